From an optimization exercise on the open Yosys and OpenROAD flow, aimed at small area, a short achievable clock period and few clock cycles per item; shortcuts taken in it are not production practice.
Where RTL was checked, it was by simulation tests only, not by an equivalence proof against the original.
The runs stand in the order in which they began. Some may have run side by side, so a run need not build on the results above it, and the first need not be the original design.
Some runs may be left out. An edit can pass the tests and still lose a function that they never use.
No functional check of the RTL was part of runs 2 to 7 and 10 to 13.

<file path="flow/design.v">
module qrow_decoder (
    input  wire         clk,
    input  wire         rst_n,
    input  wire         in_valid,
    output wire         in_ready,
    input  wire [127:0] in_bits,
    input  wire [7:0]   in_avail,
    output reg          out_valid,
    input  wire         out_ready,
    output reg          out_err,
    output reg  [6:0]   out_len,
    output reg          out_is_last,
    output reg          out_is_neighbor,
    output reg  [7:0]   out_qrow,
    output reg  [15:0]  out_hitmap,
    output reg  [63:0]  out_tot
);
    function automatic bit_at(input [127:0] w, input [6:0] p);
        bit_at = w[7'd127 - p];
    endfunction
    reg         d_is_last;
    reg         d_is_neighbor;
    reg [7:0]   d_qrow;
    reg [15:0]  d_hitmap;
    reg [63:0]  d_tot;
    reg [6:0]   d_len;
    reg         d_err;
    reg [1:0]   row_mask;
    reg [1:0]   quad_mask;
    reg [1:0]   pair_mask [0:1];
    reg [1:0]   pix_mask;
    reg [7:0]   px;
    reg [6:0]   pos;        
    reg [4:0]   k;          
    integer     r, q, p, x, i, j;
    always @* begin
        pos           = 7'd0;
        d_hitmap      = 16'd0;
        d_tot         = 64'd0;
        d_qrow        = 8'd0;
        pair_mask[0]  = 2'b00;
        pair_mask[1]  = 2'b00;
        quad_mask     = 2'b00;
        pix_mask      = 2'b00;
        px            = 8'd0;
        d_is_last     = bit_at(in_bits, 0);
        d_is_neighbor = bit_at(in_bits, 1);
        pos           = 7'd2;
        if (!d_is_neighbor) begin
            for (j = 0; j < 8; j = j + 1)
                d_qrow[7 - j] = bit_at(in_bits, pos + j[6:0]);
            pos = pos + 7'd8;
        end
        row_mask = {bit_at(in_bits, pos), bit_at(in_bits, pos + 7'd1)};
        pos = pos + 7'd2;
        for (r = 0; r < 2; r = r + 1) begin
            if (row_mask[1 - r]) begin
                quad_mask = {bit_at(in_bits, pos), bit_at(in_bits, pos + 7'd1)};
                pos = pos + 7'd2;
                pair_mask[0] = 2'b00;
                pair_mask[1] = 2'b00;
                for (q = 0; q < 2; q = q + 1) begin
                    if (quad_mask[1 - q]) begin
                        if (!bit_at(in_bits, pos)) begin
                            pair_mask[q] = 2'b01;
                            pos = pos + 7'd1;
                        end else begin
                            pair_mask[q] = {1'b1, bit_at(in_bits, pos + 7'd1)};
                            pos = pos + 7'd2;
                        end
                    end
                end
                px = 8'd0;
                for (q = 0; q < 2; q = q + 1) begin
                    for (p = 0; p < 2; p = p + 1) begin
                        if (pair_mask[q][1 - p]) begin
                            if (!bit_at(in_bits, pos)) begin
                                pix_mask = 2'b01;
                                pos = pos + 7'd1;
                            end else begin
                                pix_mask = {1'b1, bit_at(in_bits, pos + 7'd1)};
                                pos = pos + 7'd2;
                            end
                            for (x = 0; x < 2; x = x + 1)
                                px[4*q + 2*p + x] = pix_mask[1 - x];
                        end
                    end
                end
                for (i = 0; i < 8; i = i + 1)
                    d_hitmap[8*r + i] = px[i];
            end
        end
        k = 5'd0;
        for (i = 0; i < 16; i = i + 1) begin
            if (d_hitmap[i]) begin
                for (j = 0; j < 4; j = j + 1)
                    d_tot[4*i + 3 - j] = bit_at(in_bits, pos + {k, 2'b00} + j[6:0]);
                k = k + 5'd1;
            end
        end
        pos = pos + {k, 2'b00};
        d_len = pos;
        d_err = ({1'b0, pos} > in_avail);
    end
    assign in_ready = !out_valid || out_ready;
    always @(posedge clk) begin
        if (!rst_n) begin
            out_valid       <= 1'b0;
            out_err         <= 1'b0;
            out_len         <= 7'd0;
            out_is_last     <= 1'b0;
            out_is_neighbor <= 1'b0;
            out_qrow        <= 8'd0;
            out_hitmap      <= 16'd0;
            out_tot         <= 64'd0;
        end else begin
            if (out_valid && out_ready)
                out_valid <= 1'b0;
            if (in_valid && in_ready) begin
                out_valid       <= 1'b1;
                out_err         <= d_err;
                out_len         <= d_err ? 7'd0   : d_len;
                out_is_last     <= d_err ? 1'b0   : d_is_last;
                out_is_neighbor <= d_err ? 1'b0   : d_is_neighbor;
                out_qrow        <= d_err ? 8'd0   : d_qrow;
                out_hitmap      <= d_err ? 16'd0  : d_hitmap;
                out_tot         <= d_err ? 64'd0  : d_tot;
            end
        end
    end
endmodule
</file>
<file path="flow/constraint.sdc">
create_clock -name core_clock -period 32.0 [get_ports {clk}]
set_input_delay 6.4000 -clock core_clock [delete_from_list [all_inputs] [get_ports {clk}]]
set_output_delay 6.4000 -clock core_clock [all_outputs]
set_load 0.01 [all_outputs]
</file>
<file path="flow/config.mk">
export PLATFORM = sky130hd
export DESIGN_NAME = qrow_decoder
export DESIGN_NICKNAME = qrow_decoder
export VERILOG_FILES = /design/flow/design.v
export SDC_FILE = /design/flow/constraint.sdc
export NUM_CORES = 4
export LEC_CHECK = 0
export CAP_MARGIN = 20
export CORE_MARGIN = 2
export CORE_UTILIZATION = 30
export PLACE_DENSITY = 0.35
export SETUP_SLACK_MARGIN = 0.3
export SLEW_MARGIN = 20
</file>
<file path="flow/run.sh">
#!/bin/bash
# synth_recipe.tcl (not shown) runs the flow's synth.tcl, then flattens the netlist and writes it again
# the make line also repeats each setting of config.mk as NAME=value (left out here)
make -C /OpenROAD-flow-scripts/flow DESIGN_CONFIG=/design/flow/config.mk WORK_HOME=/design/flow/orfs CLKGATE_MAP_FILE= SYNTH_SCRIPT=/design/flow/synth_recipe.tcl finish
</file>
==> out/results.txt, run 1 <==
Startpoint Class -> input port
status -> no timing/DRC/antenna violations
R2R setup slack -> 29550 ps
clk root buf -> clkbuf_16
total wire length -> 491500 um
Synth area leaders -> mux4_2, mux2i_1, nand2_1
nets@finish -> 8666
Yosys cell types -> 153
max-cap viol count -> 0
core box area -> 199200 um^2
DP Cell Count -> 10970
# DRC -> 0
Area Growth Syn to Fin -> 38.93%
IO Port Bufs -> 239
Die X-Extent -> 451.1 um
DR vias/cell -> 6.907
critical path endpoint category -> flop
num rows -> 164
Seq/Total Area, Yosys -> 3.305%
setup TNS -> 0 ps
antenna violations before repair -> 88
final instance area -> 83300 um^2
FILL cells -> 19900
actual slew at the worst max-slew pin -> 1310 ps
Fin. Hold Viols -> 0
max incr delay on CP -> 540 ps
total congestion overflow -> 0
Register-to-Register Path Depth -> 6
CTS tree -> done
Final HPWL DP -> 368800 um
Tmin final -> 31390 ps
Final GP Congestion -> 1.091
die area -> 203500 um^2
post-synth net total -> 7069
Via Count -> 76550
Mapped Avg Cell Area -> 8.867 um^2
top_reg_cell synth -> dfxtp_1
DR WL/cell -> 44.34 um
multi-input logic area -> 55220 um^2
first-pass GRT wire length -> 648900 um
Yosys top cell area share -> 32.98%
number of synthesis warnings -> 2
Period Utilization, post-route -> 98.09%
max_slew headroom -> 12.07%
Initial Utilization -> 30.09%
RSZ-0062 raised after global routing -> no
num ports -> 240
synth cell count leaders -> mux4_2, nand2_1, mux2i_1
vias in the first global route -> 70310
share of cells above drive strength 1 -> 43.30%
FF+latch count, synth -> 99
crit path kind -> in -> reg
fmax -> 0.03186 GHz
worst flop-to-flop path startpoint -> out_valid
Crit. Startpoint -> in_bits[126]
number of flops mapped to enable cells by yosys -> 0
Cell Area, Placed -> 81620 um^2
Final setup viols -> 0
Crit path arrival time -> 31740 ps
DR pass1 iterations -> 9
clock slew at reported path FFs -> 90 ps
CP dominant cell by count -> buf_4
Final Slew Violations -> 0
Async SR Flop Fraction -> 0%
latest clock arrival within the worst-skew pair -> 460 ps
Die H -> 451.1 um
DR iter-0 viols -> 12720
clock sinks -> 99
crit-path max FO -> 15
Cells after Synth -> 6762
clk_skew -> 27.03 ps
CTS Buf Count -> 9
Critical Path RT -> 32350 ps
pin count of the biggest net entering global routing -> 68
slowest CP cell -> fa_2
GRT Util Overall -> 46.51%
Sequential cell area -> 1982 um^2
CTS H-tree depth -> 3
cell taking the most area after synthesis -> mux4_2
DRT antenna net count -> 0
most common cell in the netlist -> mux4_2
Final Non-Filler Cells -> 11080
area of the mapped netlist -> 59960 um^2
crit path to -> out_tot[33]
min-delay worst type -> reg -> reg
reg2reg end -> out_tot[21]
CTS Buffer Depth -> 2
-- through the flow --
stage	util [%]	hold slack (ps)	setup WS, ps
6_report	41.81	447.1	612.1
4_1_cts	41.19	450.7	443.2
2_1_floorplan	-	466.6	353.8
3_5_place_dp	40.96	436.7	-1678
3_3_place_gp	40.95	432.7	-2125
5_1_grt	41.73	464.5	161.8
-- cell type report --
cell class / count / area share [%]
repair buffers: 2443 / 26.09
multi-input cells: 5658 / 66.29
clock buffers: 9 / 0.2704
inverters: 148 / 0.7165
clock inverters: 7 / 0.07210
flip-flops and latches: 99 / 2.379
diodes: 63 / 0.1893
well taps: 2656 / 3.989
-- how the worst min path moves through the flow --
stage	from	endpoint	slack, ps	cells past startpoint
global route	out_tot[62]	out_tot[62]	460	2
floorplan	out_tot[39]	out_tot[39]	470	2
detailed placement	out_tot[47]	out_tot[47]	440	2
CTS	out_tot[47]	out_tot[47]	450	2
global placement	out_tot[47]	out_tot[47]	430	2
finish	out_tot[47]	out_tot[47]	450	2
-- cells in the final DEF (no fill, tap or decap), types with 66 or more instances in the layout --
master / netlist / layout
buf_4: 30 / 1959
mux4_2: 878 / 878
nand2_1: 738 / 733
mux2i_1: 650 / 589
nor2_1: 357 / 344
a21oi_1: 347 / 342
buf_12: 0 / 223
xnor2_1: 236 / 221
nand3_1: 217 / 215
clkdlybuf4s50_1: 0 / 212
o21ai_0: 165 / 159
ha_1: 152 / 147
xor2_1: 153 / 137
a211oi_1: 146 / 129
inv_1: 114 / 113
nor3_1: 125 / 113
a31oi_1: 118 / 112
dfxtp_1: 99 / 99
o211ai_1: 96 / 96
mux2_2: 90 / 90
o21ai_1: 84 / 82
nand4_1: 80 / 80
nor2b_1: 76 / 75
a22oi_1: 72 / 66
-- repair_timing --
| item | CTS | global route |
|---|---|---|
| setup endpoints to repair | 98 | 98 |
| setup buffers | 4 | 24 |
| cloned | 1 | 6 |
| resized for setup | 24 | 173 |
| pin swaps | 4 | 39 |
| hold buffers | 0 | 0 |
-- metal layers --
| layer | wire length [um] | up-vias | global-route usage (%) |
|---|---|---|---|
| li1 | - | 29860 | - |
| met1 | 202700 | 38670 | 64.02 |
| met2 | 184800 | 6622 | 61.15 |
| met3 | 76550 | 1387 | 21.64 |
| met4 | 27010 | 22 | 19.65 |
| met5 | 425 | - | 1.065 |
-- sequential cells by signal (all words and copies together) (netlist names) --
signal,flops
out_err,1
out_hitmap,16
out_is_last,1
out_is_neighbor,1
out_len,7
out_qrow,8
out_tot,64
out_valid,1
-- cell families after synthesis --
family,Yosys count,share of synthesized area [%]
adders and majority gates,167,3.673
and+or+nand+nor,1845,14.56
xor gates and xnor gates,412,6.398
AOI/OAI and AO/OA,1591,19.00
other,1,0.006254
DFF,99,3.305
buffers and inverters,1009,7.126
muxes,1638,45.93
-- worst max-delay path: cells and delay by family --
family                     cells  cell delay, ps
buffers and inverters         39            6960
xor gates and xnor gates       3             690
AOI/OAI and AO/OA             43           10140
and+or+nand+nor               19            3490
adders and majority gates      2             750
muxes                         11            3190
Testbench counts, summed over its fixed seeds: cycles 24,008, items 24,000.
Power of run 1 is not shown: default switching activity piles up to over one toggle a cycle in this logic, so the estimate is an artifact.
==> inputs of run 2 (changes only) <==
==> flow/design.v (replaced) <==
module qrow_decoder (
    input  wire         clk,
    input  wire         rst_n,
    input  wire         in_valid,
    output wire         in_ready,
    input  wire [127:0] in_bits,
    input  wire [7:0]   in_avail,
    output reg          out_valid,
    input  wire         out_ready,
    output reg          out_err,
    output reg  [6:0]   out_len,
    output reg          out_is_last,
    output reg          out_is_neighbor,
    output reg  [7:0]   out_qrow,
    output reg  [15:0]  out_hitmap,
    output reg  [63:0]  out_tot
);
    wire [127:0] w;
    genvar g;
    generate
        for (g = 0; g < 128; g = g + 1) begin : g_rev
            assign w[g] = in_bits[127 - g];
        end
    endgenerate
    wire is_last = w[0];
    wire is_nb   = w[1];
    wire [29:0] v = is_nb ? w[31:2] : w[39:10];
    function automatic [11:0] quadrow(input [13:0] b);
        reg [3:0] ps;
        reg [1:0] pm0, pm1, pk;
        reg [7:0] px;
        reg [3:0] pairs;
        integer   n, s;
        begin
            s   = 2;
            pm0 = 2'b00;
            pm1 = 2'b00;
            if (b[0]) begin
                if (!b[s]) begin pm0 = 2'b01; s = s + 1; end
                else       begin pm0 = {1'b1, b[s+1]}; s = s + 2; end
            end
            if (b[1]) begin
                if (!b[s]) begin pm1 = 2'b01; s = s + 1; end
                else       begin pm1 = {1'b1, b[s+1]}; s = s + 2; end
            end
            pairs = {pm0[1], pm0[0], pm1[1], pm1[0]};   
            px = 8'd0;
            for (n = 0; n < 4; n = n + 1) begin
                if (pairs[3 - n]) begin
                    if (!b[s]) begin pk = 2'b01; s = s + 1; end
                    else       begin pk = {1'b1, b[s+1]}; s = s + 2; end
                    px[2*n]     = pk[1];
                    px[2*n + 1] = pk[0];
                end
            end
            quadrow = {s[3:0], px};
        end
    endfunction
    wire [11:0] qr0 = quadrow(v[15:2]);
    wire [3:0]  l0  = v[0] ? qr0[11:8] : 4'd0;
    wire [7:0]  px0 = v[0] ? qr0[7:0]  : 8'd0;
    wire [13:0] b1  = v[29:2] >> l0;
    wire [11:0] qr1 = quadrow(b1);
    wire [3:0]  l1  = v[1] ? qr1[11:8] : 4'd0;
    wire [7:0]  px1 = v[1] ? qr1[7:0]  : 8'd0;
    wire [15:0] hm = {px1, px0};
    wire [4:0]  hl = 5'd2 + l0 + l1;               
    wire [5:0]  base = (is_nb ? 6'd2 : 6'd10) + hl;
    wire [63:0] t = w[103:0] >> base;
    wire [3:0] c0  = hm[0] + hm[1] + hm[2] + hm[3] + hm[4] + hm[5] + hm[6] + hm[7];
    wire [3:0] c1  = hm[8] + hm[9] + hm[10] + hm[11] + hm[12] + hm[13] + hm[14] + hm[15];
    wire [31:0] r0 = t[31:0];
    wire [31:0] r1 = t[63:0] >> {c0, 2'b00};
    wire [31:0] rr [0:1];
    assign rr[0] = r0;
    assign rr[1] = r1;
    wire [63:0] n;                   
    generate
        for (g = 0; g < 2; g = g + 1) begin : g_row
            wire [7:0]  m   = hm[8*g +: 8];
            wire [2:0]  cq  = m[0] + m[1] + m[2] + m[3];
            wire [15:0] q0  = rr[g][15:0];
            wire [15:0] q1  = rr[g][31:0] >> {cq, 2'b00};
            wire [31:0] qq  = {q1, q0};
            genvar h;
            for (h = 0; h < 2; h = h + 1) begin : g_quad
                wire [3:0]  mq = m[4*h +: 4];
                wire [1:0]  cp = mq[0] + mq[1];
                wire [15:0] s  = qq[16*h +: 16];
                wire [7:0]  p0 = s[7:0];
                wire [7:0]  p1 = s[15:0] >> {cp, 2'b00};
                wire [15:0] pp = {p1, p0};
                genvar e;
                for (e = 0; e < 2; e = e + 1) begin : g_pair
                    wire [7:0] u = pp[8*e +: 8];
                    wire       a = mq[2*e];
                    assign n[32*g + 16*h + 8*e +: 4]     = u[3:0];
                    assign n[32*g + 16*h + 8*e + 4 +: 4] = a ? u[7:4] : u[3:0];
                end
            end
        end
    endgenerate
    wire [4:0] k = c0 + c1;
    wire [6:0] len = {1'b0, base} + {k, 2'b00};
    wire       err = {1'b0, len} > in_avail;
    wire       ok  = !err;
    wire [15:0] hit = ok ? hm : 16'd0;
    wire [63:0] tot;
    generate
        for (g = 0; g < 16; g = g + 1) begin : g_tot
            assign tot[4*g + 3] = hit[g] & n[4*g + 0];
            assign tot[4*g + 2] = hit[g] & n[4*g + 1];
            assign tot[4*g + 1] = hit[g] & n[4*g + 2];
            assign tot[4*g + 0] = hit[g] & n[4*g + 3];
        end
    endgenerate
    assign in_ready = !out_valid || out_ready;
    always @(posedge clk) begin
        if (!rst_n)
            out_valid <= 1'b0;
        else
            out_valid <= in_valid || (out_valid && !out_ready);
    end
    always @(posedge clk) begin
        if (in_ready) begin
            out_err         <= err;
            out_len         <= ok ? len : 7'd0;
            out_is_last     <= ok & is_last;
            out_is_neighbor <= ok & is_nb;
            out_qrow        <= (ok & !is_nb) ? in_bits[125:118] : 8'd0;
            out_hitmap      <= hit;
            out_tot         <= tot;
        end
    end
endmodule
==> run 2 against run 1 <==
  * Worst hold slack better by 580 ps
  * Cell count decreased by 65%
  * Die area shrank 62%
  * Setup slack better by 1700 ps
  * Register-to-register slack better by 340 ps
  * Still clean
  * Clock skew down 14 ps
  * First-iteration DRC count decreased by 87%
  * Count of clock-buffer cells in the layout stayed put
  * Critical path depth down 43
  * Via count fell by 70%
  * Non-clock buffer count decreased by 2128
==> out/results.txt, run 2 <==
CTS Hold Bufs -> 0
core box area -> 73210 um^2
nets@finish -> 3105
Critical Path RT -> 32110 ps
Final Slew Violations -> 0
max-cap viol count -> 0
top flop regs -> out_tot: 64 flops, out_hitmap: 16 flops, out_qrow: 8 flops
cell taking the most area after synthesis -> mux2i_1
number of synthesis warnings -> 1
total wire length -> 97230 um
CTS tree -> done
DR pass1 iterations -> 5
CTS Buffer Depth -> 2
total congestion overflow -> 0
clk_skew -> 12.80 ps
DP Cell Count -> 3848
Final GP Congestion -> 0.8819
Area Growth Syn to Fin -> 16.37%
antenna violations before repair -> 2
min-delay worst type -> reg -> reg
Mapped Avg Cell Area -> 7.963 um^2
Startpoint Class -> input port
clk root buf -> clkbuf_16
Die H -> 276.6 um
Die X-Extent -> 276.6 um
clock sinks -> 99
DR WL/cell -> 25.16 um
Cell Area, Placed -> 25630 um^2
DRT antenna net count -> 0
most common cell in the netlist -> mux2i_1
number of inserted diodes -> 0
# DRC -> 0
GRT Util Overall -> 24.67%
RSZ-0062 raised after global routing -> no
first-pass GRT wire length -> 145700 um
die area -> 76490 um^2
area of the mapped netlist -> 22290 um^2
Final Non-Filler Cells -> 3864
post-CTS sizing -> 0
CP dominant cell by count -> mux2i_1
R2R setup slack -> 29890 ps
Via Count -> 23090
IO Port Bufs -> 215
CTS H-tree depth -> 3
fmax -> 0.03365 GHz
final instance area -> 25940 um^2
critical path endpoint category -> flop
num ports -> 240
top_reg_cell synth -> edfxtp_1
latest clock arrival within the worst-skew pair -> 400 ps
number of flops mapped to enable cells by yosys -> 98
FF+latch count, synth -> 99
Initial Utilization -> 30.45%
Tmin final -> 29710 ps
vias in the first global route -> 22600
Seq/Total Area, Yosys -> 13.29%
Setup Buffers After CTS -> 0
crit-path max FO -> 68
max_slew headroom -> 26.64%
actual slew at the worst max-slew pin -> 1089 ps
post-synth net total -> 3004
Top reg by flops -> out_tot
Final setup viols -> 0
Async SR Flop Fraction -> 0%
Cells after Synth -> 2799
setup TNS -> 0 ps
share of cells above drive strength 1 -> 15.77%
pin count of the biggest net entering global routing -> 96
Final Hold Slack -> 1027 ps
clock slew at reported path FFs -> 90 ps
num rows -> 99
crit path kind -> in -> reg
FILL cells -> 7714
Synth area leaders -> mux2i_1, edfxtp_1, mux4_2
most frequent cells in the layout -> nand2_1, mux2i_1, nor2_1
max reg flops -> 64
Yosys cell types -> 120
DR iter-0 viols -> 1603
Fin. Hold Viols -> 0
Yosys top cell area share -> 13.61%
DR vias/cell -> 5.975
status -> no timing/DRC/antenna violations
slowest CP cell -> ha_4
Period Utilization, post-route -> 92.86%
Crit path arrival time -> 29830 ps
CTS Buf Count -> 9
synth cell count leaders -> mux2i_1, nand2_1, nor2_1
Final HPWL DP -> 76850 um
max incr delay on CP -> 850 ps
run 2: cell types whose count changed in the layout (fill, tap and decap cells not counted), moves of 202 or more:
cell     delta
mux4_2    -764
buf_12    -218
nand2_1   -433
buf_4    -1864
mux2i_1   -289
xnor2_1   -202
run 2: critical path, delay by kind of cell:
kind | cells | cell delay (ps)
AO/OA/AOI/OAI | 29 | 9910
adder cells (fa/ha/maj) | 7 | 3130
buffers and inverters | 10 | 2660
multiplexers | 12 | 3820
AND/OR/NAND/NOR | 16 | 3720
run 2: final cells by class:
type / instances / area (um^2) / share of cell area (%)
inverter: 93 / 350.3 / 1.351
sequential: 99 / 2963 / 11.42
clock inverter: 7 / 75.07 / 0.2894
clock buffer: 9 / 225.2 / 0.8683
timing repair buffer: 315 / 2960 / 11.41
tap: 959 / 1200 / 4.626
multi-input combinational: 2382 / 18160 / 70.03
run 2: kinds of logic after synthesis:
family	Yosys count	synth area share [%]
flops	99	13.29
fa+ha+maj	66	4.104
buf+inv	318	5.849
compound gates	867	26.09
mux	546	31.78
simple gates	879	17.95
xor+xnor	24	0.9431
run 2: per-stage QoR:
step	util, %	worst slack [ps]
detailed placement	35.02	2110
global route	35.43	778.2
global placement	35.02	2253
CTS	35.43	2527
finish	35.43	2286
floorplan	-	7478
run 2: layer usage:
metal / GRT usage (%) / vias up / wire (um)
met5: 0 / - / 0
met4: 6.417 / 0 / 2302
met3: 2.227 / 110 / 3788
met2: 44.07 / 664 / 48960
met1: 31.74 / 11430 / 42180
li1: - / 10890 / -
run 2: path summary, 6_finish.rpt:
kind	start	to	depth (start not counted)
worst max-delay path	in_bits[123]	out_tot[62]	74
worst min-delay path	out_valid	out_tot[46]	2
worst max register to register	out_valid	out_qrow[6]	3
worst min register to register	out_valid	out_tot[46]	2
Power of run 2 is left out for the same reason.
==> inputs of run 3 (changes only) <==
==> flow/design.v (replaced) <==
module qrow_decoder (
    input  wire         clk,
    input  wire         rst_n,
    input  wire         in_valid,
    output wire         in_ready,
    input  wire [127:0] in_bits,
    input  wire [7:0]   in_avail,
    output reg          out_valid,
    input  wire         out_ready,
    output reg          out_err,
    output reg  [6:0]   out_len,
    output reg          out_is_last,
    output reg          out_is_neighbor,
    output reg  [7:0]   out_qrow,
    output reg  [15:0]  out_hitmap,
    output wire [63:0]  out_tot
);
    wire [127:0] w;
    genvar g;
    generate
        for (g = 0; g < 128; g = g + 1) begin : g_rev
            assign w[g] = in_bits[127 - g];
        end
    endgenerate
    wire is_last = w[0];
    wire is_nb   = w[1];
    wire [29:0] v = is_nb ? w[31:2] : w[39:10];
    wire [7:0]  px0, px1;
    wire [3:0]  q0, q1;
    qrow_decoder_quadrow u_r0 (.b(v[15:2]), .px(px0), .l(q0));
    wire [3:0]  l0 = v[0] ? q0 : 4'd0;
    wire [13:0] b1 = v[29:2] >> l0;
    qrow_decoder_quadrow u_r1 (.b(b1), .px(px1), .l(q1));
    wire [3:0]  l1 = v[1] ? q1 : 4'd0;
    wire [15:0] hm = {v[1] ? px1 : 8'd0, v[0] ? px0 : 8'd0};
    wire [5:0]  sh = {1'b0, !is_nb, 3'd0} + l0 + l1;
    wire [94:0] ta = {w[98:72], sh[5] ? w[103:36] : w[71:4]};
    wire [78:0] tb = sh[4] ? ta[94:16] : ta[78:0];
    wire [70:0] tc = sh[3] ? tb[78:8]  : tb[70:0];
    wire [66:0] td = sh[2] ? tc[70:4]  : tc[66:0];
    wire [64:0] te = sh[1] ? td[66:2]  : td[64:0];
    wire [63:0] t  = sh[0] ? te[64:1]  : te[63:0];
    reg [63:0] tr;
    reg [5:0]  shr;
    reg [7:0]  avr;
    reg        lastr, nbr;
    reg [7:0]  qrowr;
    reg [15:0] h;
    assign in_ready = !out_valid || out_ready;
    always @(posedge clk) begin
        if (!rst_n)
            out_valid <= 1'b0;
        else
            out_valid <= in_valid || (out_valid && !out_ready);
    end
    always @(posedge clk) begin
        if (in_ready) begin
            lastr <= is_last;
            nbr   <= is_nb;
            qrowr <= in_bits[125:118];
            h     <= hm;
            shr   <= sh;
            avr   <= in_avail;
            tr    <= t;
        end
    end
    wire [2:0]  ca = (h[0] + h[1]) + (h[2] + h[3]);
    wire [2:0]  cb = (h[4] + h[5]) + (h[6] + h[7]);
    wire [2:0]  cc = (h[8] + h[9]) + (h[10] + h[11]);
    wire [2:0]  cd = (h[12] + h[13]) + (h[14] + h[15]);
    wire [3:0]  c0 = ca + cb;
    wire [4:0]  c  = c0 + (cc + cd);
    wire [6:0]  len = shr + {c, 2'b00} + 7'd4;
    wire        ok  = !(len > avr);
    wire [15:0] hit = ok ? h : 16'd0;
    always @* begin
        out_err         = !ok;
        out_len         = ok ? len : 7'd0;
        out_is_last     = ok & lastr;
        out_is_neighbor = ok & nbr;
        out_qrow        = (ok & !nbr) ? qrowr : 8'd0;
        out_hitmap      = hit;
    end
    wire [31:0] rr [0:1];
    assign rr[0] = tr[31:0];
    assign rr[1] = tr[63:0] >> {c0, 2'b00};
    wire [63:0] n;                   
    generate
        for (g = 0; g < 2; g = g + 1) begin : g_row
            wire [7:0]  m   = h[8*g +: 8];
            wire [2:0]  cq  = (m[0] + m[1]) + (m[2] + m[3]);
            wire [15:0] q0  = rr[g][15:0];
            wire [15:0] q1  = rr[g][31:0] >> {cq, 2'b00};
            wire [31:0] qq  = {q1, q0};
            genvar hq;
            for (hq = 0; hq < 2; hq = hq + 1) begin : g_quad
                wire [3:0]  mq = m[4*hq +: 4];
                wire [15:0] s  = qq[16*hq +: 16];
                wire [7:0]  p0 = s[7:0];
                wire [7:0]  p1 = (mq[0] & mq[1]) ? s[15:8] : (mq[0] | mq[1]) ? s[11:4] : s[7:0];
                wire [15:0] pp = {p1, p0};
                genvar e;
                for (e = 0; e < 2; e = e + 1) begin : g_pair
                    wire [7:0] u = pp[8*e +: 8];
                    wire       a = mq[2*e];
                    assign n[32*g + 16*hq + 8*e +: 4]     = u[3:0];
                    assign n[32*g + 16*hq + 8*e + 4 +: 4] = a ? u[7:4] : u[3:0];
                end
            end
        end
        for (g = 0; g < 16; g = g + 1) begin : g_tot
            assign out_tot[4*g + 3] = hit[g] & n[4*g + 0];
            assign out_tot[4*g + 2] = hit[g] & n[4*g + 1];
            assign out_tot[4*g + 1] = hit[g] & n[4*g + 2];
            assign out_tot[4*g + 0] = hit[g] & n[4*g + 3];
        end
    endgenerate
endmodule
module qrow_decoder_quadrow (
    input  wire [13:0] b,
    output wire [7:0]  px,
    output wire [3:0]  l
);
    wire [15:0] bb = {2'b00, b};
    reg  [15:0] p [1:7];     
    reg  [1:0]  m [1:6];     
    integer j, k;
    always @* begin
        for (k = 1; k <= 7; k = k + 1) p[k] = 16'd0;
        p[1][2] = 1'b1;
        for (k = 1; k < 7; k = k + 1)
            for (j = 3; j < 16; j = j + 1)
                p[k+1][j] = (p[k][j-1] & ~bb[j-1]) | (p[k][j-2] & bb[j-2]);
        for (k = 1; k <= 6; k = k + 1) begin
            m[k][1] = |(p[k] & bb);
            m[k][0] = ~m[k][1] | |(p[k][14:0] & bb[15:1]);
        end
    end
    wire       qa = b[0], qb = b[1];
    wire [1:0] pa = qa ? m[1] : 2'b00;
    wire [1:0] pb = qb ? (qa ? m[2] : m[1]) : 2'b00;
    wire [3:0] pr = {pb[0], pb[1], pa[0], pa[1]};     
    reg  [7:0]  sel;
    reg  [7:0]  x;
    reg  [15:0] pe;
    integer t, i;
    always @* begin
        sel = 8'd0;
        sel[1] = ~qa & ~qb; sel[2] = qa ^ qb; sel[3] = qa & qb;
        x = 8'd0;
        for (t = 0; t < 4; t = t + 1) begin
            for (i = 1; i <= 6; i = i + 1) begin
                x[2*t]     = x[2*t]     | (pr[t] & sel[i] & m[i][1]);
                x[2*t + 1] = x[2*t + 1] | (pr[t] & sel[i] & m[i][0]);
            end
            if (pr[t]) sel = {sel[6:0], 1'b0};
        end
        pe = 16'd0;
        for (i = 1; i <= 7; i = i + 1)
            if (sel[i]) pe = pe | p[i];
    end
    assign px = x;
    assign l = {|pe[15:8],
                |{pe[15:12], pe[7:4]},
                |{pe[15:14], pe[11:10], pe[7:6], pe[3:2]},
                |{pe[15], pe[13], pe[11], pe[9], pe[7], pe[5], pe[3], pe[1]}};
endmodule
==> run 3 against run 2 <==
  * Utilization fell by 0.20 points
  * Wire length fell by 14%
  * Cell count fell by 14%
  * Critical path depth fell by 34
  * Critical path type unchanged
==> out/results.txt, run 3 <==
max reg flops -> 64
Via Count -> 19260
Top reg by flops -> tr
Fin. Hold Viols -> 0
nets@finish -> 2665
CTS H-tree depth -> 3
post-CTS sizing -> 0
Die H -> 254.9 um
die area -> 64980 um^2
Cell Area, Placed -> 21520 um^2
Compound-Gate Fraction of Synth Area -> 24.35%
Core Util, Final -> 35.24%
total wire length -> 83280 um
post-synthesis adder-cell area fraction -> 4.213%
Setup Buffers After CTS -> 0
DR iter-0 viols -> 1706
area of the mapped netlist -> 18890 um^2
top_reg_cell synth -> edfxtp_1
Cells after Synth -> 2408
Final setup viols -> 0
clock slew at reported path FFs -> 80 ps
IO Port Bufs -> 215
kind of cell adding the most delay to the critical path -> compound AO/OA/AOI/OAI gates
fmax -> 0.05054 GHz
Worst Hold Path EP -> out_valid
largest family of logic cells by synthesized area -> multiplexers
number of synthesis warnings -> 4
DR pass1 iterations -> 7
status -> no timing/DRC/antenna violations
Async SR Flop Fraction -> 0%
num rows -> 91
GRT Util Overall -> 25.19%
setup ws final -> 12210 ps
fraction of synthesized area in multiplexers -> 29.98%
Crit. path cell count -> 40
CTS Hold Bufs -> 0
Critical Path RT -> 32080 ps
CTS tree -> done
final instance area -> 21820 um^2
Crit path arrival time -> 19870 ps
R2R setup slack -> 29990 ps
crit-path max FO -> 68
Startpoint Class -> input port
CP dominant cell by count -> nand2_1
max incr delay on CP -> 940 ps
worst flop-to-flop path startpoint -> out_valid
CTS Buffer Depth -> 2
Yosys cell types -> 109
Hold Crit Depth -> 2
num ports -> 240
Die X-Extent -> 254.9 um
Register-to-Register Path Depth -> 2
clock sinks -> 105
max-cap viol count -> 0
critical path endpoint category -> flop
DP Worst Slack -> 12040 ps
post-synth net total -> 2605
number of inserted diodes -> 0
slowest CP cell -> clkinv_1
Mapped Avg Cell Area -> 7.844 um^2
HP Start -> out_valid
antenna violations before repair -> 0
first-pass GRT wire length -> 123200 um
Tmin final -> 19790 ps
Yosys top cell area share -> 22.20%
CTS Buf Count -> 9
top flop regs -> tr: 64 flops, h: 16 flops
commonest non-fill, non-tap cell in the layout -> mux2i_1
most frequent cells in the layout -> mux2i_1, nand2_1, nor2_1
DR WL/cell -> 25.16 um
Initial Utilization -> 30.49%
number of flops mapped to enable cells by yosys -> 104
reg2reg end -> tr[60]
Synth area leaders -> mux2i_1, edfxtp_1, nand2_1
cell taking the most area after synthesis -> mux2i_1
Area Growth Syn to Fin -> 15.55%
total congestion overflow -> 0
DR vias/cell -> 5.818
clk root buf -> clkbuf_16
FF+latch count, synth -> 105
RSZ-0062 raised after global routing -> no
latest clock arrival within the worst-skew pair -> 370 ps
Final HPWL DP -> 67340 um
Seq/Total Area, Yosys -> 16.64%
Period Utilization, post-route -> 61.84%
# DRC -> 0
xor-xnor portion of the synthesized cell area -> 0.4173%
Final Slew Violations -> 0
min-delay worst type -> reg -> reg
max_slew headroom -> 27.58%
vias in the first global route -> 18790
actual slew at the worst max-slew pin -> 1086 ps
share of cells above drive strength 1 -> 7.966%
crit path kind -> in -> reg
Final GP Congestion -> 0.9188
WP buf/inv -> 5
post-synthesis simple-gate area fraction -> 18.32%
clk_skew -> 14.96 ps
DRT antenna net count -> 0
most common cell in the netlist -> mux2i_1
core box area -> 61940 um^2
setup TNS -> 0 ps
pin count of the biggest net entering global routing -> 87
synth cell count leaders -> mux2i_1, nand2_1, nor2_1
-- run 3: area by class of cell --
type                    count  area (um^2)
repair buffers            241         2342
inverters                  80        302.8
fillers                  6633        40110
flip-flops and latches    105         3143
clock inverters             7        80.08
clock buffers               9        225.2
well taps                 837         1047
multi-input cells        2031        14680
-- run 3: per-layer routing --
layer,part of all wire [%],wire [um],GRT usage [%],vias up
li1,-,-,-,9202
met4,1.8,1532,5.380,0
met3,3.9,3238,1.851,68
met5,0,0,0,-
met1,45,37640,34.06,9447
met2,49,40870,43.80,539
-- run 3: logic make-up after synthesis --
logic type | Yosys count
buffers and inverters | 272
flip-flops | 105
adder cells (fa/ha/maj) | 57
AND/OR/NAND/NOR | 770
multiplexers | 508
AO/OA/AOI/OAI | 687
XOR/XNOR | 9
-- run 3: per-stage QoR --
step	hold slack, ps	std cells
after floorplan	2827	2408
after global placement	979.2	3294
after detailed placement	994.9	3294
after CTS	1014	3310
after global routing	1071	3310
final	988.3	3310
-- run 3: worst register-to-register path, stage by stage, from the launching register on --
cell	delay [ps]
dfxtp_1	350
nand2b_4	430
buf_4	790
-- run 3: how the worst max path moves through the flow --
stage / start / end / slack, ps
6_report: in_bits[126] / tr[1] / 12210
3_5_place_dp: in_bits[126] / tr[21] / 12040
3_3_place_gp: in_bits[126] / tr[0] / 11990
2_1_floorplan: in_bits[126] / tr[0] / 16020
5_1_grt: in_bits[126] / tr[1] / 11250
4_1_cts: in_bits[126] / tr[21] / 12390
Power of run 3 is left out for the same reason.
==> inputs of run 4 (changes only) <==
--- a/flow/config.mk
+++ b/flow/config.mk
@@ -5,9 +5,10 @@
 export SDC_FILE = /design/flow/constraint.sdc
 export NUM_CORES = 4
 export LEC_CHECK = 0
-export CAP_MARGIN = 20
+export CAP_MARGIN = 60
 export CORE_MARGIN = 2
 export CORE_UTILIZATION = 30
+export GPL_TIMING_DRIVEN = 0
 export PLACE_DENSITY = 0.35
 export SETUP_SLACK_MARGIN = 0.3
-export SLEW_MARGIN = 20
+export SLEW_MARGIN = 60
==> run 4 against run 3 <==
  * Design area up 5.1%
  * Critical path type unchanged
  * Count of clock-buffer cells in the layout unchanged
  * Setup slack better by 1400 ps
==> out/results.txt, run 4 <==
fmax -> 0.05426 GHz
commonest non-fill, non-tap cell in the layout -> mux2i_1
max reg flops -> 64
top flop regs -> tr: 64 flops, h: 16 flops
DP Cell Count -> 3469
Final GP Congestion -> 0.9904
die area -> 64980 um^2
post-synth net total -> 2605
Final setup viols -> 0
DR iter-0 viols -> 1862
num ports -> 240
CP dominant cell by count -> mux2i_1
crit-path max FO -> 10
setup TNS -> 0 ps
CTS Buffer Depth -> 2
Via Count -> 20380
RSZ-0062 raised after global routing -> no
crit path kind -> in -> reg
latest clock arrival within the worst-skew pair -> 380 ps
most common cell in the netlist -> mux2i_1
share of cells above drive strength 1 -> 11.93%
top_reg_cell synth -> edfxtp_1
GRT Util Overall -> 27.86%
CTS H-tree depth -> 3
first-pass GRT wire length -> 135000 um
Tmin final -> 18430 ps
Initial Utilization -> 30.49%
IO Port Bufs -> 215
Startpoint Class -> input port
kind of cell adding the most delay to the critical path -> compound AO/OA/AOI/OAI gates
total congestion overflow -> 0
critical path endpoint category -> flop
area of the mapped netlist -> 18890 um^2
Synth area leaders -> mux2i_1, edfxtp_1, nand2_1
Mapped Avg Cell Area -> 7.844 um^2
number of synthesis warnings -> 4
num rows -> 91
Crit. Startpoint -> in_bits[126]
DR pass1 iterations -> 8
DR vias/cell -> 5.843
post-CTS sizing -> 0
WP buf/inv -> 15
CTS tree -> done
number of flops mapped to enable cells by yosys -> 104
total wire length -> 92240 um
pin count of the biggest net entering global routing -> 29
Critical Path RT -> 32120 ps
clk_skew -> 13.10 ps
Crit. path cell count -> 46
R2R setup slack -> 30630 ps
Yosys cell types -> 109
nets@finish -> 2841
max incr delay on CP -> 530 ps
Fin. Hold Viols -> 0
synth cell count leaders -> mux2i_1, nand2_1, nor2_1
max_slew headroom -> 55.76%
status -> no timing/DRC/antenna violations
DRT antenna net count -> 0
clk root buf -> clkbuf_16
clock sinks -> 105
Async SR Flop Fraction -> 0%
Register-to-Register Path Depth -> 3
CTS Buf Count -> 9
Top reg by flops -> tr
DR WL/cell -> 26.44 um
slowest CP cell -> clkdlybuf4s50_1
clock slew at reported path FFs -> 90 ps
min-delay worst type -> reg -> reg
Seq/Total Area, Yosys -> 16.64%
antenna violations before repair -> 1
reg2reg end -> h[8]
# DRC -> 0
Cells after Synth -> 2408
Final Non-Filler Cells -> 3488
FF+latch count, synth -> 105
vias in the first global route -> 20050
Final Slew Violations -> 0
Setup Buffers After CTS -> 0
Area Growth Syn to Fin -> 21.43%
crit path to -> tr[10]
Crit path arrival time -> 18550 ps
CTS Hold Bufs -> 0
cell taking the most area after synthesis -> mux2i_1
Period Utilization, post-route -> 57.59%
Die H -> 254.9 um
Yosys top cell area share -> 22.20%
worst flop-to-flop path startpoint -> out_valid
max-cap viol count -> 0
Die X-Extent -> 254.9 um
core box area -> 61940 um^2
Final HPWL DP -> 77550 um
actual slew at the worst max-slew pin -> 656.6 ps
most frequent cells in the layout -> mux2i_1, nand2_1, nor2_1
## run 4: cell counts after synthesis
No cell type changed its count.
## run 4: kinds of logic (layout without fill, tap and decap cells)
family                   after synthesis  count (layout)  share of synthesized area, %
XOR/XNOR                               9               9                        0.4173
flip-flops                           105             105                         16.64
other                                  0               2                             0
AND/OR/NAND/NOR                      770             770                         18.32
buffers and inverters                272             513                         6.081
adder cells (fa/ha/maj)               57              57                         4.213
multiplexers                         508             508                         29.98
AO/OA/AOI/OAI                        687             687                         24.35
## run 4: metrics by stage
step,setup slack [ps],utilization [%],cell area (um^2),hold slack [ps]
floorplan,16020,-,18890,2827
global placement,12650,35.66,22090,3794
detailed placement,13100,36.35,22510,739.9
CTS,13480,36.88,22850,767.2
global route,12810,37.02,22930,795.5
finish,13570,37.03,22940,752.6
## run 4: area by class of cell
cell class / count / area [um^2]
fill: 6566 / 39000
multi-input combinational: 2031 / 14890
inverter: 80 / 302.8
antenna: 2 / 5.005
sequential: 105 / 3143
timing repair buffer: 225 / 2278
buffer: 192 / 934.6
clock buffer: 9 / 225.2
clock inverter: 7 / 107.6
tap: 837 / 1047
## run 4: metal layers
| layer | vias to the layer above | share of wire (%) | global-route usage [%] | routed length [um] |
|---|---|---|---|---|
| met5 | - | 0 | 0 | 0 |
| met4 | 0 | 4.7 | 12.08 | 4300 |
| met3 | 159 | 4.5 | 1.973 | 4158 |
| met2 | 765 | 47 | 46.22 | 42910 |
| met1 | 9930 | 44 | 37.22 | 40870 |
| li1 | 9527 | - | - | - |
## run 4: worst min-delay path by stage
stage | start | endpoint | slack, ps | cells past startpoint
2_1_floorplan | out_valid | avr[0] | 2830 | 1
3_3_place_gp | out_valid | lastr | 3790 | 1
3_5_place_dp | out_valid | lastr | 740 | 1
4_1_cts | out_valid | lastr | 770 | 1
5_1_grt | out_valid | lastr | 800 | 1
6_report | out_valid | lastr | 750 | 1
## run 4: worst register-to-register path, cell delays in order (launching register included)
cell,delay (ps)
dfxtp_1,350
nand2b_4,230
buf_12,240
buf_12,220
Power of run 4 is left out for the same reason.
==> inputs of run 5 (changes only) <==
--- a/flow/config.mk
+++ b/flow/config.mk
@@ -5,10 +5,10 @@
 export SDC_FILE = /design/flow/constraint.sdc
 export NUM_CORES = 4
 export LEC_CHECK = 0
-export CAP_MARGIN = 60
+export CAP_MARGIN = 20
 export CORE_MARGIN = 2
 export CORE_UTILIZATION = 30
 export GPL_TIMING_DRIVEN = 0
 export PLACE_DENSITY = 0.35
 export SETUP_SLACK_MARGIN = 0.3
-export SLEW_MARGIN = 60
+export SLEW_MARGIN = 20
==> run 5 against run 4 <==
  * Critical endpoint is now tr[29]
  * Utilization decreased by 0.77 points
  * First-iteration DRC count up 4.3%
  * Design area fell by 2.1%
  * Global-route usage down 0.16 points
  * Synthesized area did not move
  * Register-to-register slack better by 120 ps
  * Worst hold slack lost 3.0 ps
  * Synthesized cell count unchanged
  * Sequential share of layout area is 0.29 points higher
  * Critical path depth down 2
  * Non-clock buffer count is 8 lower
  * Cell count shrank 0.29%
==> out/results.txt, run 5 <==
nets@finish -> 2833
# DRC -> 0
top flop regs -> tr: 64 flops, h: 16 flops
vias in the first global route -> 19900
antenna violations before repair -> 1
kind of cell adding the most delay to the critical path -> compound AO/OA/AOI/OAI gates
FF+latch count, synth -> 105
Tmin final -> 19160 ps
core box area -> 61940 um^2
Yosys cell types -> 109
CTS Buf Count -> 9
IO Port Bufs -> 215
Startpoint Class -> input port
commonest non-fill, non-tap cell in the layout -> mux2i_1
setup TNS -> 0 ps
Top reg by flops -> tr
DR WL/cell -> 26.35 um
first-pass GRT wire length -> 134300 um
Setup Buffers After CTS -> 0
top_reg_cell synth -> edfxtp_1
pin count of the biggest net entering global routing -> 55
die area -> 64980 um^2
CTS Buffer Depth -> 2
Die X-Extent -> 254.9 um
Via Count -> 20420
GRT Util Overall -> 27.70%
crit path kind -> in -> reg
Final HPWL DP -> 77090 um
Seq/Total Area, Yosys -> 16.64%
latest clock arrival within the worst-skew pair -> 380 ps
Final Slew Violations -> 0
cell taking the most area after synthesis -> mux2i_1
HP Start -> out_valid
Mapped Avg Cell Area -> 7.844 um^2
Yosys top cell area share -> 22.20%
Crit path arrival time -> 19250 ps
Area Growth Syn to Fin -> 18.91%
max-cap viol count -> 0
CP dominant cell by count -> mux2i_1
clk_skew -> 18.57 ps
Period Utilization, post-route -> 59.87%
DR vias/cell -> 5.871
crit-path max FO -> 10
critical path endpoint category -> flop
number of synthesis warnings -> 4
CTS H-tree depth -> 3
synth cell count leaders -> mux2i_1, nand2_1, nor2_1
DRT antenna net count -> 0
clk root buf -> clkbuf_16
clock slew at reported path FFs -> 90 ps
WP buf/inv -> 13
Initial Utilization -> 30.49%
max reg flops -> 64
most common cell in the netlist -> mux2i_1
post-synth net total -> 2605
num ports -> 240
actual slew at the worst max-slew pin -> 1046 ps
Critical Path RT -> 32090 ps
multi-input logic area -> 14600 um^2
slowest CP cell -> buf_1
worst flop-to-flop path startpoint -> out_valid
max incr delay on CP -> 650 ps
min-delay worst type -> reg -> reg
CTS tree -> done
CTS Hold Bufs -> 0
Die H -> 254.9 um
reg2reg end -> h[8]
Register-to-Register Path Depth -> 2
DR pass1 iterations -> 8
num rows -> 91
Cells after Synth -> 2408
clock sinks -> 105
max_slew headroom -> 28.46%
total congestion overflow -> 0
post-CTS sizing -> 0
Sequential cell area -> 3143 um^2
number of flops mapped to enable cells by yosys -> 104
share of cells above drive strength 1 -> 7.346%
RSZ-0062 raised after global routing -> no
Final setup viols -> 0
Worst Hold Path EP -> lastr
Fin. Hold Viols -> 0
most frequent cells in the layout -> mux2i_1, nand2_1, nor2_1
Async SR Flop Fraction -> 0%
Hold Crit Depth -> 1
DR iter-0 viols -> 1942
Final GP Congestion -> 0.9904
number of inserted diodes -> 0
area of the mapped netlist -> 18890 um^2
total wire length -> 91650 um
R2R setup slack -> 30750 ps
Synth area leaders -> mux2i_1, edfxtp_1, nand2_1
fmax -> 0.05220 GHz
FILL cells -> 6592
status -> no timing/DRC/antenna violations
[run 5: cell types whose count changed in the layout (fill, tap and decap cells not counted), moves of 11 or more]
cell      previous run  this run
buf_1                5        37
buf_2               49        19
clkbuf_2            45         0
clkbuf_1            83       121
o21ai_0            132       145
o21ai_1             18         7
[run 5: worst max-delay path by stage]
stage | cells past startpoint | end | start | slack, ps
floorplan | 43 | tr[0] | in_bits[126] | 16020
global placement | 46 | tr[31] | in_bits[126] | 12650
detailed placement | 44 | tr[29] | in_bits[126] | 12600
CTS | 44 | tr[29] | in_bits[126] | 12970
global route | 46 | tr[29] | in_bits[126] | 12110
finish | 44 | tr[29] | in_bits[126] | 12840
[run 5: cell type report]
| class | count | share of cell area (%) |
|---|---|---|
| timing repair buffer | 217 | 9.794 |
| sequential | 105 | 13.99 |
| tap | 837 | 4.663 |
| buffer | 192 | 3.766 |
| clock buffer | 9 | 1.003 |
| multi-input combinational | 2031 | 65.03 |
| clock inverter | 7 | 0.4067 |
| inverter | 80 | 1.348 |
[run 5: logic make-up (layout without fill, tap and decap cells)]
family | after synthesis | count (layout) | share of synthesized area, %
adders and majority gates | 57 | 57 | 4.213
muxes | 508 | 508 | 29.98
AOI/OAI and AO/OA | 687 | 687 | 24.35
and+or+nand+nor | 770 | 770 | 18.32
DFF | 105 | 105 | 16.64
xor gates and xnor gates | 9 | 9 | 0.4173
buffers and inverters | 272 | 505 | 6.081
[run 5: layer usage]
| layer | GRT usage (%) | up-vias | wire length (um) |
|---|---|---|---|
| li1 | - | 9517 | - |
| met2 | 45.95 | 727 | 42800 |
| met1 | 36.88 | 10040 | 40400 |
| met5 | 0 | - | 0 |
| met4 | 12.16 | 0 | 4180 |
| met3 | 2.064 | 138 | 4265 |
[run 5: worst register-to-register path, delay by kind of cell (launching register included)]
kind                   cells  cell delay (ps)
DFF                        1              350
and+or+nand+nor            1              230
buffers and inverters      1              290
[run 5: metrics by stage]
| stage | setup slack (ps) | util (%) | cell area [um^2] | hold WS (ps) | std cells |
|---|---|---|---|---|---|
| 2_1_floorplan | 16020 | - | 18890 | 2827 | 2408 |
| 3_3_place_gp | 12650 | 35.66 | 22090 | 3794 | 3460 |
| 3_5_place_dp | 12600 | 35.75 | 22140 | 733.6 | 3462 |
| 4_1_cts | 12970 | 36.26 | 22460 | 761.3 | 3478 |
| 5_1_grt | 12110 | 36.26 | 22460 | 786.1 | 3478 |
| 6_report | 12840 | 36.26 | 22460 | 749.6 | 3478 |
Power of run 5 is left out for the same reason.
==> inputs of run 6 (changes only) <==
==> flow/flow/run.sh (new file) <==
#!/bin/bash
# The standard layout, with plain port buffers and setup repair aimed
# well inside the clock period (the clock and constraints are unchanged).
set -euo pipefail
bash standard.sh "SETUP_SLACK_MARGIN=0.3" "BUFFER_PORTS_ARGS=-buffer_cell sky130_fd_sc_hd__buf_2" finish > make_flow.log 2>&1
==> flow/standard.sh (new file) <==
#!/bin/bash
# synth_recipe.tcl (not shown) runs the flow's synth.tcl, then flattens the netlist and writes it again
# the make line also repeats each setting of config.mk as NAME=value (left out here)
make -C /OpenROAD-flow-scripts/flow DESIGN_CONFIG=/design/flow/config.mk WORK_HOME=/design/flow/orfs CLKGATE_MAP_FILE= SYNTH_SCRIPT=/design/flow/synth_recipe.tcl "${@:-finish}"
--- a/flow/config.mk
+++ b/flow/config.mk
@@ -8,7 +8,6 @@
 export CAP_MARGIN = 20
 export CORE_MARGIN = 2
 export CORE_UTILIZATION = 30
-export GPL_TIMING_DRIVEN = 0
 export PLACE_DENSITY = 0.35
 export SETUP_SLACK_MARGIN = 0.3
 export SLEW_MARGIN = 20
removed: flow/run.sh
==> run 6 against run 5 <==
  * Still clean on timing, DRC and antenna
  * Clock skew shrank 1.4 ps
  * Design area shrank 7.5%
  * Register-to-register slack lost 780 ps
  * Sequential share of layout area grew 1.1 points
  * Non-clock buffer count shrank 166
  * Fmax shrank 4.3%
  * Worst hold slack gained 300 ps
  * Utilization shrank 2.7 points
  * Critical path type unchanged
==> out/results.txt, run 6 <==
status -> no timing/DRC/antenna violations
Seq/Total Area, Yosys -> 16.64%
Crit path arrival time -> 20100 ps
number of synthesis warnings -> 4
Die H -> 254.9 um
Top reg by flops -> tr
setup TNS -> 0 ps
total wire length -> 84670 um
commonest non-fill, non-tap cell in the layout -> mux2i_1
# DRC -> 0
die area -> 64980 um^2
Yosys top cell area share -> 22.20%
first-pass GRT wire length -> 123700 um
area of the mapped netlist -> 18890 um^2
Yosys cell types -> 109
Final Slew Violations -> 0
cell taking the most area after synthesis -> mux2i_1
Area Growth Syn to Fin -> 9.930%
total congestion overflow -> 0
GRT Util Overall -> 25.49%
clk root buf -> clkbuf_16
post-CTS sizing -> 0
CTS Buffer Depth -> 2
DR vias/cell -> 5.834
post-synth net total -> 2605
post-synthesis adder-cell area fraction -> 4.213%
CTS Hold Bufs -> 0
number of flops mapped to enable cells by yosys -> 104
max reg flops -> 64
crit-path max FO -> 68
DR iter-0 viols -> 1767
IO Port Bufs -> 215
FILL cells -> 6697
Async SR Flop Fraction -> 0%
slowest CP cell -> clkinv_1
clock sinks -> 105
synth cell count leaders -> mux2i_1, nand2_1, nor2_1
Final HPWL DP -> 68140 um
critical path endpoint category -> flop
crit path kind -> in -> reg
DRT antenna net count -> 0
fraction of synthesized area in multiplexers -> 29.98%
Final setup viols -> 0
Mapped Avg Cell Area -> 7.844 um^2
Startpoint Class -> input port
core box area -> 61940 um^2
antenna violations before repair -> 6
fmax -> 0.04994 GHz
RSZ-0062 raised after global routing -> no
DR pass1 iterations -> 6
xor-xnor portion of the synthesized cell area -> 0.4173%
pin count of the biggest net entering global routing -> 71
latest clock arrival within the worst-skew pair -> 370 ps
Die X-Extent -> 254.9 um
Period Utilization, post-route -> 62.57%
clk_skew -> 17.22 ps
top flop regs -> tr: 64 flops, h: 16 flops
clock slew at reported path FFs -> 90 ps
FF+latch count, synth -> 105
Cell Area, Placed -> 20460 um^2
nets@finish -> 2667
Initial Utilization -> 30.49%
Synth area leaders -> mux2i_1, edfxtp_1, nand2_1
top_reg_cell synth -> edfxtp_1
min-delay worst type -> reg -> reg
Cells after Synth -> 2408
post-synthesis simple-gate area fraction -> 18.32%
Via Count -> 19330
share of cells above drive strength 1 -> 16.65%
Tmin final -> 20020 ps
kind of cell adding the most delay to the critical path -> compound AO/OA/AOI/OAI gates
DR WL/cell -> 25.55 um
most frequent cells in the layout -> mux2i_1, nand2_1, nor2_1
CTS tree -> done
largest family of logic cells by synthesized area -> multiplexers
WP buf/inv -> 5
num ports -> 240
Compound-Gate Fraction of Synth Area -> 24.35%
CTS Buf Count -> 9
vias in the first global route -> 18610
actual slew at the worst max-slew pin -> 1116 ps
Setup Buffers After CTS -> 0
max_slew headroom -> 25.04%
num rows -> 91
max incr delay on CP -> 910 ps
Fin. Hold Viols -> 0
Critical Path RT -> 32080 ps
CTS H-tree depth -> 3
max-cap viol count -> 0
most common cell in the netlist -> mux2i_1
final instance area -> 20760 um^2
Final GP Congestion -> 0.9166
[run 6: cell counts after synthesis]
No cell type changed its count.
[run 6: worst paths after layout]
kind / startpoint / end / slack (ps) / depth (start not counted)
max reg2reg: out_valid / tr[60] / 29970 / 2
min reg2reg: out_valid / out_valid / 1050 / 2
max: in_bits[126] / tr[1] / 11980 / 41
min: out_valid / out_valid / 1050 / 2
[run 6: kinds of logic after synthesis]
kind of cell	Yosys count
AND/OR/NAND/NOR	770
AO/OA/AOI/OAI	687
multiplexers	508
buffers and inverters	272
flip-flops	105
adder cells (fa/ha/maj)	57
XOR/XNOR	9
[run 6: cell type report]
class | count | area (um^2) | share of cell area, %
diodes | 3 | 7.507 | 0.03616
clock buffers | 9 | 225.2 | 1.085
clock inverters | 6 | 67.56 | 0.3254
inverters | 80 | 302.8 | 1.458
multi-input cells | 2031 | 14680 | 70.72
flip-flops and latches | 105 | 3143 | 15.14
well taps | 837 | 1047 | 5.044
repair buffers | 243 | 1286 | 6.195
[run 6: layer usage]
layer  global-route usage (%)  routed length (um)
met1                    34.71               38470
met5                        0                  10
met4                    5.196                1507
met2                    43.87               41080
met3                    2.248                3593
[run 6: stage by stage]
step           setup slack [ps]  std cells  utilization [%]  hold slack (ps)
2_1_floorplan             16020       2408                -             2827
3_3_place_gp              11780       3296            33.04             1034
3_5_place_dp              11860       3296            33.04             1051
4_1_cts                   12260       3311            33.51             1079
5_1_grt                   11290       3311            33.51             1124
6_report                  11980       3314            33.52             1053
[run 6: worst register-to-register path: cells and delay by family (launching register included)]
family,cells,cell delay [ps]
simple gates,1,470
flops,1,350
buf+inv,1,790
Power of run 6 is left out for the same reason.
==> inputs of run 7 (changes only) <==
==> flow/flow/run.sh (replaced) <==
#!/bin/bash
# The standard layout, with plain port buffers and setup repair aimed
# well inside the clock period (the clock and constraints are unchanged).
set -euo pipefail
bash standard.sh "SETUP_SLACK_MARGIN=17" "BUFFER_PORTS_ARGS=-buffer_cell sky130_fd_sc_hd__buf_2" finish > make_flow.log 2>&1
==> run 7 against run 6 <==
  * Utilization grew 7.7 points
  * Critical endpoint is now tr[25]
  * Non-clock buffer count increased by 222
  * Fmax rose by 32%
  * Via count grew 6.4%
  * Synthesized cell count unchanged
  * Clock skew shrank 1.2 ps
  * Wire length is 7.1% higher
  * Critical path type unchanged
  * Synthesized area stayed put
  * Still clean
  * Highest routed layer is now met4
  * Critical path depth decreased by 1
==> out/results.txt, run 7 <==
status -> no timing/DRC/antenna violations
fmax -> 0.06596 GHz
CTS Buf Count -> 9
Die X-Extent -> 254.9 um
CTS Buffer Depth -> 2
max reg flops -> 64
DR pass1 iterations -> 6
crit path kind -> in -> reg
Final HPWL DP -> 67670 um
DR iter-0 viols -> 1701
num rows -> 91
Final GP Congestion -> 0.9568
max_slew headroom -> 29.79%
antenna violations before repair -> 1
worst flop-to-flop path startpoint -> out_valid
Startpoint Class -> input port
DR vias/cell -> 5.811
Yosys cell types -> 109
number of flops mapped to enable cells by yosys -> 104
max incr delay on CP -> 590 ps
Die H -> 254.9 um
Initial Utilization -> 30.49%
IO Port Bufs -> 215
CTS tree -> done
DR WL/cell -> 25.61 um
number of inserted diodes -> 0
latest clock arrival within the worst-skew pair -> 370 ps
commonest non-fill, non-tap cell in the layout -> mux2i_1
Crit. Startpoint -> in_bits[126]
Via Count -> 20580
pin count of the biggest net entering global routing -> 71
GRT Util Overall -> 27.01%
total congestion overflow -> 0
RSZ-0062 raised after global routing -> yes
num ports -> 240
number of synthesis warnings -> 4
Synth area leaders -> mux2i_1, edfxtp_1, nand2_1
cell taking the most area after synthesis -> mux2i_1
first-pass GRT wire length -> 131400 um
setup TNS -> 0 ps
clock sinks -> 105
Crit path arrival time -> 15330 ps
Cells after Synth -> 2408
Cell Area, Placed -> 20510 um^2
CTS H-tree depth -> 3
Core Util, Final -> 41.25%
Seq/Total Area, Yosys -> 16.64%
share of cells above drive strength 1 -> 34.84%
vias in the first global route -> 20150
core box area -> 61940 um^2
most frequent cells in the layout -> mux2i_1, nand2_1, nor2_1
top flop regs -> tr: 64 flops, h: 16 flops
max-cap viol count -> 0
clk_skew -> 16.00 ps
final instance area -> 25550 um^2
clock slew at reported path FFs -> 80 ps
area of the mapped netlist -> 18890 um^2
nets@finish -> 2897
DP Cell Count -> 3295
DRT antenna net count -> 0
min-delay worst type -> reg -> reg
Final Slew Violations -> 0
critical path endpoint category -> flop
slowest CP cell -> or4_4
CTS Hold Bufs -> 0
Area Growth Syn to Fin -> 35.26%
actual slew at the worst max-slew pin -> 1053 ps
Fin. Hold Viols -> 0
Final setup viols -> 0
Tmin final -> 15160 ps
Mapped Avg Cell Area -> 7.844 um^2
Top reg by flops -> tr
Yosys top cell area share -> 22.20%
Final Non-Filler Cells -> 3541
FF+latch count, synth -> 105
synth cell count leaders -> mux2i_1, nand2_1, nor2_1
Period Utilization, post-route -> 47.38%
CP dominant cell by count -> mux2i_1
die area -> 64980 um^2
Async SR Flop Fraction -> 0%
total wire length -> 90680 um
top_reg_cell synth -> edfxtp_1
post-synth net total -> 2605
crit-path max FO -> 21
Critical Path RT -> 32170 ps
clk root buf -> clkbuf_16
HP Start -> out_valid
most common cell in the netlist -> mux2i_1
# DRC -> 0
run 7: changes by cell type in the layout (fill, tap and decap cells not counted), sizes merged:
| cell | change |
|---|---|
| xor2 | +1 |
| mux2 | +1 |
| bufbuf | +5 |
| clkinvlp | +4 |
| diode | -3 |
| nand2 | +1 |
| clkbuf | +2 |
| mux2i | +1 |
| buf | +215 |
run 7: per-stage QoR:
| step | worst slack [ps] | hold WS (ps) |
|---|---|---|
| 2_1_floorplan | 17010 | 1845 |
| 3_3_place_gp | 12310 | 1027 |
| 3_5_place_dp | 12340 | 1048 |
| 4_1_cts | 16950 | 1069 |
| 5_1_grt | 16540 | 1122 |
| 6_report | 16840 | 1022 |
run 7: per-layer routing:
metal,routed length (um),vias up,track usage (%)
met2,44010,621,46.22
met5,0,-,0
met1,40200,10150,36.15
met3,3557,134,1.942
li1,-,9675,-
met4,2909,0,8.555
run 7: final timing paths:
| kind | to | slack [ps] | cells past startpoint |
|---|---|---|---|
| worst max-delay path | tr[25] | 16840 | 40 |
| worst min-delay path | out_valid | 1020 | 2 |
| worst max register to register | tr[60] | 29990 | 2 |
| worst min register to register | out_valid | 1020 | 2 |
run 7: kinds of logic after synthesis:
logic type	count (synthesis)	synth area share, %
buffers and inverters	272	6.081
AND/OR/NAND/NOR	770	18.32
XOR/XNOR	9	0.4173
multiplexers	508	29.98
flip-flops	105	16.64
adder cells (fa/ha/maj)	57	4.213
AO/OA/AOI/OAI	687	24.35
run 7: critical path: cells and delay by family:
| family | cells | cell delay (ps) |
|---|---|---|
| XOR/XNOR | 1 | 270 |
| buffers and inverters | 11 | 1510 |
| AND/OR/NAND/NOR | 7 | 1680 |
| multiplexers | 8 | 2200 |
| adder cells (fa/ha/maj) | 3 | 670 |
| AO/OA/AOI/OAI | 10 | 2550 |
run 7: final cells by class:
cell class / count / area (um^2)
clock buffer: 9 / 225.2
clock inverter: 6 / 62.56
fill: 6382 / 36390
inverter: 80 / 397.9
multi-input combinational: 2035 / 16980
sequential: 105 / 3143
tap: 837 / 1047
timing repair buffer: 465 / 3664
timing repair inverter: 4 / 33.78
run 7: what timing repair did:
action / in CTS / in global routing
pin swaps: 61 / 55
setup endpoints to repair: 169 / 106
resized for setup: 330 / 227
cloned: 17 / 4
setup buffers: 164 / 46
Power of run 7 is left out for the same reason.
==> inputs of run 8 (changes only) <==
==> flow/design.v (replaced) <==
module qrow_decoder (
    input  wire         clk,
    input  wire         rst_n,
    input  wire         in_valid,
    output wire         in_ready,
    input  wire [127:0] in_bits,
    input  wire [7:0]   in_avail,
    output reg          out_valid,
    input  wire         out_ready,
    output wire         out_err,
    output wire [6:0]   out_len,
    output wire         out_is_last,
    output wire         out_is_neighbor,
    output wire [7:0]   out_qrow,
    output wire [15:0]  out_hitmap,
    output wire [63:0]  out_tot
);
    genvar g;
    wire        is_nb = in_bits[126];
    wire [29:0] v;
    generate
        for (g = 0; g < 30; g = g + 1) begin : g_v
            assign v[g] = is_nb ? in_bits[125 - g] : in_bits[117 - g];
        end
    endgenerate
    wire [7:0]  px0, px1;
    wire [3:0]  q0, q1;
    qrow_decoder_quadrow u_r0 (.b(v[15:2]), .px(px0), .l(q0));
    wire [3:0]  l0 = v[0] ? q0 : 4'd0;
    wire [13:0] b1 = v[29:2] >> l0;
    qrow_decoder_quadrow u_r1 (.b(b1), .px(px1), .l(q1));
    wire [3:0]  l1 = v[1] ? q1 : 4'd0;
    wire [15:0] hm = {v[1] ? px1 : 8'd0, v[0] ? px0 : 8'd0};
    reg [103:0] rb;          
    reg [7:0]   ra;          
    reg [15:0]  h;           
    reg [3:0]   rl0, rl1;    
    assign in_ready = !out_valid || out_ready;
    wire load = in_valid && (!out_valid || out_ready);
    always @(posedge clk) begin
        if (!rst_n)
            out_valid <= 1'b0;
        else
            out_valid <= in_valid || (out_valid && !out_ready);
    end
    integer i;
    always @(posedge clk) begin
        if (load) begin
            for (i = 0; i < 104; i = i + 1)
                rb[i] <= in_bits[127 - i];
            ra  <= in_avail;
            h   <= hm;
            rl0 <= l0;
            rl1 <= l1;
        end
    end
    wire [5:0]  sh = {2'b00, !rb[1], 3'd0} + rl0 + rl1;
    wire [94:0] ta = {rb[98:72], sh[5] ? rb[103:36] : rb[71:4]};
    wire [78:0] tb = sh[4] ? ta[94:16] : ta[78:0];
    wire [70:0] tc = sh[3] ? tb[78:8]  : tb[70:0];
    wire [66:0] td = sh[2] ? tc[70:4]  : tc[66:0];
    wire [64:0] te = sh[1] ? td[66:2]  : td[64:0];
    wire [63:0] t  = sh[0] ? te[64:1]  : te[63:0];
    wire [2:0]  ca = (h[0] + h[1]) + (h[2] + h[3]);
    wire [2:0]  cb = (h[4] + h[5]) + (h[6] + h[7]);
    wire [2:0]  cc = (h[8] + h[9]) + (h[10] + h[11]);
    wire [2:0]  cd = (h[12] + h[13]) + (h[14] + h[15]);
    wire [3:0]  c0 = ca + cb;
    wire [4:0]  c  = c0 + (cc + cd);
    wire [6:0]  len = sh + {c, 2'b00} + 7'd4;
    wire        ok  = !(len > ra);
    wire [15:0] hit = ok ? h : 16'd0;
    assign out_err         = !ok;
    assign out_len         = ok ? len : 7'd0;
    assign out_is_last     = ok & rb[0];
    assign out_is_neighbor = ok & rb[1];
    assign out_qrow        = (ok & !rb[1]) ? {rb[2], rb[3], rb[4], rb[5], rb[6], rb[7], rb[8], rb[9]} : 8'd0;
    assign out_hitmap      = hit;
    wire [31:0] rr [0:1];
    assign rr[0] = t[31:0];
    assign rr[1] = t[63:0] >> {c0, 2'b00};
    wire [63:0] n;                   
    generate
        for (g = 0; g < 2; g = g + 1) begin : g_row
            wire [7:0]  m   = h[8*g +: 8];
            wire [2:0]  cq  = (m[0] + m[1]) + (m[2] + m[3]);
            wire [15:0] q0  = rr[g][15:0];
            wire [15:0] q1  = rr[g][31:0] >> {cq, 2'b00};
            wire [31:0] qq  = {q1, q0};
            genvar hq;
            for (hq = 0; hq < 2; hq = hq + 1) begin : g_quad
                wire [3:0]  mq = m[4*hq +: 4];
                wire [15:0] s  = qq[16*hq +: 16];
                wire [7:0]  p0 = s[7:0];
                wire [7:0]  p1 = (mq[0] & mq[1]) ? s[15:8] : (mq[0] | mq[1]) ? s[11:4] : s[7:0];
                wire [15:0] pp = {p1, p0};
                genvar e;
                for (e = 0; e < 2; e = e + 1) begin : g_pair
                    wire [7:0] u = pp[8*e +: 8];
                    wire       a = mq[2*e];
                    assign n[32*g + 16*hq + 8*e +: 4]     = u[3:0];
                    assign n[32*g + 16*hq + 8*e + 4 +: 4] = a ? u[7:4] : u[3:0];
                end
            end
        end
        for (g = 0; g < 16; g = g + 1) begin : g_tot
            assign out_tot[4*g + 3] = hit[g] & n[4*g + 0];
            assign out_tot[4*g + 2] = hit[g] & n[4*g + 1];
            assign out_tot[4*g + 1] = hit[g] & n[4*g + 2];
            assign out_tot[4*g + 0] = hit[g] & n[4*g + 3];
        end
    endgenerate
endmodule
module qrow_decoder_quadrow (
    input  wire [13:0] b,
    output wire [7:0]  px,
    output wire [3:0]  l
);
    wire [15:0] bb = {2'b00, b};
    reg  [15:0] p [1:7];     
    reg  [1:0]  m [1:7];     
    integer j, k;
    always @* begin
        for (k = 1; k <= 7; k = k + 1) p[k] = 16'd0;
        p[1][2] = 1'b1;
        for (k = 1; k < 7; k = k + 1)
            for (j = 3; j < 16; j = j + 1)
                p[k+1][j] = (p[k][j-1] & ~bb[j-1]) | (p[k][j-2] & bb[j-2]);
        for (k = 1; k <= 6; k = k + 1) begin
            m[k][1] = |(p[k] & bb);
            m[k][0] = ~m[k][1] | |(p[k][14:0] & bb[15:1]);
        end
        m[7] = 2'b00;
    end
    wire       qa = b[0], qb = b[1];
    wire [1:0] pa = qa ? m[1] : 2'b00;
    wire [1:0] pb = qb ? (qa ? m[2] : m[1]) : 2'b00;
    wire [3:0] pr = {pb[0], pb[1], pa[0], pa[1]};     
    reg  [1:0]  mp [1:6];
    reg  [15:0] pp [1:6];
    always @* begin
        for (k = 1; k <= 6; k = k + 1) begin
            mp[k] = qa ? m[k+1] : m[k];
            pp[k] = qa ? p[k+1] : p[k];
        end
        for (k = 1; k <= 5; k = k + 1) begin
            mp[k] = qb ? mp[k+1] : mp[k];
            pp[k] = qb ? pp[k+1] : pp[k];
        end
    end
    reg  [4:0]  sel;
    reg  [7:0]  x;
    reg  [15:0] pe;
    integer t;
    always @* begin
        sel = 5'b00001;
        x = 8'd0;
        for (t = 0; t < 4; t = t + 1) begin
            for (k = 1; k <= 4; k = k + 1) begin
                x[2*t]     = x[2*t]     | (pr[t] & sel[k-1] & mp[k][1]);
                x[2*t + 1] = x[2*t + 1] | (pr[t] & sel[k-1] & mp[k][0]);
            end
            if (pr[t]) sel = {sel[3:0], 1'b0};
        end
        pe = 16'd0;
        for (k = 1; k <= 5; k = k + 1)
            if (sel[k-1]) pe = pe | pp[k];
    end
    assign px = x;
    assign l = {|pe[15:8],
                |{pe[15:12], pe[7:4]},
                |{pe[15:14], pe[11:10], pe[7:6], pe[3:2]},
                |{pe[15], pe[13], pe[11], pe[9], pe[7], pe[5], pe[3], pe[1]}};
endmodule
==> flow/flow/run.sh (replaced) <==
#!/bin/bash
# The standard layout, with plain port buffers and setup repair aimed
# well inside the clock period (the clock and constraints are unchanged).
set -euo pipefail
bash standard.sh "SETUP_SLACK_MARGIN=15" "BUFFER_PORTS_ARGS=-buffer_cell sky130_fd_sc_hd__buf_2" finish > make_flow.log 2>&1
==> run 8 against run 7 <==
  * Utilization fell by 7.6 points
  * Setup slack lost 240 ps
  * Count of clock-buffer cells in the layout up 9
  * Synthesized cell count decreased by 1.5%
  * Via count up 0.68%
  * Non-clock buffer count shrank 197
  * Global-route usage shrank 1.8 points
  * Wire length grew 4.0%
  * Clock skew grew 5.4 ps
  * Flip-flop and latch count up 32
  * First-iteration DRC count increased by 7.5%
  * Highest routed layer unchanged
  * Fmax is 1.6% lower
==> out/results.txt, run 8 <==
Mapped Avg Cell Area -> 9.046 um^2
CTS H-tree depth -> 4
clk_skew -> 21.36 ps
CP dominant cell by count -> ha_1
IO Port Bufs -> 215
# DRC -> 0
max reg flops -> 104
Final setup viols -> 0
post-synth net total -> 2570
CTS Buffer Depth -> 2
DRT antenna net count -> 0
status -> no timing/DRC/antenna violations
first-pass GRT wire length -> 140400 um
Die X-Extent -> 271.5 um
most common cell in the netlist -> mux2i_1
Critical Path RT -> 25600 ps
min-delay worst type -> reg -> reg
CTS Hold Bufs -> 0
Area Growth Syn to Fin -> 11.55%
Final GP Congestion -> 0.8848
Crit path arrival time -> 9000 ps
RSZ-0062 raised after global routing -> no
most frequent cells in the layout -> mux2i_1, nor2_1, buf_2
number of flops mapped to enable cells by yosys -> 136
Startpoint Class -> flop
Period Utilization, post-route -> 48.13%
Yosys cell types -> 117
Final Slew Violations -> 0
Async SR Flop Fraction -> 0%
DR vias/cell -> 6.038
Fin. Hold Viols -> 0
area of the mapped netlist -> 21470 um^2
clock slew at reported path FFs -> 70 ps
pin count of the biggest net entering global routing -> 78
Initial Utilization -> 30.18%
Crit. Startpoint -> h[0]
crit path kind -> reg -> out
Yosys top cell area share -> 19.02%
Synth area leaders -> edfxtp_1, mux2i_1, mux4_2
Core Util, Final -> 33.67%
final instance area -> 23950 um^2
antenna violations before repair -> 3
crit-path max FO -> 44
Seq/Total Area, Yosys -> 19.12%
CTS tree -> done
share of cells above drive strength 1 -> 23.19%
Register-to-Register Path Depth -> 3
cell taking the most area after synthesis -> edfxtp_1
CTS Buf Count -> 17
Final HPWL DP -> 74250 um
DR WL/cell -> 27.48 um
worst flop-to-flop path startpoint -> out_valid
max_slew headroom -> 22.11%
Final Hold Slack -> 535.2 ps
FF+latch count, synth -> 137
max incr delay on CP -> 660 ps
core box area -> 71120 um^2
top_reg_cell synth -> edfxtp_1
fmax -> 0.06492 GHz
Cell Area, Placed -> 23340 um^2
actual slew at the worst max-slew pin -> 1136 ps
DR pass1 iterations -> 8
clock sinks -> 137
post-CTS sizing -> 0
top flop regs -> rb: 104 flops, h: 16 flops, ra: 8 flops
latest clock arrival within the worst-skew pair -> 460 ps
HP Start -> out_valid
nets@finish -> 2663
Die H -> 271.5 um
max-cap viol count -> 0
commonest non-fill, non-tap cell in the layout -> mux2i_1
setup TNS -> 0 ps
synth cell count leaders -> mux2i_1, nor2_1, nand2_1
slowest CP cell -> fa_1
DR iter-0 viols -> 1829
clk root buf -> clkbuf_16
GRT Util Overall -> 25.23%
num ports -> 240
total congestion overflow -> 0
Setup Buffers After CTS -> 0
number of synthesis warnings -> 6
total wire length -> 94280 um
vias in the first global route -> 20460
num rows -> 98
Hold Crit Depth -> 2
die area -> 73710 um^2
Cells after Synth -> 2373
Top reg by flops -> rb
critical path endpoint category -> primary output
Via Count -> 20720
Tmin final -> 15400 ps
## run 8: layout make-up
type                    count  area (um^2)
clock buffers              18        439.2
fillers                  7449        47170
well taps                 950         1189
diodes                      2        5.005
flip-flops and latches    137         4104
multi-input cells        1934        16160
repair buffers            268         1476
clock inverters            14        165.2
inverters                 108        409.1
## run 8: cell families after synthesis
family                   share of synthesized area, %
AO/OA/AOI/OAI                                   20.71
XOR/XNOR                                       0.5362
adder cells (fa/ha/maj)                         3.754
buffers and inverters                           5.858
flip-flops                                      19.12
multiplexers                                    35.55
AND/OR/NAND/NOR                                 14.47
## run 8: metrics by stage
step / setup slack, ps / cells
2_1_floorplan: 17920 / 2373
3_3_place_gp: 17160 / 3397
3_5_place_dp: 17110 / 3397
4_1_cts: 16530 / 3429
5_1_grt: 15890 / 3429
6_report: 16600 / 3431
## run 8: critical path, delay by kind of cell (launching register included)
kind	cells	cell delay, ps
buffers and inverters	6	1520
xor gates and xnor gates	4	660
adders and majority gates	10	3420
and+or+nand+nor	3	620
AOI/OAI and AO/OA	8	1620
DFF	1	630
## run 8: final timing paths
path	to	slack, ps
max	out_tot[61]	16600
min	out_valid	540
max reg2reg	ra[5]	29570
min reg2reg	out_valid	540
## run 8: routing by layer
| layer | GRT usage, % | vias up | share of wire [%] |
|---|---|---|---|
| li1 | - | 9448 | - |
| met1 | 33.40 | 10510 | 43 |
| met2 | 44.23 | 673 | 50 |
| met3 | 2.565 | 88 | 4.7 |
| met4 | 5.596 | 0 | 1.8 |
| met5 | 0 | - | 0 |
Testbench counts for the RTL of run 8, summed over its fixed seeds: cycles 24,008, items 24,000.
Power of run 8 is left out for the same reason.
==> inputs of run 9 (changes only) <==
==> flow/flow/run.sh (replaced) <==
#!/bin/bash
# The standard layout, with plain port buffers and setup repair aimed
# well inside the clock period (the clock and constraints are unchanged).
set -euo pipefail
bash standard.sh "SETUP_SLACK_MARGIN=18" "BUFFER_PORTS_ARGS=-buffer_cell sky130_fd_sc_hd__buf_2" finish > make_flow.log 2>&1
==> run 9 against run 8 <==
  * Clock skew decreased by 5.0 ps
  * Setup slack better by 1700 ps
  * Non-clock buffer count is 57 higher
  * Critical path depth unchanged
  * Utilization up 1.5 points
  * Die area did not move
  * Wire length is 3.5% higher
  * Synthesized cell count stayed put
  * First-iteration DRC count grew 12%
  * Critical endpoint unchanged
==> out/results.txt, run 9 <==
top_reg_cell synth -> edfxtp_1
Sequential cell area -> 4104 um^2
setup ws final -> 18280 ps
Crit path arrival time -> 7320 ps
reg2reg end -> ra[3]
nets@finish -> 2720
max reg flops -> 104
max_slew headroom -> 26.26%
Cells after Synth -> 2373
met1 Track Usage GR -> 34.80%
pin count of the biggest net entering global routing -> 71
Die X-Extent -> 271.5 um
max-cap viol count -> 0
multi-input logic area -> 16470 um^2
Register-to-Register Path Depth -> 3
FILL cells -> 7507
num ports -> 240
Final setup viols -> 0
area of the mapped netlist -> 21470 um^2
commonest non-fill, non-tap cell in the layout -> mux2i_1
min-delay worst type -> reg -> reg
Via Count -> 21110
status -> no timing/DRC/antenna violations
first-pass GRT wire length -> 141800 um
most common cell in the netlist -> mux2i_1
Fin. Hold Viols -> 0
CTS Buf Count -> 17
Tmin final -> 13720 ps
Most Used Layer, Global Route -> met2
# DRC -> 0
Top reg by flops -> rb
CTS Buffer Depth -> 2
Mapped Avg Cell Area -> 9.046 um^2
DR iter-0 viols -> 2054
Final GP Congestion -> 0.8886
cell taking the most area after synthesis -> edfxtp_1
worst flop-to-flop path startpoint -> out_valid
DR WL/cell -> 27.98 um
WP buf/inv -> 6
CTS Hold Bufs -> 0
vias in the first global route -> 20480
DR vias/cell -> 6.055
actual slew at the worst max-slew pin -> 1075 ps
die area -> 73710 um^2
CTS H-tree depth -> 4
Die H -> 271.5 um
setup TNS -> 0 ps
latest clock arrival within the worst-skew pair -> 460 ps
DP Worst Slack -> 16700 ps
max incr delay on CP -> 540 ps
antenna violations before repair -> 1
HP Start -> out_valid
kind of cell adding the most delay to the critical path -> adder cells
CTS tree -> done
met2 GRT Util -> 43.91%
CP dominant cell by count -> ha_1
Startpoint Class -> flop
critical path endpoint category -> primary output
Seq/Total Area, Yosys -> 19.12%
RSZ-0062 raised after global routing -> yes
met3 Track Usage GR -> 1.946%
number of flops mapped to enable cells by yosys -> 136
crit path kind -> reg -> out
Area Growth Syn to Fin -> 16.42%
Yosys cell types -> 117
post-synth net total -> 2570
number of synthesis warnings -> 6
Worst Hold Path EP -> out_valid
clk_skew -> 16.35 ps
DRT antenna net count -> 0
Final Hold Slack -> 532.8 ps
GRT Util Overall -> 25.49%
Initial Utilization -> 30.18%
Final HPWL DP -> 74590 um
Async SR Flop Fraction -> 0%
DR pass1 iterations -> 6
IO Port Bufs -> 215
num rows -> 98
slowest CP cell -> fa_1
Synth area leaders -> edfxtp_1, mux2i_1, mux4_2
Core Util, Final -> 35.14%
Final Slew Violations -> 0
share of cells above drive strength 1 -> 26.70%
FF+latch count, synth -> 137
clk root buf -> clkbuf_16
Period Utilization, post-route -> 42.88%
crit-path max FO -> 22
most frequent cells in the layout -> mux2i_1, nor2_1, buf_2
total congestion overflow -> 0
Yosys top cell area share -> 19.02%
fmax -> 0.07289 GHz
Critical Path RT -> 25600 ps
core box area -> 71120 um^2
R2R setup slack -> 29550 ps
clock slew at reported path FFs -> 70 ps
Hold Crit Depth -> 2
total wire length -> 97580 um
top flop regs -> rb: 104 flops, h: 16 flops, ra: 8 flops
clock sinks -> 137
synth cell count leaders -> mux2i_1, nor2_1, nand2_1
-- run 9: changes by cell type in the layout (fill, tap and decap cells not counted), moves of 5 or more --
cell	delta
buf_4	+34
ha_1	-6
o21ai_0	-9
a21oi_2	+5
a21oi_1	-5
o21ai_1	+7
clkbuf_16	+6
ha_4	+6
buf_12	+10
-- run 9: how the worst max path moves through the flow --
stage,depth (start not counted),end,startpoint
floorplan,31,out_tot[61],h[1]
global placement,24,h[15],in_bits[126]
detailed placement,24,h[15],in_bits[126]
CTS,31,out_tot[61],h[1]
global route,28,rl1[1],in_bits[126]
finish,31,out_tot[61],h[3]
-- run 9: through the flow --
step | std cells | cell area [um^2]
floorplan | 2373 | 21470
global placement | 3400 | 23350
detailed placement | 3400 | 23350
CTS | 3450 | 24370
global route | 3486 | 24990
finish | 3487 | 24990
-- run 9: what timing repair did --
action                     in CTS  in global routing
resized for setup              65                 51
pin swaps                       5                 18
gates cloned                    4                  6
setup endpoints to repair     110                 42
setup buffers                  14                 30
-- run 9: cell type report --
type	count	area share, %
clock inverter	14	0.5056
multi-input combinational	1934	65.88
timing repair buffer	325	8.966
clock buffer	18	1.717
inverter	108	1.742
sequential	137	16.42
tap	950	4.756
antenna	1	0.01001
-- run 9: cells by family after synthesis --
logic type / share of synthesized area, %
AO/OA/AOI/OAI: 20.71
XOR/XNOR: 0.5362
adder cells (fa/ha/maj): 3.754
buffers and inverters: 5.858
flip-flops: 19.12
multiplexers: 35.55
AND/OR/NAND/NOR: 14.47
-- run 9: worst register-to-register path: cells and delay by family, from the launching register on --
family | cells | cell delay, ps
buffers and inverters | 1 | 850
flip-flops | 1 | 310
AND/OR/NAND/NOR | 2 | 830
-- run 9: routing by layer --
layer | share of wire, % | routed length, um | vias up
met3 | 4.5 | 4358 | 85
met5 | 0 | 0 | -
met2 | 49 | 48020 | 740
met1 | 44 | 43290 | 10730
met4 | 2.0 | 1910 | 0
li1 | - | - | 9563
Power of run 9 is left out for the same reason.
==> inputs of run 10 (changes only) <==
--- a/flow/design.v
+++ b/flow/design.v
@@ -118,7 +118,7 @@
 );
     wire [15:0] bb = {2'b00, b};
     reg  [15:0] p [1:7];     
-    reg  [1:0]  m [1:7];     
+    reg  [1:0]  m [1:6];     
     integer j, k;
     always @* begin
         for (k = 1; k <= 7; k = k + 1) p[k] = 16'd0;
@@ -130,41 +130,29 @@
             m[k][1] = |(p[k] & bb);
             m[k][0] = ~m[k][1] | |(p[k][14:0] & bb[15:1]);
         end
-        m[7] = 2'b00;
     end
     wire       qa = b[0], qb = b[1];
     wire [1:0] pa = qa ? m[1] : 2'b00;
     wire [1:0] pb = qb ? (qa ? m[2] : m[1]) : 2'b00;
     wire [3:0] pr = {pb[0], pb[1], pa[0], pa[1]};     
-    reg  [1:0]  mp [1:6];
-    reg  [15:0] pp [1:6];
-    always @* begin
-        for (k = 1; k <= 6; k = k + 1) begin
-            mp[k] = qa ? m[k+1] : m[k];
-            pp[k] = qa ? p[k+1] : p[k];
-        end
-        for (k = 1; k <= 5; k = k + 1) begin
-            mp[k] = qb ? mp[k+1] : mp[k];
-            pp[k] = qb ? pp[k+1] : pp[k];
-        end
-    end
-    reg  [4:0]  sel;
+    reg  [7:0]  sel;
     reg  [7:0]  x;
     reg  [15:0] pe;
-    integer t;
+    integer t, i;
     always @* begin
-        sel = 5'b00001;
+        sel = 8'd0;
+        sel[1] = ~qa & ~qb; sel[2] = qa ^ qb; sel[3] = qa & qb;
         x = 8'd0;
         for (t = 0; t < 4; t = t + 1) begin
-            for (k = 1; k <= 4; k = k + 1) begin
-                x[2*t]     = x[2*t]     | (pr[t] & sel[k-1] & mp[k][1]);
-                x[2*t + 1] = x[2*t + 1] | (pr[t] & sel[k-1] & mp[k][0]);
+            for (i = 1; i <= 6; i = i + 1) begin
+                x[2*t]     = x[2*t]     | (pr[t] & sel[i] & m[i][1]);
+                x[2*t + 1] = x[2*t + 1] | (pr[t] & sel[i] & m[i][0]);
             end
-            if (pr[t]) sel = {sel[3:0], 1'b0};
+            if (pr[t]) sel = {sel[6:0], 1'b0};
         end
         pe = 16'd0;
-        for (k = 1; k <= 5; k = k + 1)
-            if (sel[k-1]) pe = pe | pp[k];
+        for (i = 1; i <= 7; i = i + 1)
+            if (sel[i]) pe = pe | p[i];
     end
     assign px = x;
     assign l = {|pe[15:8],
==> run 10 against run 9 <==
  * Still clean on timing, DRC and antenna
  * Flip-flop and latch count did not move
  * Global-route usage rose by 0.64 points
  * Design area fell by 2.1%
  * First-iteration DRC count rose by 0.54%
  * Die area fell by 2.2%
  * Register-to-register slack improved by 390 ps
  * Wire length fell by 2.4%
  * Critical path depth rose by 2
  * Utilization rose by 0.36 points
  * Non-clock buffer count fell by 38
  * Critical path type unchanged
  * Critical endpoint is now out_tot[62]
==> out/results.txt, run 10 <==
crit-path max FO -> 5
Yosys cell types -> 112
Hold Crit Depth -> 2
number of synthesis warnings -> 4
fmax -> 0.07240 GHz
DR iter-0 viols -> 2065
status -> no timing/DRC/antenna violations
Final Slew Violations -> 0
Area Growth Syn to Fin -> 16.60%
CTS Buffer Depth -> 2
FILL cells -> 7163
first-pass GRT wire length -> 138800 um
Die H -> 268.5 um
commonest non-fill, non-tap cell in the layout -> mux2i_1
synth cell count leaders -> mux2i_1, nand2_1, nor2_1
Final setup viols -> 0
R2R setup slack -> 29940 ps
total congestion overflow -> 0
clock sinks -> 137
CTS Buf Count -> 17
IO Port Bufs -> 215
Fin. Hold Viols -> 0
most frequent cells in the layout -> mux2i_1, nand2_1, buf_2
multi-input logic area -> 16330 um^2
RSZ-0062 raised after global routing -> yes
num ports -> 240
latest clock arrival within the worst-skew pair -> 470 ps
num rows -> 96
critical path endpoint category -> primary output
CTS tree -> done
WP buf/inv -> 8
DR vias/cell -> 6.025
most common cell in the netlist -> mux2i_1
DR pass1 iterations -> 5
clk root buf -> clkbuf_16
Sequential cell area -> 4104 um^2
Via Count -> 20440
Synth area leaders -> edfxtp_1, mux2i_1, mux4_2
Register-to-Register Path Depth -> 3
Worst Hold Path EP -> out_valid
cell taking the most area after synthesis -> edfxtp_1
CP dominant cell by count -> ha_4
worst flop-to-flop path startpoint -> out_valid
post-synth net total -> 2519
max incr delay on CP -> 640 ps
Period Utilization, post-route -> 43.16%
core box area -> 68950 um^2
Final HPWL DP -> 73180 um
GRT Util Overall -> 26.12%
Initial Utilization -> 30.44%
Yosys top cell area share -> 19.46%
Top reg by flops -> rb
top_reg_cell synth -> edfxtp_1
DRT antenna net count -> 0
number of flops mapped to enable cells by yosys -> 136
max-cap viol count -> 0
clock slew at reported path FFs -> 70 ps
max reg flops -> 104
Final GP Congestion -> 0.8832
Cells after Synth -> 2322
Critical Path RT -> 25600 ps
max_slew headroom -> 29.05%
kind of cell adding the most delay to the critical path -> adder cells
min-delay worst type -> reg -> reg
pin count of the biggest net entering global routing -> 64
total wire length -> 95230 um
CTS H-tree depth -> 4
share of cells above drive strength 1 -> 27.40%
Crit path arrival time -> 7410 ps
DR WL/cell -> 28.07 um
nets@finish -> 2644
HP Start -> out_valid
die area -> 72100 um^2
Crit. path cell count -> 33
Tmin final -> 13810 ps
Async SR Flop Fraction -> 0%
antenna violations before repair -> 1
top flop regs -> rb: 104 flops, h: 16 flops, ra: 8 flops
slowest CP cell -> fa_1
Mapped Avg Cell Area -> 9.040 um^2
actual slew at the worst max-slew pin -> 1063 ps
clk_skew -> 21.81 ps
setup TNS -> 0 ps
crit path kind -> reg -> out
Die X-Extent -> 268.5 um
area of the mapped netlist -> 20990 um^2
reg2reg end -> rl1[2]
vias in the first global route -> 19770
FF+latch count, synth -> 137
Seq/Total Area, Yosys -> 19.55%
# DRC -> 0
Startpoint Class -> flop
==> run 10: cell count changes in the layout (fill, tap and decap cells not counted), moves of 8 or more <==
cell      previous run  this run
buf_4               88        52
inv_1               93        67
o21ai_0             82        97
mux2_2              43        71
a211oi_1            59        36
mux4_2             153       133
o22ai_1             40        27
nand2_1            192       257
nor2_1             227       181
mux2i_4              4        12
a21oi_1            161       141
==> run 10: cells by family (layout without fill, tap and decap cells) <==
logic type | count (synthesis) | count (layout) | share of synthesized area (%)
AO/OA/AOI/OAI | 589 | 589 | 19.67
XOR/XNOR | 11 | 11 | 0.4948
adder cells (fa/ha/maj) | 57 | 57 | 3.791
buffers and inverters | 272 | 410 | 5.359
flip-flops | 137 | 137 | 19.55
multiplexers | 573 | 573 | 35.98
other | 0 | 2 | 0
AND/OR/NAND/NOR | 683 | 683 | 15.15
==> run 10: stage by stage <==
stage / utilization [%] / hold slack, ps / std cells / area (um^2) / setup slack, ps
6_report: 35.50 / 537.6 / 3393 / 24470 / 18190
5_1_grt: 35.49 / 594.7 / 3391 / 24470 / 17910
4_1_cts: 35.01 / 548.6 / 3384 / 24140 / 17980
3_5_place_dp: 33.07 / 537.9 / 3324 / 22800 / 15860
3_3_place_gp: 33.07 / 514.3 / 3324 / 22800 / 15910
2_1_floorplan: - / 609.6 / 2322 / 20990 / 18230
==> run 10: worst reg2reg max path, cell delays in order, from the launching register on <==
cell and delay (ps):
dfxtp_1 310, nand2b_1 100, and2_4 500, buf_4 700
==> run 10: area by class of cell <==
class	count	share of cell area [%]
Inverter	90	1.544
Sequential cell	137	16.77
Tap cell	931	4.759
Timing Repair Buffer	287	7.714
Multi-Input combinational cell	1913	66.71
Timing Repair inverter	1	0.02045
Clock buffer	17	1.738
Clock inverter	15	0.7259
Antenna cell	2	0.02045
==> run 10: how the worst max path moves through the flow <==
stage / slack (ps) / to / start
finish: 18190 / out_tot[62] / h[1]
global route: 17910 / out_tot[63] / h[1]
CTS: 17980 / out_tot[63] / h[0]
detailed placement: 15860 / out_tot[63] / h[0]
global placement: 15910 / out_tot[63] / h[0]
floorplan: 18230 / out_tot[63] / h[1]
==> run 10: routing by layer <==
metal | wire (um) | share of wire, % | track usage [%] | vias up
met2 | 44110 | 46 | 41.66 | 712
met3 | 4809 | 5.0 | 3.041 | 90
li1 | - | - | - | 9274
met5 | 0 | 0 | 0 | -
met1 | 43830 | 46 | 37.20 | 10370
met4 | 2482 | 2.6 | 7.252 | 0
==> run 10: timing repair <==
action	in CTS	in global routing
pin swaps	12	13
setup buffers	22	6
endpoints found under the setup margin	108	60
hold buffers	0	0
gates cloned	6	1
resized for setup	77	53
Power of run 10 is left out for the same reason.
==> inputs of run 11 (changes only) <==
--- a/flow/config.mk
+++ b/flow/config.mk
@@ -5,6 +5,7 @@
 export SDC_FILE = /design/flow/constraint.sdc
 export NUM_CORES = 4
 export LEC_CHECK = 0
+export ABC_AREA = 1
 export CAP_MARGIN = 20
 export CORE_MARGIN = 2
 export CORE_UTILIZATION = 30
==> run 11 against run 10 <==
  * Critical endpoint is now out_tot[14]
  * Still clean
  * Largest cell class unchanged
  * Sequential share of layout area is 2.0 points higher
  * Global-route usage grew 0.27 points
  * Clock skew up 9.2 ps
==> out/results.txt, run 11 <==
status -> no timing/DRC/antenna violations
number of synthesis warnings -> 4
Final setup viols -> 0
min-delay worst type -> reg -> reg
DR iter-0 viols -> 2199
FF+latch count, synth -> 137
clock sinks -> 137
nets@finish -> 3632
CTS Buf Count -> 17
# DRC -> 0
first-pass GRT wire length -> 133200 um
CTS H-tree depth -> 4
setup TNS -> 0 ps
DRT antenna net count -> 0
RSZ-0062 raised after global routing -> yes
number of flops mapped to enable cells by yosys -> 136
Critical Path RT -> 25600 ps
FILL cells -> 7240
DR pass1 iterations -> 6
Die X-Extent -> 257.2 um
IO Port Bufs -> 215
share of cells above drive strength 1 -> 14.18%
Crit path arrival time -> 7400 ps
GRT Util Overall -> 26.39%
critical path endpoint category -> primary output
Area Growth Syn to Fin -> 14.00%
area of the mapped netlist -> 19230 um^2
top_reg_cell synth -> edfxtp_1
most common cell in the netlist -> nand2_1
clock slew at reported path FFs -> 90 ps
CTS Hold Bufs -> 0
post-synth net total -> 3538
Via Count -> 22580
max_slew headroom -> 29.46%
CTS tree -> done
actual slew at the worst max-slew pin -> 1047 ps
Startpoint Class -> flop
core box area -> 63200 um^2
Fin. Hold Viols -> 0
crit path kind -> reg -> out
clk_skew -> 31.04 ps
final instance area -> 21920 um^2
crit-path max FO -> 16
total congestion overflow -> 0
met1 Track Usage GR -> 36.41%
Sequential cell area -> 4104 um^2
max-cap viol count -> 0
CTS Buffer Depth -> 2
Seq/Total Area, Yosys -> 21.34%
Most Used Layer, Global Route -> met2
fmax -> 0.07245 GHz
Period Utilization, post-route -> 43.14%
commonest non-fill, non-tap cell in the layout -> nand2_1
met2 GRT Util -> 44.28%
cell taking the most area after synthesis -> nand2_1
Final Slew Violations -> 0
top flop regs -> rb: 104 flops, h: 16 flops, ra: 8 flops
num rows -> 92
Cells after Synth -> 3341
pin count of the biggest net entering global routing -> 79
met3 Track Usage GR -> 2.423%
vias in the first global route -> 21020
antenna violations before repair -> 0
Synth area leaders -> nand2_1, edfxtp_1, o21ai_0
Mapped Avg Cell Area -> 5.755 um^2
die area -> 66140 um^2
Cell Area, Placed -> 20830 um^2
Final GP Congestion -> 0.9395
most frequent cells in the layout -> nand2_1, o21ai_0, nand3_1
Final Hold Slack -> 564.9 ps
max reg flops -> 104
Tmin final -> 13800 ps
Final HPWL DP -> 70190 um
Yosys top cell area share -> 23.85%
Die H -> 257.2 um
num ports -> 240
clk root buf -> clkbuf_16
DR vias/cell -> 5.257
total wire length -> 89340 um
DR WL/cell -> 20.80 um
multi-input logic area -> 13360 um^2
Yosys cell types -> 54
latest clock arrival within the worst-skew pair -> 480 ps
Async SR Flop Fraction -> 0%
synth cell count leaders -> nand2_1, o21ai_0, nand3_1
Initial Utilization -> 30.43%
Top reg by flops -> rb
-- run 11: cell count changes after synthesis, sizes merged, moves of 36 or more --
cell	delta
o21ai	+429
mux2i	-348
mux4	-133
mux2	-73
nand2	+1022
inv	+206
o211ai	+39
a21oi	-44
nand3	+297
and2	-38
and3	-36
-- run 11: cell families after synthesis --
logic type | Yosys count | synth area share (%)
flip-flops | 137 | 21.34
multiplexers | 19 | 0.9891
buffers and inverters | 497 | 10.24
AO/OA/AOI/OAI | 783 | 22.31
XOR/XNOR | 7 | 0.3189
adder cells (fa/ha/maj) | 57 | 4.138
AND/OR/NAND/NOR | 1841 | 40.66
-- run 11: what timing repair did --
item | in CTS | in global routing
pin swaps | 1 | 8
endpoints found under the hold margin | 0 | 0
setup endpoints to repair | 98 | 69
setup buffers | 5 | 11
cloned | 5 | 3
resized for setup | 33 | 36
-- run 11: layout make-up --
class                      count  share of cell area [%]
multi-input combinational   2707                   60.96
sequential                   137                   18.72
timing repair buffer         267                   7.546
inverter                     303                   5.331
tap                          846                   4.829
clock buffer                  17                   1.941
clock inverter                15                  0.5993
timing repair inverter         2                 0.05708
antenna                        1                 0.01142
-- run 11: through the flow --
stage	std cells	util, %	setup WS (ps)
6_report	4295	34.69	18200
3_3_place_gp	4238	32.95	16740
5_1_grt	4294	34.68	17970
4_1_cts	4280	34.25	17960
2_1_floorplan	3341	-	18340
3_5_place_dp	4238	32.95	16650
-- run 11: worst paths after layout --
path,cells after the start,to,from,slack (ps)
worst min-delay path,2,out_valid,out_valid,560
worst max register to register,3,h[8],out_valid,29460
worst min register to register,2,out_valid,out_valid,560
worst max-delay path,26,out_tot[14],h[1],18200
-- run 11: metal layers --
| metal | routed length, um | up-vias | part of all wire, % |
|---|---|---|---|
| met5 | 0 | - | 0 |
| met4 | 1796 | 0 | 2.0 |
| met3 | 4231 | 75 | 4.7 |
| met2 | 42070 | 662 | 47 |
| met1 | 41240 | 10560 | 46 |
| li1 | - | 11280 | - |
-- run 11: worst max-delay path, cell delays in order, from the launching register on --
cell      delay (ps)
edfxtp_1         440
fa_1             530
ha_4             300
buf_12           140
fa_2             220
inv_1             60
fa_2             610
buf_12           110
clkinv_1          80
ha_1             300
ha_1             320
fa_1             510
ha_1             310
ha_1             130
inv_1             60
fa_1             420
or2_2            300
nand2_1           70
ha_1             230
a21oi_1          150
o21ai_0          110
a21oi_1          130
nor2_1            80
nand2_4          160
nand2_1          170
a211oi_1         700
buf_2            270
Power of run 11 is left out for the same reason.
==> inputs of run 12 (changes only) <==
--- a/flow/design.v
+++ b/flow/design.v
@@ -31,10 +31,14 @@
     qrow_decoder_quadrow u_r1 (.b(b1), .px(px1), .l(q1));
     wire [3:0]  l1 = v[1] ? q1 : 4'd0;
     wire [15:0] hm = {v[1] ? px1 : 8'd0, v[0] ? px0 : 8'd0};
+    wire [4:0]  a   = {1'b0, !is_nb, 3'd0} + l0;
+    wire [3:0]  hc0 = ((hm[0] + hm[1]) + (hm[2] + hm[3])) + ((hm[4] + hm[5]) + (hm[6] + hm[7]));
+    wire [8:0]  rm  = {1'b0, in_avail} - 9'd4 - a - {hc0, 2'b00};
     reg [103:0] rb;          
-    reg [7:0]   ra;          
+    reg [8:0]   rroom;       
     reg [15:0]  h;           
-    reg [3:0]   rl0, rl1;    
+    reg [4:0]   ra;          
+    reg [3:0]   rl1;         
     assign in_ready = !out_valid || out_ready;
     wire load = in_valid && (!out_valid || out_ready);
     always @(posedge clk) begin
@@ -48,27 +52,25 @@
         if (load) begin
             for (i = 0; i < 104; i = i + 1)
                 rb[i] <= in_bits[127 - i];
-            ra  <= in_avail;
-            h   <= hm;
-            rl0 <= l0;
-            rl1 <= l1;
+            rroom <= rm;
+            h     <= hm;
+            ra    <= a;
+            rl1   <= l1;
         end
     end
-    wire [5:0]  sh = {2'b00, !rb[1], 3'd0} + rl0 + rl1;
+    wire [5:0]  sh = ra + rl1;
     wire [94:0] ta = {rb[98:72], sh[5] ? rb[103:36] : rb[71:4]};
     wire [78:0] tb = sh[4] ? ta[94:16] : ta[78:0];
     wire [70:0] tc = sh[3] ? tb[78:8]  : tb[70:0];
     wire [66:0] td = sh[2] ? tc[70:4]  : tc[66:0];
     wire [64:0] te = sh[1] ? td[66:2]  : td[64:0];
     wire [63:0] t  = sh[0] ? te[64:1]  : te[63:0];
-    wire [2:0]  ca = (h[0] + h[1]) + (h[2] + h[3]);
-    wire [2:0]  cb = (h[4] + h[5]) + (h[6] + h[7]);
-    wire [2:0]  cc = (h[8] + h[9]) + (h[10] + h[11]);
-    wire [2:0]  cd = (h[12] + h[13]) + (h[14] + h[15]);
-    wire [3:0]  c0 = ca + cb;
-    wire [4:0]  c  = c0 + (cc + cd);
-    wire [6:0]  len = sh + {c, 2'b00} + 7'd4;
-    wire        ok  = !(len > ra);
+    wire [3:0]  c0 = ((h[0] + h[1]) + (h[2] + h[3])) + ((h[4] + h[5]) + (h[6] + h[7]));
+    wire [3:0]  c1 = ((h[8] + h[9]) + (h[10] + h[11])) + ((h[12] + h[13]) + (h[14] + h[15]));
+    wire [5:0]  need = {c1, 2'b00} + rl1;
+    wire        ok   = !rroom[8] && ({2'b00, need} <= rroom[7:0]);
+    wire [4:0]  c    = {1'b0, c0} + c1;
+    wire [6:0]  len  = sh + {c, 2'b00} + 7'd4;
     wire [15:0] hit = ok ? h : 16'd0;
     assign out_err         = !ok;
     assign out_len         = ok ? len : 7'd0;
--- a/flow/config.mk
+++ b/flow/config.mk
@@ -5,7 +5,6 @@
 export SDC_FILE = /design/flow/constraint.sdc
 export NUM_CORES = 4
 export LEC_CHECK = 0
-export ABC_AREA = 1
 export CAP_MARGIN = 20
 export CORE_MARGIN = 2
 export CORE_UTILIZATION = 30
==> run 12 against run 11 <==
  * Die area rose by 19%
  * Highest routed layer unchanged
  * Register-to-register slack lost 30 ps
  * Synthesized cell count down 21%
  * Still clean
==> out/results.txt, run 12 <==
most frequent cells in the layout -> mux2i_1, nand2_1, nor2_1
status -> no timing/DRC/antenna violations
area of the mapped netlist -> 22870 um^2
fmax -> 0.07259 GHz
Final GP Congestion -> 0.9249
Hold Crit Depth -> 2
num rows -> 101
DR WL/cell -> 29.14 um
GRT Util Overall -> 27.11%
min-delay worst type -> reg -> reg
Compound-Gate Fraction of Synth Area -> 24.34%
IO Port Bufs -> 215
total congestion overflow -> 0
kind of cell adding the most delay to the critical path -> compound AO/OA/AOI/OAI gates
Mapped Avg Cell Area -> 8.691 um^2
Cells after Synth -> 2631
CTS Buffer Depth -> 2
clk_skew -> 19.95 ps
antenna violations before repair -> 2
clock slew at reported path FFs -> 70 ps
Top reg by flops -> rb
Die H -> 280.1 um
DRT antenna net count -> 0
Yosys cell types -> 114
share of cells above drive strength 1 -> 23.05%
Die X-Extent -> 280.1 um
die area -> 78440 um^2
HP Start -> out_valid
fraction of synthesized area in multiplexers -> 30.30%
commonest non-fill, non-tap cell in the layout -> mux2i_1
Final HPWL DP -> 84330 um
Period Utilization, post-route -> 43.05%
pin count of the biggest net entering global routing -> 80
R2R setup slack -> 29430 ps
clk root buf -> clkbuf_16
RSZ-0062 raised after global routing -> yes
post-synth net total -> 2847
number of flops mapped to enable cells by yosys -> 138
Final setup viols -> 0
slowest CP cell -> mux4_2
Critical Path RT -> 25600 ps
max_slew headroom -> 13.24%
Tmin final -> 13780 ps
top_reg_cell synth -> edfxtp_1
worst flop-to-flop path startpoint -> out_valid
Startpoint Class -> flop
DR iter-0 viols -> 2688
max incr delay on CP -> 620 ps
CTS Buf Count -> 17
Async SR Flop Fraction -> 0%
CTS tree -> done
post-synthesis simple-gate area fraction -> 15.66%
Via Count -> 23260
FF+latch count, synth -> 139
number of synthesis warnings -> 4
Seq/Total Area, Yosys -> 18.21%
core box area -> 75700 um^2
first-pass GRT wire length -> 158900 um
max-cap viol count -> 0
crit path kind -> reg -> out
Initial Utilization -> 30.21%
setup TNS -> 0 ps
CTS H-tree depth -> 4
FILL cells -> 7899
num ports -> 240
Fin. Hold Viols -> 0
critical path endpoint category -> primary output
cell taking the most area after synthesis -> edfxtp_1
DR pass1 iterations -> 7
crit-path max FO -> 70
latest clock arrival within the worst-skew pair -> 480 ps
xor-xnor portion of the synthesized cell area -> 0.7606%
Cell Area, Placed -> 24740 um^2
Yosys top cell area share -> 18.12%
Synth area leaders -> edfxtp_1, mux2i_1, mux4_2
vias in the first global route -> 22650
max reg flops -> 104
top flop regs -> rb: 104 flops, h: 16 flops, rroom: 9 flops
final instance area -> 25710 um^2
DR vias/cell -> 6.259
total wire length -> 108300 um
most common cell in the netlist -> mux2i_1
Crit path arrival time -> 7380 ps
# DRC -> 0
clock sinks -> 139
Register-to-Register Path Depth -> 4
synth cell count leaders -> mux2i_1, nand2_1, nor2_1
WP buf/inv -> 5
Core Util, Final -> 33.96%
nets@finish -> 2941
reg2reg end -> h[12]
largest family of logic cells by synthesized area -> multiplexers
actual slew at the worst max-slew pin -> 1265 ps
Final Slew Violations -> 0
CP Cell Sequence -> ha_2 > fa_1 > xor2_4 > clkbuf_8 > buf_12 > inv_2 > buf_8 > mux4_2 > mux2i_1 > mux2i_1 > mux4_2 > o22ai_1 > a211oi_1 > a311oi_1 > nor2_1 > o221ai_1 > o21ai_0 > a21oi_1 > o21ba_2 > o31a_1 > buf_2
Area Growth Syn to Fin -> 12.43%
Worst Hold Path EP -> out_valid
post-synthesis adder-cell area fraction -> 4.848%
CTS Hold Bufs -> 0
run 12: cell types whose count changed in the layout (fill, tap and decap cells not counted), moves of 124 or more:
cell,before,now
nand2_1,1220,255
o21ai_0,517,123
mux2i_1,19,317
nand3_1,331,66
inv_1,251,96
mux4_2,0,124
run 12: cells by family (layout without fill, tap and decap cells):
kind of cell	count (synthesis)	after routing
AOI/OAI and AO/OA	775	775
xor gates and xnor gates	19	19
adders and majority gates	76	76
buffers and inverters	323	430
DFF	139	139
muxes	521	521
other	0	1
and+or+nand+nor	778	778
run 12: worst max-delay path by stage:
stage | endpoint | startpoint | cells after the start
after global routing | out_tot[63] | rl1[0] | 24
final | out_tot[60] | rl1[0] | 21
after detailed placement | out_tot[63] | rl1[0] | 24
after global placement | out_tot[63] | rl1[0] | 24
after CTS | out_tot[63] | rl1[0] | 24
after floorplan | in_ready | out_ready | 1
run 12: tightest hold or removal path: stages, from the launching register on:
cell and delay [ps]:
dfxtp_1 310, nand2b_1 100, a21boi_0 90
run 12: through the flow:
step                setup WS, ps  hold slack, ps  std cells
floorplan                  19020           609.6       2631
global placement           17290           510.7       3675
detailed placement         17330           538.3       3675
CTS                        17970           550.0       3709
global route               18000           595.6       3716
finish                     18220           549.9       3717
run 12: metal layers:
layer  vias up  GRT usage, %  share of wire, %
li1      10470             -                 -
met1     11790         37.02                45
met2       889         45.98                48
met3       118         2.282               4.5
met4         0         6.952               2.5
met5         -             0                 0
run 12: final cells by class:
| cell class | count | area, um^2 | area share (%) |
|---|---|---|---|
| multi-input combinational | 2169 | 17600 | 68.46 |
| sequential | 139 | 4164 | 16.20 |
| timing repair buffer | 281 | 1665 | 6.478 |
| tap | 978 | 1224 | 4.760 |
| inverter | 117 | 454.2 | 1.767 |
| clock buffer | 17 | 425.4 | 1.655 |
| clock inverter | 15 | 173.9 | 0.6765 |
| antenna | 1 | 2.502 | 0.009734 |
run 12: repair_timing:
item,4_1_cts,5_1_grt
hold endpoints to repair,0,0
resized for setup,28,39
setup buffers,2,6
endpoints found under the setup margin,27,31
cloned,0,1
pin swaps,1,0
Power of run 12 is left out for the same reason.
==> inputs of run 13 (changes only) <==
--- a/flow/config.mk
+++ b/flow/config.mk
@@ -5,6 +5,7 @@
 export SDC_FILE = /design/flow/constraint.sdc
 export NUM_CORES = 4
 export LEC_CHECK = 0
+export ABC_AREA = 1
 export CAP_MARGIN = 20
 export CORE_MARGIN = 2
 export CORE_UTILIZATION = 30
==> run 13 against run 12 <==
  * Register-to-register slack better by 30 ps
  * Clock skew is 3.4 ps lower
  * Design area is 13% lower
  * Utilization decreased by 0.11 points
  * Largest cell class unchanged
  * Count of clock-buffer cells in the layout is 1 higher
  * Global-route usage fell by 1.5 points
  * Setup slack gained 270 ps
  * Flip-flop and latch count is the same
  * Highest routed layer unchanged
  * Worst hold slack improved by 12 ps
==> out/results.txt, run 13 <==
Initial Utilization -> 30.37%
total congestion overflow -> 0
Startpoint Class -> input port
IO Port Bufs -> 215
Yosys cell types -> 60
most common cell in the netlist -> nand2_1
clock sinks -> 139
Mapped Avg Cell Area -> 5.796 um^2
GRT Util Overall -> 25.62%
clk_skew -> 16.59 ps
Setup Buffers After CTS -> 0
clk root buf -> clkbuf_16
setup TNS -> 0 ps
max_slew headroom -> 27.62%
die area -> 68750 um^2
Synth area leaders -> nand2_1, edfxtp_1, o21ai_0
actual slew at the worst max-slew pin -> 1074 ps
max reg flops -> 104
number of flops mapped to enable cells by yosys -> 138
slowest CP cell -> a41oi_1
Die H -> 262.2 um
area of the mapped netlist -> 20000 um^2
top flop regs -> rb: 104 flops, h: 16 flops, rroom: 9 flops
Final setup viols -> 0
FF+latch count, synth -> 139
crit-path max FO -> 43
Top reg by flops -> rb
total wire length -> 89770 um
num ports -> 240
post-synth net total -> 3667
cell taking the most area after synthesis -> nand2_1
DR vias/cell -> 5.202
Crit path arrival time -> 13710 ps
setup ws final -> 18500 ps
DR pass1 iterations -> 6
share of cells above drive strength 1 -> 12.37%
min-delay worst type -> reg -> reg
Die X-Extent -> 262.2 um
clock slew at reported path FFs -> 80 ps
max-cap viol count -> 0
DR iter-0 viols -> 2212
core box area -> 65860 um^2
max incr delay on CP -> 680 ps
Via Count -> 22920
DRT antenna net count -> 0
Final GP Congestion -> 0.9104
CTS Hold Bufs -> 0
most frequent cells in the layout -> nand2_1, o21ai_0, nand3_1
Async SR Flop Fraction -> 0%
Cells after Synth -> 3451
first-pass GRT wire length -> 136300 um
commonest non-fill, non-tap cell in the layout -> nand2_1
DR WL/cell -> 20.37 um
critical path endpoint category -> flop
antenna violations before repair -> 1
CTS Buf Count -> 17
CTS Buffer Depth -> 2
pin count of the biggest net entering global routing -> 96
number of synthesis warnings -> 4
latest clock arrival within the worst-skew pair -> 460 ps
num rows -> 94
Fin. Hold Viols -> 0
CTS H-tree depth -> 4
number of inserted diodes -> 0
crit path kind -> in -> reg
DP Worst Slack -> 18010 ps
post-CTS sizing -> 0
Period Utilization, post-route -> 42.20%
fmax -> 0.07405 GHz
status -> no timing/DRC/antenna violations
Yosys top cell area share -> 25.11%
# DRC -> 0
Core Util, Final -> 33.85%
Critical Path RT -> 32200 ps
Seq/Total Area, Yosys -> 20.82%
synth cell count leaders -> nand2_1, o21ai_0, nand3_1
Final HPWL DP -> 72920 um
CTS tree -> done
nets@finish -> 3745
top_reg_cell synth -> edfxtp_1
RSZ-0062 raised after global routing -> no
vias in the first global route -> 21930
Tmin final -> 13500 ps
CP dominant cell by count -> inv_1
Area Growth Syn to Fin -> 11.47%
Final Slew Violations -> 0
[run 13: cell count changes after synthesis, sizes merged, moves of 54 or more]
| cell | delta |
|---|---|
| nand3 | +321 |
| nor2 | -75 |
| mux4 | -124 |
| nor3 | -54 |
| mux2 | -58 |
| inv | +216 |
| o21ai | +332 |
| nand2 | +1143 |
| mux2i | -320 |
[run 13: logic make-up after synthesis]
logic type / Yosys count / synth area share, %
fa+ha+maj: 76 / 5.542
xor+xnor: 15 / 0.6568
compound gates: 683 / 19.33
flops: 139 / 20.82
buf+inv: 523 / 10.45
mux: 19 / 0.9508
simple gates: 1996 / 42.26
[run 13: cell type report]
type	instances	area, um^2
repair buffers	244	1304
clock inverters	14	209.0
flip-flops and latches	139	4164
inverters	338	1274
fillers	7614	43570
clock buffers	18	429.2
multi-input cells	2789	13830
well taps	864	1081
[run 13: worst paths after layout]
kind | startpoint | end | slack (ps) | depth (start not counted)
worst max-delay path | in_bits[126] | rroom[7] | 18500 | 29
worst min-delay path | out_valid | out_valid | 560 | 2
worst min register to register | out_valid | out_valid | 560 | 2
worst max register to register | out_valid | rroom[0] | 29460 | 3
[run 13: layer usage]
layer / vias up / share of wire [%] / global-route usage [%]
li1: 11520 / - / -
met1: 10740 / 46 / 34.81
met2: 612 / 48 / 43.90
met3: 60 / 4.4 / 2.844
met4: 0 / 1.5 / 4.745
met5: - / 0 / 0
[run 13: through the flow]
stage / area, um^2 / hold WS, ps / instances
floorplan: 20000 / 595.3 / 3451
global placement: 21650 / 522.7 / 4374
detailed placement: 21650 / 559.2 / 4374
CTS: 22290 / 568.4 / 4406
global route: 22300 / 598.5 / 4406
finish: 22300 / 561.6 / 4406
[run 13: worst max-delay path, delay by kind of cell]
| kind | cells | cell delay (ps) |
|---|---|---|
| AOI/OAI and AO/OA | 6 | 1590 |
| xor gates and xnor gates | 2 | 250 |
| adders and majority gates | 8 | 2990 |
| buffers and inverters | 8 | 1440 |
| and+or+nand+nor | 5 | 1000 |
Power of run 13 is left out for the same reason.
==> inputs of run 14 (changes only) <==
--- a/flow/design.v
+++ b/flow/design.v
@@ -31,13 +31,14 @@
     qrow_decoder_quadrow u_r1 (.b(b1), .px(px1), .l(q1));
     wire [3:0]  l1 = v[1] ? q1 : 4'd0;
     wire [15:0] hm = {v[1] ? px1 : 8'd0, v[0] ? px0 : 8'd0};
+    wire [3:0]  hc0 = ((hm[0] + hm[1]) + (hm[2] + hm[3])) + ((hm[4] + hm[5]) + (hm[6] + hm[7]));
     wire [4:0]  a   = {1'b0, !is_nb, 3'd0} + l0;
-    wire [3:0]  hc0 = ((hm[0] + hm[1]) + (hm[2] + hm[3])) + ((hm[4] + hm[5]) + (hm[6] + hm[7]));
-    wire [8:0]  rm  = {1'b0, in_avail} - 9'd4 - a - {hc0, 2'b00};
+    wire [5:0]  b   = a + {hc0, 2'b00};
     reg [103:0] rb;          
-    reg [8:0]   rroom;       
+    reg [7:0]   ra;          
     reg [15:0]  h;           
-    reg [4:0]   ra;          
+    reg [4:0]   r_a;
+    reg [5:0]   r_b;
     reg [3:0]   rl1;         
     assign in_ready = !out_valid || out_ready;
     wire load = in_valid && (!out_valid || out_ready);
@@ -52,25 +53,33 @@
         if (load) begin
             for (i = 0; i < 104; i = i + 1)
                 rb[i] <= in_bits[127 - i];
-            rroom <= rm;
-            h     <= hm;
-            ra    <= a;
-            rl1   <= l1;
+            ra  <= in_avail;
+            h   <= hm;
+            r_a <= a;
+            r_b <= b;
+            rl1 <= l1;
         end
     end
-    wire [5:0]  sh = ra + rl1;
-    wire [94:0] ta = {rb[98:72], sh[5] ? rb[103:36] : rb[71:4]};
-    wire [78:0] tb = sh[4] ? ta[94:16] : ta[78:0];
-    wire [70:0] tc = sh[3] ? tb[78:8]  : tb[70:0];
-    wire [66:0] td = sh[2] ? tc[70:4]  : tc[66:0];
-    wire [64:0] te = sh[1] ? td[66:2]  : td[64:0];
-    wire [63:0] t  = sh[0] ? te[64:1]  : te[63:0];
-    wire [3:0]  c0 = ((h[0] + h[1]) + (h[2] + h[3])) + ((h[4] + h[5]) + (h[6] + h[7]));
-    wire [3:0]  c1 = ((h[8] + h[9]) + (h[10] + h[11])) + ((h[12] + h[13]) + (h[14] + h[15]));
-    wire [5:0]  need = {c1, 2'b00} + rl1;
-    wire        ok   = !rroom[8] && ({2'b00, need} <= rroom[7:0]);
-    wire [4:0]  c    = {1'b0, c0} + c1;
-    wire [6:0]  len  = sh + {c, 2'b00} + 7'd4;
+    wire [5:0]  s0 = r_a + rl1;      
+    wire [6:0]  s1 = r_b + rl1;      
+    wire [99:0] src = rb[103:4];
+    wire [62:0] x5 = {src[62:36], s0[5] ? src[67:32] : src[35:0]};
+    wire [46:0] x4 = s0[4] ? x5[62:16] : x5[46:0];
+    wire [38:0] x3 = s0[3] ? x4[46:8]  : x4[38:0];
+    wire [34:0] x2 = s0[2] ? x3[38:4]  : x3[34:0];
+    wire [32:0] x1 = s0[1] ? x2[34:2]  : x2[32:0];
+    wire [31:0] t0 = s0[0] ? x1[32:1]  : x1[31:0];
+    wire [94:0] y6 = {src[94:36], s1[6] ? src[99:64] : src[35:0]};
+    wire [62:0] y5 = s1[5] ? y6[94:32] : y6[62:0];
+    wire [46:0] y4 = s1[4] ? y5[62:16] : y5[46:0];
+    wire [38:0] y3 = s1[3] ? y4[46:8]  : y4[38:0];
+    wire [34:0] y2 = s1[2] ? y3[38:4]  : y3[34:0];
+    wire [32:0] y1 = s1[1] ? y2[34:2]  : y2[32:0];
+    wire [31:0] t1 = s1[0] ? y1[32:1]  : y1[31:0];
+    wire [4:0]  c   = ((h[0] + h[1]) + (h[2] + h[3])) + ((h[4] + h[5]) + (h[6] + h[7]))
+                    + ((h[8] + h[9]) + (h[10] + h[11])) + ((h[12] + h[13]) + (h[14] + h[15]));
+    wire [6:0]  len = s0 + {c + 5'd1, 2'b00};
+    wire        ok  = !(len > ra);
     wire [15:0] hit = ok ? h : 16'd0;
     assign out_err         = !ok;
     assign out_len         = ok ? len : 7'd0;
@@ -79,8 +88,8 @@
     assign out_qrow        = (ok & !rb[1]) ? {rb[2], rb[3], rb[4], rb[5], rb[6], rb[7], rb[8], rb[9]} : 8'd0;
     assign out_hitmap      = hit;
     wire [31:0] rr [0:1];
-    assign rr[0] = t[31:0];
-    assign rr[1] = t[63:0] >> {c0, 2'b00};
+    assign rr[0] = t0;
+    assign rr[1] = t1;
     wire [63:0] n;                   
     generate
         for (g = 0; g < 2; g = g + 1) begin : g_row
==> flow/flow/run.sh (replaced) <==
#!/bin/bash
# The standard layout, with plain port buffers and setup repair aimed
# well inside the clock period (the clock and constraints are unchanged).
# The make output goes to make_flow.log; each ORFS step keeps its own log
# under orfs/logs.
set -euo pipefail
bash standard.sh "SETUP_SLACK_MARGIN=18" "BUFFER_PORTS_ARGS=-buffer_cell sky130_fd_sc_hd__buf_2" finish > make_flow.log 2>&1
--- a/flow/config.mk
+++ b/flow/config.mk
@@ -8,7 +8,8 @@
 export ABC_AREA = 1
 export CAP_MARGIN = 20
 export CORE_MARGIN = 2
-export CORE_UTILIZATION = 30
-export PLACE_DENSITY = 0.35
+export CORE_UTILIZATION = 50
+export CTS_BUF_LIST = sky130_fd_sc_hd__clkbuf_8
+export PLACE_DENSITY = 0.6
 export SETUP_SLACK_MARGIN = 0.3
 export SLEW_MARGIN = 20
==> run 14 against run 13 <==
  * Flip-flop and latch count rose by 3
  * Wire length fell by 25%
  * Worst hold slack improved by 4.7 ps
  * Via count fell by 7.3%
  * Sequential share of layout area rose by 2.6 points
  * Cell count fell by 17%
  * Synthesized area fell by 8.7%
  * Utilization rose by 21 points
  * Largest cell class unchanged
==> out/results.txt, run 14 <==
status -> no timing/DRC/antenna violations
Cells after Synth -> 3062
pin count of the biggest net entering global routing -> 84
first-pass GRT wire length -> 104400 um
num rows -> 70
number of synthesis warnings -> 4
FF+latch count, synth -> 142
# DRC -> 0
Mapped Avg Cell Area -> 5.965 um^2
Initial Utilization -> 50.38%
DR iter-0 viols -> 2583
synth cell count leaders -> nand2_1, o21ai_0, inv_1
max-cap viol count -> 0
CTS Buffer Depth -> 2
DP Worst Slack -> 17690 ps
clock sinks -> 142
IO Port Bufs -> 215
Die H -> 195.1 um
max_slew headroom -> 29.20%
CTS Hold Bufs -> 0
Async SR Flop Fraction -> 0%
num ports -> 240
Seq/Total Area, Yosys -> 23.29%
DRT antenna net count -> 0
nets@finish -> 3366
die area -> 38080 um^2
Crit path arrival time -> 7200 ps
Startpoint Class -> flop
post-synth net total -> 3262
most frequent cells in the layout -> nand2_1, o21ai_0, inv_1
setup TNS -> 0 ps
clk root buf -> clkbuf_8
critical path endpoint category -> primary output
number of flops mapped to enable cells by yosys -> 141
CTS tree -> done
commonest non-fill, non-tap cell in the layout -> nand2_1
Final GP Congestion -> 0.9929
crit path kind -> reg -> out
Yosys top cell area share -> 23.18%
Final setup viols -> 0
Final Slew Violations -> 0
latest clock arrival within the worst-skew pair -> 480 ps
area of the mapped netlist -> 18270 um^2
clk_skew -> 23.63 ps
Area Growth Syn to Fin -> 9.391%
DR pass1 iterations -> 7
top flop regs -> rb: 104 flops, h: 16 flops, ra: 8 flops
Synth area leaders -> edfxtp_1, nand2_1, o21ai_0
core box area -> 36260 um^2
CTS H-tree depth -> 4
cell taking the most area after synthesis -> edfxtp_1
vias in the first global route -> 19370
Period Utilization, post-route -> 42.50%
total wire length -> 67210 um
GRT Util Overall -> 34.73%
most common cell in the netlist -> nand2_1
DR vias/cell -> 5.827
CTS Buf Count -> 17
Die X-Extent -> 195.1 um
Final HPWL DP -> 52750 um
antenna violations before repair -> 1
fmax -> 0.07353 GHz
min-delay worst type -> reg -> reg
FILL cells -> 3792
Fin. Hold Viols -> 0
RSZ-0062 raised after global routing -> no
crit-path max FO -> 6
total congestion overflow -> 0
top_reg_cell synth -> edfxtp_1
Tmin final -> 13600 ps
DR WL/cell -> 18.43 um
share of cells above drive strength 1 -> 13.25%
Yosys cell types -> 56
actual slew at the worst max-slew pin -> 1061 ps
Critical Path RT -> 25600 ps
Via Count -> 21250
clock slew at reported path FFs -> 90 ps
max reg flops -> 104
Core Util, Final -> 55.11%
setup ws final -> 18400 ps
Top reg by flops -> rb
[run 14: changes by cell type after synthesis, sizes merged, moves of 10 or more]
cell	change
nand2	-275
nand3	-144
nor2	+25
o211ai	+21
a21oi	+20
buf	-20
inv	+20
o21ai	-17
o221ai	+15
ha	-14
or2	-10
[run 14: final cells by class]
cell class                      count  area, um^2  area share (%)
Antenna cell                        1       2.502         0.01252
Multi-Input combinational cell   2404       12090           60.49
Inverter                          356        1349           6.750
Sequential cell                   142        4254           21.29
Tap cell                          468       585.6           2.930
Clock buffer                       17       234.0           1.171
Timing Repair inverter              1       7.507         0.03757
Clock inverter                     14       167.7          0.8391
Timing Repair Buffer              244        1294           6.475
[run 14: final timing paths]
check | startpoint | end | slack [ps] | cells after the start
worst min-delay path | out_valid | out_valid | 570 | 2
worst min register to register | out_valid | out_valid | 570 | 2
worst max-delay path | h[8] | out_tot[53] | 18400 | 25
worst max register to register | out_valid | h[15] | 29510 | 3
[run 14: worst max-delay path, cell delays in order (launching register included)]
cell        delay [ps]
edfxtp_1           480
clkinvlp_4         210
fa_1               540
fa_1               440
fa_1               520
fa_1               440
fa_1               440
fa_2               690
inv_1              110
ha_1               300
nand3_1             90
nand3_1             80
xnor2_1            240
inv_1               80
ha_1               300
a21oi_1            130
o21ai_0            100
a21oi_1            130
nor2_1              80
nand2_4            220
clkinvlp_4         190
buf_4              190
nor2_1             140
inv_1              130
a211oi_1           270
buf_2              190
[run 14: metal layers]
layer  global-route usage [%]  vias up  share of wire [%]  routed length, um
li1                         -    10350                  -                  -
met1                    43.64     9753                 40              26930
met3                    4.421      186                8.1               5426
met5                        0        -                  0                  0
met2                    59.06      962                 47              31260
met4                    16.99        0                5.3               3595
[run 14: stage by stage]
step                hold slack [ps]  instance area, um^2  std cells
floorplan                     595.3                18270       3062
global placement              523.4                19430       3602
detailed placement            545.8                19430       3602
CTS                           560.4                19880       3637
global route                  615.4                19980       3646
finish                        566.3                19980       3647
[run 14: what timing repair did]
| action | CTS | global route |
|---|---|---|
| endpoints found under the setup margin | 80 | 61 |
| hold endpoints to repair | 0 | 0 |
| resized for setup | 5 | 6 |
| cloned | 1 | 0 |
| setup buffers | 3 | 9 |
[run 14: cells by family after synthesis]
| group | Yosys count | synth area share, % |
|---|---|---|
| flip-flops | 142 | 23.29 |
| AND/OR/NAND/NOR | 1586 | 36.19 |
| buffers and inverters | 516 | 11.18 |
| XOR/XNOR | 11 | 0.5275 |
| multiplexers | 11 | 0.6028 |
| AO/OA/AOI/OAI | 736 | 23.32 |
| adder cells (fa/ha/maj) | 60 | 4.891 |
Testbench counts for the RTL of run 14, summed over its fixed seeds: cycles 24,008, items 24,000.
Power of run 14 is left out for the same reason.
==> inputs of run 15 (changes only) <==
--- a/flow/config.mk
+++ b/flow/config.mk
@@ -8,8 +8,7 @@
 export ABC_AREA = 1
 export CAP_MARGIN = 20
 export CORE_MARGIN = 2
-export CORE_UTILIZATION = 50
-export CTS_BUF_LIST = sky130_fd_sc_hd__clkbuf_8
-export PLACE_DENSITY = 0.6
+export CORE_UTILIZATION = 30
+export PLACE_DENSITY = 0.35
 export SETUP_SLACK_MARGIN = 0.3
 export SLEW_MARGIN = 20
==> run 15 against run 14 <==
  * Still clean
  * Critical path depth down 1
  * Non-clock buffer count up 3
  * Via count down 3.8%
  * Utilization down 21 points
  * Largest cell class unchanged
==> out/results.txt, run 15 <==
status -> no timing/DRC/antenna violations
max-cap viol count -> 0
Cells after Synth -> 3062
Final GP Congestion -> 0.9570
Final Slew Violations -> 0
clock sinks -> 142
number of inserted diodes -> 0
Synth area leaders -> edfxtp_1, nand2_1, o21ai_0
Yosys cell types -> 56
Die X-Extent -> 250.8 um
CP Cell Sequence -> fa_1 > fa_1 > inv_1 > fa_1 > fa_1 > fa_1 > fa_2 > inv_1 > fa_1 > nand2_1 > nand2_1 > a21oi_1 > xor2_1 > inv_1 > ha_1 > a21oi_1 > nor2_1 > nand2_4 > clkinvlp_4 > buf_4 > nor2_1 > inv_1 > a211oi_1 > buf_2
DR pass1 iterations -> 6
fmax -> 0.07383 GHz
RSZ-0062 raised after global routing -> yes
Crit path arrival time -> 7140 ps
most common cell in the netlist -> nand2_1
post-synthesis simple-gate area fraction -> 36.19%
Max Used Layer -> met4
GRT Util Overall -> 25.56%
CTS Buf Count -> 17
met3 WL -> 2634 um
crit path kind -> reg -> out
Final setup viols -> 0
die area -> 62880 um^2
num ports -> 240
CTS Hold Bufs -> 0
FF+latch count, synth -> 142
Final HPWL DP -> 65410 um
area of the mapped netlist -> 18270 um^2
number of flops mapped to enable cells by yosys -> 141
top flop regs -> rb: 104 flops, h: 16 flops, ra: 8 flops
antenna violations before repair -> 1
total congestion overflow -> 0
Metal-1 WL -> 36270 um
Critical Path RT -> 25600 ps
Yosys top cell area share -> 23.18%
number of synthesis warnings -> 4
crit-path max FO -> 17
max reg flops -> 104
cell taking the most area after synthesis -> edfxtp_1
xor-xnor portion of the synthesized cell area -> 0.5274%
pin count of the biggest net entering global routing -> 81
DR WL/cell -> 20.48 um
CTS tree -> done
Register-to-Register Path Depth -> 2
top_reg_cell synth -> edfxtp_1
fraction of synthesized area in multiplexers -> 0.6028%
core box area -> 60250 um^2
Top reg by flops -> rb
Seq/Total Area, Yosys -> 23.29%
CTS H-tree depth -> 4
DR vias/cell -> 5.161
setup TNS -> 0 ps
max incr delay on CP -> 670 ps
clk root buf -> clkbuf_16
IO Port Bufs -> 215
vias in the first global route -> 19520
num rows -> 90
post-synthesis adder-cell area fraction -> 4.891%
first-pass GRT wire length -> 121400 um
length of routed met2 wiring -> 40330 um
Compound-Gate Fraction of Synth Area -> 23.32%
nets@finish -> 3368
Mapped Avg Cell Area -> 5.965 um^2
Hold Crit Depth -> 2
Die H -> 250.8 um
min-delay worst type -> reg -> reg
Tmin final -> 13540 ps
DR iter-0 viols -> 1832
clock slew at reported path FFs -> 70 ps
actual slew at the worst max-slew pin -> 1118 ps
slowest CP cell -> fa_2
DRT antenna net count -> 0
total wire length -> 81170 um
Via Count -> 20450
CP dominant cell by count -> fa_1
clk_skew -> 9.836 ps
critical path endpoint category -> primary output
Async SR Flop Fraction -> 0%
post-synth net total -> 3262
share of cells above drive strength 1 -> 13.52%
# DRC -> 0
CTS Buffer Depth -> 2
synth cell count leaders -> nand2_1, o21ai_0, inv_1
Fin. Hold Viols -> 0
commonest non-fill, non-tap cell in the layout -> nand2_1
Initial Utilization -> 30.32%
Period Utilization, post-route -> 42.33%
Area Growth Syn to Fin -> 12.58%
max_slew headroom -> 24.65%
Startpoint Class -> flop
largest family of logic cells by synthesized area -> simple AND/OR/NAND/NOR gates
latest clock arrival within the worst-skew pair -> 460 ps
most frequent cells in the layout -> nand2_1, o21ai_0, inv_1
run 15: cells by family after synthesis:
group,after synthesis
and+or+nand+nor,1586
adders and majority gates,60
buffers and inverters,516
muxes,11
DFF,142
AOI/OAI and AO/OA,736
xor gates and xnor gates,11
run 15: stage by stage:
step / worst slack [ps] / utilization, % / cell area, um^2 / cells / hold WS (ps)
2_1_floorplan: 18090 / - / 18270 / 3062 / 595.3
3_3_place_gp: 17590 / 33.00 / 19880 / 3923 / 528.5
3_5_place_dp: 17620 / 33.00 / 19880 / 3923 / 565.8
4_1_cts: 18060 / 34.03 / 20500 / 3958 / 577.0
5_1_grt: 17970 / 34.14 / 20560 / 3963 / 602.2
6_report: 18460 / 34.14 / 20560 / 3963 / 571.8
run 15: critical path, delay by kind of cell, from the launching register on:
family | cells | cell delay, ps
fa+ha+maj | 8 | 3860
xor+xnor | 1 | 240
buf+inv | 7 | 910
simple gates | 5 | 590
compound gates | 3 | 550
flops | 1 | 500
run 15: worst paths after layout:
check	startpoint	to	slack, ps
setup reg to reg	out_valid	rb[50]	29810
hold reg to reg	out_valid	out_valid	570
setup / recovery	h[10]	out_tot[54]	18460
hold / removal	out_valid	out_valid	570
run 15: metal layers:
metal  up-vias  global-route usage, %
met4         0                  6.638
li1      10360                      -
met5         -                      0
met3        73                  2.040
met1      9552                  32.83
met2       471                  46.02
run 15: timing repair:
item	in CTS	in global routing
endpoints found under the setup margin	92	36
resized for setup	5	10
setup buffers	3	5
pin swaps	0	2
run 15: layout make-up:
| cell class | count | area (um^2) |
|---|---|---|
| well taps | 782 | 978.4 |
| repair buffers | 247 | 1316 |
| fillers | 6852 | 39680 |
| multi-input cells | 2404 | 12090 |
| flip-flops and latches | 142 | 4254 |
| clock buffers | 17 | 425.4 |
| inverters | 356 | 1348 |
| clock inverters | 15 | 152.6 |
Power of run 15 is left out for the same reason.
==> inputs of run 16 (changes only) <==
--- a/flow/design.v
+++ b/flow/design.v
@@ -16,6 +16,56 @@
     output wire [63:0]  out_tot
 );
     genvar g;
+    function automatic [7:0] add8(input [7:0] x, input [7:0] y);
+        reg [7:0] gg, pp, gn, pn;
+        integer i, d;
+        begin
+            gg = x & y;
+            pp = x ^ y;
+            for (d = 1; d < 8; d = d * 2) begin
+                gn = gg;
+                pn = pp;
+                for (i = d; i < 8; i = i + 1) begin
+                    gn[i] = gg[i] | (pp[i] & gg[i-d]);
+                    pn[i] = pp[i] & pp[i-d];
+                end
+                gg = gn;
+                pp = pn;
+            end
+            add8 = (x ^ y) ^ {gg[6:0], 1'b0};
+        end
+    endfunction
+    function automatic le8(input [7:0] x, input [7:0] y);
+        reg [7:0] gt, eq, gn, en;
+        integer i, d;
+        begin
+            gt = x & ~y;
+            eq = ~(x ^ y);
+            for (d = 1; d < 8; d = d * 2) begin
+                gn = gt;
+                en = eq;
+                for (i = d; i < 8; i = i + 1) begin
+                    gn[i] = gt[i] | (eq[i] & gt[i-d]);
+                    en[i] = eq[i] & eq[i-d];
+                end
+                gt = gn;
+                eq = en;
+            end
+            le8 = ~gt[7];
+        end
+    endfunction
+    function automatic [3:0] pop8(input [7:0] x);
+        reg s1, c1, s2, c2, s3, c3, s4, c4, s5, c5, s6, c6;
+        begin
+            {c1, s1} = x[0] + x[1] + x[2];
+            {c2, s2} = x[3] + x[4] + x[5];
+            {c3, s3} = x[6] + x[7];
+            {c4, s4} = s1 + s2 + s3;             
+            {c5, s5} = c1 + c2 + c3;             
+            {c6, s6} = s5 + c4;                  
+            pop8 = {c5 & c6, c5 ^ c6, s6, s4};
+        end
+    endfunction
     wire        is_nb = in_bits[126];
     wire [29:0] v;
     generate
@@ -31,14 +81,14 @@
     qrow_decoder_quadrow u_r1 (.b(b1), .px(px1), .l(q1));
     wire [3:0]  l1 = v[1] ? q1 : 4'd0;
     wire [15:0] hm = {v[1] ? px1 : 8'd0, v[0] ? px0 : 8'd0};
-    wire [3:0]  hc0 = ((hm[0] + hm[1]) + (hm[2] + hm[3])) + ((hm[4] + hm[5]) + (hm[6] + hm[7]));
-    wire [4:0]  a   = {1'b0, !is_nb, 3'd0} + l0;
-    wire [5:0]  b   = a + {hc0, 2'b00};
+    wire [3:0]  hc0 = pop8(hm[7:0]);
+    wire [7:0]  a4  = add8({4'd0, l0}, {4'd0, !is_nb, 3'd4});      
+    wire [7:0]  b4  = add8(a4, {2'd0, hc0, 2'b00});                
     reg [103:0] rb;          
     reg [7:0]   ra;          
     reg [15:0]  h;           
-    reg [4:0]   r_a;
-    reg [5:0]   r_b;
+    reg [5:0]   r_a4;        
+    reg [6:0]   r_b4;        
     reg [3:0]   rl1;         
     assign in_ready = !out_valid || out_ready;
     wire load = in_valid && (!out_valid || out_ready);
@@ -55,34 +105,32 @@
                 rb[i] <= in_bits[127 - i];
             ra  <= in_avail;
             h   <= hm;
-            r_a <= a;
-            r_b <= b;
+            r_a4 <= a4[5:0];
+            r_b4 <= b4[6:0];
             rl1 <= l1;
         end
     end
-    wire [5:0]  s0 = r_a + rl1;      
-    wire [6:0]  s1 = r_b + rl1;      
-    wire [99:0] src = rb[103:4];
-    wire [62:0] x5 = {src[62:36], s0[5] ? src[67:32] : src[35:0]};
-    wire [46:0] x4 = s0[4] ? x5[62:16] : x5[46:0];
-    wire [38:0] x3 = s0[3] ? x4[46:8]  : x4[38:0];
-    wire [34:0] x2 = s0[2] ? x3[38:4]  : x3[34:0];
-    wire [32:0] x1 = s0[1] ? x2[34:2]  : x2[32:0];
-    wire [31:0] t0 = s0[0] ? x1[32:1]  : x1[31:0];
-    wire [94:0] y6 = {src[94:36], s1[6] ? src[99:64] : src[35:0]};
-    wire [62:0] y5 = s1[5] ? y6[94:32] : y6[62:0];
-    wire [46:0] y4 = s1[4] ? y5[62:16] : y5[46:0];
-    wire [38:0] y3 = s1[3] ? y4[46:8]  : y4[38:0];
-    wire [34:0] y2 = s1[2] ? y3[38:4]  : y3[34:0];
-    wire [32:0] y1 = s1[1] ? y2[34:2]  : y2[32:0];
-    wire [31:0] t1 = s1[0] ? y1[32:1]  : y1[31:0];
-    wire [4:0]  c   = ((h[0] + h[1]) + (h[2] + h[3])) + ((h[4] + h[5]) + (h[6] + h[7]))
-                    + ((h[8] + h[9]) + (h[10] + h[11])) + ((h[12] + h[13]) + (h[14] + h[15]));
-    wire [6:0]  len = s0 + {c + 5'd1, 2'b00};
-    wire        ok  = !(len > ra);
+    wire [7:0]  u0 = add8({2'd0, r_a4}, {4'd0, rl1});    
+    wire [7:0]  u1 = add8({1'd0, r_b4}, {4'd0, rl1});    
+    wire [62:0] x5 = {rb[62:40], u0[5] ? rb[71:32] : rb[39:0]};
+    wire [46:0] x4 = u0[4] ? x5[62:16] : x5[46:0];
+    wire [38:0] x3 = u0[3] ? x4[46:8]  : x4[38:0];
+    wire [34:0] x2 = u0[2] ? x3[38:4]  : x3[34:0];
+    wire [32:0] x1 = u0[1] ? x2[34:2]  : x2[32:0];
+    wire [31:0] t0 = u0[0] ? x1[32:1]  : x1[31:0];
+    wire [94:0] y6 = {rb[94:40], u1[6] ? rb[103:64] : rb[39:0]};
+    wire [62:0] y5 = u1[5] ? y6[94:32] : y6[62:0];
+    wire [46:0] y4 = u1[4] ? y5[62:16] : y5[46:0];
+    wire [38:0] y3 = u1[3] ? y4[46:8]  : y4[38:0];
+    wire [34:0] y2 = u1[2] ? y3[38:4]  : y3[34:0];
+    wire [32:0] y1 = u1[1] ? y2[34:2]  : y2[32:0];
+    wire [31:0] t1 = u1[0] ? y1[32:1]  : y1[31:0];
+    wire [3:0]  c1  = pop8(h[15:8]);
+    wire [7:0]  len = add8(u1, {2'd0, c1, 2'b00});
+    wire        ok  = le8(len, ra);
     wire [15:0] hit = ok ? h : 16'd0;
     assign out_err         = !ok;
-    assign out_len         = ok ? len : 7'd0;
+    assign out_len         = ok ? len[6:0] : 7'd0;
     assign out_is_last     = ok & rb[0];
     assign out_is_neighbor = ok & rb[1];
     assign out_qrow        = (ok & !rb[1]) ? {rb[2], rb[3], rb[4], rb[5], rb[6], rb[7], rb[8], rb[9]} : 8'd0;
==> run 16 against run 15 <==
  * Fmax rose by 2.5%
  * Sequential share of layout area rose by 0.44 points
  * Wire length about the same
  * Register-to-register slack lost 840 ps
  * Worst hold slack better by 1.0 ps
  * Utilization decreased by 0.35 points
  * Design area decreased by 1.4%
  * First-iteration DRC count is 16% lower
  * Synthesized area decreased by 0.79%
  * Clock skew rose by 4.1 ps
  * Die area is 0.78% lower
  * Non-clock buffer count is 9 lower
==> out/results.txt, run 16 <==
DRT antenna net count -> 0
first-pass GRT wire length -> 121500 um
share of cells above drive strength 1 -> 12.37%
Final HPWL DP -> 65250 um
DR WL/cell -> 20.64 um
CTS H-tree depth -> 4
Max Used Layer -> met5
Crit path arrival time -> 6810 ps
nets@finish -> 3331
Metal-1 WL -> 35460 um
Final Slew Violations -> 0
actual slew at the worst max-slew pin -> 1159 ps
Via Count -> 20630
setup TNS -> 0 ps
Final GP Congestion -> 0.8788
CTS Buf Count -> 17
post-CTS sizing -> 0
Yosys top cell area share -> 23.53%
CTS Buffer Depth -> 2
RSZ-0062 raised after global routing -> no
num ports -> 240
Top reg by flops -> rb
clock slew at reported path FFs -> 60 ps
num rows -> 90
status -> no timing/DRC/antenna violations
min-delay worst type -> reg -> reg
CTS Hold Bufs -> 0
Synth area leaders -> edfxtp_1, nand2_1, o21ai_0
post-synth net total -> 3237
Cells after Synth -> 3045
Fin. Hold Viols -> 0
Critical Path RT -> 25600 ps
max_slew headroom -> 21.91%
area of the mapped netlist -> 18120 um^2
crit path kind -> in -> out
total wire length -> 81190 um
GRT Util Overall -> 25.74%
Period Utilization, post-route -> 41.29%
max-cap viol count -> 0
crit-path max FO -> 2
clk root buf -> clkbuf_16
DR vias/cell -> 5.245
# DRC -> 0
met3 WL -> 2981 um
length of routed met2 wiring -> 39840 um
CTS tree -> done
Die H -> 249.8 um
critical path endpoint category -> primary output
DR pass1 iterations -> 6
antenna violations before repair -> 2
FF+latch count, synth -> 143
clk_skew -> 13.96 ps
vias in the first global route -> 19880
Die X-Extent -> 249.8 um
Initial Utilization -> 30.19%
number of inserted diodes -> 0
Tmin final -> 13210 ps
Area Growth Syn to Fin -> 11.89%
latest clock arrival within the worst-skew pair -> 480 ps
most frequent cells in the layout -> nand2_1, o21ai_0, inv_1
core box area -> 60020 um^2
commonest non-fill, non-tap cell in the layout -> nand2_1
clock sinks -> 143
top_reg_cell synth -> edfxtp_1
fmax -> 0.07568 GHz
IO Port Bufs -> 215
DR iter-0 viols -> 1539
total congestion overflow -> 0
number of flops mapped to enable cells by yosys -> 142
Setup Buffers After CTS -> 0
synth cell count leaders -> nand2_1, o21ai_0, inv_1
number of synthesis warnings -> 4
cell taking the most area after synthesis -> edfxtp_1
die area -> 62390 um^2
pin count of the biggest net entering global routing -> 81
most common cell in the netlist -> nand2_1
Seq/Total Area, Yosys -> 23.64%
Startpoint Class -> input port
Mapped Avg Cell Area -> 5.951 um^2
top flop regs -> rb: 104 flops, h: 16 flops, ra: 8 flops
Final setup viols -> 0
Async SR Flop Fraction -> 0%
Yosys cell types -> 54
max reg flops -> 104
[run 16: kinds of logic (layout without fill, tap and decap cells)]
family	count (synthesis)	after routing	synth area share, %
AOI/OAI and AO/OA	742	742	23.25
DFF	143	143	23.64
and+or+nand+nor	1599	1599	36.97
xor gates and xnor gates	9	9	0.4350
buffers and inverters	482	589	10.54
muxes	18	18	0.9943
adders and majority gates	52	52	4.170
[run 16: through the flow]
step                instances  instance area (um^2)  util, %  setup WS, ps  hold WS [ps]
detailed placement       3902                 19720    32.85         18790         556.1
global placement         3902                 19720    32.85         18800         537.6
floorplan                3045                 18120        -         18040         595.3
finish                   3934                 20280    33.78         18790         572.8
CTS                      3934                 20280    33.78         18790         567.7
global route             3934                 20280    33.78         18760         614.8
[run 16: metal layers]
metal  vias up  global-route usage [%]
li1      10350                       -
met1      9657                   32.11
met2       516                   45.56
met3       112                   2.503
met4         2                   9.966
met5         -                       0
[run 16: worst paths after layout]
| path | from | to | slack [ps] | cells after the start |
|---|---|---|---|---|
| hold reg to reg | out_valid | out_valid | 570 | 2 |
| setup / recovery | out_ready | in_ready | 18790 | 4 |
| setup reg to reg | out_valid | h[11] | 28970 | 3 |
| hold / removal | out_valid | out_valid | 570 | 2 |
[run 16: cell type report]
type,instances,area (um^2)
well taps,782,978.4
fillers,6812,39740
clock buffers,19,432.9
repair buffers,238,1249
flip-flops and latches,143,4284
clock inverters,13,127.6
multi-input cells,2420,12000
inverters,319,1205
[run 16: worst max-delay path, cell delays in order]
cell,delay [ps]
buf_2,100
inv_1,90
nand2_1,80
buf_2,140
Testbench counts for the RTL of run 16, summed over its fixed seeds: cycles 24,008, items 24,000.
Power of run 16 is left out for the same reason.
==> inputs of run 17 (changes only) <==
==> flow/flow/run.sh (replaced) <==
#!/bin/bash
# The standard layout, run with three changes that leave the clock and
# constraints as they are:
#  - synthesis maps the logic with an area-oriented ABC script (flops and
#    their names come out of Yosys exactly as in the standard synthesis);
#  - plain port buffers;
#  - setup repair aimed well inside the clock period.
# The make output goes to make_flow.log; each ORFS step keeps its own log
# under orfs/logs.
set -euo pipefail
W=$(pwd)
rm -rf "$W/scripts_area"
cp -r "$FLOW_HOME/scripts" "$W/scripts_area"
cat > "$W/scripts_area/abc_area.script" <<'EOA'
strash
dch
amap
EOA
bash standard.sh "SCRIPTS_DIR=$W/scripts_area" "SETUP_SLACK_MARGIN=18" "BUFFER_PORTS_ARGS=-buffer_cell sky130_fd_sc_hd__buf_2" finish > make_flow.log 2>&1
==> run 17 against run 16 <==
  * Still clean
  * Setup slack got worse by 370 ps
  * Fmax fell by 2.7%
  * Via count fell by 16%
  * Flip-flop and latch count did not move
  * Worst hold slack improved by 120 ps
  * Sequential share of layout area rose by 2.2 points
  * Utilization rose by 3.7 points
  * Largest cell class unchanged
==> out/results.txt, run 17 <==
status -> no timing/DRC/antenna violations
Sequential cell area -> 4284 um^2
most frequent cells in the layout -> nor2_1, o22a_1, o22ai_1
CTS Buf Count -> 17
Die X-Extent -> 226.8 um
top_reg_cell synth -> edfxtp_1
Async SR Flop Fraction -> 0%
DR pass1 iterations -> 8
total wire length -> 69750 um
max-cap viol count -> 0
Die H -> 226.8 um
most common cell in the netlist -> nor2_1
max incr delay on CP -> 580 ps
number of synthesis warnings -> 4
num rows -> 81
FF+latch count, synth -> 143
min-delay worst type -> reg -> reg
pin count of the biggest net entering global routing -> 77
Yosys cell types -> 45
clock sinks -> 143
Final setup viols -> 0
core box area -> 48950 um^2
max reg flops -> 104
crit path kind -> in -> reg
clock slew at reported path FFs -> 70 ps
clk root buf -> clkbuf_16
area of the mapped netlist -> 14890 um^2
crit-path max FO -> 32
DRT antenna net count -> 0
Synth area leaders -> edfxtp_1, o22a_1, o22ai_1
Final GP Congestion -> 0.8995
Initial Utilization -> 30.43%
# DRC -> 0
Top reg by flops -> rb
clk_skew -> 11.83 ps
total congestion overflow -> 0
top flop regs -> rb: 104 flops, h: 16 flops, ra: 8 flops
first-pass GRT wire length -> 102300 um
Area Growth Syn to Fin -> 23.19%
number of flops mapped to enable cells by yosys -> 142
CTS tree -> done
Via Count -> 17300
share of cells above drive strength 1 -> 17.36%
nets@finish -> 2356
Final HPWL DP -> 54100 um
Final Slew Violations -> 0
DR iter-0 viols -> 1600
Tmin final -> 13590 ps
Crit path arrival time -> 13840 ps
FILL cells -> 5147
latest clock arrival within the worst-skew pair -> 480 ps
CTS H-tree depth -> 4
die area -> 51450 um^2
cell taking the most area after synthesis -> edfxtp_1
Startpoint Class -> input port
Core Util, Final -> 37.48%
number of inserted diodes -> 0
DR WL/cell -> 24.55 um
antenna violations before repair -> 1
DR vias/cell -> 6.090
Final Hold Slack -> 695.0 ps
Mapped Avg Cell Area -> 7.927 um^2
Critical Path RT -> 32250 ps
multi-input logic area -> 10580 um^2
actual slew at the worst max-slew pin -> 960.8 ps
fmax -> 0.07360 GHz
vias in the first global route -> 16070
Period Utilization, post-route -> 42.46%
RSZ-0062 raised after global routing -> no
IO Port Bufs -> 215
synth cell count leaders -> nor2_1, o22a_1, o22ai_1
setup TNS -> 0 ps
post-synth net total -> 2071
Fin. Hold Viols -> 0
CTS Buffer Depth -> 2
Yosys top cell area share -> 28.63%
max_slew headroom -> 35.95%
commonest non-fill, non-tap cell in the layout -> nor2_1
Seq/Total Area, Yosys -> 28.76%
critical path endpoint category -> flop
slowest CP cell -> or4_4
GRT Util Overall -> 26.78%
num ports -> 240
Cells after Synth -> 1879
==> run 17: cell count changes in the layout (fill, tap and decap cells not counted), sizes merged, moves of 22 or more <==
| cell | change |
|---|---|
| o32ai | +48 |
| inv | -298 |
| nand2 | -1027 |
| clkinv | +123 |
| o21ai | -362 |
| a21oi | +37 |
| nor2 | +181 |
| o22ai | +214 |
| o22a | +262 |
| nor3 | +22 |
| nand3 | -267 |
| buf | +26 |
| nor2b | +48 |
| o211ai | -79 |
==> run 17: timing repair <==
action                                 4_1_cts  5_1_grt
pin swaps                                    6        4
endpoints found under the hold margin        0        0
gates resized for setup                     43       41
setup buffers                                5        8
hold buffers                                 0        0
cloned                                       2        0
setup endpoints to repair                   12       18
==> run 17: critical path: cells and delay by family <==
kind	cells	cell delay, ps
AO/OA/AOI/OAI	13	2680
buffers and inverters	11	1910
AND/OR/NAND/NOR	9	2770
==> run 17: path summary, 6_finish.rpt <==
path,slack (ps),endpoint,cells after the start,startpoint
hold / removal,700,out_valid,2,out_valid
hold reg to reg,700,out_valid,2,out_valid
setup reg to reg,29860,ra[0],3,out_valid
setup / recovery,18410,h[13],33,in_bits[126]
==> run 17: cells by family (layout without fill, tap and decap cells) <==
family / count (synthesis) / after routing / share of synthesized area (%)
buffers and inverters: 147 / 443 / 3.705
AOI/OAI and AO/OA: 950 / 952 / 45.60
and+or+nand+nor: 587 / 587 / 16.86
adders and majority gates: 52 / 52 / 5.074
DFF: 143 / 143 / 28.76
==> run 17: through the flow <==
| stage | worst slack, ps | area, um^2 | cells |
|---|---|---|---|
| after CTS | 18010 | 18100 | 2833 |
| after detailed placement | 14660 | 17240 | 2794 |
| after global routing | 17970 | 18350 | 2841 |
| final | 18410 | 18350 | 2841 |
| after floorplan | 18050 | 14960 | 1879 |
| after global placement | 14420 | 17240 | 2794 |
==> run 17: metal layers <==
layer | track usage (%) | part of all wire, % | up-vias
met5 | 0 | 0 | -
met1 | 35.29 | 45 | 8455
met4 | 11.52 | 3.9 | 0
met3 | 2.669 | 3.9 | 106
met2 | 44.51 | 48 | 503
li1 | - | - | 8238
==> run 17: cell type report <==
type	count	share of cell area (%)
clock inverters	15	0.9342
flip-flops and latches	143	23.35
well taps	664	4.528
repair buffers	264	7.999
multi-input cells	1591	57.67
clock buffers	17	2.318
inverters	147	3.205
Power of run 17 is left out for the same reason.
==> inputs of run 18 (changes only) <==
--- a/flow/flow/run.sh
+++ b/flow/flow/run.sh
@@ -16,4 +16,4 @@
 dch
 amap
 EOA
-bash standard.sh "SCRIPTS_DIR=$W/scripts_area" "SETUP_SLACK_MARGIN=18" "BUFFER_PORTS_ARGS=-buffer_cell sky130_fd_sc_hd__buf_2" finish > make_flow.log 2>&1
+bash standard.sh "SCRIPTS_DIR=$W/scripts_area" "SETUP_SLACK_MARGIN=19" "BUFFER_PORTS_ARGS=-buffer_cell sky130_fd_sc_hd__buf_2" finish > make_flow.log 2>&1
==> run 18 against run 17 <==
  * Still clean
  * Via count is 0.72% higher
  * Synthesized area unchanged
  * Die area did not move
==> out/results.txt, run 18 <==
status -> no timing/DRC/antenna violations
RSZ-0062 raised after global routing -> yes
crit-path max FO -> 2
kind of cell adding the most delay to the critical path -> buffers and inverters
latest clock arrival within the worst-skew pair -> 470 ps
clk root buf -> clkbuf_16
Die X-Extent -> 226.8 um
core box area -> 48950 um^2
min-delay worst type -> reg -> reg
Startpoint Class -> input port
Crit path arrival time -> 6770 ps
cell taking the most area after synthesis -> edfxtp_1
top flop regs -> rb: 104 flops, h: 16 flops, ra: 8 flops
Period Utilization, post-route -> 41.17%
most frequent cells in the layout -> nor2_1, o22a_1, buf_2
Area Growth Syn to Fin -> 28.31%
WP buf/inv -> 3
max reg flops -> 104
DRT antenna net count -> 0
R2R setup slack -> 29640 ps
DP Worst Slack -> 15650 ps
IO Port Bufs -> 215
DR pass1 iterations -> 6
Critical Path RT -> 25600 ps
nets@finish -> 2398
FF+latch count, synth -> 143
CP Cell Sequence -> buf_8 > nor2b_4 > clkinv_2 > buf_6
Cells after Synth -> 1879
pin count of the biggest net entering global routing -> 77
setup TNS -> 0 ps
Initial Utilization -> 30.43%
clock sinks -> 143
DR vias/cell -> 6.045
setup ws final -> 18830 ps
antenna violations before repair -> 0
num ports -> 240
Synth area leaders -> edfxtp_1, o22a_1, o22ai_1
max incr delay on CP -> 110 ps
Via Count -> 17430
post-synth net total -> 2071
final instance area -> 19110 um^2
share of cells above drive strength 1 -> 21.72%
CTS Buffer Depth -> 2
top_reg_cell synth -> edfxtp_1
critical path endpoint category -> primary output
crit path kind -> in -> out
die area -> 51450 um^2
Yosys top cell area share -> 28.63%
number of synthesis warnings -> 4
Tmin final -> 13170 ps
number of flops mapped to enable cells by yosys -> 142
GRT Util Overall -> 26.55%
Final Slew Violations -> 0
CTS H-tree depth -> 4
total wire length -> 69850 um
Final GP Congestion -> 0.9443
fmax -> 0.07591 GHz
number of inserted diodes -> 0
clk_skew -> 32.42 ps
# DRC -> 0
DR WL/cell -> 24.23 um
first-pass GRT wire length -> 102300 um
Yosys cell types -> 45
slowest CP cell -> nor2b_4
actual slew at the worst max-slew pin -> 1135 ps
synth cell count leaders -> nor2_1, o22a_1, o22ai_1
total congestion overflow -> 0
Mapped Avg Cell Area -> 7.927 um^2
Top reg by flops -> rb
commonest non-fill, non-tap cell in the layout -> nor2_1
Seq/Total Area, Yosys -> 28.76%
CTS tree -> done
area of the mapped netlist -> 14890 um^2
Cell Area, Placed -> 17290 um^2
max_slew headroom -> 24.34%
num rows -> 81
most common cell in the netlist -> nor2_1
Final HPWL DP -> 53460 um
vias in the first global route -> 16330
Die H -> 226.8 um
Final setup viols -> 0
CTS Buf Count -> 17
Fin. Hold Viols -> 0
clock slew at reported path FFs -> 70 ps
Async SR Flop Fraction -> 0%
DR iter-0 viols -> 1427
max-cap viol count -> 0
-- run 18: cell counts after synthesis --
Identical to the previous run, type by type.
-- run 18: worst paths after layout --
check | startpoint | endpoint | cells after the start
worst max-delay path | out_ready | in_ready | 4
worst min-delay path | out_valid | out_valid | 3
worst max register to register | out_valid | ra[4] | 4
worst min register to register | out_valid | out_valid | 3
-- run 18: cell type report --
class	instances	area, um^2
clock inverter	15	162.7
inverter	147	619.3
multi-input combinational	1591	10900
fill	5150	29840
clock buffer	17	425.4
timing repair inverter	3	23.77
timing repair buffer	303	1868
sequential	143	4284
tap	664	830.8
-- run 18: cell families (layout without fill, tap and decap cells) --
logic type,after synthesis,after routing,share of synthesized area [%]
AO/OA/AOI/OAI,950,952,45.60
AND/OR/NAND/NOR,587,587,16.86
adder cells (fa/ha/maj),52,52,5.074
flip-flops,143,143,28.76
buffers and inverters,147,485,3.705
-- run 18: routing by layer --
metal  vias to the layer above  wire length, um  GRT usage (%)
met1                      8451            30900          35.01
met5                         -                0              0
li1                       8323                -              -
met2                       561            33210          44.36
met3                        92             3147          3.084
met4                         0             2598          10.12
-- run 18: worst reg2reg max path, stage by stage, from the launching register on --
cell and delay [ps]:
dfxtp_1 320, nor2b_4 130, buf_4 130, nor2b_4 540, buf_4 770
-- run 18: per-stage QoR --
stage                     hold slack (ps)  utilization, %  cells
after floorplan                     656.9               -   1879
after global placement              626.8           35.31   2789
after detailed placement            659.4           35.31   2789
after CTS                           770.0           37.70   2847
after global routing                807.1           39.04   2883
final                               768.1           39.04   2883
-- run 18: timing repair --
action / CTS / global route
pin swaps: 14 / 23
cloned: 3 / 3
setup endpoints to repair: 26 / 33
hold buffers: 0 / 0
resized for setup: 80 / 101
setup buffers: 23 / 33
Power of run 18 is left out for the same reason.
==> inputs of run 19 (changes only) <==
--- a/flow/flow/run.sh
+++ b/flow/flow/run.sh
@@ -16,4 +16,4 @@
 dch
 amap
 EOA
-bash standard.sh "SCRIPTS_DIR=$W/scripts_area" "SETUP_SLACK_MARGIN=19" "BUFFER_PORTS_ARGS=-buffer_cell sky130_fd_sc_hd__buf_2" finish > make_flow.log 2>&1
+bash standard.sh "SCRIPTS_DIR=$W/scripts_area" "SETUP_SLACK_MARGIN=18.8" "BUFFER_PORTS_ARGS=-buffer_cell sky130_fd_sc_hd__buf_1" finish > make_flow.log 2>&1
==> run 19 against run 18 <==
  * Still clean
  * Worst hold slack gained 1.6 ps
  * Utilization shrank 1.1 points
  * Register-to-register slack gained 170 ps
  * Non-clock buffer count shrank 8
  * Flip-flop and latch count is the same
  * Cell count shrank 0.28%
  * Fmax is essentially flat
  * Critical path type unchanged
==> out/results.txt, run 19 <==
num ports -> 240
Mapped Avg Cell Area -> 7.927 um^2
Fin. Hold Viols -> 0
Period Utilization, post-route -> 41.17%
FF+latch count, synth -> 143
status -> no timing/DRC/antenna violations
total congestion overflow -> 0
# DRC -> 0
Yosys cell types -> 45
first-pass GRT wire length -> 101800 um
fmax -> 0.07591 GHz
Seq/Total Area, Yosys -> 28.76%
Via Count -> 17420
WP buf/inv -> 3
met1 Track Usage GR -> 34.94%
number of synthesis warnings -> 4
RSZ-0062 raised after global routing -> yes
Startpoint Class -> input port
max_slew headroom -> 37.24%
commonest non-fill, non-tap cell in the layout -> nor2_1
vias in the first global route -> 16120
Cells after Synth -> 1879
crit path kind -> in -> out
number of flops mapped to enable cells by yosys -> 142
Final setup viols -> 0
DRT antenna net count -> 0
number of inserted diodes -> 0
Synth area leaders -> edfxtp_1, o22a_1, o22ai_1
num rows -> 81
Final GP Congestion -> 0.9220
post-synth net total -> 2071
Crit path arrival time -> 6770 ps
clock sinks -> 143
crit-path max FO -> 2
clock slew at reported path FFs -> 70 ps
Area Growth Syn to Fin -> 24.55%
CP Cell Sequence -> buf_1 > nor2b_2 > inv_2 > buf_6
critical path endpoint category -> primary output
latest clock arrival within the worst-skew pair -> 460 ps
top flop regs -> rb: 104 flops, h: 16 flops, ra: 8 flops
most frequent cells in the layout -> nor2_1, o22a_1, buf_1
setup TNS -> 0 ps
synth cell count leaders -> nor2_1, o22a_1, o22ai_1
top_reg_cell synth -> edfxtp_1
Top reg by flops -> rb
die area -> 51450 um^2
IO Port Bufs -> 215
nets@finish -> 2390
Tmin final -> 13170 ps
clk root buf -> clkbuf_16
area of the mapped netlist -> 14890 um^2
Initial Utilization -> 30.43%
Die H -> 226.8 um
clk_skew -> 10.29 ps
DR pass1 iterations -> 5
DR iter-0 viols -> 1694
min-delay worst type -> reg -> reg
CTS Buf Count -> 17
max reg flops -> 104
met2 GRT Util -> 45.36%
CTS Buffer Depth -> 2
slowest CP cell -> nor2b_2
CTS Hold Bufs -> 0
DR WL/cell -> 24.11 um
cell taking the most area after synthesis -> edfxtp_1
total wire length -> 69320 um
CTS tree -> done
pin count of the biggest net entering global routing -> 77
actual slew at the worst max-slew pin -> 941.3 ps
Async SR Flop Fraction -> 0%
Yosys top cell area share -> 28.63%
DR vias/cell -> 6.058
max-cap viol count -> 0
Most Used Layer, Global Route -> met2
Final HPWL DP -> 52950 um
CTS H-tree depth -> 4
Die X-Extent -> 226.8 um
antenna violations before repair -> 2
share of cells above drive strength 1 -> 10.49%
most common cell in the netlist -> nor2_1
Critical Path RT -> 25600 ps
kind of cell adding the most delay to the critical path -> buffers and inverters
max incr delay on CP -> 140 ps
met3 Track Usage GR -> 2.333%
core box area -> 48950 um^2
GRT Util Overall -> 26.37%
Final Slew Violations -> 0
==> run 19: cell counts after synthesis <==
Identical to the previous run, type by type.
==> run 19: final cells by class <==
| class | count | area (um^2) |
|---|---|---|
| fill | 5190 | 30400 |
| multi-input combinational | 1591 | 10740 |
| sequential | 143 | 4284 |
| timing repair buffer | 295 | 1496 |
| tap | 664 | 830.8 |
| inverter | 147 | 604.3 |
| clock buffer | 18 | 429.2 |
| clock inverter | 14 | 148.9 |
| timing repair inverter | 3 | 16.27 |
==> run 19: cell families (layout without fill, tap and decap cells) <==
kind of cell / after synthesis / count (layout) / synth area share (%)
adders and majority gates: 52 / 52 / 5.074
buffers and inverters: 147 / 477 / 3.705
DFF: 143 / 143 / 28.76
AOI/OAI and AO/OA: 950 / 952 / 45.60
and+or+nand+nor: 587 / 587 / 16.86
==> run 19: stage by stage <==
stage	worst slack [ps]	cell area [um^2]	cells	utilization [%]	hold WS, ps
floorplan	18810	15030	1879	-	681.3
global placement	15700	17000	2792	34.72	669.9
detailed placement	15750	17000	2792	34.72	687.0
CTS	18760	18130	2850	37.04	744.7
global route	18750	18550	2875	37.90	810.8
finish	18830	18550	2875	37.90	769.7
==> run 19: what timing repair did <==
action,4_1_cts,5_1_grt
cloned,4,2
hold endpoints to repair,0,0
pin swaps,12,16
setup buffers,22,23
gates resized for setup,79,66
setup endpoints to repair,25,44
==> run 19: final timing paths <==
| check | from | end | slack, ps | cells past startpoint |
|---|---|---|---|---|
| worst min-delay path | out_valid | out_valid | 770 | 3 |
| worst max-delay path | out_ready | in_ready | 18830 | 4 |
| worst min register to register | out_valid | out_valid | 770 | 3 |
| worst max register to register | out_valid | ra[2] | 29810 | 4 |
==> run 19: metal layers <==
metal  vias to the layer above  routed length, um
met2                       561              33910
li1                       8324                  -
met1                      8464              30720
met3                        67               2920
met5                         -                  0
met4                         0               1772
==> run 19: worst min-delay path, stage by stage (launching register included) <==
cell and delay, ps:
dfxtp_1 330, nor2b_2 170, buf_4 140, o21a_1 100
Power of run 19 is left out for the same reason.
==> inputs of run 20 (changes only) <==
--- a/flow/flow/run.sh
+++ b/flow/flow/run.sh
@@ -16,4 +16,4 @@
 dch
 amap
 EOA
-bash standard.sh "SCRIPTS_DIR=$W/scripts_area" "SETUP_SLACK_MARGIN=18.8" "BUFFER_PORTS_ARGS=-buffer_cell sky130_fd_sc_hd__buf_1" finish > make_flow.log 2>&1
+bash standard.sh "SCRIPTS_DIR=$W/scripts_area" "SETUP_SLACK_MARGIN=19" "BUFFER_PORTS_ARGS=-buffer_cell sky130_fd_sc_hd__buf_1" finish > make_flow.log 2>&1
--- a/flow/config.mk
+++ b/flow/config.mk
@@ -8,7 +8,9 @@
 export ABC_AREA = 1
 export CAP_MARGIN = 20
 export CORE_MARGIN = 2
-export CORE_UTILIZATION = 30
-export PLACE_DENSITY = 0.35
+export CORE_UTILIZATION = 50
+export CTS_BUF_LIST = sky130_fd_sc_hd__clkbuf_8
+export CTS_CLUSTER_SIZE = 40
+export PLACE_DENSITY = 0.6
 export SETUP_SLACK_MARGIN = 0.3
 export SLEW_MARGIN = 20
==> run 20 against run 19 <==
  * Sequential share of layout area rose by 0.49 points
  * Non-clock buffer count grew 1
  * Die area is 39% lower
  * Critical path depth unchanged
  * Wire length shrank 13%
  * Critical endpoint unchanged
==> out/results.txt, run 20 <==
status -> no timing/DRC/antenna violations
Crit path arrival time -> 6780 ps
Tmin final -> 13180 ps
clk_skew -> 20.77 ps
area of the mapped netlist -> 14890 um^2
Initial Utilization -> 50.52%
crit-path max FO -> 2
Startpoint Class -> input port
CTS tree -> done
cell taking the most area after synthesis -> edfxtp_1
GRT Util Overall -> 36.86%
CTS Hold Bufs -> 0
max reg flops -> 104
Yosys top cell area share -> 28.63%
fmax -> 0.07585 GHz
met3 Track Usage GR -> 4.694%
max-cap viol count -> 0
CTS Buffer Depth -> 2
Period Utilization, post-route -> 41.20%
Die H -> 176.6 um
number of flops mapped to enable cells by yosys -> 142
num ports -> 240
commonest non-fill, non-tap cell in the layout -> nor2_1
setup TNS -> 0 ps
Area Growth Syn to Fin -> 21.96%
Final HPWL DP -> 44050 um
most common cell in the netlist -> nor2_1
die area -> 31190 um^2
nets@finish -> 2390
RSZ-0062 raised after global routing -> yes
DR WL/cell -> 23.11 um
DRT antenna net count -> 0
vias in the first global route -> 15990
Die X-Extent -> 176.6 um
DR pass1 iterations -> 8
first-pass GRT wire length -> 89830 um
DR iter-0 viols -> 2655
Seq/Total Area, Yosys -> 28.76%
Async SR Flop Fraction -> 0%
met1 Track Usage GR -> 47.47%
Synth area leaders -> edfxtp_1, o22a_1, o22ai_1
antenna violations before repair -> 1
number of synthesis warnings -> 4
Final setup viols -> 0
FILL cells -> 2670
DR vias/cell -> 6.945
Mapped Avg Cell Area -> 7.927 um^2
IO Port Bufs -> 215
Cells after Synth -> 1879
core box area -> 29480 um^2
clk root buf -> clkbuf_8
Final GP Congestion -> 1.007
Top reg by flops -> rb
pin count of the biggest net entering global routing -> 77
total congestion overflow -> 0
met2 GRT Util -> 61.13%
clock slew at reported path FFs -> 100 ps
min-delay worst type -> reg -> reg
share of cells above drive strength 1 -> 11.44%
top_reg_cell synth -> edfxtp_1
Final Slew Violations -> 0
CTS H-tree depth -> 4
Fin. Hold Viols -> 0
# DRC -> 0
Critical Path RT -> 25600 ps
CTS Buf Count -> 17
top flop regs -> rb: 104 flops, h: 16 flops, ra: 8 flops
most frequent cells in the layout -> nor2_1, o22a_1, buf_1
num rows -> 63
max_slew headroom -> 33.85%
Yosys cell types -> 45
FF+latch count, synth -> 143
post-synth net total -> 2071
actual slew at the worst max-slew pin -> 992.3 ps
Sequential cell area -> 4284 um^2
latest clock arrival within the worst-skew pair -> 490 ps
critical path endpoint category -> primary output
crit path kind -> in -> out
Most Used Layer, Global Route -> met2
Via Count -> 18070
total wire length -> 60130 um
multi-input logic area -> 10810 um^2
synth cell count leaders -> nor2_1, o22a_1, o22ai_1
clock sinks -> 143
[run 20: cell counts after synthesis]
Identical to the previous run, type by type.
[run 20: worst max-delay path, cell delays in order]
cell and delay [ps]:
buf_6 100, nor2b_4 120, clkinv_2 60, buf_6 110
[run 20: cell families (layout without fill, tap and decap cells)]
logic type	Yosys count	count (layout)	share of synthesized area [%]
compound gates	950	952	45.60
simple gates	587	587	16.86
buf+inv	147	477	3.705
flops	143	143	28.76
fa+ha+maj	52	52	5.074
other cells	0	1	0
[run 20: repair_timing]
action / 4_1_cts / 5_1_grt
resized for setup: 89 / 83
endpoints found under the setup margin: 17 / 42
pin swaps: 13 / 19
setup buffers: 19 / 31
endpoints found under the hold margin: 0 / 0
gates cloned: 3 / 2
[run 20: final cells by class]
class                      count  area share, %
timing repair inverter         2        0.06888
sequential                   143          23.58
antenna                        1        0.01378
clock inverter                15          1.061
multi-input combinational   1591          59.53
inverter                     147          3.423
clock buffer                  17          1.288
tap                          390          2.686
timing repair buffer         296          8.348
[run 20: final timing paths]
check	cells past startpoint	endpoint	slack, ps	startpoint
hold / removal	3	out_valid	750	out_valid
hold reg to reg	3	out_valid	750	out_valid
setup / recovery	4	in_ready	18820	out_ready
setup reg to reg	5	rb[40]	29370	out_valid
[run 20: per-stage QoR]
step / hold WS [ps] / area, um^2 / setup slack (ps) / instances / utilization (%)
after global placement: 626.9 / 16640 / 16090 / 2514 / 56.45
after floorplan: 656.9 / 15070 / 19000 / 1879 / -
after CTS: 746.6 / 17660 / 18830 / 2568 / 59.89
after global routing: 796.1 / 18160 / 18790 / 2602 / 61.62
after detailed placement: 643.4 / 16640 / 16180 / 2514 / 56.45
final: 753.6 / 18160 / 18820 / 2602 / 61.62
[run 20: layer usage]
metal  vias to the layer above  share of wire [%]  wire length [um]
li1                       8297                  -                 -
met4                         0                5.5              3334
met1                      8473                 39             23370
met3                       222                8.6              5182
met2                      1078                 47             28240
met5                         -                  0                 0
Power of run 20 is left out for the same reason.
==> inputs of run 21 (changes only) <==
--- a/flow/flow/run.sh
+++ b/flow/flow/run.sh
@@ -13,6 +13,9 @@
 cp -r "$FLOW_HOME/scripts" "$W/scripts_area"
 cat > "$W/scripts_area/abc_area.script" <<'EOA'
 strash
+&get -n
+&deepsyn -T 60
+&put
 dch
 amap
 EOA
==> run 21 against run 20 <==
  * Fmax about the same
  * Utilization decreased by 0.14 points
  * Die area decreased by 3.6%
  * Synthesized cell count increased by 2.7%
  * Highest routed layer unchanged
  * Largest cell class unchanged
  * Setup slack got worse by 4.4 ps
  * Still clean
==> out/results.txt, run 21 <==
DRT antenna net count -> 0
Period Utilization, post-route -> 41.21%
Area Growth Syn to Fin -> 21.96%
CTS H-tree depth -> 4
R2R setup slack -> 29210 ps
Cells after Synth -> 1930
total wire length -> 59700 um
number of inserted diodes -> 0
Die H -> 173.4 um
area of the mapped netlist -> 14350 um^2
nets@finish -> 2440
pin count of the biggest net entering global routing -> 84
core box area -> 28470 um^2
num ports -> 240
DR WL/cell -> 22.57 um
status -> no timing/DRC/antenna violations
max reg flops -> 104
clk_skew -> 7.843 ps
number of flops mapped to enable cells by yosys -> 142
setup TNS -> 0 ps
DR iter-0 viols -> 2924
critical path endpoint category -> primary output
first-pass GRT wire length -> 89300 um
top_reg_cell synth -> edfxtp_1
Die X-Extent -> 173.4 um
Yosys top cell area share -> 29.71%
DR vias/cell -> 6.858
DR pass1 iterations -> 12
Fin. Hold Viols -> 0
latest clock arrival within the worst-skew pair -> 470 ps
total congestion overflow -> 0
actual slew at the worst max-slew pin -> 1061 ps
Final GP Congestion -> 1.032
Crit path arrival time -> 6790 ps
# DRC -> 0
max_slew headroom -> 29.29%
die area -> 30070 um^2
CTS Buffer Depth -> 2
Mapped Avg Cell Area -> 7.436 um^2
synth cell count leaders -> nor2_1, o22ai_1, clkinv_1
vias in the first global route -> 16140
antenna violations before repair -> 0
Critical Path RT -> 25600 ps
fmax -> 0.07582 GHz
most common cell in the netlist -> nor2_1
most frequent cells in the layout -> nor2_1, o22ai_1, buf_1
crit-path max FO -> 2
Synth area leaders -> edfxtp_1, o22ai_1, nor2_1
CTS Hold Bufs -> 0
crit path kind -> in -> out
clk root buf -> clkbuf_8
Tmin final -> 13190 ps
FF+latch count, synth -> 143
Startpoint Class -> input port
CTS tree -> done
top flop regs -> rb: 104 flops, h: 16 flops, ra: 8 flops
clock sinks -> 143
CTS Buf Count -> 17
max-cap viol count -> 0
cell taking the most area after synthesis -> edfxtp_1
Async SR Flop Fraction -> 0%
share of cells above drive strength 1 -> 11.37%
Initial Utilization -> 50.41%
commonest non-fill, non-tap cell in the layout -> nor2_1
Top reg by flops -> rb
Seq/Total Area, Yosys -> 29.85%
Via Count -> 18140
clock slew at reported path FFs -> 90 ps
GRT Util Overall -> 37.57%
Final setup viols -> 0
RSZ-0062 raised after global routing -> yes
Yosys cell types -> 47
num rows -> 62
Final HPWL DP -> 44220 um
post-synth net total -> 2122
number of synthesis warnings -> 4
IO Port Bufs -> 215
Final Slew Violations -> 0
min-delay worst type -> reg -> reg
run 21: cell types whose count changed after synthesis, sizes merged, moves of 22 or more:
cell / change
o22a: -237
o22ai: +109
nand2: +56
clkinv: +53
a21oi: -48
nor2: +45
o21ai: +40
o32ai: -39
nor2b: -31
a211oi: +24
a222oi: +22
run 21: cell families (layout without fill, tap and decap cells):
logic type	after synthesis	in the layout	synth area share (%)
compound gates	851	851	39.85
flops	143	143	29.85
simple gates	684	686	19.80
buf+inv	200	529	5.231
fa+ha+maj	52	52	5.266
run 21: per-layer routing:
layer / global-route usage [%] / vias up / routed length (um)
met5: 0 / - / 0
met3: 6.382 / 247 / 6500
met4: 18.50 / 0 / 3721
met1: 48.20 / 8307 / 22330
met2: 61.50 / 1272 / 27150
li1: - / 8313 / -
run 21: layout make-up:
type                       count  area [um^2]
timing repair buffer         296         1493
inverter                     200        835.8
timing repair inverter         1        5.005
tap                          384        480.5
clock inverter                15        161.4
clock buffer                  17        234.0
fill                        2657        10970
sequential                   143         4284
multi-input combinational   1589        10010
run 21: worst paths after layout:
check | start | to | depth (start not counted)
worst max register to register | out_valid | rb[91] | 6
worst min register to register | out_valid | out_valid | 4
worst min-delay path | out_valid | out_valid | 4
worst max-delay path | out_ready | in_ready | 4
run 21: metrics by stage:
stage | instances | hold slack [ps] | instance area [um^2] | setup slack (ps) | utilization, %
CTS | 2612 | 748.0 | 16960 | 18820 | 59.56
detailed placement | 2558 | 641.4 | 15970 | 16220 | 56.08
floorplan | 1930 | 656.9 | 14420 | 19000 | -
finish | 2645 | 877.4 | 17500 | 18810 | 61.48
global route | 2645 | 884.6 | 17500 | 18790 | 61.48
global placement | 2558 | 628.1 | 15970 | 16150 | 56.08
run 21: worst max-delay path, cell delays in order:
cell and delay, ps:
buf_6 100, nor2b_4 120, clkinv_2 60, buf_6 110
run 21: repair_timing:
item	4_1_cts	5_1_grt
setup buffers	19	32
gates resized for setup	96	85
gates cloned	3	1
endpoints found under the setup margin	43	29
hold endpoints to repair	0	0
pin swaps	14	17
Power of run 21 is left out for the same reason.
==> inputs of run 22 (changes only) <==
--- a/flow/config.mk
+++ b/flow/config.mk
@@ -6,11 +6,11 @@
 export NUM_CORES = 4
 export LEC_CHECK = 0
 export ABC_AREA = 1
-export CAP_MARGIN = 20
+export CAP_MARGIN = 0
 export CORE_MARGIN = 2
 export CORE_UTILIZATION = 50
 export CTS_BUF_LIST = sky130_fd_sc_hd__clkbuf_8
 export CTS_CLUSTER_SIZE = 40
 export PLACE_DENSITY = 0.6
 export SETUP_SLACK_MARGIN = 0.3
-export SLEW_MARGIN = 20
+export SLEW_MARGIN = 0
==> run 22 against run 21 <==
  * Non-clock buffer count unchanged
  * Fmax about the same
  * Clock skew about the same
  * Critical path depth unchanged
==> out/results.txt, run 22 <==
DR iter-0 viols -> 2900
DR pass1 iterations -> 11
CTS Hold Bufs -> 0
Crit path arrival time -> 6790 ps
Cell Area, Placed -> 15970 um^2
RSZ-0062 raised after global routing -> yes
DRT antenna net count -> 0
Final Slew Violations -> 0
CTS Buf Count -> 17
num rows -> 62
CTS tree -> done
max_slew headroom -> 29.56%
post-synthesis simple-gate area fraction -> 19.80%
kind of cell adding the most delay to the critical path -> buffers and inverters
area of the mapped netlist -> 14350 um^2
Startpoint Class -> input port
first-pass GRT wire length -> 89300 um
Area Growth Syn to Fin -> 21.95%
top flop regs -> rb: 104 flops, h: 16 flops, ra: 8 flops
DR vias/cell -> 6.850
largest family of logic cells by synthesized area -> compound AO/OA/AOI/OAI gates
total congestion overflow -> 0
IO Port Bufs -> 215
vias in the first global route -> 16140
CP dominant cell by count -> buf_6
Via Count -> 18120
fraction of synthesized area in multiplexers -> 0%
WP buf/inv -> 3
Final HPWL DP -> 44220 um
share of cells above drive strength 1 -> 11.37%
Seq/Total Area, Yosys -> 29.85%
antenna violations before repair -> 0
slowest CP cell -> nor2b_4
Compound-Gate Fraction of Synth Area -> 39.85%
FILL cells -> 2655
synth cell count leaders -> nor2_1, o22ai_1, clkinv_1
Fin. Hold Viols -> 0
num ports -> 240
Cells after Synth -> 1930
clk root buf -> clkbuf_8
final instance area -> 17500 um^2
Yosys cell types -> 47
core box area -> 28470 um^2
Final setup viols -> 0
commonest non-fill, non-tap cell in the layout -> nor2_1
cell taking the most area after synthesis -> edfxtp_1
Final Hold Slack -> 879.3 ps
status -> no timing/DRC/antenna violations
die area -> 30070 um^2
most common cell in the netlist -> nor2_1
crit-path max FO -> 2
GRT Util Overall -> 37.57%
Final GP Congestion -> 1.032
crit path kind -> in -> out
pin count of the biggest net entering global routing -> 84
max incr delay on CP -> 120 ps
actual slew at the worst max-slew pin -> 1057 ps
number of flops mapped to enable cells by yosys -> 142
number of inserted diodes -> 0
critical path endpoint category -> primary output
min-delay worst type -> reg -> reg
Synth area leaders -> edfxtp_1, o22ai_1, nor2_1
nets@finish -> 2440
Critical Path RT -> 25600 ps
post-synth net total -> 2122
CTS Buffer Depth -> 2
total wire length -> 59530 um
post-synthesis adder-cell area fraction -> 5.266%
Period Utilization, post-route -> 41.22%
setup TNS -> 0 ps
top_reg_cell synth -> edfxtp_1
Core Util, Final -> 61.47%
max-cap viol count -> 0
number of synthesis warnings -> 4
clock slew at reported path FFs -> 90 ps
Die H -> 173.4 um
# DRC -> 0
Mapped Avg Cell Area -> 7.436 um^2
max reg flops -> 104
fmax -> 0.07582 GHz
most frequent cells in the layout -> nor2_1, o22ai_1, buf_1
FF+latch count, synth -> 143
latest clock arrival within the worst-skew pair -> 460 ps
Initial Utilization -> 50.41%
Top reg by flops -> rb
DR WL/cell -> 22.51 um
clk_skew -> 7.997 ps
CTS H-tree depth -> 4
CP Cell Sequence -> buf_6 > nor2b_4 > clkinv_2 > buf_6
xor-xnor portion of the synthesized cell area -> 0%
Yosys top cell area share -> 29.71%
Tmin final -> 13190 ps
clock sinks -> 143
Async SR Flop Fraction -> 0%
Die X-Extent -> 173.4 um
run 22: metal layers:
| metal | global-route usage [%] | routed length (um) | vias up |
|---|---|---|---|
| met1 | 48.20 | 22470 | 8328 |
| met5 | 0 | 0 | - |
| li1 | - | - | 8313 |
| met2 | 61.50 | 27200 | 1238 |
| met3 | 6.382 | 6213 | 238 |
| met4 | 18.50 | 3650 | 0 |
run 22: final timing paths:
path,start,endpoint,slack [ps],cells past startpoint
max,out_ready,in_ready,18810,4
min,out_valid,out_valid,880,4
max reg2reg,out_valid,rb[91],29210,6
min reg2reg,out_valid,out_valid,880,4
run 22: final cells by class:
cell class | count | area (um^2) | share of cell area, %
timing repair inverter | 1 | 5.005 | 0.02860
multi-input combinational | 1589 | 10010 | 57.18
clock inverter | 15 | 161.4 | 0.9222
inverter | 200 | 835.8 | 4.776
clock buffer | 17 | 234.0 | 1.337
tap | 384 | 480.5 | 2.745
timing repair buffer | 296 | 1493 | 8.529
sequential | 143 | 4284 | 24.48
run 22: tightest hold or removal path, cell delays in order (launching register included):
cell and delay [ps]:
dfxtp_1 350, nor2b_4 170, buf_4 110, buf_4 120
o21a_1 100
run 22: repair_timing:
item,CTS,global route
setup endpoints to repair,43,29
setup buffers,19,32
cloned,3,1
pin swaps,14,17
resized for setup,96,85
run 22: stage by stage:
stage | setup WS (ps) | std cells
2_1_floorplan | 19000 | 1930
3_3_place_gp | 16150 | 2558
3_5_place_dp | 16220 | 2558
4_1_cts | 18820 | 2612
5_1_grt | 18790 | 2645
6_report | 18810 | 2645
run 22: kinds of logic after synthesis:
logic type,count (synthesis)
flops,143
simple gates,684
fa+ha+maj,52
buf+inv,200
compound gates,851
Power of run 22 is left out for the same reason.
==> inputs of run 23 (changes only) <==
--- a/flow/design.v
+++ b/flow/design.v
@@ -74,16 +74,17 @@
         end
     endgenerate
     wire [7:0]  px0, px1;
-    wire [3:0]  q0, q1;
-    qrow_decoder_quadrow u_r0 (.b(v[15:2]), .px(px0), .l(q0));
-    wire [3:0]  l0 = v[0] ? q0 : 4'd0;
-    wire [13:0] b1 = v[29:2] >> l0;
-    qrow_decoder_quadrow u_r1 (.b(b1), .px(px1), .l(q1));
-    wire [3:0]  l1 = v[1] ? q1 : 4'd0;
+    wire [3:0]  ql0, ql1;
+    qrow_decoder_quadrow u_r0 (.b(v[15:2]), .px(px0), .l(ql0));
+    wire [3:0]  l0 = v[0] ? ql0 : 4'd0;
+    wire [27:0] b1s = v[29:2] >> l0;
+    wire [13:0] b1 = b1s[13:0];
+    qrow_decoder_quadrow u_r1 (.b(b1), .px(px1), .l(ql1));
+    wire [3:0]  l1 = v[1] ? ql1 : 4'd0;
     wire [15:0] hm = {v[1] ? px1 : 8'd0, v[0] ? px0 : 8'd0};
     wire [3:0]  hc0 = pop8(hm[7:0]);
-    wire [7:0]  a4  = add8({4'd0, l0}, {4'd0, !is_nb, 3'd4});      
-    wire [7:0]  b4  = add8(a4, {2'd0, hc0, 2'b00});                
+    wire [7:0]  a4  = add8({4'd0, l0}, {4'd0, !is_nb, 3'd4});
+    wire [7:0]  b4  = add8(a4, {2'd0, hc0, 2'b00});
     reg [103:0] rb;          
     reg [7:0]   ra;          
     reg [15:0]  h;           
@@ -103,11 +104,11 @@
         if (load) begin
             for (i = 0; i < 104; i = i + 1)
                 rb[i] <= in_bits[127 - i];
-            ra  <= in_avail;
-            h   <= hm;
+            ra   <= in_avail;
+            h    <= hm;
             r_a4 <= a4[5:0];
             r_b4 <= b4[6:0];
-            rl1 <= l1;
+            rl1  <= l1;
         end
     end
     wire [7:0]  u0 = add8({2'd0, r_a4}, {4'd0, rl1});    
--- a/flow/config.mk
+++ b/flow/config.mk
@@ -6,11 +6,11 @@
 export NUM_CORES = 4
 export LEC_CHECK = 0
 export ABC_AREA = 1
-export CAP_MARGIN = 0
+export CAP_MARGIN = 20
 export CORE_MARGIN = 2
 export CORE_UTILIZATION = 50
 export CTS_BUF_LIST = sky130_fd_sc_hd__clkbuf_8
 export CTS_CLUSTER_SIZE = 40
 export PLACE_DENSITY = 0.6
 export SETUP_SLACK_MARGIN = 0.3
-export SLEW_MARGIN = 0
+export SLEW_MARGIN = 20
==> run 23 against run 22 <==
  * Critical path depth stayed put
  * Still clean
  * Flip-flop and latch count unchanged
  * Critical endpoint unchanged
  * Cell count is the same
==> out/results.txt, run 23 <==
status -> no timing/DRC/antenna violations
clk_skew -> 7.843 ps
actual slew at the worst max-slew pin -> 1061 ps
clk root buf -> clkbuf_8
setup ws final -> 18810 ps
WP buf/inv -> 3
max_slew headroom -> 29.29%
CTS Hold Bufs -> 0
Final setup viols -> 0
pin count of the biggest net entering global routing -> 84
Synth area leaders -> edfxtp_1, o22ai_1, nor2_1
DRT antenna net count -> 0
total congestion overflow -> 0
Final GP Congestion -> 1.032
Top reg by flops -> rb
most common cell in the netlist -> nor2_1
cell taking the most area after synthesis -> edfxtp_1
nets@finish -> 2440
first-pass GRT wire length -> 89300 um
top_reg_cell synth -> edfxtp_1
DP Worst Slack -> 16220 ps
Initial Utilization -> 50.41%
Final HPWL DP -> 44220 um
DR pass1 iterations -> 12
Die H -> 173.4 um
slowest CP cell -> nor2b_4
core box area -> 28470 um^2
crit-path max FO -> 2
multi-input logic area -> 10010 um^2
vias in the first global route -> 16140
share of cells above drive strength 1 -> 11.37%
GRT Util Overall -> 37.57%
FILL cells -> 2657
die area -> 30070 um^2
Mapped Avg Cell Area -> 7.436 um^2
Crit path arrival time -> 6790 ps
max incr delay on CP -> 120 ps
number of inserted diodes -> 0
DR iter-0 viols -> 2924
Area Growth Syn to Fin -> 21.96%
min-delay worst type -> reg -> reg
Sequential cell area -> 4284 um^2
Async SR Flop Fraction -> 0%
Yosys top cell area share -> 29.71%
Die X-Extent -> 173.4 um
setup TNS -> 0 ps
num rows -> 62
CTS Buf Count -> 17
clock slew at reported path FFs -> 90 ps
fmax -> 0.07582 GHz
area of the mapped netlist -> 14350 um^2
final instance area -> 17500 um^2
most frequent cells in the layout -> nor2_1, o22ai_1, buf_1
Critical Path RT -> 25600 ps
critical path endpoint category -> primary output
# DRC -> 0
DR WL/cell -> 22.57 um
max reg flops -> 104
CTS Buffer Depth -> 2
CTS tree -> done
Startpoint Class -> input port
Yosys cell types -> 47
latest clock arrival within the worst-skew pair -> 470 ps
Fin. Hold Viols -> 0
number of synthesis warnings -> 4
Final Slew Violations -> 0
Seq/Total Area, Yosys -> 29.85%
total wire length -> 59700 um
synth cell count leaders -> nor2_1, o22ai_1, clkinv_1
FF+latch count, synth -> 143
number of flops mapped to enable cells by yosys -> 142
Via Count -> 18140
CTS H-tree depth -> 4
IO Port Bufs -> 215
kind of cell adding the most delay to the critical path -> buffers and inverters
crit path kind -> in -> out
num ports -> 240
top flop regs -> rb: 104 flops, h: 16 flops, ra: 8 flops
max-cap viol count -> 0
R2R setup slack -> 29210 ps
Tmin final -> 13190 ps
commonest non-fill, non-tap cell in the layout -> nor2_1
Cells after Synth -> 1930
post-synth net total -> 2122
antenna violations before repair -> 0
Cell Area, Placed -> 15970 um^2
Period Utilization, post-route -> 41.21%
CP dominant cell by count -> buf_6
CP Cell Sequence -> buf_6 > nor2b_4 > clkinv_2 > buf_6
DR vias/cell -> 6.858
clock sinks -> 143
RSZ-0062 raised after global routing -> yes
==> run 23: cell type report <==
class	instances	area share (%)
well taps	384	2.745
repair inverters	1	0.02859
repair buffers	296	8.528
clock buffers	17	1.337
multi-input cells	1589	57.19
inverters	200	4.775
clock inverters	15	0.9222
flip-flops and latches	143	24.48
==> run 23: kinds of logic (layout without fill, tap and decap cells) <==
group | count (synthesis) | in the layout | synth area share, %
adders and majority gates | 52 | 52 | 5.266
and+or+nand+nor | 684 | 686 | 19.80
DFF | 143 | 143 | 29.85
buffers and inverters | 200 | 529 | 5.231
AOI/OAI and AO/OA | 851 | 851 | 39.85
==> run 23: tightest hold or removal path, stage by stage (launching register included) <==
cell	delay, ps
dfxtp_1	350
nor2b_4	170
buf_4	110
buf_4	120
o21a_1	100
==> run 23: stage by stage <==
step | hold slack [ps] | utilization (%) | std cells
finish | 877.4 | 61.48 | 2645
global placement | 628.1 | 56.08 | 2558
detailed placement | 641.4 | 56.08 | 2558
CTS | 748.0 | 59.56 | 2612
floorplan | 656.9 | - | 1930
global route | 884.6 | 61.48 | 2645
==> run 23: timing repair <==
item / in CTS / in global routing
pin swaps: 14 / 17
setup endpoints to repair: 43 / 29
gates cloned: 3 / 1
setup buffers: 19 / 32
gates resized for setup: 96 / 85
==> run 23: path summary, 6_finish.rpt <==
kind,startpoint,to,depth (start not counted)
max,out_ready,in_ready,4
min,out_valid,out_valid,4
max reg2reg,out_valid,rb[91],6
min reg2reg,out_valid,out_valid,4
==> run 23: routing by layer <==
| metal | wire length, um | GRT usage (%) |
|---|---|---|
| met5 | 0 | 0 |
| met4 | 3721 | 18.50 |
| met3 | 6500 | 6.382 |
| met2 | 27150 | 61.50 |
| met1 | 22330 | 48.20 |
Testbench counts for the RTL of run 23, summed over its fixed seeds: cycles 24,008, items 24,000.
Power of run 23 is left out for the same reason.
==> inputs of run 24 (changes only) <==
--- a/flow/flow/run.sh
+++ b/flow/flow/run.sh
@@ -19,4 +19,4 @@
 dch
 amap
 EOA
-bash standard.sh "SCRIPTS_DIR=$W/scripts_area" "SETUP_SLACK_MARGIN=19" "BUFFER_PORTS_ARGS=-buffer_cell sky130_fd_sc_hd__buf_1" finish > make_flow.log 2>&1
+bash standard.sh "SCRIPTS_DIR=$W/scripts_area" "SETUP_SLACK_MARGIN=18.7" "BUFFER_PORTS_ARGS=-buffer_cell sky130_fd_sc_hd__buf_1" finish > make_flow.log 2>&1
==> run 24 against run 23 <==
  * Still clean
  * Global-route usage rose by 0.54 points
  * Synthesized cell count is the same
  * Non-clock buffer count is 12 lower
  * Via count grew 0.15%
  * Count of clock-buffer cells in the layout is the same
  * Register-to-register slack better by 150 ps
  * Sequential share of layout area rose by 0.27 points
  * Highest routed layer unchanged
==> out/results.txt, run 24 <==
total wire length -> 60080 um
Final Non-Filler Cells -> 2634
status -> no timing/DRC/antenna violations
max-cap viol count -> 0
Die H -> 173.4 um
Die X-Extent -> 173.4 um
most frequent cells in the layout -> nor2_1, o22ai_1, buf_1
DR pass1 iterations -> 10
actual slew at the worst max-slew pin -> 1000 ps
Startpoint Class -> input port
GRT Util Overall -> 38.11%
post-synth net total -> 2122
commonest non-fill, non-tap cell in the layout -> nor2_1
antenna violations before repair -> 1
share of cells above drive strength 1 -> 9.822%
final instance area -> 17310 um^2
max reg flops -> 104
Area Growth Syn to Fin -> 20.65%
area of the mapped netlist -> 14350 um^2
Hold Crit Depth -> 3
Synth area leaders -> edfxtp_1, o22ai_1, nor2_1
DRT antenna net count -> 0
top_reg_cell synth -> edfxtp_1
setup TNS -> 0 ps
critical path endpoint category -> primary output
Async SR Flop Fraction -> 0%
top flop regs -> rb: 104 flops, h: 16 flops, ra: 8 flops
CTS tree -> done
Crit path arrival time -> 6820 ps
latest clock arrival within the worst-skew pair -> 470 ps
Yosys top cell area share -> 29.71%
crit-path max FO -> 2
num ports -> 240
clock slew at reported path FFs -> 90 ps
DR iter-0 viols -> 2857
max_slew headroom -> 32.91%
DR vias/cell -> 6.897
total congestion overflow -> 0
Final setup viols -> 0
min-delay worst type -> reg -> reg
FF+latch count, synth -> 143
number of flops mapped to enable cells by yosys -> 142
cell taking the most area after synthesis -> edfxtp_1
num rows -> 62
pin count of the biggest net entering global routing -> 73
Mapped Avg Cell Area -> 7.436 um^2
Cell Area, Placed -> 15930 um^2
Register-to-Register Path Depth -> 5
CTS Hold Bufs -> 0
number of synthesis warnings -> 4
IO Port Bufs -> 215
clk_skew -> 15.01 ps
Critical Path RT -> 25600 ps
Seq/Total Area, Yosys -> 29.85%
CTS Buffer Depth -> 2
Cells after Synth -> 1930
crit path kind -> in -> out
vias in the first global route -> 16400
die area -> 30070 um^2
# DRC -> 0
CTS Buf Count -> 17
CTS H-tree depth -> 4
Yosys cell types -> 47
DP Cell Count -> 2557
DR WL/cell -> 22.81 um
Final HPWL DP -> 44730 um
Via Count -> 18170
Fin. Hold Viols -> 0
Final GP Congestion -> 1.033
Initial Utilization -> 50.41%
core box area -> 28470 um^2
first-pass GRT wire length -> 90520 um
RSZ-0062 raised after global routing -> yes
FILL cells -> 2710
R2R setup slack -> 29360 ps
Tmin final -> 13220 ps
Final Slew Violations -> 0
nets@finish -> 2429
clock sinks -> 143
clk root buf -> clkbuf_8
Period Utilization, post-route -> 41.33%
fmax -> 0.07562 GHz
synth cell count leaders -> nor2_1, o22ai_1, clkinv_1
Top reg by flops -> rb
number of inserted diodes -> 0
most common cell in the netlist -> nor2_1
==> run 24: cell count changes in the layout (fill, tap and decap cells not counted), sizes merged <==
cell      before  now
buf          295  282
clkbuf        17   18
clkinv       190  187
clkinvlp       6    8
inv           18   20
==> run 24: cell families after synthesis <==
group	Yosys count	share of synthesized area [%]
fa+ha+maj	52	5.266
compound gates	851	39.85
flops	143	29.85
buf+inv	200	5.231
simple gates	684	19.80
==> run 24: final timing paths <==
kind	start	end
hold reg to reg	out_valid	out_valid
setup / recovery	out_ready	in_ready
hold / removal	out_valid	out_valid
setup reg to reg	out_valid	h[14]
==> run 24: routing by layer <==
metal	vias up	part of all wire [%]	track usage, %
met1	8260	37	48.01
met5	-	0	0
met3	268	11	7.193
met2	1353	45	62.62
met4	0	6.1	19.39
li1	8285	-	-
==> run 24: cell type report <==
cell class,count,area [um^2],share of cell area [%]
repair inverters,2,10.01,0.05781
clock inverters,15,177.7,1.026
flip-flops and latches,143,4284,24.74
well taps,384,480.5,2.775
inverters,200,817.0,4.719
repair buffers,284,1376,7.949
multi-input cells,1589,9935,57.38
clock buffers,17,234.0,1.351
==> run 24: worst max-delay path, cell delays in order <==
cell      delay (ps)
buf_1             80
nor2b_2          130
clkinv_1          80
buf_1            130
==> run 24: metrics by stage <==
stage	hold WS [ps]	utilization [%]	worst slack [ps]
floorplan	681.3	-	18750
global placement	668.2	55.96	15600
detailed placement	680.6	55.96	15800
CTS	744.8	59.26	18670
global route	799.3	60.82	18580
finish	768.8	60.82	18780
==> run 24: repair_timing <==
item	in CTS	in global routing
resized for setup	74	76
endpoints found under the setup margin	26	43
cloned	2	3
pin swaps	10	15
setup buffers	19	21
Power of run 24 is left out for the same reason.

==> port drivers added, routing unchanged <==
In the flow no input, the clock included, has a driving cell. The finished layouts below were timed again as built, in two steps.
Step 1 sets driving cells, clkbuf_16 on the clock port and buf_2 on the other inputs (assumed; they add their load-dependent delay and slew).
Step 2 also shifts input and output timing later by t, the mid clock arrival at the registers, as if the neighbouring blocks saw the same clock.
Slacks: no drivers / after step 1 / after step 2; pairs: no drivers / after step 1.
run	t, ns	setup WS [ns]	worst setup path at the end	clock arrival spread, ns	worst data-port slew with drivers (ns)
run 1	0.516	0.612 / 0.670 / 0.155	input to register	0.044 / 0.045	0.14
run 2	0.461	2.286 / 2.330 / 1.869	input to register	0.016 / 0.015	0.05
run 3	0.420	12.212 / 12.239 / 11.818	input to register	0.024 / 0.025	0.08
run 4	0.423	13.571 / 13.597 / 13.173	input to register	0.017 / 0.017	0.06
run 5	0.427	12.842 / 12.873 / 12.445	input to register	0.019 / 0.019	0.07
run 6	0.419	11.977 / 12.008 / 11.589	input to register	0.023 / 0.023	0.10
run 7	0.414	16.839 / 16.843 / 16.429	input to register	0.020 / 0.020	0.06
run 8	0.512	16.597 / 16.535 / 16.838	input to register	0.023 / 0.022	0.06
run 9	0.516	18.280 / 18.213 / 17.919	input to register	0.017 / 0.017	0.05
run 10	0.523	18.187 / 18.125 / 17.832	input to register	0.029 / 0.028	0.05
run 11	0.528	18.197 / 18.135 / 18.663	register to output	0.032 / 0.033	0.07
run 12	0.526	18.224 / 18.168 / 17.902	input to register	0.027 / 0.027	0.07
run 13	0.510	18.496 / 18.503 / 18.016	input to register	0.017 / 0.017	0.06
run 14	0.518	18.400 / 18.348 / 18.767	input to output	0.024 / 0.025	0.05
run 15	0.519	18.456 / 18.400 / 18.781	input to output	0.016 / 0.016	0.07
run 16	0.522	18.786 / 18.768 / 18.768	input to output	0.023 / 0.023	0.07
run 17	0.530	18.413 / 18.452 / 17.922	input to register	0.023 / 0.023	0.05
run 18	0.516	18.826 / 18.786 / 18.668	input to register	0.039 / 0.039	0.16
run 19	0.510	18.826 / 18.805 / 18.461	input to register	0.013 / 0.013	0.07
run 20	0.525	18.816 / 18.778 / 18.698	input to register	0.022 / 0.022	0.07
run 21	0.516	18.811 / 18.776 / 18.733	input to register	0.012 / 0.013	0.04
run 22	0.514	18.810 / 18.775 / 18.743	input to register	0.014 / 0.015	0.04
run 23	0.516	18.811 / 18.776 / 18.733	input to register	0.012 / 0.013	0.04
run 24	0.506	18.776 / 18.745 / 18.461	input to register	0.025 / 0.025	0.04
After both steps every run listed still meets setup and hold. For run 17, which loses most, drivers alone change the setup slack by +0.039 ns; drivers and shift together by -0.491 ns.
